Background: an optimization exercise with open tools, aiming at small area, a short achievable clock period and few clock cycles. Do not read the settings as production practice. Where RTL was checked, it was by simulation tests only, not by an equivalence proof against the original. The runs stand in the order in which they began. Some may have run side by side, so a run need not build on the results above it, and the first need not be the original design. The series may have gaps, and a smaller design here may also do less where the tests do not look. No functional check of the RTL was part of runs 9, 10 and 14. No activity file was given, so power comes from the tool's default toggle rates.

==> flow/design.v <==
module wpd_decomp (
    input  wire        clk,
    input  wire        rst,           
    input  wire        in_valid,
    input  wire [7:0]  in_data,
    output wire        in_ready,
    output wire        out_valid,
    output wire [7:0]  out_data,
    input  wire        out_ready,
    output wire        ctx_valid,
    output wire [31:0] ignored_count,
    output wire [1:0]  err_code       
);
    localparam [4:0] TAG_TIME     = 5'd0;
    localparam [4:0] TAG_ACCEL    = 5'd1;
    localparam [4:0] TAG_LSCONFIG = 5'd2;
    localparam [4:0] TAG_LSDATA   = 5'd3;
    localparam [4:0] TAG_TEMP     = 5'd4;
    localparam [4:0] TAG_TAG      = 5'd5;
    localparam [4:0] TAG_ACCELCMP = 5'd6;
    localparam [4:0] TAG_COUNT    = 5'd7;
    localparam [4:0] TAG_EVENT    = 5'd8;
    localparam [2:0] S_HDR  = 3'd0;   
    localparam [2:0] S_PASS = 3'd1;   
    localparam [2:0] S_CB   = 3'd2;   
    localparam [2:0] S_LOAD = 3'd3;   
    localparam [2:0] S_SKIP = 3'd4;   
    localparam [2:0] S_DEC  = 3'd5;   
    localparam [2:0] S_EMIT = 3'd6;   
    localparam [2:0] S_ERR  = 3'd7;   
    localparam [1:0] K_STILL = 2'd0;
    localparam [1:0] K_LIT8  = 2'd1;
    localparam [1:0] K_DELTA = 2'd2;
    localparam [1:0] K_BAD   = 2'd3;
    reg  [2:0]   state;
    reg  [4:0]   cnt;         
    reg  [2:0]   pidx;        
    reg          is_accel;    
    reg  [1:0]   kind;        
    reg  [3:0]   width;       
    reg  [3:0]   fcm1;        
    reg  [3:0]   field;       
    reg  [1:0]   axis;        
    reg  [1:0]   ebyte;       
    reg  [4:0]   lidx;        
    reg  [7:0]   pay [0:17];  
    reg  [7:0]   bitpos;      
    reg  signed [7:0] w0, w1, w2;   
    reg          vld;
    reg  [31:0]  ignored;
    reg  [1:0]   err;
    reg          ov;
    reg  [7:0]   ob;
    wire [4:0] tag = in_data[4:0];
    function [4:0] fixed_len;
        input [7:0] b0;
        begin
            case (b0[4:0])
                TAG_TIME:     fixed_len = 5'd5;
                TAG_ACCEL:    fixed_len = 5'd4;
                TAG_LSCONFIG: fixed_len = 5'd2;
                TAG_LSDATA:   fixed_len = 5'd1 + {3'd0, b0[7]} + {3'd0, b0[7]}
                                               + {3'd0, b0[6]} + {3'd0, b0[6]}
                                               + {3'd0, b0[5]} + {3'd0, b0[5]};
                TAG_TEMP:     fixed_len = 5'd3;
                TAG_TAG:      fixed_len = 5'd2;
                TAG_COUNT:    fixed_len = 5'd3;
                TAG_EVENT:    fixed_len = 5'd2;
                default:      fixed_len = 5'd0;
            endcase
        end
    endfunction
    wire [2:0] cb_sel = in_data[6:4];
    wire       cb_top = in_data[7];
    wire [3:0] cb_fcm1 = in_data[3:0];
    reg  [1:0] cb_kind;
    reg  [3:0] cb_width;    
    always @* begin
        case (cb_sel)
            3'd0: begin cb_kind = K_DELTA; cb_width = 4'd3; end
            3'd1: begin cb_kind = K_DELTA; cb_width = 4'd4; end
            3'd2: begin cb_kind = K_DELTA; cb_width = 4'd5; end
            3'd3: begin cb_kind = K_DELTA; cb_width = 4'd6; end
            3'd4: begin cb_kind = K_LIT8;  cb_width = 4'd8; end
            3'd5: begin
                if (cb_top) begin cb_kind = K_STILL; cb_width = 4'd0; end
                else        begin cb_kind = K_BAD;   cb_width = 4'd8; end
            end
            default: begin cb_kind = K_BAD; cb_width = 4'd8; end
        endcase
    end
    wire [4:0] cb_fc      = {1'b0, cb_fcm1} + 5'd1;
    wire [8:0] total_bits = cb_fc * cb_width * 9'd3;
    wire       cb_toolong = (cb_kind != K_STILL) && (total_bits > 9'd144);
    wire [4:0] cb_paylen  = (cb_kind == K_STILL) ? 5'd0 : total_bits[8:3] + {4'd0, |total_bits[2:0]};
    wire [143:0] pay_bits;
    genvar gi;
    generate
        for (gi = 0; gi < 18; gi = gi + 1) begin : g_pay
            assign pay_bits[143 - 8*gi -: 8] = pay[gi];
        end
    endgenerate
    wire [143:0] shifted = pay_bits << bitpos;
    wire [7:0]   raw8    = shifted[143:136];
    reg  signed [7:0] field_val;    
    always @* begin
        case (width)
            4'd3:    field_val = {{5{raw8[7]}}, raw8[7:5]};
            4'd4:    field_val = {{4{raw8[7]}}, raw8[7:4]};
            4'd5:    field_val = {{3{raw8[7]}}, raw8[7:3]};
            4'd6:    field_val = {{2{raw8[7]}}, raw8[7:2]};
            default: field_val = raw8;
        endcase
    end
    reg signed [7:0] prev;
    always @* begin
        case (axis)
            2'd0:    prev = w0;
            2'd1:    prev = w1;
            default: prev = w2;
        endcase
    end
    wire signed [7:0] new_wrap = prev + field_val;
    wire signed [9:0] diff     = {{2{new_wrap[7]}}, new_wrap} - {{2{prev[7]}}, prev};
    wire        [9:0] mag      = diff[9] ? -diff : diff;
    reg         [3:0] min_w;    
    always @* begin
        if      (mag[8]) min_w = 4'd10;
        else if (mag[7]) min_w = 4'd9;
        else if (mag[6]) min_w = 4'd8;
        else if (mag[5]) min_w = 4'd7;
        else if (mag[4]) min_w = 4'd6;
        else if (mag[3]) min_w = 4'd5;
        else if (mag[2]) min_w = 4'd4;
        else if (mag[1]) min_w = 4'd3;
        else if (mag[0]) min_w = 4'd2;
        else             min_w = 4'd1;
    end
    reg signed [7:0] dec_val;
    always @* begin
        if (kind == K_LIT8)
            dec_val = field_val;
        else if (min_w <= width)
            dec_val = new_wrap;
        else if (min_w > 4'd6) begin
            if (prev[7] && field_val[7])
                dec_val = -8'sd128;
            else if (!prev[7] && prev != 8'sd0 && !field_val[7] && field_val != 8'sd0)
                dec_val = 8'sd127;
            else
                dec_val = new_wrap;
        end else
            dec_val = prev;
    end
    wire out_free = !ov || out_ready;
    reg  in_rdy;
    always @* begin
        case (state)
            S_HDR, S_PASS: in_rdy = out_free;
            S_CB, S_LOAD, S_SKIP: in_rdy = 1'b1;
            default: in_rdy = 1'b0;
        endcase
    end
    wire in_fire = in_valid && in_rdy;
    assign in_ready      = in_rdy;
    assign out_valid     = ov;
    assign out_data      = ob;
    assign ctx_valid     = vld;
    assign ignored_count = ignored;
    assign err_code      = err;
    integer i;
    always @(posedge clk) begin
        if (rst) begin
            state    <= S_HDR;
            cnt      <= 5'd0;
            pidx     <= 3'd0;
            is_accel <= 1'b0;
            kind     <= K_STILL;
            width    <= 4'd0;
            fcm1     <= 4'd0;
            field    <= 4'd0;
            axis     <= 2'd0;
            ebyte    <= 2'd0;
            lidx     <= 5'd0;
            bitpos   <= 8'd0;
            w0       <= 8'sd0;
            w1       <= 8'sd0;
            w2       <= 8'sd0;
            vld      <= 1'b0;
            ignored  <= 32'd0;
            err      <= 2'd0;
            ov       <= 1'b0;
            ob       <= 8'd0;
            for (i = 0; i < 18; i = i + 1)
                pay[i] <= 8'd0;
        end else begin
            if (ov && out_ready)
                ov <= 1'b0;
            case (state)
                S_HDR: if (in_fire) begin
                    if (tag == TAG_ACCELCMP) begin
                        state <= S_CB;
                    end else if (fixed_len(in_data) == 5'd0) begin
                        err   <= 2'd1;
                        state <= S_ERR;
                    end else begin
                        ov       <= 1'b1;
                        ob       <= in_data;
                        is_accel <= (tag == TAG_ACCEL);
                        if (tag == TAG_ACCEL)
                            vld <= 1'b1;
                        pidx <= 3'd1;
                        cnt  <= fixed_len(in_data) - 5'd1;
                        if (fixed_len(in_data) != 5'd1)
                            state <= S_PASS;
                    end
                end
                S_PASS: if (in_fire) begin
                    ov <= 1'b1;
                    ob <= in_data;
                    if (is_accel) begin
                        if (pidx == 3'd1) w0 <= in_data;
                        if (pidx == 3'd2) w1 <= in_data;
                        if (pidx == 3'd3) w2 <= in_data;
                    end
                    pidx <= pidx + 3'd1;
                    cnt  <= cnt - 5'd1;
                    if (cnt == 5'd1)
                        state <= S_HDR;
                end
                S_CB: if (in_fire) begin
                    kind   <= cb_kind;
                    width  <= cb_width;
                    fcm1   <= cb_fcm1;
                    field  <= 4'd0;
                    axis   <= 2'd0;
                    ebyte  <= 2'd0;
                    lidx   <= 5'd0;
                    bitpos <= 8'd0;
                    cnt    <= cb_paylen;
                    if (cb_toolong) begin
                        err   <= 2'd1;
                        state <= S_ERR;
                    end else if (cb_kind == K_BAD) begin
                        err   <= 2'd2;
                        state <= S_ERR;
                    end else if (cb_kind != K_LIT8 && !vld) begin
                        ignored <= ignored + 32'd1;
                        state   <= (cb_paylen == 5'd0) ? S_HDR : S_SKIP;
                    end else begin
                        if (cb_kind == K_LIT8)
                            vld <= 1'b1;
                        state <= (cb_kind == K_STILL) ? S_EMIT : S_LOAD;
                    end
                end
                S_SKIP: if (in_fire) begin
                    cnt <= cnt - 5'd1;
                    if (cnt == 5'd1)
                        state <= S_HDR;
                end
                S_LOAD: if (in_fire) begin
                    pay[lidx] <= in_data;
                    lidx <= lidx + 5'd1;
                    cnt  <= cnt - 5'd1;
                    if (cnt == 5'd1)
                        state <= S_DEC;
                end
                S_DEC: begin
                    case (axis)
                        2'd0:    w0 <= dec_val;
                        2'd1:    w1 <= dec_val;
                        default: w2 <= dec_val;
                    endcase
                    bitpos <= bitpos + {4'd0, width};
                    if (axis == 2'd2) begin
                        axis  <= 2'd0;
                        state <= S_EMIT;
                    end else
                        axis <= axis + 2'd1;
                end
                S_EMIT: if (out_free) begin
                    ov <= 1'b1;
                    case (ebyte)
                        2'd0:    ob <= {3'd0, TAG_ACCEL};
                        2'd1:    ob <= w0;
                        2'd2:    ob <= w1;
                        default: ob <= w2;
                    endcase
                    ebyte <= ebyte + 2'd1;
                    if (ebyte == 2'd3) begin
                        field <= field + 4'd1;
                        if (field == fcm1)
                            state <= S_HDR;
                        else if (kind != K_STILL)
                            state <= S_DEC;
                    end
                end
                default: ;   
            endcase
        end
    end
endmodule
==> flow/run.sh <==
#!/bin/bash
# synth_recipe.tcl (not shown) runs the flow's synth.tcl, then flattens the netlist and writes it again
# the make line also repeats each setting of config.mk as NAME=value (left out here)
make -C /OpenROAD-flow-scripts/flow DESIGN_CONFIG=/design/flow/config.mk WORK_HOME=/design/flow/orfs CLKGATE_MAP_FILE= SYNTH_SCRIPT=/design/flow/synth_recipe.tcl finish
==> flow/config.mk <==
export PLATFORM = sky130hd
export DESIGN_NAME = wpd_decomp
export DESIGN_NICKNAME = wpd_decomp
export VERILOG_FILES = /design/flow/design.v
export SDC_FILE = /design/flow/constraint.sdc
export NUM_CORES = 4
export LEC_CHECK = 0
export CAP_MARGIN = 20
export CORE_MARGIN = 2
export CORE_UTILIZATION = 40
export SLEW_MARGIN = 20
==> flow/constraint.sdc <==
create_clock -name core_clock -period 10.0 [get_ports {clk}]
set_input_delay 2.0000 -clock core_clock [delete_from_list [all_inputs] [get_ports {clk}]]
set_output_delay 2.0000 -clock core_clock [all_outputs]
set_load 0.01 [all_outputs]
==> notes.md, run 1 <==
FF-to-FF Start=bitpos[0]; RSZ-0062 raised after global routing=false; Worst path slowest cell=dfxtp_4; Slew Viols, Final=0; Primary FF master, synth=edfxtp_1; Synth cell types=95; worst slew pin tran=1.19 ns; Rows=83; EDFF count, synth=144; Yosys warnings=1; first-pass GRT wire length=107000 um; initial antenna violation count=1; DP Area=21800 sq um; clock power share=32.9%; CTS Buf Count=30; sequential power share=36.6%; CTS Root Cell=clkbuf_16; Die Ht=232 um; Die ar.=53800 sq um; vias per cell=6.41; Clock Path Buffers=3; drt wl/cell=24.2 um; Die X=232 um; Final Power=0.00344 W; fin crit share=92.5%; ranking of synthesized cells by area=edfxtp_1, mux4_2, dfxtp_1; pin count of the biggest net entering global routing=94; R2R cell count=36; first drt pass iteration count=7; Hold Crit Depth=2; RR Endpoint=w0[5]; DRC viols=0; maximum vdd drop=0.136 mV; CP Capture Type=register; largest area contributor in the netlist=edfxtp_1; routed vias=18700; DP HPWL=50600 um; Post-Place Cells=2850; Comb pwr share=30.5%; finished layout cell area=22900 sq um; initial core utilization=40.5%; 1st-iter DRT viols=2325; Resized cells post-CTS=0; fin nets=2300; Setup-failing EPs final=0; count of state elements after synthesis=255; routed wire length=70300 um; post-synthesis sequential area ratio=31.5%; clk_skew=0.0199 ns; Hold Path Origin=fcm1[2]; critical path class=register to register; switching portion of total power=35.1%; CP max FO=42; Clock Pin Slew Worst Setup and Hold Paths=0.06 ns; H-tree depth=1; Int Pwr=0.00224 W; top-count cell post-synth=nor2_1; Fill cells=4930; Max Cap Violations=0; Pleak=7.83 nW; Synth Net Count=2306; Critical Path Source Type=register; final worst path period need=9.25 ns; clk latency of the worst-skew pair=0.61 ns; fmax=108 MHz; Slew headroom=20.7%; remaining global-route overflow=0; critical path's largest stage delay=0.80 ns; CORE AREA=51300 sq um; Hold Worst Slack=0.476 ns; CTS Sinks=255; R2R setup slack=0.75 ns; Synth-to-Final Area Change=10.2%; Hold Crit Class=register to register; CP required=10.49 ns; Final Non-Filler Cells=2912; vias in the first global route=17500; cell count after synthesis=2215; gr usage total=25.5%; Final ANT Viol Nets=0; list of most frequent post-synthesis cells=nor2_1, nand2_1, mux2i_1; routability cong.=0.990; Cell Area, Synth=20800 sq um; I/O pin count=57; TritonCTS clock tree=done; share of cells above drive strength 1=12.9%; Synth async-reset ratio=0%; IO buf count=56; final setup TNS=0 ns; synthesized area per cell=9.38 sq um; Inserted Diodes=0; worst hold path endpoint=fcm1[2]; Final Hold Vio Count=0; Synth top area share=20.8%; critical path arrival=9.75 ns; NetSw=0.00121 W; pwr/cell area=150 nW/um^2; status=complete, no violations
==> critical path, delay by kind of cell, from the launching register on <==
family | cells | cell delay [ns]
XOR/XNOR | 1 | 0.38
AO/OA/AOI/OAI | 17 | 4.07
flip-flops | 1 | 0.80
AND/OR/NAND/NOR | 8 | 1.20
multiplexers | 2 | 0.43
adder cells (fa/ha/maj) | 4 | 1.37
buffers and inverters | 4 | 0.86
==> worst max path at each step <==
stage                     startpoint  endpoint  slack (ns)  cells past startpoint
after floorplan            bitpos[1]     w2[4]        1.28                     43
final                      bitpos[0]     w0[5]        0.75                     36
after global routing       bitpos[0]     w1[6]       0.006                     36
after detailed placement   bitpos[1]     w1[2]        0.74                     40
after global placement     bitpos[1]     w2[2]        0.97                     39
after CTS                  bitpos[1]     w1[2]        0.71                     40
==> kinds of logic (layout without fill, tap and decap cells) <==
| kind of cell | after synthesis | after routing | synth area share [%] |
|---|---|---|---|
| AOI/OAI and AO/OA | 481 | 481 | 16.4 |
| xor gates and xnor gates | 54 | 54 | 2.34 |
| adders and majority gates | 79 | 79 | 5.16 |
| buffers and inverters | 238 | 255 | 5.64 |
| DFF | 255 | 255 | 31.5 |
| muxes | 286 | 286 | 20.7 |
| and+or+nand+nor | 822 | 822 | 18.3 |
==> sequential cells by signal (all words and copies together), names as in the netlist, 5 cells and up <==
name / flops
bitpos: 8
cnt: 5
ignored: 32
lidx: 5
ob: 8
pay: 144
w0: 8
w1: 8
w2: 8
==> per-stage QoR <==
stage / utilization [%] / worst slack, ns
final: 44.6 / 0.745
after global routing: 44.6 / 0.00612
after CTS: 44.4 / 0.712
after detailed placement: 42.4 / 0.742
after global placement: 42.4 / 0.973
after floorplan: - / 1.28
==> cell usage in the layout, fill, tap and decap left out, types with 32 or more instances in the layout <==
| cell | netlist | layout |
|---|---|---|
| a22oi_1 | 55 | 55 |
| o21ai_0 | 54 | 54 |
| buf_4 | 16 | 60 |
| inv_1 | 74 | 74 |
| clkbuf_16 | 0 | 32 |
| nand3_1 | 62 | 62 |
| mux4_2 | 112 | 112 |
| nor3_1 | 46 | 46 |
| nor2_1 | 325 | 325 |
| edfxtp_1 | 144 | 144 |
| a311oi_1 | 32 | 32 |
| mux2i_1 | 155 | 155 |
| nand2_1 | 184 | 183 |
| dfxtp_1 | 111 | 106 |
| clkdlybuf4s50_1 | 0 | 55 |
| ha_1 | 68 | 68 |
| a21oi_1 | 139 | 139 |
==> power groups by stage <==
| stage | logic [W] | clock network [W] | registers, W |
|---|---|---|---|
| after CTS | 0.00103 | 0.00115 | 0.00125 |
| after global placement | 0.00101 | 0 | 0.00127 |
| after floorplan | 0.000772 | 0 | 0.00124 |
| after detailed placement | 0.00102 | 0 | 0.00128 |
| final | 0.00105 | 0.00113 | 0.00126 |
| after global routing | 0.00116 | 0.00119 | 0.00127 |
==> layout make-up <==
| type | instances | area [sq um] | area share, % |
|---|---|---|---|
| Clock buffer | 39 | 857 | 3.74 |
| Clock inverter | 16 | 156 | 0.683 |
| Inverter | 80 | 300 | 1.31 |
| Multi-Input combinational cell | 1722 | 13100 | 57.1 |
| Sequential cell | 255 | 6560 | 28.7 |
| Tap cell | 680 | 851 | 3.72 |
| Timing Repair Buffer | 120 | 1100 | 4.80 |
==> metal layers <==
layer / routed length [um] / GRT usage (%) / vias up
met4: 2060 / 8.31 / 2
li1: - / - / 8312
met1: 29900 / 36.5 / 9121
met5: 13 / 0 / -
met3: 7860 / 5.83 / 154
met2: 30500 / 37.9 / 1078
==> timing repair <==
item                       CTS  global route
hold buffers                 0             0
setup buffers                0             6
setup endpoints to repair    0            21
Testbench counts, summed over its fixed seeds: cycles 156,690.
==> inputs of run 2 (changes only) <==
==> flow/design.v (replaced) <==
module wpd_decomp (
    input  wire        clk,
    input  wire        rst,           
    input  wire        in_valid,
    input  wire [7:0]  in_data,
    output wire        in_ready,
    output wire        out_valid,
    output wire [7:0]  out_data,
    input  wire        out_ready,
    output wire        ctx_valid,
    output wire [31:0] ignored_count,
    output wire [1:0]  err_code
);
    localparam [1:0] S_HDR  = 2'd0;
    localparam [1:0] S_PASS = 2'd1;
    localparam [1:0] S_CB   = 2'd2;
    localparam [1:0] S_RUN  = 2'd3;
    reg  [15:0] buf_q;      
    reg  [4:0]  p;          
    reg  [1:0]  state;
    reg  [2:0]  cnt;        
    reg         is_accel;
    reg  [2:0]  sel;        
    reg  [3:0]  fcnt;       
    reg  [1:0]  phase;      
    reg         drop;
    reg  [7:0]  w0, w1, w2;
    reg         vld;
    reg  [31:0] ignored;
    reg  [1:0]  err;
    reg         ov;
    reg  [7:0]  ob;
    wire adv = !ov || out_ready;
    wire [23:0] wide = {buf_q, 8'h00};
    wire [23:0] wsh  = wide >> p;
    wire [7:0]  x8   = wsh[7:0];
    reg  [3:0] wbits;
    reg  [7:0] d;
    reg        dmin;
    always @* begin
        case (sel)
            3'd0: begin wbits = 4'd3; d = {{5{x8[7]}}, x8[7:5]}; dmin = (x8[7:5] == 3'b100); end
            3'd1: begin wbits = 4'd4; d = {{4{x8[7]}}, x8[7:4]}; dmin = (x8[7:4] == 4'b1000); end
            3'd2: begin wbits = 4'd5; d = {{3{x8[7]}}, x8[7:3]}; dmin = (x8[7:3] == 5'b10000); end
            3'd3: begin wbits = 4'd6; d = {{2{x8[7]}}, x8[7:2]}; dmin = (x8[7:2] == 6'b100000); end
            3'd4: begin wbits = 4'd8; d = x8; dmin = 1'b0; end
            default: begin wbits = 4'd0; d = 8'h00; dmin = 1'b0; end
        endcase
    end
    wire [8:0] s = {w0[7], w0} + {d[7], d};
    reg  [7:0] dec;
    always @* begin
        if (s[8] && !s[7])
            dec = 8'h80;
        else if (!s[8] && s[7])
            dec = 8'h7f;
        else if (dmin && sel != 3'd3)
            dec = w0;
        else if (dmin && w0[7])
            dec = 8'h80;
        else
            dec = s[7:0];
    end
    wire [7:0] newv = (sel == 3'd4) ? x8 : (sel == 3'd5) ? w0 : dec;
    wire [2:0] cb_sel  = x8[6:4];
    wire       cb_top  = x8[7];
    wire [3:0] cb_fcm1 = x8[3:0];
    wire cb_still = (cb_sel == 3'd5) && cb_top;
    wire cb_lit   = (cb_sel == 3'd4);
    wire cb_bad   = cb_sel[2] && cb_sel != 3'd4 && !cb_still;
    reg  cb_long;
    always @* begin
        case (cb_sel)
            3'd0: cb_long = 1'b0;
            3'd1: cb_long = cb_fcm1 >= 4'd12;
            3'd2: cb_long = cb_fcm1 >= 4'd9;
            3'd3: cb_long = cb_fcm1 >= 4'd8;
            default: cb_long = !cb_still && cb_fcm1 >= 4'd6;
        endcase
    end
    wire [4:0] tag = x8[4:0];
    reg  [2:0] hlen_m1;
    reg        hvalid;
    always @* begin
        hvalid = 1'b1;
        case (tag)
            5'd0: hlen_m1 = 3'd4;
            5'd1: hlen_m1 = 3'd3;
            5'd2: hlen_m1 = 3'd1;
            5'd3: hlen_m1 = {({1'b0, x8[7]} + {1'b0, x8[6]} + {1'b0, x8[5]}), 1'b0};
            5'd4: hlen_m1 = 3'd2;
            5'd5: hlen_m1 = 3'd1;
            5'd7: hlen_m1 = 3'd2;
            5'd8: hlen_m1 = 3'd1;
            default: begin hlen_m1 = 3'd0; hvalid = 1'b0; end
        endcase
    end
    wire have8 = p[4] || p[3];
    wire haveW = p >= {1'b0, wbits};
    wire in_rdy  = (err == 2'd0) && (p <= 5'd8);
    wire in_fire = in_valid && in_rdy;
    assign in_ready      = in_rdy;
    assign out_valid     = ov;
    assign out_data      = ob;
    assign ctx_valid     = vld;
    assign ignored_count = ignored;
    assign err_code      = err;
    reg [3:0] cons;
    reg       align;
    always @* begin
        cons  = 4'd0;
        align = 1'b0;
        if (err == 2'd0 && adv) begin
            case (state)
                S_HDR:  if (have8) cons = 4'd8;
                S_PASS: if (have8) cons = 4'd8;
                S_CB:   if (have8 && !cb_long && !cb_bad) cons = 4'd8;
                default: if (phase != 2'd0 && haveW) begin
                    cons  = wbits;
                    align = (phase == 2'd3) && (fcnt == 4'd0);
                end
            endcase
        end
    end
    wire [4:0] p_cons = p - {1'b0, cons};
    wire [4:0] p_al   = align ? {p_cons[4:3], 3'b000} : p_cons;
    wire [4:0] p_next = p_al + (in_fire ? 5'd8 : 5'd0);
    always @(posedge clk) begin
        if (rst) begin
            buf_q    <= 16'd0;
            p        <= 5'd0;
            state    <= S_HDR;
            cnt      <= 3'd0;
            is_accel <= 1'b0;
            sel      <= 3'd0;
            fcnt     <= 4'd0;
            phase    <= 2'd0;
            drop     <= 1'b0;
            w0       <= 8'd0;
            w1       <= 8'd0;
            w2       <= 8'd0;
            vld      <= 1'b0;
            ignored  <= 32'd0;
            err      <= 2'd0;
            ov       <= 1'b0;
            ob       <= 8'd0;
        end else begin
            if (in_fire)
                buf_q <= {buf_q[7:0], in_data};
            p <= p_next;
            if (ov && out_ready)
                ov <= 1'b0;
            if (err == 2'd0 && adv) begin
                case (state)
                    S_HDR: if (have8) begin
                        if (tag == 5'd6) begin
                            state <= S_CB;
                        end else if (!hvalid) begin
                            err <= 2'd1;
                        end else begin
                            ov       <= 1'b1;
                            ob       <= x8;
                            is_accel <= (tag == 5'd1);
                            if (tag == 5'd1)
                                vld <= 1'b1;
                            cnt <= hlen_m1;
                            sel <= 3'd4;
                            if (hlen_m1 != 3'd0)
                                state <= S_PASS;
                        end
                    end
                    S_PASS: if (have8) begin
                        ov <= 1'b1;
                        ob <= x8;
                        if (is_accel) begin
                            w0 <= w1;
                            w1 <= w2;
                            w2 <= x8;
                        end
                        cnt <= cnt - 3'd1;
                        if (cnt == 3'd1)
                            state <= S_HDR;
                    end
                    S_CB: if (have8) begin
                        if (cb_long) begin
                            err <= 2'd1;
                        end else if (cb_bad) begin
                            err <= 2'd2;
                        end else begin
                            sel   <= cb_still ? 3'd5 : cb_sel;
                            fcnt  <= cb_fcm1;
                            phase <= 2'd1;
                            state <= S_RUN;
                            if (cb_lit)
                                vld <= 1'b1;
                            if (!cb_lit && !vld) begin
                                drop    <= 1'b1;
                                ignored <= ignored + 32'd1;
                            end else begin
                                drop <= 1'b0;
                                ov   <= 1'b1;
                                ob   <= 8'h01;
                            end
                        end
                    end
                    default: begin
                        if (phase == 2'd0) begin
                            if (!drop) begin
                                ov <= 1'b1;
                                ob <= 8'h01;
                            end
                            phase <= 2'd1;
                        end else if (haveW) begin
                            if (!drop) begin
                                ov <= 1'b1;
                                ob <= newv;
                                w0 <= w1;
                                w1 <= w2;
                                w2 <= newv;
                            end
                            if (phase == 2'd3) begin
                                phase <= 2'd0;
                                fcnt  <= fcnt - 4'd1;
                                if (fcnt == 4'd0)
                                    state <= S_HDR;
                            end else
                                phase <= phase + 2'd1;
                        end
                    end
                endcase
            end
        end
    end
endmodule
==> notes.md, run 2 <==
status=complete, no violations; fin nets=1009; post-synthesis sequential area ratio=28.1%; Clock Path Buffers=2; post-synthesis adder-cell area fraction=5.49%; Rows=49; Synth async-reset ratio=0%; CORE AREA=18100 sq um; share of cells above drive strength 1=9.27%; CP required=10.19 ns; largest area contributor in the netlist=dfxtp_1; Final Hold Vio Count=0; Synth-to-Final Area Change=12.8%; RSZ-0062 raised after global routing=false; vias per cell=5.91; I/O pin count=57; EDFF count, synth=0; critical path class=register to register; CP max FO=27; first-pass GRT wire length=34600 um; Post-Place Cells=1184; most frequent cells in the layout=nand2_1, dfxtp_1, a21oi_1; R2R setup slack=3.99 ns; Worst path slowest cell=dfxtp_1; final worst path period need=6.01 ns; CP Capture Type=register; Fill cells=1834; TritonCTS clock tree=done; Cell Area, Synth=7470 sq um; gr usage total=21.5%; clk latency of the worst-skew pair=0.36 ns; largest registers=ignored x32, buf_q x16; register with the most flip-flops=ignored; Final ANT Viol Nets=0; top-count cell post-synth=nand2_1; critical path's largest stage delay=0.96 ns; routability cong.=0.921; CTS Hold Bufs=0; Setup-failing EPs final=0; clock power share=23.0%; Yosys warnings=1; first drt pass iteration count=8; vias in the first global route=6490; post-layout util=46.4%; maximum vdd drop=0.105 mV; DRC viols=0; pin count of the biggest net entering global routing=59; FF/Latch Area=2100 sq um; Int Pwr=0.000941 W; IO buf count=56; Clock Pin Slew Worst Setup and Hold Paths=0.08 ns; initial antenna violation count=0; Max Cap Violations=0; drt wl/cell=17.7 um; worst slew pin tran=1.04 ns; xor/xnor share of the synthesized area=2.81%; fmax=166 MHz; Post-CTS Setup Bufs=0; area occupied by multi-input gates=4930 sq um; Slew headroom=28.9%; cell count after synthesis=949; count of state elements after synthesis=105; crit-path cells=inv_1 > mux4_2 > or2_1 > nand2_2 > inv_2 > o21ai_0 > mux2i_1 > o21a_1 > inv_1 > ha_1 > a211o_1 > a2111oi_0 > o21ai_0 > xnor2_1 > a221oi_1 > or2_2 > a221o_1 > a32oi_1 > a211oi_1; routed wire length=21200 um; CTS Root Cell=clkbuf_16; Die X=141 um; CTS Buf Count=9; pwr/cell area=198 nW/um^2; fin crit share=60.1%; NetSw=0.000731 W; max reg flops=32; 1st-iter DRT viols=732; final setup TNS=0 ns; Final Non-Filler Cells=1200; Synth top area share=28.1%; synthesized area per cell=7.87 sq um; Slew Viols, Final=0; DP HPWL=15200 um; routed vias=7090; H-tree depth=3; initial core utilization=41.2%; Resized cells post-CTS=0; Pleak=2.86 nW; largest family of logic cells by synthesized area=compound AO/OA/AOI/OAI gates; list of most frequent post-synthesis cells=nand2_1, dfxtp_1, a21oi_1; clk_skew=0.0111 ns; Comb pwr share=45.9%; area fraction in compound gates after synthesis=25.9%; remaining global-route overflow=0; switching portion of total power=43.7%; Synth Net Count=992; post-synthesis simple-gate area fraction=25.3%; most common cell after layout, fill and taps aside=nand2_1; Die Ht=141 um; Primary FF master, synth=dfxtp_1; ranking of synthesized cells by area=dfxtp_1, a21oi_1, nand2_1; sequential power share=31.2%; Critical Path Source Type=register; critical path arrival=6.20 ns; Hold Crit Class=register to register; Synth cell types=94; mux cell area share after synthesis=6.40%; CTS Sinks=105; Inserted Diodes=0; Die ar.=19800 sq um
-- run 2: cell count changes after synthesis, sizes merged, moves of 25 or more --
cell / previous run / this run
a22oi: 55 / 5
edfxtp: 144 / 0
inv: 76 / 44
ha: 68 / 28
clkbuf: 94 / 43
a311oi: 33 / 2
mux2i: 155 / 14
nand3: 63 / 30
a21oi: 140 / 97
nand2: 185 / 116
nor2: 325 / 93
buf: 64 / 15
nor3: 46 / 21
mux4: 112 / 10
-- run 2: cells by family after synthesis --
group / Yosys count
fa+ha+maj: 31
mux: 34
flops: 105
compound gates: 275
buf+inv: 103
simple gates: 377
xor+xnor: 24
-- run 2: critical path: cells and delay by family (launching register included) --
| kind | cells | cell delay, ns |
|---|---|---|
| and+or+nand+nor | 3 | 0.86 |
| buffers and inverters | 3 | 0.54 |
| DFF | 1 | 0.96 |
| xor gates and xnor gates | 1 | 0.23 |
| adders and majority gates | 1 | 0.23 |
| AOI/OAI and AO/OA | 9 | 2.40 |
| muxes | 2 | 0.60 |
-- run 2: power by group through the flow --
| stage | combinational [W] | clock, W | sequential [W] |
|---|---|---|---|
| finish | 0.000767 | 0.000384 | 0.000521 |
| CTS | 0.000756 | 0.000392 | 0.000520 |
| global placement | 0.000751 | 0 | 0.000529 |
| detailed placement | 0.000752 | 0 | 0.000529 |
| global route | 0.000840 | 0.000404 | 0.000528 |
| floorplan | 0.000568 | 0 | 0.000504 |
-- run 2: routing by layer --
layer,wire length (um),track usage (%),vias up
met5,0,0,-
met4,453,6.95,0
met3,1310,2.75,34
met2,9330,33.0,247
met1,10200,31.4,3306
li1,-,-,3503
-- run 2: final timing paths --
path / from / end / cells after the start
setup reg to reg: p[2] / ob[5] / 19
hold / removal: w1[0] / w0[0] / 2
setup / recovery: p[2] / ob[5] / 19
hold reg to reg: w1[0] / w0[0] / 2
-- run 2: per-stage QoR --
step | hold slack, ns | power, W | worst slack (ns) | cell area [sq um]
floorplan | 0.432 | 0.00107 | 5.05 | 7470
global placement | 0.439 | 0.00128 | 4.23 | 8110
detailed placement | 0.442 | 0.00128 | 4.16 | 8110
CTS | 0.453 | 0.00167 | 4.11 | 8430
global route | 0.465 | 0.00177 | 3.47 | 8430
finish | 0.452 | 0.00167 | 3.99 | 8430
-- run 2: area by class of cell --
| type | count | area share [%] |
|---|---|---|
| tap | 229 | 3.40 |
| inverter | 45 | 2.00 |
| multi-input combinational | 741 | 58.5 |
| clock inverter | 7 | 1.14 |
| sequential | 105 | 24.9 |
| clock buffer | 9 | 2.67 |
| timing repair buffer | 64 | 7.33 |
Testbench counts for the RTL of run 2, summed over its fixed seeds: cycles 90,178.
==> inputs of run 3 (changes only) <==
==> flow/design.v (replaced) <==
module wpd_decomp (
    input  wire        clk,
    input  wire        rst,           
    input  wire        in_valid,
    input  wire [7:0]  in_data,
    output wire        in_ready,
    output wire        out_valid,
    output wire [7:0]  out_data,
    input  wire        out_ready,
    output wire        ctx_valid,
    output wire [31:0] ignored_count,
    output wire [1:0]  err_code
);
    localparam integer BW = 16;          
    localparam integer PW = 5;
    localparam [1:0] S_HDR  = 2'd0;
    localparam [1:0] S_PASS = 2'd1;
    localparam [1:0] S_CB   = 2'd2;
    localparam [1:0] S_RUN  = 2'd3;
    reg  [BW-1:0] buf_q;    
    reg  [PW-1:0] p;        
    reg  [1:0]  state;
    reg  [2:0]  cnt;        
    reg         is_accel;
    reg  [2:0]  sel;        
    reg  [3:0]  fcnt;       
    reg  [1:0]  phase;      
    reg         drop;
    reg  [7:0]  dq;         
    reg  [7:0]  w0, w1, w2;
    reg         vld;
    reg  [31:0] ignored;
    reg  [1:0]  err;
    reg         ov;         
    reg  [7:0]  ob;
    reg         ov1;        
    reg  [7:0]  ob1;
    wire adv = !ov1;
    reg        push;        
    reg  [7:0] pd;
    wire head_free = !ov || out_ready;
    wire [BW+7:0] wide = {buf_q, 8'h00};
    wire [BW+7:0] wsh  = wide >> p;
    wire [7:0]    x8   = wsh[7:0];
    reg  [3:0] wbits;
    reg  [7:0] dn;
    always @* begin
        case (sel)
            3'd0: begin wbits = 4'd3; dn = (x8[7:5] == 3'b100)   ? {w_next[7:2] == 6'b100000, 7'd0} : {{5{x8[7]}}, x8[7:5]}; end
            3'd1: begin wbits = 4'd4; dn = (x8[7:4] == 4'b1000)  ? {w_next[7:3] == 5'b10000, 7'd0}  : {{4{x8[7]}}, x8[7:4]}; end
            3'd2: begin wbits = 4'd5; dn = (x8[7:3] == 5'b10000) ? {w_next[7:4] == 4'b1000, 7'd0}   : {{3{x8[7]}}, x8[7:3]}; end
            3'd3: begin wbits = 4'd6; dn = (x8[7:2] == 6'b100000 && w_next[7]) ? 8'h80 : {{2{x8[7]}}, x8[7:2]}; end
            3'd4: begin wbits = 4'd8; dn = x8; end
            default: begin wbits = 4'd0; dn = 8'h00; end
        endcase
    end
    wire [7:0] w_next = (phase == 2'd0) ? w0 : w1;
    wire [8:0] s = {w0[7], w0} + {dq[7], dq};
    wire [7:0] dec = (s[8] && !s[7]) ? 8'h80 : (!s[8] && s[7]) ? 8'h7f : s[7:0];
    wire [7:0] newv = (sel == 3'd4) ? dq : dec;
    wire [2:0] cb_sel  = x8[6:4];
    wire       cb_top  = x8[7];
    wire [3:0] cb_fcm1 = x8[3:0];
    wire cb_still = (cb_sel == 3'd5) && cb_top;
    wire cb_lit   = (cb_sel == 3'd4);
    wire cb_bad   = cb_sel[2] && cb_sel != 3'd4 && !cb_still;
    reg  cb_long;
    always @* begin
        case (cb_sel)
            3'd0: cb_long = 1'b0;
            3'd1: cb_long = cb_fcm1 >= 4'd12;
            3'd2: cb_long = cb_fcm1 >= 4'd9;
            3'd3: cb_long = cb_fcm1 >= 4'd8;
            default: cb_long = !cb_still && cb_fcm1 >= 4'd6;
        endcase
    end
    wire [4:0] tag = x8[4:0];
    reg  [2:0] hlen_m1;
    reg        hvalid;
    always @* begin
        hvalid = 1'b1;
        case (tag)
            5'd0: hlen_m1 = 3'd4;
            5'd1: hlen_m1 = 3'd3;
            5'd2: hlen_m1 = 3'd1;
            5'd3: hlen_m1 = {({1'b0, x8[7]} + {1'b0, x8[6]} + {1'b0, x8[5]}), 1'b0};
            5'd4: hlen_m1 = 3'd2;
            5'd5: hlen_m1 = 3'd1;
            5'd7: hlen_m1 = 3'd2;
            5'd8: hlen_m1 = 3'd1;
            default: begin hlen_m1 = 3'd0; hvalid = 1'b0; end
        endcase
    end
    wire have8 = p >= 8;
    wire haveW = p >= {1'b0, wbits};
    wire take  = (phase != 2'd3);            
    wire fend  = drop ? (phase == 2'd2) : (phase == 2'd3);
    wire last  = fend && (fcnt == 4'd0);
    wire step  = !take || haveW;             
    wire in_rdy  = (err == 2'd0) && (p <= BW - 8);
    wire in_fire = in_valid && in_rdy;
    assign in_ready      = in_rdy;
    assign out_valid     = ov;
    assign out_data      = ob;
    assign ctx_valid     = vld;
    assign ignored_count = ignored;
    assign err_code      = err;
    reg [3:0] cons;
    reg       align;
    always @* begin
        cons  = 4'd0;
        align = 1'b0;
        if (err == 2'd0 && adv) begin
            case (state)
                S_HDR:  if (have8) cons = 4'd8;
                S_PASS: if (have8) cons = 4'd8;
                S_CB:   if (have8 && !cb_long && !cb_bad) cons = 4'd8;
                default: if (step) begin
                    if (take) cons = wbits;
                    align = last;
                end
            endcase
        end
    end
    wire [PW-1:0] p_cons = p - cons;
    wire [PW-1:0] p_al   = align ? {p_cons[PW-1:3], 3'b000} : p_cons;
    wire [PW-1:0] p_al8  = p_al + 5'd8;
    wire [PW-1:0] p_next = in_fire ? p_al8 : p_al;
    always @* begin
        push = 1'b0;
        pd   = x8;
        if (err == 2'd0 && adv) begin
            case (state)
                S_HDR:  push = have8 && tag != 5'd6 && hvalid;
                S_PASS: push = have8;
                S_CB:   push = 1'b0;
                default: begin
                    push = step && !drop;
                    pd   = (phase == 2'd0) ? 8'h01 : newv;
                end
            endcase
        end
    end
    always @(posedge clk) begin
        if (head_free)
            ob <= ov1 ? ob1 : pd;
        if (!ov1)
            ob1 <= pd;
        if (in_fire)
            buf_q <= {buf_q[BW-9:0], in_data};
        if (err == 2'd0 && adv) begin
            case (state)
                S_HDR: if (have8) begin
                    is_accel <= (tag == 5'd1);
                    cnt      <= hlen_m1;
                    sel      <= 3'd4;
                end
                S_PASS: if (have8) begin
                    cnt <= cnt - 3'd1;
                end
                S_CB: if (have8) begin
                    sel   <= cb_still ? 3'd5 : cb_sel;
                    fcnt  <= cb_fcm1;
                    drop  <= !cb_lit && !vld;
                    phase <= 2'd0;
                end
                default: if (step) begin
                    if (take)
                        dq <= dn;
                    if (fend) begin
                        phase <= 2'd0;
                        fcnt  <= fcnt - 4'd1;
                    end else
                        phase <= phase + 2'd1;
                end
            endcase
        end
    end
    always @(posedge clk) begin
        if (rst) begin
            p        <= 0;
            state    <= S_HDR;
            w0       <= 8'd0;
            w1       <= 8'd0;
            w2       <= 8'd0;
            vld      <= 1'b0;
            ignored  <= 32'd0;
            err      <= 2'd0;
            ov       <= 1'b0;
            ov1      <= 1'b0;
        end else begin
            p   <= p_next;
            ov  <= ov1 || push || !head_free;
            ov1 <= !head_free && (ov1 || push);
            if (err == 2'd0 && adv) begin
                case (state)
                    S_HDR: if (have8) begin
                        if (tag == 5'd6) begin
                            state <= S_CB;
                        end else if (!hvalid) begin
                            err <= 2'd1;
                        end else begin
                            if (tag == 5'd1)
                                vld <= 1'b1;
                            if (hlen_m1 != 3'd0)
                                state <= S_PASS;
                        end
                    end
                    S_PASS: if (have8) begin
                        if (is_accel) begin
                            w0 <= w1;
                            w1 <= w2;
                            w2 <= x8;
                        end
                        if (cnt == 3'd1)
                            state <= S_HDR;
                    end
                    S_CB: if (have8) begin
                        if (cb_long) begin
                            err <= 2'd1;
                        end else if (cb_bad) begin
                            err <= 2'd2;
                        end else begin
                            if (cb_lit)
                                vld <= 1'b1;
                            if (!cb_lit && !vld) begin
                                ignored <= ignored + 32'd1;
                                state   <= cb_still ? S_HDR : S_RUN;
                            end else
                                state <= S_RUN;
                        end
                    end
                    default: if (step) begin
                        if (phase != 2'd0 && !drop) begin
                            w0 <= w1;
                            w1 <= w2;
                            w2 <= newv;
                        end
                        if (last)
                            state <= S_HDR;
                    end
                endcase
            end
        end
    end
endmodule
==> notes.md, run 3 <==
post-layout util=47.7%; Max Cap Violations=0; CP max FO=15; largest registers=ignored x32, buf_q x16; routed vias=6606; count of state elements after synthesis=122; Synth Net Count=884; critical path class=register to register; vias in the first global route=5980; Primary FF master, synth=dfxtp_1; Resized cells post-CTS=0; Slew headroom=31.8%; share of cells above drive strength 1=8.77%; CP required=10.34 ns; DRC viols=0; RSZ-0062 raised after global routing=false; pin count of the biggest net entering global routing=91; EDFF count, synth=46; drt wl/cell=17.8 um; ranking of synthesized cells by area=dfxtp_1, edfxtp_1, mux4_2; Die Ht=142 um; Post-CTS Setup Bufs=0; initial antenna violation count=0; register with the most flip-flops=ignored; Setup-failing EPs final=0; TritonCTS clock tree=done; I/O pin count=57; CTS Root Cell=clkbuf_16; Synth-to-Final Area Change=17.0%; Pleak=3.21 nW; Critical Path Source Type=register; Die ar.=20200 sq um; Final Hold Vio Count=0; cell count after synthesis=846; Rows=50; Cell Area, Synth=7630 sq um; synthesized area per cell=9.02 sq um; Final Power=0.00210 W; first-pass GRT wire length=32000 um; pwr/cell area=235 nW/um^2; most common cell after layout, fill and taps aside=dfxtp_1; H-tree depth=4; final worst path period need=4.47 ns; Hold Crit Class=register to register; DP HPWL=13700 um; CTS Sinks=122; gr usage total=20.0%; Die X=142 um; post-synthesis sequential area ratio=38.0%; clk latency of the worst-skew pair=0.43 ns; remaining global-route overflow=0; Yosys warnings=1; first drt pass iteration count=5; CP Capture Type=register; fmax=224 MHz; critical path arrival=4.81 ns; initial core utilization=40.8%; fin crit share=44.7%; routability cong.=0.918; Synth async-reset ratio=0%; IO buf count=56; largest area contributor in the netlist=dfxtp_1; status=complete, no violations; Clock Pin Slew Worst Setup and Hold Paths=0.06 ns; CORE AREA=18700 sq um; Synth top area share=19.9%; Slew Viols, Final=0; Inserted Diodes=0; worst slew pin tran=1.02 ns; clk_skew=0.0130 ns; Synth cell types=82; Clock Path Buffers=2; max reg flops=32; fin nets=914; list of most frequent post-synthesis cells=dfxtp_1, nor2_1, nand2_1; 1st-iter DRT viols=614; CTS Hold Bufs=0; maximum vdd drop=0.159 mV; routed wire length=20000 um; final setup TNS=0 ns; Fill cells=1774; R2R setup slack=5.53 ns; CTS Buf Count=17; vias per cell=5.88; top-count cell post-synth=dfxtp_1; most frequent cells in the layout=dfxtp_1, nor2_1, nand2_1; Final ANT Viol Nets=0
run 3: changes by cell type in the layout (fill, tap and decap cells not counted), sizes merged, moves of 18 or more:
cell / before / now
a21oi: 97 / 60
dfxtp: 105 / 76
edfxtp: 0 / 46
nand2: 116 / 71
nor2: 93 / 73
nor2b: 13 / 37
nor3: 21 / 39
run 3: area by class of cell:
| class | count | area (sq um) | area share, % |
|---|---|---|---|
| multi-input combinational | 639 | 4380 | 49.1 |
| sequential | 122 | 2900 | 32.5 |
| timing repair buffer | 69 | 653 | 7.32 |
| clock buffer | 19 | 454 | 5.09 |
| tap | 234 | 293 | 3.28 |
| clock inverter | 13 | 140 | 1.57 |
| inverter | 27 | 101 | 1.14 |
run 3: cell families (layout without fill, tap and decap cells):
group           count (synthesis)  count (layout)  synth area share, %
flops                         122             122                 38.0
buf+inv                        85             128                 4.58
fa+ha+maj                      28              28                 4.82
mux                            52              52                 9.54
xor+xnor                       13              13                 1.49
simple gates                  334             334                 22.6
compound gates                212             212                 18.9
run 3: metal layers:
layer,vias up,global-route usage (%),part of all wire [%]
met5,-,0,0
met4,0,6.79,1.6
met3,20,4.21,5.8
met2,226,29.9,45
met1,3147,28.7,48
li1,3213,-,-
run 3: stage by stage:
stage | std cells | setup WS (ns) | hold WS [ns] | cell area [sq um]
after floorplan | 846 | 6.05 | 0.432 | 7630
after global placement | 1091 | 5.66 | 0.445 | 8330
after detailed placement | 1091 | 5.59 | 0.445 | 8330
after CTS | 1123 | 5.56 | 0.451 | 8930
after global routing | 1123 | 5.11 | 0.469 | 8930
final | 1123 | 5.53 | 0.451 | 8930
run 3: critical path, cell delays in order (launching register included):
cell and delay (ns):
dfxtp_1 0.50, buf_4 0.27, nor2b_1 0.38, nand2_1 0.08
and4b_1 0.24, nor2_1 0.78, o21ai_1 0.30, a32oi_1 0.35
nor2_1 0.08, a221oi_1 0.34, ha_1 0.32, a21oi_1 0.16
xor2_1 0.09, or3_1 0.32, a21oi_1 0.15
run 3: power breakdown:
| part | switching [W] | internal, W | leakage (nW) |
|---|---|---|---|
| Sequential | 0.0000892 | 0.000627 | 1.06 |
| Clock | 0.000244 | 0.000384 | 0.299 |
| Combinational | 0.000465 | 0.000291 | 1.85 |
| Total | 0.000797 | 0.00130 | 3.21 |
run 3: path summary, 6_finish.rpt:
kind | start | to | cells after the start
worst max register to register | p[3] | p[4] | 14
worst max-delay path | p[3] | p[4] | 14
worst min register to register | w2[3] | w1[3] | 2
worst min-delay path | w2[3] | w1[3] | 2
Testbench counts for the RTL of run 3, summed over its fixed seeds: cycles 92,272.
==> inputs of run 4 (changes only) <==
--- a/flow/config.mk
+++ b/flow/config.mk
@@ -8,4 +8,5 @@
 export CAP_MARGIN = 20
 export CORE_MARGIN = 2
-export CORE_UTILIZATION = 40
+export CORE_UTILIZATION = 65
+export CTS_BUF_LIST = sky130_fd_sc_hd__clkbuf_4 sky130_fd_sc_hd__clkbuf_8
 export SLEW_MARGIN = 20
==> notes.md, run 4 <==
EDFF count, synth=46; Primary FF master, synth=dfxtp_1; CP max FO=23; post-synthesis sequential area ratio=38.0%; DRC viols=0; most frequent cells in the layout=dfxtp_1, nor2_1, nand2_1; vias per cell=6.72; fin nets=911; H-tree depth=4; pin count of the biggest net entering global routing=91; Slew Viols, Final=0; Max Cap Violations=0; first-pass GRT wire length=32700 um; gr usage total=32.3%; Post-CTS Setup Bufs=0; Die X=112 um; clk_skew=0.0180 ns; DP HPWL=13800 um; met3 WL post-DR=1620 um; maximum vdd drop=0.180 mV; critical path class=register to register; top-count cell post-synth=dfxtp_1; routed vias=6918; Clock Path Buffers=2; vias in the first global route=6590; Pleak=3.08 nW; Synth-to-Final Area Change=12.1%; largest area contributor in the netlist=dfxtp_1; largest registers=ignored x32, buf_q x16; first drt pass iteration count=5; finished layout cell area=8550 sq um; max reg flops=32; TritonCTS clock tree=done; CORE AREA=11400 sq um; Die Ht=112 um; DP Area=8200 sq um; I/O pin count=57; count of state elements after synthesis=122; initial core utilization=66.8%; most common cell after layout, fill and taps aside=dfxtp_1; drt wl/cell=19.4 um; CP Capture Type=register; worst slew pin tran=1.02 ns; initial antenna violation count=0; fmax=216 MHz; Top Metal Used=met4; Clock Pin Slew Worst Setup and Hold Paths=0.07 ns; register with the most flip-flops=ignored; Resized cells post-CTS=0; ranking of synthesized cells by area=dfxtp_1, edfxtp_1, mux4_2; clk latency of the worst-skew pair=0.46 ns; critical path arrival=5.00 ns; remaining global-route overflow=0; CTS Hold Bufs=0; post-layout util=74.9%; Slew headroom=31.8%; CTS Sinks=122; Synth cell types=82; Final Power=0.00189 W; Setup-failing EPs final=0; Final ANT Viol Nets=0; RSZ-0062 raised after global routing=false; Die ar.=12600 sq um; synthesized area per cell=9.02 sq um; CP required=10.37 ns; list of most frequent post-synthesis cells=dfxtp_1, nor2_1, nand2_1; CTS Buf Count=17; final setup TNS=0 ns; Final Hold Vio Count=0; IO buf count=56; pwr/cell area=221 nW/um^2; Cell Area, Synth=7630 sq um; Hold Crit Class=register to register; Rows=39; 1st-iter DRT viols=730; Critical Path Source Type=register; fin crit share=46.2%; Yosys warnings=1; Metal-1 WL=8110 um; status=complete, no violations; Synth async-reset ratio=0%; Synth top area share=19.9%; routability cong.=0.922; share of cells above drive strength 1=8.24%; Synth Net Count=884; final worst path period need=4.62 ns; cell count after synthesis=846; routed wire length=19900 um; CTS Root Cell=clkbuf_8; WL met2=9530 um; Inserted Diodes=0
-- run 4: kinds of logic after synthesis --
family | after synthesis | synth area share, %
AO/OA/AOI/OAI | 212 | 18.9
XOR/XNOR | 13 | 1.49
adder cells (fa/ha/maj) | 28 | 4.82
buffers and inverters | 85 | 4.58
flip-flops | 122 | 38.0
multiplexers | 52 | 9.54
AND/OR/NAND/NOR | 334 | 22.6
-- run 4: worst max-delay path: stages, from the launching register on --
cell,delay [ns]
dfxtp_1,0.85
nor2b_1,0.46
nand2_1,0.10
and4b_1,0.24
nor2_1,0.76
o21ai_1,0.31
a32oi_1,0.36
nor2_1,0.08
a221oi_1,0.33
ha_1,0.31
a21oi_1,0.16
xor2_1,0.10
or3_1,0.33
a21oi_1,0.16
-- run 4: stage by stage --
step / setup WS (ns) / hold slack (ns) / instances
3_5_place_dp: 5.54 / 0.448 / 997
6_report: 5.38 / 0.455 / 1029
3_3_place_gp: 5.67 / 0.436 / 997
4_1_cts: 5.50 / 0.458 / 1029
2_1_floorplan: 6.05 / 0.432 / 846
5_1_grt: 4.92 / 0.482 / 1029
-- run 4: power by group --
part | switching [W] | internal, W | leakage (nW)
clock network | 0.000205 | 0.000202 | 0.183
logic | 0.000472 | 0.000287 | 1.83
registers | 0.0000975 | 0.000627 | 1.06
-- run 4: final cells by class --
cell class	instances	area, sq um
Fill cell	808	2870
Timing Repair Buffer	66	631
Sequential cell	122	2900
Clock buffer	19	255
Clock inverter	13	98.8
Multi-Input combinational cell	639	4380
Inverter	27	101
Tap cell	143	179
-- run 4: path summary, 6_finish.rpt --
| path | from | depth (start not counted) | to | slack (ns) |
|---|---|---|---|---|
| worst min-delay path | w2[7] | 2 | w1[7] | 0.45 |
| worst max-delay path | p[3] | 13 | p[4] | 5.38 |
| worst max register to register | p[3] | 13 | p[4] | 5.38 |
| worst min register to register | w2[7] | 2 | w1[7] | 0.45 |
-- run 4: layer usage --
layer	up-vias	track usage (%)
met5	-	0
met4	0	14.6
met2	385	52.7
li1	3201	-
met1	3268	41.9
met3	64	6.53
==> inputs of run 5 (changes only) <==
==> flow/design.v (replaced) <==
module wpd_decomp (
    input  wire        clk,
    input  wire        rst,           
    input  wire        in_valid,
    input  wire [7:0]  in_data,
    output wire        in_ready,
    output wire        out_valid,
    output wire [7:0]  out_data,
    input  wire        out_ready,
    output wire        ctx_valid,
    output wire [31:0] ignored_count,
    output wire [1:0]  err_code
);
    localparam [1:0] S_HDR  = 2'd0;
    localparam [1:0] S_PASS = 2'd1;
    localparam [1:0] S_CB   = 2'd2;
    localparam [1:0] S_RUN  = 2'd3;
    reg  [15:0] buf_q;      
    reg  [4:0]  p;          
    reg         in_rdy;
    reg  [1:0]  state;
    reg  [2:0]  cnt;        
    reg         is_accel;
    reg  [2:0]  sel;        
    reg  [3:0]  fcnt;       
    reg  [1:0]  phase;      
    reg         drop;       
    reg  [7:0]  dq;         
    reg         dv;         
    reg         drot;       
    reg         duse;       
    reg  [7:0]  w0, w1, w2;
    reg         vld;
    reg         inc_q;      
    reg  [7:0]  ig0, ig1, ig2, ig3;
    reg         c1, c2, c3;
    reg  [1:0]  err;
    reg         ov;         
    reg  [7:0]  ob;
    reg         ov1;        
    reg  [7:0]  ob1;
    wire adv  = !ov1;
    wire go   = adv && (err == 2'd0);
    wire head_free = !ov || out_ready;
    wire in_fire   = in_valid && in_rdy;
    wire        have8 = p[4] || p[3];
    wire [7:0]  xa    = p[4] ? buf_q[15:8] : buf_q[7:0];
    wire [23:0] wsh   = {buf_q, 8'h00} >> p;
    wire [7:0]  x8    = wsh[7:0];
    wire [7:0] w_next = (dv && drot) ? w1 : w0;
    reg  [3:0] wbits;
    reg  [7:0] dn;
    always @* begin
        case (sel)
            3'd0: begin wbits = 4'd3; dn = (x8[7:5] == 3'b100)   ? {w_next[7:2] == 6'b100000, 7'd0} : {{5{x8[7]}}, x8[7:5]}; end
            3'd1: begin wbits = 4'd4; dn = (x8[7:4] == 4'b1000)  ? {w_next[7:3] == 5'b10000, 7'd0}  : {{4{x8[7]}}, x8[7:4]}; end
            3'd2: begin wbits = 4'd5; dn = (x8[7:3] == 5'b10000) ? {w_next[7:4] == 4'b1000, 7'd0}   : {{3{x8[7]}}, x8[7:3]}; end
            3'd3: begin wbits = 4'd6; dn = (x8[7:2] == 6'b100000 && w_next[7]) ? 8'h80 : {{2{x8[7]}}, x8[7:2]}; end
            3'd4: begin wbits = 4'd8; dn = xa; end
            default: begin wbits = 4'd0; dn = 8'h00; end
        endcase
    end
    wire [2:0] cb_sel  = xa[6:4];
    wire       cb_top  = xa[7];
    wire [3:0] cb_fcm1 = xa[3:0];
    wire cb_still = (cb_sel == 3'd5) && cb_top;
    wire cb_lit   = (cb_sel == 3'd4);
    wire cb_bad   = cb_sel[2] && cb_sel != 3'd4 && !cb_still;
    wire cb_drop  = !cb_lit && !vld;
    reg  cb_long;
    always @* begin
        case (cb_sel)
            3'd0: cb_long = 1'b0;
            3'd1: cb_long = cb_fcm1 >= 4'd12;
            3'd2: cb_long = cb_fcm1 >= 4'd9;
            3'd3: cb_long = cb_fcm1 >= 4'd8;
            default: cb_long = !cb_still && cb_fcm1 >= 4'd6;
        endcase
    end
    wire [4:0] tag = xa[4:0];
    reg  [2:0] hlen_m1;
    reg        hvalid;
    always @* begin
        hvalid = 1'b1;
        case (tag)
            5'd0: hlen_m1 = 3'd4;
            5'd1: hlen_m1 = 3'd3;
            5'd2: hlen_m1 = 3'd1;
            5'd3: hlen_m1 = {({1'b0, xa[7]} + {1'b0, xa[6]} + {1'b0, xa[5]}), 1'b0};
            5'd4: hlen_m1 = 3'd2;
            5'd5: hlen_m1 = 3'd1;
            5'd7: hlen_m1 = 3'd2;
            5'd8: hlen_m1 = 3'd1;
            default: begin hlen_m1 = 3'd0; hvalid = 1'b0; end
        endcase
    end
    wire take = (phase != 2'd0);
    wire last = (phase == 2'd3) && (fcnt == 4'd0);
    wire [5:0] pmw    = {1'b0, p} - {2'b00, wbits};    
    wire       step   = !take || !pmw[5];
    wire [4:0] p_take = take ? pmw[4:0] : p;
    wire [4:0] p_run  = !step ? p : last ? {p_take[4:3], 3'b000} : p_take;
    wire [4:0] p_byte = have8 ? {1'b0, p[4], p[2:0]} : p;    
    wire [4:0] p_al   = !go ? p : (state == S_RUN) ? p_run : p_byte;
    wire [4:0] p_next = in_fire ? {p_al[4] | p_al[3], !p_al[3], p_al[2:0]} : p_al;   
    wire       rdy_next = in_fire ? (p_al == 5'd0) : (p_al <= 5'd8);
    reg set_err;
    always @* begin
        set_err = 1'b0;
        if (go && have8) begin
            if (state == S_HDR) set_err = (tag != 5'd6) && !hvalid;
            if (state == S_CB)  set_err = cb_long || cb_bad;
        end
    end
    wire [7:0] a    = duse ? w0 : 8'h00;
    wire [8:0] s    = {a[7], a} + {dq[7], dq};
    wire [7:0] newv = (s[8] && !s[7]) ? 8'h80 : (!s[8] && s[7]) ? 8'h7f : s[7:0];
    wire       push = adv && dv;
    assign in_ready      = in_rdy;
    assign out_valid     = ov;
    assign out_data      = ob;
    assign ctx_valid     = vld;
    assign ignored_count = {ig3, ig2, ig1, ig0};
    assign err_code      = err;
    always @(posedge clk) begin
        if (head_free)
            ob <= ov1 ? ob1 : newv;
        if (!ov1)
            ob1 <= newv;
        if (in_fire)
            buf_q <= {buf_q[7:0], in_data};
        if (go) begin
            case (state)
                S_HDR: begin
                    dq       <= xa;
                    drot     <= 1'b0;
                    duse     <= 1'b0;
                    is_accel <= (tag == 5'd1);
                    cnt      <= hlen_m1;
                end
                S_PASS: begin
                    dq   <= xa;
                    drot <= is_accel;
                    duse <= 1'b0;
                    if (have8)
                        cnt <= cnt - 3'd1;
                end
                S_CB: begin
                    sel   <= cb_still ? 3'd5 : cb_sel;
                    fcnt  <= cb_fcm1;
                    drop  <= cb_drop;
                    phase <= cb_drop ? 2'd1 : 2'd0;
                end
                default: if (step) begin
                    dq   <= take ? dn : 8'h01;
                    drot <= take;
                    duse <= take && (!sel[2] || sel == 3'd5);
                    if (phase == 2'd3) begin
                        phase <= drop ? 2'd1 : 2'd0;
                        fcnt  <= fcnt - 4'd1;
                    end else
                        phase <= phase + 2'd1;
                end
            endcase
        end
    end
    always @(posedge clk) begin
        if (rst) begin
            p       <= 5'd0;
            in_rdy  <= 1'b0;
            state   <= S_HDR;
            dv      <= 1'b0;
            w0      <= 8'd0;
            w1      <= 8'd0;
            w2      <= 8'd0;
            vld     <= 1'b0;
            inc_q   <= 1'b0;
            ig0     <= 8'd0;
            ig1     <= 8'd0;
            ig2     <= 8'd0;
            ig3     <= 8'd0;
            c1      <= 1'b0;
            c2      <= 1'b0;
            c3      <= 1'b0;
            err     <= 2'd0;
            ov      <= 1'b0;
            ov1     <= 1'b0;
        end else begin
            p      <= p_next;
            in_rdy <= (err == 2'd0) && !set_err && rdy_next;
            ov     <= ov1 || push || !head_free;
            ov1    <= !head_free && (ov1 || push);
            inc_q <= 1'b0;
            ig0 <= ig0 + {7'd0, inc_q};
            ig1 <= ig1 + {7'd0, c1};
            ig2 <= ig2 + {7'd0, c2};
            ig3 <= ig3 + {7'd0, c3};
            c1  <= inc_q && (ig0 == 8'hff);
            c2  <= c1 && (ig1 == 8'hff);
            c3  <= c2 && (ig2 == 8'hff);
            if (push && drot) begin
                w0 <= w1;
                w1 <= w2;
                w2 <= newv;
            end
            if (set_err)
                err <= (state == S_CB && !cb_long) ? 2'd2 : 2'd1;
            if (go) begin
                dv <= 1'b0;
                case (state)
                    S_HDR: if (have8 && hvalid && tag != 5'd6) begin
                        dv <= 1'b1;
                        if (tag == 5'd1)
                            vld <= 1'b1;
                        if (hlen_m1 != 3'd0)
                            state <= S_PASS;
                    end else if (have8 && tag == 5'd6)
                        state <= S_CB;
                    S_PASS: if (have8) begin
                        dv <= 1'b1;
                        if (cnt == 3'd1)
                            state <= S_HDR;
                    end
                    S_CB: if (have8 && !cb_long && !cb_bad) begin
                        if (cb_lit)
                            vld <= 1'b1;
                        inc_q <= cb_drop;
                        state <= (cb_drop && cb_still) ? S_HDR : S_RUN;
                    end
                    default: if (step) begin
                        dv <= !drop;
                        if (last)
                            state <= S_HDR;
                    end
                endcase
            end
        end
    end
endmodule
--- a/flow/config.mk
+++ b/flow/config.mk
@@ -8,5 +8,4 @@
 export CAP_MARGIN = 20
 export CORE_MARGIN = 2
-export CORE_UTILIZATION = 65
-export CTS_BUF_LIST = sky130_fd_sc_hd__clkbuf_4 sky130_fd_sc_hd__clkbuf_8
+export CORE_UTILIZATION = 40
 export SLEW_MARGIN = 20
==> notes.md, run 5 <==
status=complete, no violations; initial antenna violation count=0; xor/xnor share of the synthesized area=3.68%; delay-heaviest family, CP=buffers and inverters; worst slew pin tran=0.970 ns; Die Ht=138 um; DRC viols=0; post-synthesis adder-cell area fraction=6.10%; CP required=8.00 ns; Hold Crit Depth=2; Hold Crit Class=register to register; first drt pass iteration count=8; RSZ-0062 raised after global routing=false; Clock Path Buffers=2; Final Power=0.00204 W; clk_skew=0.0145 ns; area fraction in compound gates after synthesis=15.3%; most common cell after layout, fill and taps aside=nand2_1; largest area contributor in the netlist=dfxtp_1; pwr/cell area=242 nW/um^2; R2R setup slack=6.58 ns; Fill cells=1565; max reg flops=16; worst hold path endpoint=ob1[7]; vias in the first global route=5790; fmax=289 MHz; Synth top area share=23.0%; first-pass GRT wire length=28500 um; CP Capture Type=output port; H-tree depth=4; R2R cell count=7; Crit path buffers/inverters=1; ranking of synthesized cells by area=dfxtp_1, edfxtp_1, ha_1; Primary FF master, synth=dfxtp_1; routability cong.=0.940; vias per cell=5.68; fin nets=837; post-route setup slack=6.54 ns; largest family of logic cells by synthesized area=simple AND/OR/NAND/NOR gates; EDFF count, synth=48; maximum vdd drop=0.174 mV; TritonCTS clock tree=done; Setup-failing EPs final=0; Synth-to-Final Area Change=18.2%; cell count after synthesis=745; Post-CTS Setup Bufs=0; list of most frequent post-synthesis cells=nand2_1, dfxtp_1, nor2_1; Cell Area, Synth=7140 sq um; critical path arrival=1.46 ns; 1st-iter DRT viols=406; Pleak=3.04 nW; remaining global-route overflow=0; gr usage total=19.3%; Slew headroom=34.7%; Clock Pin Slew Worst Setup and Hold Paths=0.07 ns; Inserted Diodes=0; critical path class=register to output port; Synth Net Count=790; Final ANT Viol Nets=0; Max Cap Violations=0; IO buf count=56; initial core utilization=41.1%; Critical Path Source Type=register; CTS Root Cell=clkbuf_16; final worst path period need=3.46 ns; pin count of the biggest net entering global routing=70; Setup WS pre-CTS=6.28 ns; Synth cell types=76; routed wire length=17400 um; CP max FO=5; Rows=48; share of cells above drive strength 1=9.07%; drt wl/cell=16.9 um; CORE AREA=17400 sq um; synthesized area per cell=9.58 sq um; top-count cell post-synth=nand2_1; FF/Latch Area=3080 sq um; RR Endpoint=dq[7]; area occupied by multi-input gates=3810 sq um; CTS Buf Count=17; Slew Viols, Final=0; Yosys warnings=1; CTS Hold Bufs=0; Die X=138 um; CTS Sinks=130; register with the most flip-flops=buf_q; count of state elements after synthesis=130; fin crit share=34.6%; Synth async-reset ratio=0%; FF-to-FF Start=p[0]; post-synthesis sequential area ratio=43.2%; Hold Path Origin=ob1[7]; most frequent cells in the layout=nand2_1, dfxtp_1, nor2_1; clk latency of the worst-skew pair=0.43 ns; final setup TNS=0 ns; Resized cells post-CTS=0; Die ar.=18900 sq um; crit-path cells=clkdlybuf4s50_1; Final Hold Vio Count=0; post-synthesis simple-gate area fraction=19.5%; critical path's largest stage delay=0.61 ns; DP HPWL=12600 um; Worst path slowest cell=clkdlybuf4s50_1; routed vias=5850; mux cell area share after synthesis=8.78%; I/O pin count=57
-- run 5: changes by cell type after synthesis, moves of 10 or more --
cell and change:
a22oi_1 -13, o31ai_1 -10, mux2i_1 +10, nor2_1 -16, mux2_2 +12, nor3_1 -16, xor2_1 +12, mux2_1 -23
clkbuf_1 -26, nand2_1 +15, nor2b_1 -23
-- run 5: routing by layer --
| metal | share of wire (%) | global-route usage [%] | up-vias | wire (um) |
|---|---|---|---|---|
| met4 | 2.4 | 8.59 | 0 | 418 |
| met3 | 3.8 | 4.12 | 41 | 656 |
| met2 | 49 | 31.7 | 177 | 8600 |
| li1 | - | - | 2813 | - |
| met5 | 0 | 0 | - | 0 |
| met1 | 45 | 24.4 | 2819 | 7780 |
-- run 5: through the flow --
step	utilization [%]	area, sq um	hold WS, ns	cells
after floorplan	-	7140	0.425	745
after global placement	45.2	7840	0.442	998
after detailed placement	45.2	7840	0.446	998
after CTS	48.6	8430	0.456	1030
after global routing	48.6	8430	0.484	1030
final	48.6	8430	0.451	1030
-- run 5: worst max path at each step --
stage | cells after the start | endpoint | startpoint | slack [ns]
floorplan | 4 | in_rdy | in_valid | 6.89
global placement | 4 | in_rdy | in_valid | 6.32
detailed placement | 4 | in_rdy | in_valid | 6.28
CTS | 7 | dq[7] | p[0] | 6.29
global route | 7 | dq[7] | p[0] | 6.33
finish | 1 | ignored_count[4] | ig0[4] | 6.54
-- run 5: layout make-up --
class                           count  share of cell area (%)
Sequential cell                   130                    36.6
Clock inverter                     15                    1.96
Inverter                           23                    1.02
Tap cell                          225                    3.34
Timing Repair Buffer               60                    6.94
Clock buffer                       17                    5.04
Multi-Input combinational cell    560                    45.1
-- run 5: power breakdown --
part / total [W] / switching (W) / internal [W] / leakage [nW]
clock network: 0.000625 / 0.000270 / 0.000355 / 0.292
registers: 0.000768 / 0.0000716 / 0.000696 / 1.13
logic: 0.000647 / 0.000389 / 0.000257 / 1.62
-- run 5: cell families after synthesis --
family / Yosys count
mux: 48
xor+xnor: 30
fa+ha+maj: 33
flops: 130
simple gates: 280
buf+inv: 55
compound gates: 169
Testbench counts for the RTL of run 5, summed over its fixed seeds: cycles 92,884.
==> inputs of run 6 (changes only) <==
==> flow/flow/run.sh (new file) <==
#!/bin/bash
# Standard layout with plain buffers on the ports and timing repair aimed
# below the 10 ns clock period; each tool's output goes to ORFS's own logs
# under orfs/logs, and make's output to standard.log here.
set -euo pipefail
bash standard.sh \
  "BUFFER_PORTS_ARGS=-buffer_cell sky130_fd_sc_hd__buf_2" \
  "SETUP_SLACK_MARGIN=7" \
  finish > standard.log 2>&1
==> flow/standard.sh (new file) <==
#!/bin/bash
# synth_recipe.tcl (not shown) runs the flow's synth.tcl, then flattens the netlist and writes it again
# the make line also repeats each setting of config.mk as NAME=value (left out here)
make -C /OpenROAD-flow-scripts/flow DESIGN_CONFIG=/design/flow/config.mk WORK_HOME=/design/flow/orfs CLKGATE_MAP_FILE= SYNTH_SCRIPT=/design/flow/synth_recipe.tcl "${@:-finish}"
removed: flow/run.sh
==> notes.md, run 6 <==
crit-path cells=buf_2; IO buf count=56; CTS Root Cell=clkbuf_16; pin count of the biggest net entering global routing=70; first drt pass iteration count=5; R2R cell count=7; vias per cell=5.62; Post-Place Cells=998; clock power share=30.5%; DP HPWL=12500 um; fmax=337 MHz; Inserted Diodes=0; Setup-failing EPs final=0; max reg flops=16; Synth async-reset ratio=0%; Die X=138 um; Pleak=3.18 nW; Setup WS pre-CTS=6.67 ns; delay-heaviest family, CP=flip-flops; count of state elements after synthesis=130; DRC viols=0; DP Area=7570 sq um; post-synthesis sequential area ratio=43.2%; R2R setup slack=7.09 ns; vias in the first global route=5556; CP required=8.00 ns; status=complete, no violations; CP Launch Point=ig0[7]; CP Capture Type=output port; register with the most flip-flops=buf_q; CTS Buf Count=17; post-layout util=48.0%; list of most frequent post-synthesis cells=nand2_1, dfxtp_1, nor2_1; finished layout cell area=8330 sq um; Synth top area share=23.0%; Yosys warnings=1; critical path arrival=0.96 ns; fin crit share=29.6%; crit path to=ignored_count[7]; RSZ-0062 raised after global routing=true; Primary FF master, synth=dfxtp_1; Comb pwr share=32.1%; switching portion of total power=35.7%; maximum vdd drop=0.174 mV; final worst path period need=2.96 ns; 1st-iter DRT viols=389; Slew headroom=36.5%; RR Endpoint=dq[7]; Final Hold Vio Count=0; Die ar.=18900 sq um; initial core utilization=41.1%; Crit path buffers/inverters=1; routed wire length=17400 um; initial antenna violation count=0; Die Ht=138 um; largest area contributor in the netlist=dfxtp_1; critical path class=register to output port; Fill cells=1595; H-tree depth=4; Int Pwr=0.00131 W; synthesized area per cell=9.58 sq um; TritonCTS clock tree=done; routability cong.=0.917; Final Non-Filler Cells=1036; critical path's largest stage delay=0.39 ns; Critical Path Source Type=register; ranking of synthesized cells by area=dfxtp_1, edfxtp_1, ha_1; fin nets=843; FF-to-FF Start=p[1]; Synth Net Count=790; sequential power share=37.4%; remaining global-route overflow=0; top-count cell post-synth=nand2_1; routed vias=5822; EDFF count, synth=48; most frequent cells in the layout=nand2_1, dfxtp_1, nor2_1; cell count after synthesis=745; post-route setup slack=7.04 ns; CTS Sinks=130; pwr/cell area=245 nW/um^2; worst slew pin tran=0.952 ns; Rows=48; Synth-to-Final Area Change=16.7%; first-pass GRT wire length=28000 um; I/O pin count=57; most common cell after layout, fill and taps aside=nand2_1; Clock Path Buffers=2; Stages on worst setup path=1; Final ANT Viol Nets=0; Hold Crit Class=register to register; Slew Viols, Final=0; gr usage total=18.9%; clk latency of the worst-skew pair=0.42 ns; Worst path slowest cell=dfxtp_1; CP max FO=4; Max Cap Violations=0; Cell Area, Synth=7140 sq um; Synth cell types=76; final setup TNS=0 ns; drt wl/cell=16.8 um; clk_skew=0.0144 ns; NetSw=0.000728 W; Clock Pin Slew Worst Setup and Hold Paths=0.06 ns; CORE AREA=17400 sq um; share of cells above drive strength 1=20.7%
[run 6: kinds of logic (layout without fill, tap and decap cells)]
logic type               Yosys count  in the layout  synth area share (%)
AND/OR/NAND/NOR                  280            280                  19.5
multiplexers                      48             48                  8.78
buffers and inverters             55            121                  3.45
flip-flops                       130            130                  43.2
AO/OA/AOI/OAI                    169            169                  15.3
adder cells (fa/ha/maj)           33             33                  6.10
XOR/XNOR                          30             30                  3.68
[run 6: worst min-delay path by stage]
stage	start	end	slack (ns)	depth (start not counted)
floorplan	w2[0]	w2[0]	0.42	2
global placement	ob1[7]	ob1[7]	0.44	2
detailed placement	w1[1]	w0[1]	0.45	2
CTS	ob1[7]	ob1[7]	0.46	2
global route	w0[0]	w0[0]	0.49	2
finish	ob1[7]	ob1[7]	0.46	2
[run 6: area by class of cell]
cell class / instances / area [sq um] / share of cell area, %
Inverter: 23 / 86.3 / 1.04
Clock inverter: 13 / 136 / 1.64
Sequential cell: 130 / 3110 / 37.4
Multi-Input combinational cell: 560 / 3870 / 46.5
Clock buffer: 19 / 454 / 5.45
Tap cell: 225 / 282 / 3.38
Timing Repair Buffer: 66 / 387 / 4.64
[run 6: power groups by stage]
| stage | logic [W] | clock network, W | registers (W) |
|---|---|---|---|
| global placement | 0.000598 | 0 | 0.000775 |
| finish | 0.000654 | 0.000621 | 0.000763 |
| detailed placement | 0.000613 | 0 | 0.000778 |
| floorplan | 0.000456 | 0 | 0.000760 |
| CTS | 0.000634 | 0.000632 | 0.000764 |
| global route | 0.000730 | 0.000659 | 0.000777 |
[run 6: what timing repair did]
action,4_1_cts,5_1_grt
pin swaps,0,1
setup buffers,1,3
hold buffers,0,0
setup endpoints to repair,30,56
gates resized for setup,16,31
gates cloned,0,1
[run 6: routing by layer]
layer / GRT usage, % / vias up / part of all wire (%)
met1: 24.9 / 2803 / 44
met2: 31.1 / 163 / 50
met4: 6.93 / 0 / 2.3
met3: 3.50 / 29 / 4.2
met5: 0 / - / 0
li1: - / 2827 / -
[run 6: through the flow]
stage	power [W]	hold slack (ns)
finish	0.00204	0.455
global route	0.00217	0.486
CTS	0.00203	0.462
detailed placement	0.00139	0.450
global placement	0.00137	0.442
floorplan	0.00122	0.425
==> inputs of run 7 (changes only) <==
--- a/flow/design.v
+++ b/flow/design.v
@@ -147,8 +147,11 @@
                 end
                 S_CB: begin
+                    dq    <= 8'h01;
+                    drot  <= 1'b0;
+                    duse  <= 1'b0;
                     sel   <= cb_still ? 3'd5 : cb_sel;
                     fcnt  <= cb_fcm1;
                     drop  <= cb_drop;
-                    phase <= cb_drop ? 2'd1 : 2'd0;
+                    phase <= 2'd1;
                 end
                 default: if (step) begin
@@ -226,4 +229,5 @@
                             vld <= 1'b1;
                         inc_q <= cb_drop;
+                        dv    <= !cb_drop;
                         state <= (cb_drop && cb_still) ? S_HDR : S_RUN;
                     end
==> notes.md, run 7 <==
Hold Worst Slack=0.448 ns; CTS Sinks=130; clk_skew=0.00733 ns; DP HPWL=12900 um; first-pass GRT wire length=29200 um; IO buf count=56; first drt pass iteration count=5; delay-heaviest family, CP=flip-flops; crit-path cells=buf_2; worst slew pin tran=0.838 ns; Die ar.=19400 sq um; Worst path slowest cell=edfxtp_1; max reg flops=16; CP Capture Type=output port; critical path arrival=0.97 ns; Die X=139 um; Synth-to-Final Area Change=16.0%; CTS Root Cell=clkbuf_16; maximum vdd drop=0.147 mV; ranking of synthesized cells by area=dfxtp_1, edfxtp_1, ha_1; cell count after synthesis=787; routability cong.=0.917; top-count cell post-synth=nand2_1; routed vias=6073; most common cell after layout, fill and taps aside=nand2_1; TritonCTS clock tree=done; remaining global-route overflow=0; largest area contributor in the netlist=dfxtp_1; Critical Path Source Type=register; Pleak=3.30 nW; Max Cap Violations=0; Clock Pin Slew Worst Setup and Hold Paths=0.06 ns; list of most frequent post-synthesis cells=nand2_1, dfxtp_1, nor2_1; initial core utilization=40.8%; pwr/cell area=234 nW/um^2; EDFF count, synth=48; initial antenna violation count=0; I/O pin count=57; RSZ-0062 raised after global routing=true; vias per cell=5.64; fin nets=880; DRC viols=0; CTS Buf Count=17; Crit path buffers/inverters=1; Final ANT Viol Nets=0; Synth cell types=79; Primary FF master, synth=dfxtp_1; critical path's largest stage delay=0.39 ns; most frequent cells in the layout=nand2_1, nor2_1, a21oi_1; Synth Net Count=832; clk latency of the worst-skew pair=0.43 ns; synthesized area per cell=9.32 sq um; CP required=8.00 ns; H-tree depth=4; Die Ht=139 um; Yosys warnings=1; Hold Crit Class=register to register; Final Non-Filler Cells=1077; critical path class=register to output port; Synth top area share=22.4%; post-synthesis sequential area ratio=42.0%; status=complete, no violations; 1st-iter DRT viols=628; Rows=49; pin count of the biggest net entering global routing=70; Synth async-reset ratio=0%; routed wire length=17900 um; CORE AREA=18000 sq um; share of cells above drive strength 1=19.7%; drt wl/cell=16.6 um; fmax=337 MHz; CP max FO=1; Clock Path Buffers=2; Slew headroom=44.1%; final setup TNS=0 ns; gr usage total=18.6%; fin crit share=29.7%; Setup-failing EPs final=0; Inserted Diodes=0; Post-Place Cells=1040; Cell Area, Synth=7330 sq um; count of state elements after synthesis=130; final worst path period need=2.97 ns; register with the most flip-flops=buf_q; Final Hold Vio Count=0; Slew Viols, Final=0; vias in the first global route=5625
run 7: cell count changes after synthesis, moves of 7 or more:
cell,change
inv_1,+13
nor2_1,+16
a22oi_1,+7
o21ai_0,-14
a21oi_1,+8
run 7: report_power, final:
| group | internal (W) | switching (W) | leakage (nW) |
|---|---|---|---|
| Combinational | 0.000225 | 0.000390 | 1.86 |
| Sequential | 0.000686 | 0.0000689 | 1.15 |
| Clock | 0.000354 | 0.000269 | 0.291 |
| Total | 0.00126 | 0.000728 | 3.30 |
run 7: logic make-up after synthesis:
group / Yosys count / synth area share (%)
DFF: 130 / 42.0
AOI/OAI and AO/OA: 196 / 18.2
buffers and inverters: 70 / 4.28
muxes: 37 / 6.33
xor gates and xnor gates: 30 / 3.58
adders and majority gates: 34 / 6.07
and+or+nand+nor: 290 / 19.5
run 7: final timing paths:
path                             start          end  slack (ns)  depth (start not counted)
worst max-delay path             ob[3]  out_data[3]        7.03                          1
worst min-delay path            ob1[6]       ob1[6]        0.45                          2
worst max register to register    duse        ob[1]        7.11                         10
worst min register to register  ob1[6]       ob1[6]        0.45                          2
run 7: final cells by class:
type,instances,area [sq um]
multi-input cells,587,4030
clock inverters,15,163
fillers,1724,9450
flip-flops and latches,130,3120
well taps,229,287
repair buffers,65,359
inverters,34,130
clock buffers,17,425
run 7: per-layer routing:
layer,GRT usage (%),up-vias,share of wire (%)
met5,0,-,0
met4,5.64,0,1.1
met3,4.20,17,4.8
met2,30.0,161,48
met1,25.1,2906,46
li1,-,2989,-
run 7: timing repair:
item	in CTS	in global routing
setup buffers	3	2
pin swaps	1	5
resized for setup	25	33
hold buffers	0	0
setup endpoints to repair	58	61
run 7: stage by stage:
step           setup WS, ns  instance area, sq um  total power (W)  util [%]
3_5_place_dp           6.46                  7740          0.00135      43.1
2_1_floorplan          7.03                  7330          0.00118         -
4_1_cts                7.00                  8420          0.00199      46.9
6_report               7.03                  8510          0.00199      47.4
3_3_place_gp           6.48                  7740          0.00135      43.1
5_1_grt                6.97                  8510          0.00211      47.4
Testbench counts for the RTL of run 7, summed over its fixed seeds: cycles 89,846.
==> inputs of run 8 (changes only) <==
==> flow/flow/run.sh (replaced) <==
#!/bin/bash
# Standard layout with plain buffers on the ports, a smaller clock tree
# (8x clock buffers on larger sink clusters, no dummy loads), a denser core
# and timing repair aimed below the 10 ns clock period. ORFS writes each
# tool's full output under orfs/logs; make's output goes to standard.log.
set -euo pipefail
bash standard.sh \
  "BUFFER_PORTS_ARGS=-buffer_cell sky130_fd_sc_hd__buf_1" \
  "SETUP_SLACK_MARGIN=7" \
  "CORE_UTILIZATION=55" \
  "CTS_ARGS=-sink_clustering_enable -repair_clock_nets -dont_use_dummy_load -buf_list sky130_fd_sc_hd__clkbuf_8 -sink_clustering_size 30" \
  finish > standard.log 2>&1
==> notes.md, run 8 <==
Slew Viols, Final=0; fin crit share=29.6%; fmax=338 MHz; Setup WS pre-CTS=6.40 ns; Synth async-reset ratio=0%; maximum vdd drop=0.124 mV; clock power share=18.5%; Hold Crit Class=register to register; DP HPWL=13600 um; pin count of the biggest net entering global routing=70; pwr/cell area=211 nW/um^2; routed wire length=18700 um; Cell Area, Synth=7330 sq um; Inserted Diodes=0; gr usage total=26.3%; Fill cells=1160; final setup TNS=0 ns; Synth-to-Final Area Change=11.2%; Clock Pin Slew Worst Setup and Hold Paths=0.08 ns; max reg flops=16; I/O pin count=57; RSZ-0062 raised after global routing=true; GR Util met2=39.7%; crit-path cells=clkbuf_2; critical path arrival=0.96 ns; vias in the first global route=5760; delay-heaviest family, CP=flip-flops; DP Area=7610 sq um; switching portion of total power=38.2%; share of cells above drive strength 1=17.7%; Synth cell types=79; Int Pwr=0.00106 W; CP max FO=1; Synth Net Count=832; clk latency of the worst-skew pair=0.44 ns; count of state elements after synthesis=130; finished layout cell area=8160 sq um; CP Launch Point=ob[4]; Clock Path Buffers=2; Die X=119 um; top-count cell post-synth=nand2_1; drt wl/cell=18.4 um; CTS Sinks=130; CP required=8.00 ns; largest area contributor in the netlist=dfxtp_1; Hold Path Origin=ob1[0]; post-synthesis sequential area ratio=42.0%; EDFF count, synth=48; most frequent cells in the layout=nand2_1, nor2_1, a21oi_1; met3 Use GR=6.27%; initial core utilization=55.8%; Final ANT Viol Nets=0; initial antenna violation count=0; most common cell after layout, fill and taps aside=nand2_1; DRC viols=0; routability cong.=0.890; register with the most flip-flops=buf_q; critical path's largest stage delay=0.38 ns; Setup-failing EPs final=0; Max Cap Violations=0; cell count after synthesis=787; CTS Buf Count=17; list of most frequent post-synthesis cells=nand2_1, dfxtp_1, nor2_1; status=complete, no violations; NetSw=0.000657 W; Post-Place Cells=987; first-pass GRT wire length=29300 um; final worst path period need=2.96 ns; busiest grt layer=met2; vias per cell=6.15; post-route setup slack=7.04 ns; CTS Root Cell=clkbuf_8; sequential power share=44.0%; Final Hold Vio Count=0; worst slew pin tran=0.958 ns; Slew headroom=35.7%; 1st-iter DRT viols=568; remaining global-route overflow=0; FF-to-FF Start=sel[2]; Synth top area share=22.4%; Rows=42; fin nets=885; IO buf count=56; clk_skew=0.0296 ns; CTS Hold Bufs=0; first drt pass iteration count=6; routed vias=6239; critical path class=register to output port; H-tree depth=4; Primary FF master, synth=dfxtp_1; Final Power=0.00172 W; synthesized area per cell=9.32 sq um; Die Ht=119 um; Die ar.=14300 sq um; Crit path buffers/inverters=1; Critical Path Source Type=register; M1 GR Usage=37.0%; CORE AREA=13100 sq um; TritonCTS clock tree=done; CP Capture Type=output port; Yosys warnings=1; Worst path slowest cell=edfxtp_1; ranking of synthesized cells by area=dfxtp_1, edfxtp_1, ha_1; Pleak=3.10 nW; Final Non-Filler Cells=1014; Comb pwr share=37.6%
run 8: changes by cell type in the layout (fill, tap and decap cells not counted), sizes merged:
| cell | previous run | this run |
|---|---|---|
| clkbuf | 17 | 44 |
| clkinv | 4 | 0 |
| bufinv | 1 | 0 |
| inv | 44 | 34 |
| buf | 65 | 43 |
run 8: layer usage:
metal	wire length, um	part of all wire, %
met1	8680	46
met2	8330	45
met3	1240	6.7
met4	423	2.3
met5	0	0
run 8: through the flow:
stage	hold slack [ns]	util, %
after global placement	0.425	57.9
after global routing	0.470	62.1
after detailed placement	0.431	57.9
after floorplan	0.408	-
final	0.451	62.1
after CTS	0.450	60.6
run 8: logic make-up (layout without fill, tap and decap cells):
| kind of cell | count (synthesis) | in the layout | share of synthesized area, % |
|---|---|---|---|
| and+or+nand+nor | 290 | 290 | 19.5 |
| AOI/OAI and AO/OA | 196 | 196 | 18.2 |
| DFF | 130 | 130 | 42.0 |
| buffers and inverters | 70 | 121 | 4.28 |
| muxes | 37 | 37 | 6.33 |
| adders and majority gates | 34 | 34 | 6.07 |
| xor gates and xnor gates | 30 | 30 | 3.58 |
run 8: worst paths after layout:
check	end	slack, ns	cells past startpoint
max	out_data[4]	7.04	1
min	ob1[0]	0.45	2
max reg2reg	fcnt[3]	7.09	9
min reg2reg	ob1[0]	0.45	2
run 8: repair_timing:
item                       CTS  global route
setup buffers                4             6
setup endpoints to repair   67            80
pin swaps                    1             4
gates resized for setup     43            66
run 8: final cells by class:
cell class,instances,area [sq um],area share (%)
inverters,34,130,1.60
well taps,176,220,2.70
clock buffers,17,234,2.87
multi-input cells,587,4070,49.9
flip-flops and latches,130,3130,38.3
repair buffers,70,377,4.62
run 8: worst reg2reg max path, delay by kind of cell (launching register included):
family | cells | cell delay, ns
adder cells (fa/ha/maj) | 1 | 0.28
flip-flops | 1 | 0.55
AND/OR/NAND/NOR | 4 | 1.03
AO/OA/AOI/OAI | 3 | 0.47
buffers and inverters | 1 | 0.26
run 8: power by group through the flow:
stage	combinational (W)	sequential (W)	clock, W
floorplan	0.000426	0.000750	0
global placement	0.000577	0.000764	0
detailed placement	0.000583	0.000768	0
CTS	0.000607	0.000756	0.000324
global route	0.000706	0.000768	0.000343
finish	0.000646	0.000756	0.000317
==> inputs of run 9 (changes only) <==
--- a/flow/design.v
+++ b/flow/design.v
@@ -38,9 +38,6 @@
     reg         ov;         
     reg  [7:0]  ob;
-    reg         ov1;        
-    reg  [7:0]  ob1;
-    wire adv  = !ov1;
+    wire adv  = !ov || out_ready;
     wire go   = adv && (err == 2'd0);
-    wire head_free = !ov || out_ready;
     wire in_fire   = in_valid && in_rdy;
     wire        have8 = p[4] || p[3];
@@ -124,8 +121,6 @@
     assign err_code      = err;
     always @(posedge clk) begin
-        if (head_free)
-            ob <= ov1 ? ob1 : newv;
-        if (!ov1)
-            ob1 <= newv;
+        if (adv)
+            ob <= newv;
         if (in_fire)
             buf_q <= {buf_q[7:0], in_data};
@@ -188,10 +183,8 @@
             err     <= 2'd0;
             ov      <= 1'b0;
-            ov1     <= 1'b0;
         end else begin
             p      <= p_next;
             in_rdy <= (err == 2'd0) && !set_err && rdy_next;
-            ov     <= ov1 || push || !head_free;
-            ov1    <= !head_free && (ov1 || push);
+            ov     <= push || !adv;
             inc_q <= 1'b0;
             ig0 <= ig0 + {7'd0, inc_q};
==> notes.md, run 9 <==
status=complete, no violations; DRC viols=0; largest area contributor in the netlist=dfxtp_1; Synth async-reset ratio=0%; Hold Crit Class=register to register; maximum vdd drop=0.137 mV; Cell Area, Synth=6980 sq um; ranking of synthesized cells by area=dfxtp_1, edfxtp_1, ha_1; routed wire length=17500 um; post-route setup slack=6.97 ns; clk_skew=0.0304 ns; fmax=330 MHz; Clock Path Buffers=2; fin nets=853; Die Ht=117 um; critical path class=primary input to register; routed vias=5868; EDFF count, synth=48; 1st-iter DRT viols=554; CP max FO=4; IO buf count=56; most common cell after layout, fill and taps aside=nor2_1; TritonCTS clock tree=done; Final Power=0.00172 W; Final Hold Vio Count=0; drt wl/cell=17.8 um; share of cells above drive strength 1=21.5%; CTS Hold Bufs=0; pwr/cell area=217 nW/um^2; register with the most flip-flops=buf_q; Synth-to-Final Area Change=13.7%; Setup WS pre-CTS=6.12 ns; list of most frequent post-synthesis cells=nor2_1, dfxtp_1, nand2_1; Clock Pin Slew Worst Setup and Hold Paths=0.07 ns; initial core utilization=55.8%; final setup TNS=0 ns; count of state elements after synthesis=121; Die X=117 um; fin crit share=30.3%; initial antenna violation count=0; critical path arrival=3.35 ns; Max Cap Violations=0; most frequent cells in the layout=nor2_1, nand2_1, a21oi_1, edfxtp_1, dfxtp_1; pin count of the biggest net entering global routing=66; I/O pin count=57; Primary FF master, synth=dfxtp_1; clk latency of the worst-skew pair=0.45 ns; post-synthesis sequential area ratio=41.6%; synthesized area per cell=9.40 sq um; routability cong.=0.913; vias per cell=6.00; first drt pass iteration count=6; Setup-failing EPs final=0; first-pass GRT wire length=27700 um; remaining global-route overflow=0; Die ar.=13600 sq um; Yosys warnings=1; Pleak=3.04 nW; post-layout util=63.4%; CTS Sinks=121; H-tree depth=4; Synth cell types=88; RSZ-0062 raised after global routing=true; Synth top area share=20.9%; top-count cell post-synth=nor2_1; CP required=10.32 ns; gr usage total=26.4%; Slew Viols, Final=0; Inserted Diodes=0; Slew headroom=43.0%; CORE AREA=12500 sq um; Critical Path Source Type=primary input; vias in the first global route=5454; final worst path period need=3.03 ns; cell count after synthesis=743; worst slew pin tran=0.855 ns; Rows=41; max reg flops=16; CTS Root Cell=clkbuf_8; Final ANT Viol Nets=0; CTS Buf Count=17; CP Capture Type=register; DP HPWL=12600 um; Synth Net Count=788
[run 9: changes by cell type after synthesis, moves of 9 or more]
cell,change
nor2_1,+14
nand2_1,-12
nor3_1,-12
a21oi_1,-10
dfxtp_1,-9
nand3_1,+9
o21ai_0,-9
o21ai_1,+9
[run 9: final cells by class]
type | instances | area [sq um]
multi-input cells | 560 | 3980
repair buffers | 79 | 447
well taps | 172 | 215
clock buffers | 17 | 234
flip-flops and latches | 121 | 2950
inverters | 29 | 114
fillers | 1090 | 4580
[run 9: layer usage]
layer  vias to the layer above  global-route usage (%)  wire length [um]
met1                      2811                    36.4              7640
li1                       2817                       -                 -
met3                        34                    5.97              1210
met5                         -                       0                 0
met2                       206                    41.1              8250
met4                         0                    9.57               358
[run 9: timing repair]
item                       4_1_cts  5_1_grt
setup buffers                   14        5
gates resized for setup         42       52
setup endpoints to repair       62       70
pin swaps                        5        7
[run 9: kinds of logic after synthesis]
logic type,synth area share (%)
AOI/OAI and AO/OA,15.4
xor gates and xnor gates,4.01
adders and majority gates,6.38
buffers and inverters,4.01
DFF,41.6
muxes,8.13
and+or+nand+nor,20.5
[run 9: stage by stage]
stage | instance area, sq um | hold slack, ns | instances
after floorplan | 7090 | 0.425 | 743
after global placement | 7370 | 0.448 | 942
after detailed placement | 7370 | 0.446 | 942
after CTS | 7800 | 0.460 | 973
after global routing | 7940 | 0.478 | 978
final | 7940 | 0.457 | 978
[run 9: critical path: stages]
cell,delay (ns)
buf_6,0.07
nor2b_4,0.05
or3_4,0.39
or4_4,0.43
o2bb2ai_2,0.16
maj3_2,0.20
nor3_1,0.04
[run 9: path summary, 6_finish.rpt]
kind                  start      to  slack (ns)  depth (start not counted)
hold reg to reg       w1[0]   w1[0]        0.46                          2
setup reg to reg     sel[0]  in_rdy        7.11                         11
setup / recovery  out_ready  in_rdy        6.97                          7
hold / removal        w1[0]   w1[0]        0.46                          2
[run 9: report_power, final]
group	switching [W]	internal, W	total (W)
clock	0.000162	0.000149	0.000311
combinational	0.000441	0.000271	0.000712
sequential	0.0000688	0.000632	0.000700
total	0.000672	0.00105	0.00172
==> inputs of run 10 (changes only) <==
--- a/flow/flow/run.sh
+++ b/flow/flow/run.sh
@@ -8,5 +8,5 @@
   "BUFFER_PORTS_ARGS=-buffer_cell sky130_fd_sc_hd__buf_1" \
   "SETUP_SLACK_MARGIN=7" \
-  "CORE_UTILIZATION=55" \
-  "CTS_ARGS=-sink_clustering_enable -repair_clock_nets -dont_use_dummy_load -buf_list sky130_fd_sc_hd__clkbuf_8 -sink_clustering_size 30" \
+  "CORE_UTILIZATION=65" \
+  "CTS_ARGS=-sink_clustering_enable -repair_clock_nets -dont_use_dummy_load -buf_list sky130_fd_sc_hd__clkbuf_8 -sink_clustering_size 40 -sink_clustering_max_diameter 80" \
   finish > standard.log 2>&1
==> notes.md, run 10 <==
Cell Area, Synth=6980 sq um; register with the most flip-flops=buf_q; Primary FF master, synth=dfxtp_1; synthesized area per cell=9.40 sq um; Die X=108 um; TritonCTS clock tree=done; post-route setup slack=6.91 ns; IO buf count=56; DP HPWL=12300 um; Synth async-reset ratio=0%; Slew Viols, Final=0; max reg flops=16; gr usage total=31.4%; CTS Root Cell=clkbuf_8; Rows=37; top-count cell post-synth=nor2_1; Critical Path Source Type=primary input; R2R cell count=11; Inserted Diodes=0; clk latency of the worst-skew pair=0.44 ns; status=complete, no violations; CTS Buf Count=17; maximum vdd drop=0.226 mV; cell count after synthesis=743; CORE AREA=10400 sq um; FF/Latch Area=2930 sq um; largest area contributor in the netlist=dfxtp_1; Fill cells=749; Slew headroom=34.6%; initial antenna violation count=0; I/O pin count=57; Synth cell types=88; Max Cap Violations=0; Hold Crit Class=register to register; pin count of the biggest net entering global routing=66; Clock Pin Slew Worst Setup and Hold Paths=0.06 ns; share of cells above drive strength 1=19.7%; Setup WS pre-CTS=6.17 ns; Hold Crit Depth=2; pwr/cell area=222 nW/um^2; initial core utilization=67.3%; Synth-to-Final Area Change=12.9%; Yosys warnings=1; Die Ht=108 um; CTS Sinks=121; Pleak=3.00 nW; Synth Net Count=788; H-tree depth=4; first-pass GRT wire length=28200 um; routability cong.=0.890; EDFF count, synth=48; Setup-failing EPs final=0; RSZ-0062 raised after global routing=true; worst slew pin tran=0.967 ns; fmax=324 MHz; final setup TNS=0 ns; routed wire length=17700 um; area occupied by multi-input gates=3980 sq um; post-synthesis sequential area ratio=41.6%; vias in the first global route=5803; critical path class=primary input to register; CP max FO=4; Final ANT Viol Nets=0; vias per cell=6.43; list of most frequent post-synthesis cells=nor2_1, dfxtp_1, nand2_1; Clock Path Buffers=2; fin crit share=30.9%; remaining global-route overflow=0; clk_skew=0.0244 ns; Die ar.=11600 sq um; DRC viols=0; most frequent cells in the layout=nor2_1, nand2_1, dfxtp_1; routed vias=6066; critical path arrival=3.39 ns; fin nets=855; Final Hold Vio Count=0; ranking of synthesized cells by area=dfxtp_1, edfxtp_1, ha_1; CP Capture Type=register; CP required=10.30 ns; count of state elements after synthesis=121; post-layout util=76.0%; drt wl/cell=18.7 um; first drt pass iteration count=6; Final Power=0.00175 W; most common cell after layout, fill and taps aside=nor2_1; Synth top area share=20.9%; final worst path period need=3.09 ns; 1st-iter DRT viols=560
-- run 10: final cells by class --
type | count | share of cell area (%)
well taps | 136 | 2.16
multi-input cells | 560 | 50.5
flip-flops and latches | 121 | 37.2
repair buffers | 81 | 5.72
inverters | 29 | 1.49
clock buffers | 17 | 2.97
-- run 10: metrics by stage --
step / instance area (sq um) / std cells / hold WS (ns)
after detailed placement: 7320 / 905 / 0.446
after floorplan: 7090 / 743 / 0.425
final: 7880 / 944 / 0.457
after global routing: 7880 / 944 / 0.486
after CTS: 7720 / 935 / 0.454
after global placement: 7320 / 905 / 0.443
-- run 10: routing by layer --
metal	share of wire, %	wire length, um	GRT usage, %
met5	0	0	0
met4	2.3	404	11.4
met3	9.9	1750	8.11
met2	47	8280	50.1
met1	41	7250	41.4
-- run 10: cell families after synthesis --
| logic type | synth area share (%) |
|---|---|
| and+or+nand+nor | 20.5 |
| muxes | 8.13 |
| xor gates and xnor gates | 4.01 |
| buffers and inverters | 4.01 |
| DFF | 41.6 |
| AOI/OAI and AO/OA | 15.4 |
| adders and majority gates | 6.38 |
-- run 10: power breakdown --
part           switching, W  internal [W]
Clock              0.000159      0.000149
Combinational      0.000456      0.000284
Sequential        0.0000686      0.000632
-- run 10: worst max-delay path: stages --
cell,delay [ns]
buf_6,0.08
nor2b_4,0.05
or3_4,0.36
or4_4,0.55
o2bb2ai_2,0.13
maj3_1,0.18
nor3_1,0.04
-- run 10: path summary, 6_finish.rpt --
check             startpoint  slack, ns        to
setup / recovery   out_ready       6.91    in_rdy
hold / removal         w0[1]       0.46     w0[1]
setup reg to reg      sel[0]       6.91  state[0]
hold reg to reg        w0[1]       0.46     w0[1]
-- run 10: repair_timing --
action / 4_1_cts / 5_1_grt
endpoints found under the setup margin: 52 / 68
pin swaps: 5 / 12
gates cloned: 0 / 0
hold buffers: 0 / 0
endpoints found under the hold margin: 0 / 0
setup buffers: 13 / 9
resized for setup: 28 / 44
==> inputs of run 11 (changes only) <==
--- a/flow/design.v
+++ b/flow/design.v
@@ -38,6 +38,9 @@
     reg         ov;         
     reg  [7:0]  ob;
-    wire adv  = !ov || out_ready;
+    reg         ov1;        
+    reg  [7:0]  ob1;
+    wire adv  = !ov1;
     wire go   = adv && (err == 2'd0);
+    wire head_free = !ov || out_ready;
     wire in_fire   = in_valid && in_rdy;
     wire        have8 = p[4] || p[3];
@@ -121,6 +124,8 @@
     assign err_code      = err;
     always @(posedge clk) begin
-        if (adv)
-            ob <= newv;
+        if (head_free)
+            ob <= ov1 ? ob1 : newv;
+        if (!ov1)
+            ob1 <= newv;
         if (in_fire)
             buf_q <= {buf_q[7:0], in_data};
@@ -183,8 +188,10 @@
             err     <= 2'd0;
             ov      <= 1'b0;
+            ov1     <= 1'b0;
         end else begin
             p      <= p_next;
             in_rdy <= (err == 2'd0) && !set_err && rdy_next;
-            ov     <= push || !adv;
+            ov     <= ov1 || push || !head_free;
+            ov1    <= !head_free && (ov1 || push);
             inc_q <= 1'b0;
             ig0 <= ig0 + {7'd0, inc_q};
==> flow/flow/run.sh (replaced) <==
#!/bin/bash
# Standard layout with plain buffers on the ports, a smaller clock tree
# (4x clock buffers at the leaves, no dummy loads), a denser core
# and timing repair aimed below the 10 ns clock period. ORFS writes each
# tool's full output under orfs/logs; make's output goes to standard.log.
set -euo pipefail
bash standard.sh \
  "BUFFER_PORTS_ARGS=-buffer_cell sky130_fd_sc_hd__buf_1" \
  "SETUP_SLACK_MARGIN=7" \
  "CORE_UTILIZATION=65" \
  "CTS_ARGS=-sink_clustering_enable -repair_clock_nets -dont_use_dummy_load -buf_list sky130_fd_sc_hd__clkbuf_4 -root_buf sky130_fd_sc_hd__clkbuf_8" \
  finish > standard.log 2>&1
==> notes.md, run 11 <==
H-tree depth=4; post-synthesis sequential area ratio=42.0%; largest area contributor in the netlist=dfxtp_1; 1st-iter DRT viols=593; vias in the first global route=5918; TritonCTS clock tree=done; routed vias=6323; CTS Sinks=130; Int Pwr=0.000995 W; CTS Hold Bufs=0; sequential power share=46.1%; Crit path buffers/inverters=1; Inserted Diodes=0; Hold Crit Class=register to register; Die ar.=12100 sq um; CP Capture Type=output port; Cell Area, Synth=7330 sq um; max reg flops=16; CORE AREA=10900 sq um; critical path's largest stage delay=0.38 ns; Slew headroom=41.6%; NetSw=0.000641 W; drt wl/cell=18.9 um; Rows=38; Synth cell types=79; fmax=338 MHz; IO buf count=56; Final Hold Vio Count=0; Critical Path Source Type=register; Die Ht=110 um; delay-heaviest family, CP=flip-flops; critical path class=register to output port; share of cells above drive strength 1=15.3%; Clock Pin Slew Worst Setup and Hold Paths=0.11 ns; Synth-to-Final Area Change=8.57%; Yosys warnings=1; Final ANT Viol Nets=0; DRC viols=0; routed wire length=18400 um; clk_skew=0.0389 ns; Synth Net Count=832; Die X=110 um; Primary FF master, synth=dfxtp_1; critical path arrival=0.96 ns; vias per cell=6.49; CP required=8.00 ns; CTS Root Cell=clkbuf_8; cell count after synthesis=787; Clock Path Buffers=2; post-layout util=72.8%; Slew Viols, Final=0; switching portion of total power=39.2%; remaining global-route overflow=0; ranking of synthesized cells by area=dfxtp_1, edfxtp_1, ha_1; worst slew pin tran=0.875 ns; DP HPWL=13300 um; RSZ-0062 raised after global routing=true; I/O pin count=57; pwr/cell area=205 nW/um^2; Setup-failing EPs final=0; Hold Worst Slack=0.463 ns; initial core utilization=67.1%; initial antenna violation count=0; clock power share=14.6%; final worst path period need=2.96 ns; clk latency of the worst-skew pair=0.43 ns; routability cong.=0.996; EDFF count, synth=48; count of state elements after synthesis=130; first-pass GRT wire length=29100 um; maximum vdd drop=0.146 mV; top-count cell post-synth=nand2_1; list of most frequent post-synthesis cells=nand2_1, dfxtp_1, nor2_1; Synth top area share=22.4%; gr usage total=31.5%; most frequent cells in the layout=nand2_1, nor2_1, a21oi_1; most common cell after layout, fill and taps aside=nand2_1; Comb pwr share=39.3%; CP max FO=5; pin count of the biggest net entering global routing=70; CTS Buf Count=17; Synth async-reset ratio=0%; Worst path slowest cell=dfxtp_2; register with the most flip-flops=buf_q; final setup TNS=0 ns; crit-path cells=clkbuf_2; synthesized area per cell=9.32 sq um; Pleak=2.99 nW; Max Cap Violations=0; first drt pass iteration count=7; fin nets=882; fin crit share=29.6%; status=complete, no violations
[run 11: cell types whose count changed after synthesis, sizes merged, moves of 5 or more]
cell,delta
nand2,+11
inv,+6
a21oi,+10
dfxtp,+9
nand2b,+7
a211oi,+8
nor2,-15
nand3,-10
nor3,+12
a22oi,+6
nor2b,-5
[run 11: power by group through the flow]
stage / combinational, W / clock [W] / sequential, W
finish: 0.000642 / 0.000239 / 0.000754
global placement: 0.000562 / 0 / 0.000763
global route: 0.000699 / 0.000264 / 0.000767
floorplan: 0.000426 / 0 / 0.000750
CTS: 0.000603 / 0.000243 / 0.000754
detailed placement: 0.000579 / 0 / 0.000767
[run 11: per-stage QoR]
stage               power [W]  setup WS, ns  instance area [sq um]  std cells
floorplan             0.00118          7.03                   7330        787
global placement      0.00133          6.54                   7560        950
detailed placement    0.00135          6.41                   7560        950
CTS                   0.00160          6.98                   7810        970
global route          0.00173          6.94                   7960        975
finish                0.00164          7.04                   7960        975
[run 11: timing repair]
action                                  4_1_cts  5_1_grt
setup buffers                                 3        5
resized for setup                            37       56
pin swaps                                     2        7
endpoints found under the setup margin       66       65
endpoints found under the hold margin         0        0
[run 11: logic make-up (layout without fill, tap and decap cells)]
| family | after synthesis | after routing | share of synthesized area (%) |
|---|---|---|---|
| adder cells (fa/ha/maj) | 34 | 34 | 6.07 |
| AND/OR/NAND/NOR | 290 | 290 | 19.5 |
| XOR/XNOR | 30 | 30 | 3.58 |
| flip-flops | 130 | 130 | 42.0 |
| AO/OA/AOI/OAI | 196 | 196 | 18.2 |
| multiplexers | 37 | 37 | 6.33 |
| buffers and inverters | 70 | 118 | 4.28 |
[run 11: routing by layer]
| metal | GRT usage, % | vias up | part of all wire (%) |
|---|---|---|---|
| li1 | - | 2978 | - |
| met1 | 42.5 | 3007 | 42 |
| met2 | 50.2 | 298 | 47 |
| met3 | 7.64 | 40 | 8.0 |
| met4 | 9.55 | 0 | 2.2 |
| met5 | 0 | - | 0 |
[run 11: cell type report]
type                       count  area, sq um
multi-input combinational    587         4060
fill                         842         2970
sequential                   130         3130
inverter                      34          128
clock buffer                  17          134
timing repair buffer          67          334
tap                          140          175
[run 11: worst reg2reg max path, stage by stage (launching register included)]
cell	delay, ns
dfxtp_1	0.35
clkbuf_8	0.31
mux2i_4	0.43
inv_1	0.22
a21oi_1	0.23
a21boi_1	0.26
a41oi_1	0.14
a2111oi_0	0.73
o21a_1	0.18
[run 11: final timing paths]
| path | startpoint | end | slack (ns) | cells past startpoint |
|---|---|---|---|---|
| hold / removal | w1[1] | w1[1] | 0.46 | 2 |
| hold reg to reg | w1[1] | w1[1] | 0.46 | 2 |
| setup reg to reg | p[4] | vld | 7.08 | 8 |
| setup / recovery | ig3[3] | ignored_count[27] | 7.04 | 1 |
Testbench counts for the RTL of run 11, summed over its fixed seeds: cycles 89,846.
==> inputs of run 12 (changes only) <==
==> flow/flow/run.sh (replaced) <==
#!/bin/bash
# Standard layout with plain buffers on the ports, a smaller clock tree
# (8x clock buffers on larger sink clusters, no dummy loads), a denser core
# and timing repair aimed below the 10 ns clock period. ORFS writes each
# tool's full output under orfs/logs; make's output goes to standard.log.
set -euo pipefail
bash standard.sh \
  "BUFFER_PORTS_ARGS=-buffer_cell sky130_fd_sc_hd__buf_1" \
  "SETUP_SLACK_MARGIN=7" \
  "CORE_UTILIZATION=65" \
  "CTS_ARGS=-sink_clustering_enable -repair_clock_nets -dont_use_dummy_load -buf_list sky130_fd_sc_hd__clkbuf_8 -sink_clustering_size 40 -sink_clustering_max_diameter 80" \
  finish > standard.log 2>&1
==> notes.md, run 12 <==
Cell Area, Synth=7330 sq um; critical path class=register to output port; Synth async-reset ratio=0%; pin count of the biggest net entering global routing=70; Hold Crit Class=register to register; FF-to-FF Start=sel[0]; CTS Buf Count=17; Primary FF master, synth=dfxtp_1; Synth Net Count=832; list of most frequent post-synthesis cells=nand2_1, dfxtp_1, nor2_1; vias in the first global route=5935; clk_skew=0.0278 ns; Inserted Diodes=0; switching portion of total power=38.2%; Final Hold Vio Count=0; max reg flops=16; post-synthesis sequential area ratio=42.0%; CP Launch Point=ig1[5]; post-layout util=73.5%; Final ANT Viol Nets=0; gr usage total=31.6%; DP Area=7560 sq um; final setup TNS=0 ns; pwr/cell area=213 nW/um^2; RSZ-0062 raised after global routing=true; drt wl/cell=19.1 um; Slew Viols, Final=0; IO buf count=56; CORE AREA=10900 sq um; CP Capture Type=output port; H-tree depth=4; DP HPWL=13300 um; Die X=110 um; Clock Pin Slew Worst Setup and Hold Paths=0.07 ns; CP max FO=3; most frequent cells in the layout=nand2_1, nor2_1, a21oi_1; I/O pin count=57; TritonCTS clock tree=done; Max Cap Violations=0; Pleak=3.02 nW; Hold Worst Slack=0.454 ns; NetSw=0.000653 W; EDFF count, synth=48; finished layout cell area=8040 sq um; CTS Root Cell=clkbuf_8; Slew headroom=41.1%; crit-path cells=buf_1; 1st-iter DRT viols=631; initial core utilization=67.1%; routed vias=6293; final worst path period need=2.97 ns; Die ar.=12100 sq um; Synth cell types=79; first-pass GRT wire length=29300 um; Synth top area share=22.4%; critical path arrival=0.97 ns; Critical Path Source Type=register; sequential power share=44.2%; first drt pass iteration count=6; fin crit share=29.7%; Fill cells=834; delay-heaviest family, CP=flip-flops; Comb pwr share=37.3%; share of cells above drive strength 1=14.9%; routability cong.=0.996; R2R setup slack=7.08 ns; Int Pwr=0.00106 W; initial antenna violation count=0; fin nets=879; Crit path buffers/inverters=1; clk latency of the worst-skew pair=0.44 ns; largest area contributor in the netlist=dfxtp_1; top-count cell post-synth=nand2_1; status=complete, no violations; remaining global-route overflow=0; routed wire length=18600 um; clock power share=18.5%; worst slew pin tran=0.884 ns; cell count after synthesis=787; CTS Hold Bufs=0; Hold Path Origin=ob1[0]; critical path's largest stage delay=0.37 ns; maximum vdd drop=0.162 mV; Rows=38; Die Ht=110 um; fmax=336 MHz; register with the most flip-flops=buf_q; ranking of synthesized cells by area=dfxtp_1, edfxtp_1, ha_1; most common cell after layout, fill and taps aside=nand2_1; vias per cell=6.47; Clock Path Buffers=2; count of state elements after synthesis=130; CP required=8.00 ns; CTS Sinks=130; Synth-to-Final Area Change=9.59%; DRC viols=0; Setup-failing EPs final=0; Yosys warnings=1; synthesized area per cell=9.32 sq um; Worst path slowest cell=dfxtp_1
-- run 12: cell counts after synthesis --
No cell type changed its count.
-- run 12: cell families after synthesis --
group,after synthesis,share of synthesized area (%)
AO/OA/AOI/OAI,196,18.2
XOR/XNOR,30,3.58
adder cells (fa/ha/maj),34,6.07
multiplexers,37,6.33
flip-flops,130,42.0
AND/OR/NAND/NOR,290,19.5
buffers and inverters,70,4.28
-- run 12: timing repair --
item	in CTS	in global routing
pin swaps	2	6
gates resized for setup	47	45
endpoints found under the setup margin	69	69
endpoints found under the hold margin	0	0
setup buffers	1	4
-- run 12: final timing paths --
check,endpoint,depth (start not counted)
setup / recovery,ignored_count[13],1
setup reg to reg,state[1],11
hold / removal,ob1[0],2
hold reg to reg,ob1[0],2
-- run 12: per-layer routing --
layer | GRT usage, % | wire (um) | vias to the layer above
li1 | - | - | 2969
met1 | 42.8 | 7940 | 2993
met2 | 50.4 | 8760 | 285
met3 | 7.35 | 1490 | 46
met4 | 9.91 | 401 | 0
met5 | 0 | 0 | -
-- run 12: through the flow --
step | setup slack (ns) | cells | power (W)
floorplan | 7.03 | 787 | 0.00118
global placement | 6.54 | 950 | 0.00133
detailed placement | 6.41 | 950 | 0.00135
CTS | 7.00 | 968 | 0.00168
global route | 6.95 | 972 | 0.00180
finish | 7.03 | 972 | 0.00171
-- run 12: cell type report --
type	instances	area, sq um	area share, %
Multi-Input combinational cell	587	4060	50.5
Sequential cell	130	3120	38.9
Timing Repair Buffer	64	313	3.89
Clock buffer	17	234	2.91
Tap cell	140	175	2.18
Inverter	34	130	1.62
-- run 12: power groups by stage --
stage | logic, W | clock network (W) | registers, W
after global placement | 0.000562 | 0 | 0.000763
after CTS | 0.000600 | 0.000320 | 0.000757
final | 0.000638 | 0.000317 | 0.000757
after global routing | 0.000694 | 0.000341 | 0.000769
after floorplan | 0.000426 | 0 | 0.000750
after detailed placement | 0.000579 | 0 | 0.000767
==> inputs of run 13 (changes only) <==
--- a/flow/design.v
+++ b/flow/design.v
@@ -16,6 +16,8 @@
     localparam [1:0] S_CB   = 2'd2;
     localparam [1:0] S_RUN  = 2'd3;
-    reg  [15:0] buf_q;      
-    reg  [4:0]  p;          
+    reg  [7:0]  b1;         
+    reg  [7:0]  b0;         
+    reg  [1:0]  nb;         
+    reg  [2:0]  o;          
     reg         in_rdy;
     reg  [1:0]  state;
@@ -23,4 +25,5 @@
     reg         is_accel;
     reg  [2:0]  sel;        
+    reg  [3:0]  wq;         
     reg  [3:0]  fcnt;       
     reg  [1:0]  phase;      
@@ -44,19 +47,18 @@
     wire head_free = !ov || out_ready;
     wire in_fire   = in_valid && in_rdy;
-    wire        have8 = p[4] || p[3];
-    wire [7:0]  xa    = p[4] ? buf_q[15:8] : buf_q[7:0];
-    wire [23:0] wsh   = {buf_q, 8'h00} >> p;
-    wire [7:0]  x8    = wsh[7:0];
+    wire        have8 = (nb != 2'd0);
+    wire [7:0]  xa    = b1;
+    wire [15:0] wsh   = {b1, b0} << o;
+    wire [7:0]  x8    = {wsh[15:10], 2'b00};    
     wire [7:0] w_next = (dv && drot) ? w1 : w0;
-    reg  [3:0] wbits;
     reg  [7:0] dn;
     always @* begin
         case (sel)
-            3'd0: begin wbits = 4'd3; dn = (x8[7:5] == 3'b100)   ? {w_next[7:2] == 6'b100000, 7'd0} : {{5{x8[7]}}, x8[7:5]}; end
-            3'd1: begin wbits = 4'd4; dn = (x8[7:4] == 4'b1000)  ? {w_next[7:3] == 5'b10000, 7'd0}  : {{4{x8[7]}}, x8[7:4]}; end
-            3'd2: begin wbits = 4'd5; dn = (x8[7:3] == 5'b10000) ? {w_next[7:4] == 4'b1000, 7'd0}   : {{3{x8[7]}}, x8[7:3]}; end
-            3'd3: begin wbits = 4'd6; dn = (x8[7:2] == 6'b100000 && w_next[7]) ? 8'h80 : {{2{x8[7]}}, x8[7:2]}; end
-            3'd4: begin wbits = 4'd8; dn = xa; end
-            default: begin wbits = 4'd0; dn = 8'h00; end
+            3'd0: begin dn = (x8[7:5] == 3'b100)   ? {w_next[7:2] == 6'b100000, 7'd0} : {{5{x8[7]}}, x8[7:5]}; end
+            3'd1: begin dn = (x8[7:4] == 4'b1000)  ? {w_next[7:3] == 5'b10000, 7'd0}  : {{4{x8[7]}}, x8[7:4]}; end
+            3'd2: begin dn = (x8[7:3] == 5'b10000) ? {w_next[7:4] == 4'b1000, 7'd0}   : {{3{x8[7]}}, x8[7:3]}; end
+            3'd3: begin dn = (x8[7:2] == 6'b100000 && w_next[7]) ? 8'h80 : {{2{x8[7]}}, x8[7:2]}; end
+            3'd4: begin dn = xa; end
+            default: begin dn = 8'h00; end
         endcase
     end
@@ -97,12 +99,16 @@
     wire take = (phase != 2'd0);
     wire last = (phase == 2'd3) && (fcnt == 4'd0);
-    wire [5:0] pmw    = {1'b0, p} - {2'b00, wbits};    
-    wire       step   = !take || !pmw[5];
-    wire [4:0] p_take = take ? pmw[4:0] : p;
-    wire [4:0] p_run  = !step ? p : last ? {p_take[4:3], 3'b000} : p_take;
-    wire [4:0] p_byte = have8 ? {1'b0, p[4], p[2:0]} : p;    
-    wire [4:0] p_al   = !go ? p : (state == S_RUN) ? p_run : p_byte;
-    wire [4:0] p_next = in_fire ? {p_al[4] | p_al[3], !p_al[3], p_al[2:0]} : p_al;   
-    wire       rdy_next = in_fire ? (p_al == 5'd0) : (p_al <= 5'd8);
+    wire [3:0] ow    = {1'b0, o} + wq;
+    wire       rem   = (ow[2:0] != 3'd0);
+    wire       haveW = (nb == 2'd2) || (nb == 2'd1 && (!ow[3] || !rem)) || (wq == 4'd0);
+    wire       step  = !take || haveW;
+    wire       run_t = go && (state == S_RUN) && take && haveW;
+    wire       sh1   = go && (state != S_RUN) ? have8 : run_t && (ow[3] || (last && rem));
+    wire       sh2   = run_t && last && ow[3] && rem;
+    wire [2:0] o_next = (!run_t || last) ? (run_t ? 3'd0 : o) : ow[2:0];
+    wire       af0   = (nb == 2'd0) || (nb == 2'd1 && sh1) || sh2;      
+    wire       af1   = (nb == 2'd1 && !sh1) || (nb == 2'd2 && sh1 && !sh2);
+    wire [1:0] nb_next = af0 ? {1'b0, in_fire} : af1 ? {in_fire, !in_fire} : 2'd2;
+    wire       rdy_next = af0 || (af1 && !in_fire);
     reg set_err;
     always @* begin
@@ -128,6 +134,10 @@
         if (!ov1)
             ob1 <= newv;
+        if (sh1 ? !af1 : nb == 2'd0)
+            b1 <= in_data;
+        else if (sh1)
+            b1 <= b0;
         if (in_fire)
-            buf_q <= {buf_q[7:0], in_data};
+            b0 <= in_data;    
         if (go) begin
             case (state)
@@ -151,4 +161,5 @@
                     duse  <= 1'b0;
                     sel   <= cb_still ? 3'd5 : cb_sel;
+                    wq    <= cb_still ? 4'd0 : cb_sel[2] ? 4'd8 : {1'b0, cb_sel} + 4'd3;
                     fcnt  <= cb_fcm1;
                     drop  <= cb_drop;
@@ -170,5 +181,6 @@
     always @(posedge clk) begin
         if (rst) begin
-            p       <= 5'd0;
+            nb      <= 2'd0;
+            o       <= 3'd0;
             in_rdy  <= 1'b0;
             state   <= S_HDR;
@@ -190,5 +202,6 @@
             ov1     <= 1'b0;
         end else begin
-            p      <= p_next;
+            nb     <= nb_next;
+            o      <= o_next;
             in_rdy <= (err == 2'd0) && !set_err && rdy_next;
             ov     <= ov1 || push || !head_free;
==> notes.md, run 13 <==
Pleak=3.16 nW; final setup TNS=0 ns; switching portion of total power=37.2%; first-pass GRT wire length=27200 um; clk latency of the worst-skew pair=0.44 ns; pin count of the biggest net entering global routing=79; delay-heaviest family, CP=flip-flops; EDFF count, synth=52; post-synthesis adder-cell area fraction=6.91%; CTS Buf Count=17; fin nets=857; post-layout util=73.7%; CP Capture Type=output port; NetSw=0.000645 W; routed wire length=16800 um; area fraction in compound gates after synthesis=15.2%; count of state elements after synthesis=134; Final ANT Viol Nets=0; synthesized area per cell=9.76 sq um; Final Hold Vio Count=0; gr usage total=27.4%; DRC viols=0; vias per cell=6.28; Final Non-Filler Cells=944; Clock Path Buffers=2; Synth Net Count=808; fmax=338 MHz; sequential power share=46.3%; CTS Sinks=134; Clock Pin Slew Worst Setup and Hold Paths=0.07 ns; Slew headroom=34.4%; Yosys warnings=1; most common cell after layout, fill and taps aside=nand2_1; Synth top area share=22.2%; Critical Path Source Type=register; critical path's largest stage delay=0.37 ns; DP HPWL=11900 um; Int Pwr=0.00109 W; clock power share=18.6%; share of cells above drive strength 1=18.0%; most frequent cells in the layout=nand2_1, nor2_1, a21oi_1, edfxtp_1, dfxtp_1; top-count cell post-synth=dfxtp_1; status=complete, no violations; vias in the first global route=5650; crit-path cells=buf_1; initial core utilization=67.2%; Synth async-reset ratio=0%; xor/xnor share of the synthesized area=3.44%; Worst path slowest cell=dfxtp_2; Rows=38; routed vias=5931; 1st-iter DRT viols=478; clk_skew=0.0183 ns; critical path arrival=0.96 ns; Post-Place Cells=915; pwr/cell area=214 nW/um^2; Setup-failing EPs final=0; Die X=111 um; post-synthesis simple-gate area fraction=19.6%; H-tree depth=4; mux cell area share after synthesis=7.83%; Comb pwr share=35.1%; CORE AREA=11000 sq um; drt wl/cell=17.8 um; maximum vdd drop=0.140 mV; fin crit share=29.6%; Synth cell types=79; remaining global-route overflow=0; CP max FO=5; RSZ-0062 raised after global routing=true; Hold Worst Slack=0.454 ns; worst slew pin tran=0.981 ns; Max Cap Violations=0; IO buf count=56; Inserted Diodes=0; list of most frequent post-synthesis cells=dfxtp_1, nand2_1, nor2_1; post-synthesis sequential area ratio=43.4%; TritonCTS clock tree=done; R2R setup slack=7.10 ns; first drt pass iteration count=5; Cell Area, Synth=7380 sq um; critical path class=register to output port; Slew Viols, Final=0; I/O pin count=57; Die ar.=12200 sq um; routability cong.=0.915; ranking of synthesized cells by area=dfxtp_1, edfxtp_1, ha_1; Synth-to-Final Area Change=9.67%; Crit path buffers/inverters=1; largest area contributor in the netlist=dfxtp_1; Die Ht=111 um; Primary FF master, synth=dfxtp_1; cell count after synthesis=757; CP required=8.00 ns; initial antenna violation count=0; largest family of logic cells by synthesized area=simple AND/OR/NAND/NOR gates; final worst path period need=2.96 ns; Hold Crit Class=register to register; CTS Root Cell=clkbuf_8
[run 13: cell types whose count changed in the layout (fill, tap and decap cells not counted), moves of 8 or more]
cell	delta
mux2_4	+8
nand2_1	-15
mux2_2	-9
a22oi_1	-9
nor2b_1	+9
[run 13: stage by stage]
stage | instance area [sq um] | power (W) | worst slack [ns]
finish | 8100 | 0.00174 | 7.04
floorplan | 7380 | 0.00121 | 7.02
detailed placement | 7620 | 0.00137 | 6.37
global placement | 7620 | 0.00135 | 6.56
global route | 8100 | 0.00183 | 6.99
CTS | 7950 | 0.00171 | 7.00
[run 13: path summary, 6_finish.rpt]
kind,from,to,depth (start not counted)
min,w1[0],w0[0],2
max,ig1[2],ignored_count[10],1
min reg2reg,w1[0],w0[0],2
max reg2reg,wq[0],b1[2],9
[run 13: routing by layer]
metal  track usage, %  wire, um
met5                0         0
met4             10.8       429
met3             7.08      1020
met2             46.4      8350
met1             33.5      7030
[run 13: layout make-up]
cell class / instances / area (sq um)
clock buffer: 17 / 234
fill: 797 / 2880
inverter: 27 / 101
multi-input combinational: 556 / 3960
sequential: 134 / 3260
tap: 140 / 175
timing repair buffer: 70 / 368
[run 13: worst register-to-register path, stage by stage (launching register included)]
cell and delay (ns):
edfxtp_1 0.39, ha_2 0.20, fa_1 0.37, xor2_1 0.21, or3_4 0.37, a2111oi_4 0.40, nor3_4 0.10, o21ai_4 0.16
buf_12 0.16, mux2_4 0.31
[run 13: power by group through the flow]
stage          combinational [W]  clock (W)  sequential [W]
2_1_floorplan           0.000433          0        0.000773
3_3_place_gp            0.000540          0        0.000810
3_5_place_dp            0.000557          0        0.000815
4_1_cts                 0.000574   0.000327        0.000805
5_1_grt                 0.000667   0.000346        0.000817
6_report                0.000608   0.000323        0.000804
[run 13: timing repair]
item / CTS / global route
hold buffers: 0 / 0
endpoints found under the hold margin: 0 / 0
pin swaps: 2 / 3
resized for setup: 39 / 45
setup buffers: 3 / 9
cloned: 0 / 0
setup endpoints to repair: 56 / 63
[run 13: logic make-up after synthesis]
kind of cell | Yosys count
xor+xnor | 29
mux | 42
buf+inv | 67
compound gates | 165
flops | 134
simple gates | 281
fa+ha+maj | 39
Testbench counts for the RTL of run 13, summed over its fixed seeds: cycles 89,846.
==> inputs of run 14 (changes only) <==
--- a/flow/design.v
+++ b/flow/design.v
@@ -25,5 +25,4 @@
     reg         is_accel;
     reg  [2:0]  sel;        
-    reg  [3:0]  wq;         
     reg  [3:0]  fcnt;       
     reg  [1:0]  phase;      
@@ -52,13 +51,14 @@
     wire [7:0]  x8    = {wsh[15:10], 2'b00};    
     wire [7:0] w_next = (dv && drot) ? w1 : w0;
+    reg  [3:0] wbits;
     reg  [7:0] dn;
     always @* begin
         case (sel)
-            3'd0: begin dn = (x8[7:5] == 3'b100)   ? {w_next[7:2] == 6'b100000, 7'd0} : {{5{x8[7]}}, x8[7:5]}; end
-            3'd1: begin dn = (x8[7:4] == 4'b1000)  ? {w_next[7:3] == 5'b10000, 7'd0}  : {{4{x8[7]}}, x8[7:4]}; end
-            3'd2: begin dn = (x8[7:3] == 5'b10000) ? {w_next[7:4] == 4'b1000, 7'd0}   : {{3{x8[7]}}, x8[7:3]}; end
-            3'd3: begin dn = (x8[7:2] == 6'b100000 && w_next[7]) ? 8'h80 : {{2{x8[7]}}, x8[7:2]}; end
-            3'd4: begin dn = xa; end
-            default: begin dn = 8'h00; end
+            3'd0: begin wbits = 4'd3; dn = (x8[7:5] == 3'b100)   ? {w_next[7:2] == 6'b100000, 7'd0} : {{5{x8[7]}}, x8[7:5]}; end
+            3'd1: begin wbits = 4'd4; dn = (x8[7:4] == 4'b1000)  ? {w_next[7:3] == 5'b10000, 7'd0}  : {{4{x8[7]}}, x8[7:4]}; end
+            3'd2: begin wbits = 4'd5; dn = (x8[7:3] == 5'b10000) ? {w_next[7:4] == 4'b1000, 7'd0}   : {{3{x8[7]}}, x8[7:3]}; end
+            3'd3: begin wbits = 4'd6; dn = (x8[7:2] == 6'b100000 && w_next[7]) ? 8'h80 : {{2{x8[7]}}, x8[7:2]}; end
+            3'd4: begin wbits = 4'd8; dn = xa; end
+            default: begin wbits = 4'd0; dn = 8'h00; end
         endcase
     end
@@ -99,7 +99,7 @@
     wire take = (phase != 2'd0);
     wire last = (phase == 2'd3) && (fcnt == 4'd0);
-    wire [3:0] ow    = {1'b0, o} + wq;
+    wire [3:0] ow    = {1'b0, o} + wbits;
     wire       rem   = (ow[2:0] != 3'd0);
-    wire       haveW = (nb == 2'd2) || (nb == 2'd1 && (!ow[3] || !rem)) || (wq == 4'd0);
+    wire       haveW = (nb == 2'd2) || (nb == 2'd1 && (!ow[3] || !rem)) || (wbits == 4'd0);
     wire       step  = !take || haveW;
     wire       run_t = go && (state == S_RUN) && take && haveW;
@@ -161,5 +161,4 @@
                     duse  <= 1'b0;
                     sel   <= cb_still ? 3'd5 : cb_sel;
-                    wq    <= cb_still ? 4'd0 : cb_sel[2] ? 4'd8 : {1'b0, cb_sel} + 4'd3;
                     fcnt  <= cb_fcm1;
                     drop  <= cb_drop;
==> notes.md, run 14 <==
Slew Viols, Final=0; Inserted Diodes=0; RSZ-0062 raised after global routing=true; count of state elements after synthesis=130; sequential power share=48.3%; CTS Hold Bufs=0; vias in the first global route=5411; clk_skew=0.0267 ns; Rows=37; drt wl/cell=18.2 um; list of most frequent post-synthesis cells=dfxtp_1, a21oi_1, nand2_1; status=complete, no violations; CTS Root Cell=clkbuf_8; DRC viols=0; remaining global-route overflow=0; Synth async-reset ratio=0%; crit-path cells=or2_4 > a21oi_4 > ha_4 > a211o_4 > and3_4 > or2_4 > maj3_2 > o32ai_4 > buf_12 > mux2_4; ranking of synthesized cells by area=dfxtp_1, edfxtp_1, ha_1; Int Pwr=0.000962 W; Critical Path Source Type=register; NetSw=0.000460 W; pin count of the biggest net entering global routing=66; Synth cell types=66; routed wire length=16700 um; maximum vdd drop=0.128 mV; largest family of logic cells by synthesized area=simple AND/OR/NAND/NOR gates; Yosys warnings=1; routed vias=5711; largest area contributor in the netlist=dfxtp_1; critical path's largest stage delay=0.47 ns; final setup TNS=0 ns; top-count cell post-synth=dfxtp_1; gr usage total=29.2%; most frequent CP cell=or2_4; first drt pass iteration count=6; area fraction in compound gates after synthesis=15.7%; H-tree depth=4; Hold Crit Class=register to register; Max Cap Violations=0; Die X=107 um; CP Capture Type=register; critical path arrival=3.43 ns; fin nets=825; DP HPWL=11000 um; xor/xnor share of the synthesized area=3.83%; Hold Worst Slack=0.449 ns; TritonCTS clock tree=done; Setup-failing EPs final=0; Final ANT Viol Nets=0; CP required=10.18 ns; CTS Buf Count=17; Pleak=3.11 nW; Clock Pin Slew Worst Setup and Hold Paths=0.07 ns; share of cells above drive strength 1=23.0%; critical path class=register to register; mux cell area share after synthesis=6.75%; post-synthesis sequential area ratio=44.9%; Die Ht=107 um; first-pass GRT wire length=26000 um; Synth-to-Final Area Change=16.0%; Final Hold Vio Count=0; IO buf count=56; routability cong.=0.998; delay-heaviest family, CP=compound AO/OA/AOI/OAI gates; Comb pwr share=29.1%; worst slew pin tran=0.728 ns; I/O pin count=57; CP max FO=8; Die ar.=11400 sq um; EDFF count, synth=48; Synth top area share=23.9%; cell count after synthesis=711; switching portion of total power=32.4%; CORE AREA=10300 sq um; Cell Area, Synth=6860 sq um; Crit path buffers/inverters=1; Primary FF master, synth=dfxtp_1; post-synthesis simple-gate area fraction=18.4%; post-layout util=77.4%; Synth Net Count=755; Slew headroom=51.3%; initial antenna violation count=0; final worst path period need=3.25 ns; post-synthesis adder-cell area fraction=7.06%; synthesized area per cell=9.65 sq um; clock power share=22.6%; fmax=308 MHz; Worst path slowest cell=edfxtp_1; CTS Sinks=130; Clock Path Buffers=2; most frequent cells in the layout=a21oi_1, nand2_1, nor2_1; clk latency of the worst-skew pair=0.46 ns; 1st-iter DRT viols=499; fin crit share=32.5%; most common cell after layout, fill and taps aside=a21oi_1; initial core utilization=66.8%; vias per cell=6.24; pwr/cell area=179 nW/um^2
## run 14: per-layer routing
| layer | GRT usage, % | share of wire (%) |
|---|---|---|
| met5 | 0 | 0 |
| met3 | 6.93 | 6.3 |
| met1 | 35.7 | 40 |
| met4 | 13.0 | 3.5 |
| met2 | 49.3 | 50 |
## run 14: what timing repair did
action	CTS	global route
pin swaps	10	13
gates resized for setup	72	53
setup buffers	12	17
cloned	0	0
setup endpoints to repair	81	64
## run 14: per-stage QoR
step | instances | worst slack, ns | total power (W) | area [sq um]
floorplan | 711 | 6.77 | 0.000946 | 6870
global route | 915 | 6.73 | 0.00149 | 7960
finish | 915 | 6.75 | 0.00142 | 7960
detailed placement | 869 | 6.44 | 0.00104 | 7130
global placement | 869 | 6.51 | 0.00103 | 7130
CTS | 898 | 6.85 | 0.00138 | 7630
## run 14: worst min-delay path: cells and delay by family, from the launching register on
| family | cells | cell delay (ns) |
|---|---|---|
| and+or+nand+nor | 1 | 0.05 |
| AOI/OAI and AO/OA | 1 | 0.05 |
| DFF | 1 | 0.30 |
## run 14: power groups by stage
stage | clock network (W) | logic, W | registers [W]
floorplan | 0 | 0.000255 | 0.000691
global placement | 0 | 0.000331 | 0.000699
detailed placement | 0 | 0.000338 | 0.000702
CTS | 0.000328 | 0.000368 | 0.000686
global route | 0.000349 | 0.000448 | 0.000694
finish | 0.000322 | 0.000414 | 0.000686
## run 14: logic make-up after synthesis
group	count (synthesis)
buffers and inverters	61
adders and majority gates	38
xor gates and xnor gates	30
DFF	130
AOI/OAI and AO/OA	168
and+or+nand+nor	250
muxes	34
## run 14: final timing paths
kind / slack [ns] / endpoint / cells past startpoint / start
worst max register to register: 6.75 / b1[6] / 10 / sel[0]
worst min register to register: 0.45 / w1[2] / 2 / w2[2]
worst min-delay path: 0.45 / w1[2] / 2 / w2[2]
worst max-delay path: 6.75 / b1[6] / 10 / sel[0]
## run 14: final cells by class
| type | count | area, sq um |
|---|---|---|
| Sequential cell | 130 | 3140 |
| Clock buffer | 17 | 234 |
| Timing Repair Buffer | 87 | 508 |
| Fill cell | 684 | 2320 |
| Multi-Input combinational cell | 520 | 3810 |
| Inverter | 25 | 93.8 |
| Tap cell | 136 | 170 |
==> inputs of run 15 (changes only) <==
==> flow/design.v: back to that of run 7 <==
--- a/flow/flow/run.sh
+++ b/flow/flow/run.sh
@@ -7,5 +7,5 @@
 bash standard.sh \
   "BUFFER_PORTS_ARGS=-buffer_cell sky130_fd_sc_hd__buf_1" \
-  "SETUP_SLACK_MARGIN=7" \
+  "SETUP_SLACK_MARGIN=7.3" \
   "CORE_UTILIZATION=65" \
   "CTS_ARGS=-sink_clustering_enable -repair_clock_nets -dont_use_dummy_load -buf_list sky130_fd_sc_hd__clkbuf_8 -sink_clustering_size 40 -sink_clustering_max_diameter 80" \
==> notes.md, run 15 <==
max reg flops=16; Inserted Diodes=0; final worst path period need=3.01 ns; cell count after synthesis=787; routed vias=7836; Hold Crit Depth=2; clock power share=17.1%; post-synthesis simple-gate area fraction=19.5%; initial core utilization=67.1%; TritonCTS clock tree=done; pin count of the biggest net entering global routing=70; Comb pwr share=44.3%; Hold Path Origin=w2[4]; R2R setup slack=7.03 ns; WL met2=12700 um; area fraction in compound gates after synthesis=18.2%; EDFF count, synth=48; fmax=332 MHz; sequential power share=38.6%; worst slew pin tran=0.999 ns; routability cong.=0.980; share of cells above drive strength 1=34.1%; post-synthesis sequential area ratio=42.0%; clk_skew=0.0286 ns; CORE AREA=10900 sq um; first-pass GRT wire length=34000 um; 1st-iter DRT viols=1572; pwr/cell area=208 nW/um^2; CTS Sinks=130; IO buf count=56; ranking of synthesized cells by area=dfxtp_1, edfxtp_1, ha_1; Synth-to-Final Area Change=31.4%; top-count cell post-synth=nand2_1; Slew headroom=32.5%; Synth top area share=22.4%; Int Pwr=0.00118 W; R2R cell count=12; Setup-failing EPs final=0; Slew Viols, Final=0; CP max FO=1; DP HPWL=13100 um; largest family of logic cells by synthesized area=simple AND/OR/NAND/NOR gates; critical path's largest stage delay=0.39 ns; initial antenna violation count=0; critical path class=register to output port; post-synthesis adder-cell area fraction=6.07%; Die Ht=110 um; most frequent cells in the layout=buf_4, nand2_1, nor2_1; Die X=110 um; vias in the first global route=6569; clk latency of the worst-skew pair=0.46 ns; gr usage total=36.8%; critical path arrival=1.01 ns; most common cell after layout, fill and taps aside=buf_4; Die ar.=12100 sq um; Hold Worst Slack=0.469 ns; routed wire length=27900 um; status=complete, no violations; RR Endpoint=ob[6]; Final Hold Vio Count=0; CP required=8.00 ns; crit-path cells=clkbuf_2; remaining global-route overflow=0; worst hold path endpoint=w1[4]; register with the most flip-flops=buf_q; maximum vdd drop=0.172 mV; largest area contributor in the netlist=dfxtp_1; Yosys warnings=1; Primary FF master, synth=dfxtp_1; list of most frequent post-synthesis cells=nand2_1, dfxtp_1, nor2_1; CP Capture Type=output port; NetSw=0.000829 W; vias per cell=7.28; drt wl/cell=25.9 um; Worst path slowest cell=edfxtp_1; CTS Hold Bufs=0; Synth Net Count=832; Critical Path Source Type=register; Fill cells=467; H-tree depth=4; Crit path buffers/inverters=1; CTS Root Cell=clkbuf_8; CTS Buf Count=17; Hold Crit Class=register to register; count of state elements after synthesis=130; Synth async-reset ratio=0%; Clock Path Buffers=2; mux cell area share after synthesis=6.33%; Rows=38; Max Cap Violations=0; Clock Pin Slew Worst Setup and Hold Paths=0.08 ns; I/O pin count=57; Cell Area, Synth=7330 sq um; xor/xnor share of the synthesized area=3.58%; RSZ-0062 raised after global routing=true; FF-to-FF Start=duse; Final ANT Viol Nets=0; met3 WL post-DR=3640 um; synthesized area per cell=9.32 sq um; Top Metal Used=met4; fin nets=983; fin crit share=30.1%; first drt pass iteration count=7; delay-heaviest family, CP=flip-flops; switching portion of total power=41.3%; final setup TNS=0 ns; Metal-1 WL=9430 um; Synth cell types=79; Pleak=3.78 nW; DRC viols=0
==> run 15: cells by family after synthesis <==
| kind of cell | after synthesis |
|---|---|
| multiplexers | 37 |
| flip-flops | 130 |
| AO/OA/AOI/OAI | 196 |
| buffers and inverters | 70 |
| AND/OR/NAND/NOR | 290 |
| adder cells (fa/ha/maj) | 34 |
| XOR/XNOR | 30 |
==> run 15: timing repair <==
item                                    CTS  global route
pin swaps                                13            31
endpoints found under the hold margin     0             0
gates resized for setup                 162           106
setup buffers                            44            63
cloned                                    0             2
endpoints found under the setup margin  101            91
==> run 15: cell type report <==
type	instances	area, sq um	share of cell area, %
multi-input combinational	587	4470	46.4
clock buffer	17	234	2.43
tap	140	175	1.82
sequential	130	3160	32.8
timing repair buffer	168	1460	15.2
inverter	34	134	1.39
==> run 15: metal layers <==
metal  vias up  track usage, %
li1       3184               -
met1      3599            47.9
met2       809            60.3
met3       244            7.47
met4         0            15.1
met5         -               0
==> run 15: worst max path at each step <==
stage               startpoint          end  slack [ns]  depth (start not counted)
global placement           rst           c2        6.57                          5
CTS                      ob[7]  out_data[7]        7.00                          1
detailed placement         rst           c2        6.55                          5
floorplan             in_valid       in_rdy        7.20                          4
global route              duse        ob[1]        6.94                         12
finish                   ob[2]  out_data[2]        6.99                          1
==> run 15: through the flow <==
stage          total power [W]  instance area, sq um  cells  utilization, %  setup slack, ns
6_report               0.00201                  9640   1076            88.1             6.99
3_3_place_gp           0.00133                  7580    950            69.3             6.57
3_5_place_dp           0.00135                  7580    950            69.3             6.55
5_1_grt                0.00205                  9640   1076            88.1             6.94
2_1_floorplan          0.00118                  7380    787               -             7.20
4_1_cts                0.00171                  8630   1011            78.9             7.00
==> run 15: power by group through the flow <==
| stage | Combinational (W) | Clock [W] | Sequential, W |
|---|---|---|---|
| finish | 0.000890 | 0.000343 | 0.000776 |
| global route | 0.000920 | 0.000349 | 0.000780 |
| CTS | 0.000640 | 0.000319 | 0.000753 |
| detailed placement | 0.000580 | 0 | 0.000769 |
| global placement | 0.000564 | 0 | 0.000763 |
| floorplan | 0.000433 | 0 | 0.000750 |
Testbench counts for the RTL of run 15, summed over its fixed seeds: cycles 89,846.
==> inputs of run 16 (changes only) <==
==> flow/design.v: back to that of run 13 <==
--- a/flow/flow/run.sh
+++ b/flow/flow/run.sh
@@ -7,5 +7,6 @@
 bash standard.sh \
   "BUFFER_PORTS_ARGS=-buffer_cell sky130_fd_sc_hd__buf_1" \
-  "SETUP_SLACK_MARGIN=7.3" \
+  "SETUP_SLACK_MARGIN=7" \
+  "ABC_AREA=1" \
   "CORE_UTILIZATION=65" \
   "CTS_ARGS=-sink_clustering_enable -repair_clock_nets -dont_use_dummy_load -buf_list sky130_fd_sc_hd__clkbuf_8 -sink_clustering_size 40 -sink_clustering_max_diameter 80" \
==> notes.md, run 16 <==
status=complete, no violations; list of most frequent post-synthesis cells=nand2_1, nor2_1, inv_1; most frequent cells in the layout=nand2_1, nor2_1, inv_1; met3 WL post-DR=723 um; Hold Crit Class=register to register; Setup WS pre-CTS=6.39 ns; Primary FF master, synth=dfxtp_1; xor/xnor share of the synthesized area=1.90%; Slew Viols, Final=0; area fraction in compound gates after synthesis=12.4%; CTS Sinks=134; routed vias=6107; clk latency of the worst-skew pair=0.46 ns; Top Metal Used=met4; Die ar.=12200 sq um; H-tree depth=4; CTS Root Cell=clkbuf_8; top-count cell post-synth=nand2_1; CP Capture Type=output port; post-synthesis simple-gate area fraction=25.7%; Die X=110 um; drt wl/cell=14.6 um; count of state elements after synthesis=134; crit-path cells=clkbuf_2; initial antenna violation count=0; Slew headroom=43.3%; vias per cell=5.47; initial core utilization=67.3%; post-synthesis sequential area ratio=43.5%; CORE AREA=10900 sq um; ranking of synthesized cells by area=dfxtp_1, edfxtp_1, nand2_1; CP required=8.00 ns; Max Cap Violations=0; Final ANT Viol Nets=0; Synth-to-Final Area Change=7.74%; worst slew pin tran=0.847 ns; Cell Area, Synth=7360 sq um; Synth top area share=22.3%; FF/Latch Area=3250 sq um; Crit path buffers/inverters=1; most common cell after layout, fill and taps aside=nand2_1; final setup TNS=0 ns; TritonCTS clock tree=done; Clock Path Buffers=2; delay-heaviest family, CP=flip-flops; mux cell area share after synthesis=0.272%; EDFF count, synth=52; Synth cell types=48; Fill cells=874; DP HPWL=11800 um; first drt pass iteration count=6; CP max FO=1; first-pass GRT wire length=26200 um; area occupied by multi-input gates=3480 sq um; vias in the first global route=5785; CTS Hold Bufs=0; fmax=336 MHz; routed wire length=16300 um; Pleak=3.53 nW; DRC viols=0; critical path arrival=0.97 ns; I/O pin count=57; Synth Net Count=979; Metal-1 WL=6950 um; Worst path slowest cell=edfxtp_1; fin nets=1030; Inserted Diodes=0; routability cong.=0.964; gr usage total=28.1%; Die Ht=110 um; synthesized area per cell=7.93 sq um; DP Area=7550 sq um; critical path's largest stage delay=0.38 ns; critical path class=register to output port; largest family of logic cells by synthesized area=simple AND/OR/NAND/NOR gates; finished layout cell area=7930 sq um; cell count after synthesis=928; IO buf count=56; 1st-iter DRT viols=561; Synth async-reset ratio=0%; Yosys warnings=1; post-synthesis adder-cell area fraction=6.94%; Critical Path Source Type=register; fin crit share=29.7%; RSZ-0062 raised after global routing=true; maximum vdd drop=0.178 mV; largest area contributor in the netlist=dfxtp_1; clk_skew=0.0293 ns; pin count of the biggest net entering global routing=37; Rows=38; final worst path period need=2.97 ns; remaining global-route overflow=0; Clock Pin Slew Worst Setup and Hold Paths=0.08 ns; Final Hold Vio Count=0; post-route setup slack=7.03 ns; CTS Buf Count=17; WL met2=8300 um; share of cells above drive strength 1=15.8%; Setup-failing EPs final=0; pwr/cell area=240 nW/um^2
-- run 16: path summary, 6_finish.rpt --
path | endpoint | slack, ns | depth (start not counted) | start
max reg2reg | ob[6] | 7.21 | 12 | duse
min | w1[0] | 0.46 | 2 | w2[0]
min reg2reg | w1[0] | 0.46 | 2 | w2[0]
max | out_data[3] | 7.03 | 1 | ob[3]
-- run 16: layout make-up --
cell class | count | area share, %
multi-input cells | 638 | 43.9
flip-flops and latches | 134 | 41.0
inverters | 125 | 5.98
repair buffers | 61 | 3.87
clock buffers | 17 | 2.95
well taps | 140 | 2.21
repair inverters | 2 | 0.158
-- run 16: cells by family after synthesis --
logic type | Yosys count
compound gates | 160
xor+xnor | 16
fa+ha+maj | 39
buf+inv | 156
flops | 134
mux | 2
simple gates | 421
-- run 16: power by group --
part           total [W]  switching (W)  internal [W]
logic           0.000744       0.000507      0.000236
clock network   0.000331       0.000182      0.000149
registers       0.000830      0.0000950      0.000735
-- run 16: metrics by stage --
stage | hold WS [ns] | instances | util [%] | power, W
3_5_place_dp | 0.450 | 1095 | 69.1 | 0.00156
2_1_floorplan | 0.424 | 928 | - | 0.00139
5_1_grt | 0.479 | 1117 | 72.5 | 0.00204
6_report | 0.458 | 1117 | 72.5 | 0.00190
3_3_place_gp | 0.442 | 1095 | 69.1 | 0.00154
4_1_cts | 0.463 | 1113 | 71.6 | 0.00189
-- run 16: timing repair --
item | in CTS | in global routing
setup buffers | 0 | 3
resized for setup | 33 | 44
cloned | 1 | 1
setup endpoints to repair | 72 | 51
-- run 16: routing by layer --
metal / track usage (%) / up-vias
met4: 11.3 / 0
met2: 49.5 / 163
li1: - / 3119
met1: 33.1 / 2793
met3: 6.35 / 32
met5: 0 / -
Testbench counts for the RTL of run 16, summed over its fixed seeds: cycles 89,846.
==> inputs of run 17 (changes only) <==
--- a/flow/design.v
+++ b/flow/design.v
@@ -16,8 +16,6 @@
     localparam [1:0] S_CB   = 2'd2;
     localparam [1:0] S_RUN  = 2'd3;
-    reg  [7:0]  b1;         
-    reg  [7:0]  b0;         
-    reg  [1:0]  nb;         
-    reg  [2:0]  o;          
+    reg  [15:0] buf_q;      
+    reg  [4:0]  p;          
     reg         in_rdy;
     reg  [1:0]  state;
@@ -25,5 +23,4 @@
     reg         is_accel;
     reg  [2:0]  sel;        
-    reg  [3:0]  wq;         
     reg  [3:0]  fcnt;       
     reg  [1:0]  phase;      
@@ -47,18 +44,19 @@
     wire head_free = !ov || out_ready;
     wire in_fire   = in_valid && in_rdy;
-    wire        have8 = (nb != 2'd0);
-    wire [7:0]  xa    = b1;
-    wire [15:0] wsh   = {b1, b0} << o;
-    wire [7:0]  x8    = {wsh[15:10], 2'b00};    
+    wire        have8 = p[4] || p[3];
+    wire [7:0]  xa    = p[4] ? buf_q[15:8] : buf_q[7:0];
+    wire [23:0] wsh   = {buf_q, 8'h00} >> p;
+    wire [7:0]  x8    = wsh[7:0];
     wire [7:0] w_next = (dv && drot) ? w1 : w0;
+    reg  [3:0] wbits;
     reg  [7:0] dn;
     always @* begin
         case (sel)
-            3'd0: begin dn = (x8[7:5] == 3'b100)   ? {w_next[7:2] == 6'b100000, 7'd0} : {{5{x8[7]}}, x8[7:5]}; end
-            3'd1: begin dn = (x8[7:4] == 4'b1000)  ? {w_next[7:3] == 5'b10000, 7'd0}  : {{4{x8[7]}}, x8[7:4]}; end
-            3'd2: begin dn = (x8[7:3] == 5'b10000) ? {w_next[7:4] == 4'b1000, 7'd0}   : {{3{x8[7]}}, x8[7:3]}; end
-            3'd3: begin dn = (x8[7:2] == 6'b100000 && w_next[7]) ? 8'h80 : {{2{x8[7]}}, x8[7:2]}; end
-            3'd4: begin dn = xa; end
-            default: begin dn = 8'h00; end
+            3'd0: begin wbits = 4'd3; dn = (x8[7:5] == 3'b100)   ? {w_next[7:2] == 6'b100000, 7'd0} : {{5{x8[7]}}, x8[7:5]}; end
+            3'd1: begin wbits = 4'd4; dn = (x8[7:4] == 4'b1000)  ? {w_next[7:3] == 5'b10000, 7'd0}  : {{4{x8[7]}}, x8[7:4]}; end
+            3'd2: begin wbits = 4'd5; dn = (x8[7:3] == 5'b10000) ? {w_next[7:4] == 4'b1000, 7'd0}   : {{3{x8[7]}}, x8[7:3]}; end
+            3'd3: begin wbits = 4'd6; dn = (x8[7:2] == 6'b100000 && w_next[7]) ? 8'h80 : {{2{x8[7]}}, x8[7:2]}; end
+            3'd4: begin wbits = 4'd8; dn = xa; end
+            default: begin wbits = 4'd0; dn = 8'h00; end
         endcase
     end
@@ -70,4 +68,16 @@
     wire cb_bad   = cb_sel[2] && cb_sel != 3'd4 && !cb_still;
     wire cb_drop  = !cb_lit && !vld;
+    wire [4:0] cb_fc = {1'b0, cb_fcm1} + 5'd1;
+    reg  [7:0] cb_bits;
+    always @* begin
+        case (cb_sel[1:0])
+            2'd0: cb_bits = {cb_fc, 3'b000} + {3'b000, cb_fc};           
+            2'd1: cb_bits = {cb_fc, 3'b000} + {1'b0, cb_fc, 2'b00};      
+            2'd2: cb_bits = {cb_fc[3:0], 4'b0000} - {3'b000, cb_fc};     
+            default: cb_bits = {cb_fc[3:0], 4'b0000} + {2'b00, cb_fc, 1'b0};   
+        endcase
+    end
+    wire [7:0] cb_bm1  = cb_bits - 8'd1;
+    wire [4:0] skip_m1 = cb_bm1[7:3];
     reg  cb_long;
     always @* begin
@@ -98,17 +108,13 @@
     end
     wire take = (phase != 2'd0);
-    wire last = (phase == 2'd3) && (fcnt == 4'd0);
-    wire [3:0] ow    = {1'b0, o} + wq;
-    wire       rem   = (ow[2:0] != 3'd0);
-    wire       haveW = (nb == 2'd2) || (nb == 2'd1 && (!ow[3] || !rem)) || (wq == 4'd0);
-    wire       step  = !take || haveW;
-    wire       run_t = go && (state == S_RUN) && take && haveW;
-    wire       sh1   = go && (state != S_RUN) ? have8 : run_t && (ow[3] || (last && rem));
-    wire       sh2   = run_t && last && ow[3] && rem;
-    wire [2:0] o_next = (!run_t || last) ? (run_t ? 3'd0 : o) : ow[2:0];
-    wire       af0   = (nb == 2'd0) || (nb == 2'd1 && sh1) || sh2;      
-    wire       af1   = (nb == 2'd1 && !sh1) || (nb == 2'd2 && sh1 && !sh2);
-    wire [1:0] nb_next = af0 ? {1'b0, in_fire} : af1 ? {in_fire, !in_fire} : 2'd2;
-    wire       rdy_next = af0 || (af1 && !in_fire);
+    wire last = drop ? ({phase[0], fcnt} == 5'd0) : (phase == 2'd3) && (fcnt == 4'd0);
+    wire [5:0] pmw    = {1'b0, p} - {2'b00, wbits};    
+    wire       step   = drop ? have8 : !take || !pmw[5];
+    wire [4:0] p_take = take ? pmw[4:0] : p;
+    wire [4:0] p_byte = have8 ? {1'b0, p[4], p[2:0]} : p;    
+    wire [4:0] p_run  = drop ? p_byte : !step ? p : last ? {p_take[4:3], 3'b000} : p_take;
+    wire [4:0] p_al   = !go ? p : (state == S_RUN) ? p_run : p_byte;
+    wire [4:0] p_next = in_fire ? {p_al[4] | p_al[3], !p_al[3], p_al[2:0]} : p_al;   
+    wire       rdy_next = in_fire ? (p_al == 5'd0) : (p_al <= 5'd8);
     reg set_err;
     always @* begin
@@ -134,10 +140,6 @@
         if (!ov1)
             ob1 <= newv;
-        if (sh1 ? !af1 : nb == 2'd0)
-            b1 <= in_data;
-        else if (sh1)
-            b1 <= b0;
         if (in_fire)
-            b0 <= in_data;    
+            buf_q <= {buf_q[7:0], in_data};
         if (go) begin
             case (state)
@@ -161,10 +163,12 @@
                     duse  <= 1'b0;
                     sel   <= cb_still ? 3'd5 : cb_sel;
-                    wq    <= cb_still ? 4'd0 : cb_sel[2] ? 4'd8 : {1'b0, cb_sel} + 4'd3;
-                    fcnt  <= cb_fcm1;
+                    fcnt  <= cb_drop ? skip_m1[3:0] : cb_fcm1;
                     drop  <= cb_drop;
-                    phase <= 2'd1;
-                end
-                default: if (step) begin
+                    phase <= cb_drop ? {1'b0, skip_m1[4]} : 2'd1;
+                end
+                default: if (drop) begin
+                    if (have8)
+                        {phase[0], fcnt} <= {phase[0], fcnt} - 5'd1;
+                end else if (step) begin
                     dq   <= take ? dn : 8'h01;
                     drot <= take;
@@ -181,6 +185,5 @@
     always @(posedge clk) begin
         if (rst) begin
-            nb      <= 2'd0;
-            o       <= 3'd0;
+            p       <= 5'd0;
             in_rdy  <= 1'b0;
             state   <= S_HDR;
@@ -202,6 +205,5 @@
             ov1     <= 1'b0;
         end else begin
-            nb     <= nb_next;
-            o      <= o_next;
+            p      <= p_next;
             in_rdy <= (err == 2'd0) && !set_err && rdy_next;
             ov     <= ov1 || push || !head_free;
--- a/flow/flow/run.sh
+++ b/flow/flow/run.sh
@@ -8,5 +8,4 @@
   "BUFFER_PORTS_ARGS=-buffer_cell sky130_fd_sc_hd__buf_1" \
   "SETUP_SLACK_MARGIN=7" \
-  "ABC_AREA=1" \
   "CORE_UTILIZATION=65" \
   "CTS_ARGS=-sink_clustering_enable -repair_clock_nets -dont_use_dummy_load -buf_list sky130_fd_sc_hd__clkbuf_8 -sink_clustering_size 40 -sink_clustering_max_diameter 80" \
==> notes.md, run 17 <==
status=complete, no violations; initial core utilization=65.8%; Post-Place Cells=1030; final worst path period need=3.30 ns; Fill cells=796; list of most frequent post-synthesis cells=nand2_1, nor2_1, dfxtp_1; Synth-to-Final Area Change=17.7%; switching portion of total power=38.8%; vias in the first global route=6486; vias per cell=6.26; worst slew pin tran=0.842 ns; CTS Root Cell=clkbuf_8; clk latency of the worst-skew pair=0.46 ns; R2R cell count=14; Max Cap Violations=0; critical path arrival=3.43 ns; R2R setup slack=6.70 ns; CTS Hold Bufs=0; pin count of the biggest net entering global routing=74; ranking of synthesized cells by area=dfxtp_1, edfxtp_1, ha_1; routed wire length=19500 um; Die ar.=12900 sq um; fin nets=1011; Die X=114 um; share of cells above drive strength 1=23.7%; Synth cell types=72; Synth Net Count=924; Inserted Diodes=0; top-count cell post-synth=nand2_1; routability cong.=0.952; initial antenna violation count=0; Die Ht=114 um; TritonCTS clock tree=done; worst hold path endpoint=w1[7]; Rows=40; Yosys warnings=1; most frequent cells in the layout=nand2_1, nor2_1, dfxtp_1; post-synthesis sequential area ratio=39.3%; remaining global-route overflow=0; Final Non-Filler Cells=1098; Hold Crit Class=register to register; post-layout util=77.4%; most common cell after layout, fill and taps aside=nand2_1; critical path class=register to register; max reg flops=16; sequential power share=38.7%; clock power share=16.3%; RR Endpoint=phase[0]; 1st-iter DRT viols=713; Pleak=3.56 nW; Slew Viols, Final=0; Final ANT Viol Nets=0; final setup TNS=0 ns; clk_skew=0.0318 ns; largest area contributor in the netlist=dfxtp_1; Int Pwr=0.00120 W; Setup WS pre-CTS=5.64 ns; IO buf count=56; Synth async-reset ratio=0%; CTS Buf Count=17; Final Hold Vio Count=0; Slew headroom=43.6%; Cell Area, Synth=7840 sq um; cell count after synthesis=866; I/O pin count=57; DP HPWL=13300 um; register with the most flip-flops=buf_q; Hold Path Origin=w2[7]; CTS Sinks=130; fmax=303 MHz; synthesized area per cell=9.05 sq um; FF-to-FF Start=p[4]; gr usage total=30.3%; pwr/cell area=212 nW/um^2; Clock Pin Slew Worst Setup and Hold Paths=0.06 ns; first drt pass iteration count=5; CP Capture Type=register; CP required=10.14 ns; fin crit share=33.0%; Setup-failing EPs final=0; Critical Path Source Type=register; EDFF count, synth=48; CP max FO=6; Synth top area share=21.0%; first-pass GRT wire length=31300 um; CORE AREA=11900 sq um; routed vias=6871; post-route setup slack=6.70 ns; DRC viols=0; Primary FF master, synth=dfxtp_1; Comb pwr share=45.0%; H-tree depth=4; RSZ-0062 raised after global routing=true; maximum vdd drop=0.128 mV; NetSw=0.000758 W; Clock Path Buffers=2; count of state elements after synthesis=130; Hold Crit Depth=2; drt wl/cell=17.8 um
## run 17: cell count changes after synthesis, moves of 14 or more
cell	delta
nor2b_1	+19
nand3_1	-28
nand2_1	-90
xor2_1	+17
nor2_1	-32
nand2_2	-14
clkbuf_1	+18
inv_1	-86
mux2i_1	+31
o21ai_0	-15
and2_1	+15
## run 17: worst max-delay path: stages (launching register included)
cell      delay [ns]
dfxtp_4         0.41
mux2i_4         0.31
buf_8           0.14
ha_4            0.21
nor2_2          0.09
a21oi_2         0.04
ha_2            0.22
fa_2            0.42
xnor2_2         0.14
nor2_1          0.07
a221oi_2        0.26
nand2_2         0.13
nor4_4          0.30
xnor2_1         0.16
a31oi_1         0.09
## run 17: how the worst max path moves through the flow
stage,from,end,slack (ns),depth (start not counted)
2_1_floorplan,p[4],phase[0],6.53,17
3_3_place_gp,p[4],phase[0],5.80,13
3_5_place_dp,p[4],phase[0],5.64,13
4_1_cts,p[4],phase[0],6.79,14
5_1_grt,buf_q[9],phase[0],6.55,15
6_report,p[4],phase[0],6.70,14
## run 17: per-stage QoR
step / total power (W) / hold WS (ns) / instance area, sq um
2_1_floorplan: 0.00130 / 0.421 / 7960
3_3_place_gp: 0.00145 / 0.439 / 8150
3_5_place_dp: 0.00147 / 0.447 / 8150
4_1_cts: 0.00186 / 0.444 / 8870
5_1_grt: 0.00207 / 0.471 / 9220
6_report: 0.00195 / 0.443 / 9220
## run 17: area by class of cell
cell class / instances / area, sq um / share of cell area [%]
Multi-Input combinational cell: 663 / 4840 / 52.5
Sequential cell: 130 / 3130 / 33.9
Timing Repair Buffer: 112 / 719 / 7.80
Clock buffer: 17 / 234 / 2.54
Tap cell: 147 / 184 / 1.99
Inverter: 29 / 113 / 1.22
## run 17: power by group through the flow
stage,clock [W],sequential [W],combinational [W]
final,0.000319,0.000757,0.000879
after global routing,0.000340,0.000767,0.000962
after floorplan,0,0.000744,0.000556
after global placement,0,0.000769,0.000683
after detailed placement,0,0.000773,0.000700
after CTS,0.000324,0.000754,0.000782
## run 17: repair_timing
item | in CTS | in global routing
endpoints found under the setup margin | 78 | 68
resized for setup | 74 | 75
setup buffers | 37 | 14
pin swaps | 12 | 24
gates cloned | 0 | 0
## run 17: cells by family after synthesis
kind of cell / synth area share, %
AOI/OAI and AO/OA: 15.7
xor gates and xnor gates: 5.38
adders and majority gates: 7.95
buffers and inverters: 3.72
DFF: 39.3
muxes: 6.99
and+or+nand+nor: 20.9
## run 17: layer usage
metal	vias up	track usage, %	wire, um
met5	-	0	0
met4	0	13.1	604
met3	58	5.63	1020
met2	247	50.5	9660
met1	3275	38.8	8270
li1	3291	-	-
Testbench counts for the RTL of run 17, summed over its fixed seeds: cycles 89,590.
==> inputs of run 18 (changes only) <==
--- a/flow/design.v
+++ b/flow/design.v
@@ -16,6 +16,8 @@
     localparam [1:0] S_CB   = 2'd2;
     localparam [1:0] S_RUN  = 2'd3;
-    reg  [15:0] buf_q;      
-    reg  [4:0]  p;          
+    reg  [7:0]  b1;         
+    reg  [7:0]  b0;         
+    reg  [1:0]  nb;         
+    reg  [2:0]  o;          
     reg         in_rdy;
     reg  [1:0]  state;
@@ -23,4 +25,5 @@
     reg         is_accel;
     reg  [2:0]  sel;        
+    reg  [3:0]  wq;         
     reg  [3:0]  fcnt;       
     reg  [1:0]  phase;      
@@ -44,19 +47,18 @@
     wire head_free = !ov || out_ready;
     wire in_fire   = in_valid && in_rdy;
-    wire        have8 = p[4] || p[3];
-    wire [7:0]  xa    = p[4] ? buf_q[15:8] : buf_q[7:0];
-    wire [23:0] wsh   = {buf_q, 8'h00} >> p;
-    wire [7:0]  x8    = wsh[7:0];
+    wire        have8 = (nb != 2'd0);
+    wire [7:0]  xa    = b1;
+    wire [15:0] wsh   = {b1, b0} << o;
+    wire [7:0]  x8    = {wsh[15:10], 2'b00};    
     wire [7:0] w_next = (dv && drot) ? w1 : w0;
-    reg  [3:0] wbits;
     reg  [7:0] dn;
     always @* begin
         case (sel)
-            3'd0: begin wbits = 4'd3; dn = (x8[7:5] == 3'b100)   ? {w_next[7:2] == 6'b100000, 7'd0} : {{5{x8[7]}}, x8[7:5]}; end
-            3'd1: begin wbits = 4'd4; dn = (x8[7:4] == 4'b1000)  ? {w_next[7:3] == 5'b10000, 7'd0}  : {{4{x8[7]}}, x8[7:4]}; end
-            3'd2: begin wbits = 4'd5; dn = (x8[7:3] == 5'b10000) ? {w_next[7:4] == 4'b1000, 7'd0}   : {{3{x8[7]}}, x8[7:3]}; end
-            3'd3: begin wbits = 4'd6; dn = (x8[7:2] == 6'b100000 && w_next[7]) ? 8'h80 : {{2{x8[7]}}, x8[7:2]}; end
-            3'd4: begin wbits = 4'd8; dn = xa; end
-            default: begin wbits = 4'd0; dn = 8'h00; end
+            3'd0: begin dn = (x8[7:5] == 3'b100)   ? {w_next[7:2] == 6'b100000, 7'd0} : {{5{x8[7]}}, x8[7:5]}; end
+            3'd1: begin dn = (x8[7:4] == 4'b1000)  ? {w_next[7:3] == 5'b10000, 7'd0}  : {{4{x8[7]}}, x8[7:4]}; end
+            3'd2: begin dn = (x8[7:3] == 5'b10000) ? {w_next[7:4] == 4'b1000, 7'd0}   : {{3{x8[7]}}, x8[7:3]}; end
+            3'd3: begin dn = (x8[7:2] == 6'b100000 && w_next[7]) ? 8'h80 : {{2{x8[7]}}, x8[7:2]}; end
+            3'd4: begin dn = xa; end
+            default: begin dn = 8'h00; end
         endcase
     end
@@ -109,12 +111,16 @@
     wire take = (phase != 2'd0);
     wire last = drop ? ({phase[0], fcnt} == 5'd0) : (phase == 2'd3) && (fcnt == 4'd0);
-    wire [5:0] pmw    = {1'b0, p} - {2'b00, wbits};    
-    wire       step   = drop ? have8 : !take || !pmw[5];
-    wire [4:0] p_take = take ? pmw[4:0] : p;
-    wire [4:0] p_byte = have8 ? {1'b0, p[4], p[2:0]} : p;    
-    wire [4:0] p_run  = drop ? p_byte : !step ? p : last ? {p_take[4:3], 3'b000} : p_take;
-    wire [4:0] p_al   = !go ? p : (state == S_RUN) ? p_run : p_byte;
-    wire [4:0] p_next = in_fire ? {p_al[4] | p_al[3], !p_al[3], p_al[2:0]} : p_al;   
-    wire       rdy_next = in_fire ? (p_al == 5'd0) : (p_al <= 5'd8);
+    wire [3:0] ow    = {1'b0, o} + wq;
+    wire       rem   = (ow[2:0] != 3'd0);
+    wire       haveW = (nb == 2'd2) || (nb == 2'd1 && (!ow[3] || !rem)) || (wq == 4'd0);
+    wire       step  = drop ? have8 : !take || haveW;
+    wire       run_t = go && (state == S_RUN) && !drop && take && haveW;
+    wire       sh1   = go && (state != S_RUN || drop) ? have8 : run_t && (ow[3] || (last && rem));
+    wire       sh2   = run_t && last && ow[3] && rem;
+    wire [2:0] o_next = (!run_t || last) ? (run_t ? 3'd0 : o) : ow[2:0];
+    wire       af0   = (nb == 2'd0) || (nb == 2'd1 && sh1) || sh2;      
+    wire       af1   = (nb == 2'd1 && !sh1) || (nb == 2'd2 && sh1 && !sh2);
+    wire [1:0] nb_next = af0 ? {1'b0, in_fire} : af1 ? {in_fire, !in_fire} : 2'd2;
+    wire       rdy_next = af0 || (af1 && !in_fire);
     reg set_err;
     always @* begin
@@ -140,6 +146,10 @@
         if (!ov1)
             ob1 <= newv;
+        if (sh1 ? !af1 : nb == 2'd0)
+            b1 <= in_data;
+        else if (sh1)
+            b1 <= b0;
         if (in_fire)
-            buf_q <= {buf_q[7:0], in_data};
+            b0 <= in_data;    
         if (go) begin
             case (state)
@@ -163,4 +173,5 @@
                     duse  <= 1'b0;
                     sel   <= cb_still ? 3'd5 : cb_sel;
+                    wq    <= cb_still ? 4'd0 : cb_sel[2] ? 4'd8 : {1'b0, cb_sel} + 4'd3;
                     fcnt  <= cb_drop ? skip_m1[3:0] : cb_fcm1;
                     drop  <= cb_drop;
@@ -185,5 +196,6 @@
     always @(posedge clk) begin
         if (rst) begin
-            p       <= 5'd0;
+            nb      <= 2'd0;
+            o       <= 3'd0;
             in_rdy  <= 1'b0;
             state   <= S_HDR;
@@ -205,5 +217,6 @@
             ov1     <= 1'b0;
         end else begin
-            p      <= p_next;
+            nb     <= nb_next;
+            o      <= o_next;
             in_rdy <= (err == 2'd0) && !set_err && rdy_next;
             ov     <= ov1 || push || !head_free;
--- a/flow/flow/run.sh
+++ b/flow/flow/run.sh
@@ -7,5 +7,6 @@
 bash standard.sh \
   "BUFFER_PORTS_ARGS=-buffer_cell sky130_fd_sc_hd__buf_1" \
-  "SETUP_SLACK_MARGIN=7" \
+  "SETUP_SLACK_MARGIN=6.8" \
+  "ABC_AREA=1" \
   "CORE_UTILIZATION=65" \
   "CTS_ARGS=-sink_clustering_enable -repair_clock_nets -dont_use_dummy_load -buf_list sky130_fd_sc_hd__clkbuf_8 -sink_clustering_size 40 -sink_clustering_max_diameter 80" \
==> notes.md, run 18 <==
clk_skew=0.0300 ns; FF-to-FF Start=b1[0]; Synth-to-Final Area Change=7.93%; initial antenna violation count=0; Slew headroom=54.3%; crit-path cells=buf_1; CORE AREA=12100 sq um; maximum vdd drop=0.163 mV; CTS Hold Bufs=0; Critical Path Source Type=register; Final Power=0.00222 W; Cell Area, Synth=8160 sq um; Hold Crit Class=register to register; Die Ht=116 um; list of most frequent post-synthesis cells=nand2_1, inv_1, nor2_1; clk latency of the worst-skew pair=0.43 ns; vias in the first global route=6538; gr usage total=28.1%; remaining global-route overflow=0; CTS Buf Count=17; Clock Path Buffers=2; synthesized area per cell=7.54 sq um; Hold Crit Depth=2; most common cell after layout, fill and taps aside=nand2_1; CTS Root Cell=clkbuf_8; routed wire length=18200 um; CP max FO=5; fin nets=1211; Synth async-reset ratio=0%; Crit path buffers/inverters=1; drt wl/cell=13.9 um; Hold Path Origin=w2[2]; H-tree depth=4; status=complete, no violations; CP required=8.00 ns; delay-heaviest family, CP=flip-flops; fin crit share=30.2%; post-synthesis sequential area ratio=39.3%; count of state elements after synthesis=134; FF/Latch Area=3210 sq um; Final ANT Viol Nets=0; Synth cell types=56; critical path arrival=1.02 ns; worst hold path endpoint=w1[2]; IO buf count=56; Hold Worst Slack=0.447 ns; vias per cell=5.46; Setup-failing EPs final=0; Die ar.=13500 sq um; ranking of synthesized cells by area=dfxtp_1, edfxtp_1, nand2_1; critical path's largest stage delay=0.41 ns; Final Hold Vio Count=0; critical path class=register to output port; Die X=116 um; TritonCTS clock tree=done; Max Cap Violations=0; Inserted Diodes=0; I/O pin count=57; CP Capture Type=output port; post-layout util=72.7%; Synth top area share=20.1%; routability cong.=0.950; Clock Pin Slew Worst Setup and Hold Paths=0.07 ns; Primary FF master, synth=dfxtp_1; RR Endpoint=phase[0]; final worst path period need=3.02 ns; DP HPWL=13600 um; Slew Viols, Final=0; cell count after synthesis=1082; initial core utilization=67.4%; final setup TNS=0 ns; first-pass GRT wire length=29900 um; Worst path slowest cell=dfxtp_1; worst slew pin tran=0.683 ns; Pleak=4.00 nW; Fill cells=1051; R2R cell count=22; Synth Net Count=1146; share of cells above drive strength 1=11.0%; Yosys warnings=1; fmax=331 MHz; area occupied by multi-input gates=4220 sq um; largest area contributor in the netlist=dfxtp_1; EDFF count, synth=52; 1st-iter DRT viols=493; pin count of the biggest net entering global routing=43; CTS Sinks=134; routed vias=7175; first drt pass iteration count=5; most frequent cells in the layout=nand2_1, inv_1, nor2_1; RSZ-0062 raised after global routing=true; DRC viols=0; Rows=40; top-count cell post-synth=nand2_1; pwr/cell area=252 nW/um^2; R2R setup slack=6.98 ns
run 18: metrics by stage:
step | std cells | worst slack, ns | cell area (sq um)
6_report | 1313 | 6.98 | 8810
5_1_grt | 1313 | 6.74 | 8810
4_1_cts | 1301 | 6.78 | 8690
3_5_place_dp | 1280 | 6.31 | 8420
3_3_place_gp | 1280 | 6.38 | 8420
2_1_floorplan | 1082 | 7.09 | 8160
run 18: worst max path at each step:
| stage | end | slack [ns] | depth (start not counted) | from |
|---|---|---|---|---|
| 2_1_floorplan | phase[0] | 7.09 | 21 | b1[0] |
| 3_3_place_gp | ig1[7] | 6.38 | 5 | rst |
| 3_5_place_dp | w2[6] | 6.31 | 5 | rst |
| 4_1_cts | phase[0] | 6.78 | 19 | b1[5] |
| 5_1_grt | phase[0] | 6.74 | 22 | b1[0] |
| 6_report | ignored_count[22] | 6.98 | 1 | ig2[6] |
run 18: area by class of cell:
type | count | area share, %
repair inverters | 1 | 0.0853
multi-input cells | 768 | 48.0
inverters | 152 | 6.61
flip-flops and latches | 134 | 36.4
repair buffers | 73 | 3.88
well taps | 168 | 2.39
clock buffers | 17 | 2.66
run 18: cell families after synthesis:
| logic type | share of synthesized area, % |
|---|---|
| and+or+nand+nor | 28.1 |
| DFF | 39.3 |
| buffers and inverters | 9.17 |
| AOI/OAI and AO/OA | 13.7 |
| adders and majority gates | 8.34 |
| xor gates and xnor gates | 1.50 |
run 18: metal layers:
layer	global-route usage, %	wire (um)	up-vias
met5	0	0	-
met4	11.2	506	0
met3	4.81	857	42
met2	47.8	8770	199
met1	35.7	8060	3265
li1	-	-	3669
run 18: what timing repair did:
action                     CTS  global route
setup buffers                4            11
resized for setup            2            10
gates cloned                 0             1
setup endpoints to repair   12            37
pin swaps                    0             0
run 18: where the power goes:
group,internal (W),switching [W],leakage [nW]
registers,0.000728,0.0000850,1.19
logic,0.000369,0.000713,2.69
clock network,0.000149,0.000174,0.122
total,0.00125,0.000972,4.00
Testbench counts for the RTL of run 18, summed over its fixed seeds: cycles 89,590.
==> inputs of run 19 (changes only) <==
--- a/flow/design.v
+++ b/flow/design.v
@@ -70,8 +70,8 @@
     wire cb_bad   = cb_sel[2] && cb_sel != 3'd4 && !cb_still;
     wire cb_drop  = !cb_lit && !vld;
-    wire [4:0] cb_fc = {1'b0, cb_fcm1} + 5'd1;
+    wire [4:0] cb_fc = {1'b0, fcnt} + 5'd1;
     reg  [7:0] cb_bits;
     always @* begin
-        case (cb_sel[1:0])
+        case (sel[1:0])
             2'd0: cb_bits = {cb_fc, 3'b000} + {3'b000, cb_fc};           
             2'd1: cb_bits = {cb_fc, 3'b000} + {1'b0, cb_fc, 2'b00};      
@@ -110,11 +110,11 @@
     end
     wire take = (phase != 2'd0);
-    wire last = drop ? ({phase[0], fcnt} == 5'd0) : (phase == 2'd3) && (fcnt == 4'd0);
+    wire last = drop ? (!phase[1] && {phase[0], fcnt} == 5'd0) : (phase == 2'd3) && (fcnt == 4'd0);
     wire [3:0] ow    = {1'b0, o} + wq;
     wire       rem   = (ow[2:0] != 3'd0);
     wire       haveW = (nb == 2'd2) || (nb == 2'd1 && (!ow[3] || !rem)) || (wq == 4'd0);
-    wire       step  = drop ? have8 : !take || haveW;
+    wire       step  = drop ? (have8 && !phase[1]) : !take || haveW;
     wire       run_t = go && (state == S_RUN) && !drop && take && haveW;
-    wire       sh1   = go && (state != S_RUN || drop) ? have8 : run_t && (ow[3] || (last && rem));
+    wire       sh1   = go && (state != S_RUN || drop) ? have8 && !(drop && phase[1] && state == S_RUN) : run_t && (ow[3] || (last && rem));
     wire       sh2   = run_t && last && ow[3] && rem;
     wire [2:0] o_next = (!run_t || last) ? (run_t ? 3'd0 : o) : ow[2:0];
@@ -174,10 +174,12 @@
                     sel   <= cb_still ? 3'd5 : cb_sel;
                     wq    <= cb_still ? 4'd0 : cb_sel[2] ? 4'd8 : {1'b0, cb_sel} + 4'd3;
-                    fcnt  <= cb_drop ? skip_m1[3:0] : cb_fcm1;
+                    fcnt  <= cb_fcm1;
                     drop  <= cb_drop;
-                    phase <= cb_drop ? {1'b0, skip_m1[4]} : 2'd1;
+                    phase <= cb_drop ? 2'd2 : 2'd1;
                 end
                 default: if (drop) begin
-                    if (have8)
+                    if (phase[1])
+                        {phase, fcnt} <= {1'b0, skip_m1};
+                    else if (have8)
                         {phase[0], fcnt} <= {phase[0], fcnt} - 5'd1;
                 end else if (step) begin
==> notes.md, run 19 <==
clk latency of the worst-skew pair=0.44 ns; Cell Area, Synth=7910 sq um; DRC viols=0; CTS Hold Bufs=0; Die ar.=13100 sq um; Synth cell types=47; most common cell after layout, fill and taps aside=nand2_1; FF/Latch Area=3210 sq um; Top Metal Used=met4; Pleak=3.83 nW; Rows=40; Final Hold Vio Count=0; final worst path period need=3.11 ns; IO buf count=56; CP Launch Point=fcnt[0]; Die X=114 um; DP HPWL=13200 um; Slew Viols, Final=0; clk_skew=0.0221 ns; Hold Worst Slack=0.459 ns; status=complete, no violations; Inserted Diodes=0; ranking of synthesized cells by area=dfxtp_1, edfxtp_1, nand2_1; routed wire length=17700 um; Metal-1 WL=7840 um; Final Power=0.00218 W; top-count cell post-synth=nand2_1; Clock Path Buffers=2; CP max FO=5; routability cong.=0.928; Die Ht=114 um; H-tree depth=4; 1st-iter DRT viols=662; first drt pass iteration count=5; CORE AREA=12000 sq um; post-layout util=71.1%; Synth Net Count=1139; CP required=10.19 ns; CP Capture Type=register; critical path class=register to register; WL met2=8300 um; CTS Sinks=134; Max Cap Violations=0; Final ANT Viol Nets=0; remaining global-route overflow=0; first-pass GRT wire length=29300 um; CTS Root Cell=clkbuf_8; Fill cells=1055; post-synthesis sequential area ratio=40.5%; fin crit share=31.1%; initial antenna violation count=0; R2R setup slack=6.89 ns; critical path arrival=3.30 ns; Hold Crit Class=register to register; met3 WL post-DR=1160 um; vias in the first global route=6290; TritonCTS clock tree=done; Synth-to-Final Area Change=7.58%; fmax=322 MHz; area occupied by multi-input gates=3990 sq um; crit path to=phase[0]; CTS Buf Count=17; Yosys warnings=1; Primary FF master, synth=dfxtp_1; initial core utilization=66.1%; count of state elements after synthesis=134; Synth async-reset ratio=0%; FF-to-FF Start=fcnt[0]; maximum vdd drop=0.175 mV; I/O pin count=57; Critical Path Source Type=register; most frequent cells in the layout=nand2_1, inv_1, nor2_1; synthesized area per cell=7.32 sq um; Setup-failing EPs final=0; gr usage total=28.0%; share of cells above drive strength 1=7.04%; RR Endpoint=phase[0]; RSZ-0062 raised after global routing=true; drt wl/cell=13.8 um; pin count of the biggest net entering global routing=40; pwr/cell area=257 nW/um^2; Synth top area share=20.8%; Clock Pin Slew Worst Setup and Hold Paths=0.08 ns; final setup TNS=0 ns; list of most frequent post-synthesis cells=nand2_1, inv_1, nor2_1; R2R cell count=17; largest area contributor in the netlist=dfxtp_1; EDFF count, synth=52; cell count after synthesis=1081; worst slew pin tran=0.845 ns; Slew headroom=43.5%; fin nets=1197; vias per cell=5.58; routed vias=7161
## run 19: per-layer routing
layer  GRT usage, %  vias up
li1               -     3660
met1           37.0     3213
met2           46.8      256
met3           4.66       32
met4           10.0        0
met5              0        -
## run 19: cell type report
class	instances	share of cell area (%)
clock buffer	17	2.75
inverter	158	7.03
multi-input combinational	762	46.9
sequential	134	37.7
tap	147	2.16
timing repair buffer	66	3.44
## run 19: stage by stage
| stage | cell area (sq um) | setup slack [ns] | std cells |
|---|---|---|---|
| 2_1_floorplan | 7910 | 7.02 | 1081 |
| 6_report | 8510 | 6.89 | 1284 |
| 3_5_place_dp | 8180 | 6.38 | 1259 |
| 3_3_place_gp | 8180 | 6.38 | 1259 |
| 4_1_cts | 8450 | 6.83 | 1280 |
| 5_1_grt | 8510 | 6.65 | 1284 |
## run 19: repair_timing
item,4_1_cts,5_1_grt
setup endpoints to repair,21,23
resized for setup,1,7
setup buffers,4,3
## run 19: kinds of logic (layout without fill, tap and decap cells)
family	after synthesis	in the layout	synth area share, %
AOI/OAI and AO/OA	198	198	13.7
adders and majority gates	46	46	7.66
xor gates and xnor gates	11	11	1.22
and+or+nand+nor	507	507	27.7
DFF	134	134	40.5
buffers and inverters	185	241	9.29
## run 19: power by group
group          internal (W)  leakage [nW]  total [W]  switching [W]
clock              0.000149         0.122   0.000318       0.000169
combinational      0.000326          2.52    0.00101       0.000682
sequential         0.000754          1.19   0.000858       0.000103
total               0.00123          3.83    0.00218       0.000954
## run 19: worst max-delay path: stages (launching register included)
cell and delay, ns:
edfxtp_1 0.45, ha_1 0.29, nand2_2 0.12, inv_2 0.05, nor2_1 0.35, ha_1 0.36
a21oi_1 0.22, nand3b_1 0.11, nand3_1 0.11, nand2_1 0.08, nor2_1 0.17, nand4_1 0.15
nand2_1 0.08, nand2_1 0.07, nand2_1 0.07, nand2_1 0.06, nand2_1 0.08, nand2_1 0.05
## run 19: worst min path at each step
| stage | depth (start not counted) | endpoint | startpoint |
|---|---|---|---|
| floorplan | 2 | ob1[4] | ob1[4] |
| global placement | 2 | ob1[4] | ob1[4] |
| detailed placement | 2 | ob1[4] | ob1[4] |
| CTS | 2 | c3 | c2 |
| global route | 2 | c3 | c2 |
| finish | 2 | c3 | c2 |
Testbench counts for the RTL of run 19, summed over its fixed seeds: cycles 89,618.
==> inputs of run 20 (changes only) <==
--- a/flow/design.v
+++ b/flow/design.v
@@ -16,8 +16,6 @@
     localparam [1:0] S_CB   = 2'd2;
     localparam [1:0] S_RUN  = 2'd3;
-    reg  [7:0]  b1;         
-    reg  [7:0]  b0;         
-    reg  [1:0]  nb;         
-    reg  [2:0]  o;          
+    reg  [15:0] buf_q;      
+    reg  [4:0]  p;          
     reg         in_rdy;
     reg  [1:0]  state;
@@ -25,5 +23,4 @@
     reg         is_accel;
     reg  [2:0]  sel;        
-    reg  [3:0]  wq;         
     reg  [3:0]  fcnt;       
     reg  [1:0]  phase;      
@@ -47,18 +44,19 @@
     wire head_free = !ov || out_ready;
     wire in_fire   = in_valid && in_rdy;
-    wire        have8 = (nb != 2'd0);
-    wire [7:0]  xa    = b1;
-    wire [15:0] wsh   = {b1, b0} << o;
-    wire [7:0]  x8    = {wsh[15:10], 2'b00};    
+    wire        have8 = p[4] || p[3];
+    wire [7:0]  xa    = p[4] ? buf_q[15:8] : buf_q[7:0];
+    wire [23:0] wsh   = {buf_q, 8'h00} >> p;
+    wire [7:0]  x8    = wsh[7:0];
     wire [7:0] w_next = (dv && drot) ? w1 : w0;
+    reg  [3:0] wbits;
     reg  [7:0] dn;
     always @* begin
         case (sel)
-            3'd0: begin dn = (x8[7:5] == 3'b100)   ? {w_next[7:2] == 6'b100000, 7'd0} : {{5{x8[7]}}, x8[7:5]}; end
-            3'd1: begin dn = (x8[7:4] == 4'b1000)  ? {w_next[7:3] == 5'b10000, 7'd0}  : {{4{x8[7]}}, x8[7:4]}; end
-            3'd2: begin dn = (x8[7:3] == 5'b10000) ? {w_next[7:4] == 4'b1000, 7'd0}   : {{3{x8[7]}}, x8[7:3]}; end
-            3'd3: begin dn = (x8[7:2] == 6'b100000 && w_next[7]) ? 8'h80 : {{2{x8[7]}}, x8[7:2]}; end
-            3'd4: begin dn = xa; end
-            default: begin dn = 8'h00; end
+            3'd0: begin wbits = 4'd3; dn = (x8[7:5] == 3'b100)   ? {w_next[7:2] == 6'b100000, 7'd0} : {{5{x8[7]}}, x8[7:5]}; end
+            3'd1: begin wbits = 4'd4; dn = (x8[7:4] == 4'b1000)  ? {w_next[7:3] == 5'b10000, 7'd0}  : {{4{x8[7]}}, x8[7:4]}; end
+            3'd2: begin wbits = 4'd5; dn = (x8[7:3] == 5'b10000) ? {w_next[7:4] == 4'b1000, 7'd0}   : {{3{x8[7]}}, x8[7:3]}; end
+            3'd3: begin wbits = 4'd6; dn = (x8[7:2] == 6'b100000 && w_next[7]) ? 8'h80 : {{2{x8[7]}}, x8[7:2]}; end
+            3'd4: begin wbits = 4'd8; dn = xa; end
+            default: begin wbits = 4'd0; dn = 8'h00; end
         endcase
     end
@@ -111,16 +109,12 @@
     wire take = (phase != 2'd0);
     wire last = drop ? (!phase[1] && {phase[0], fcnt} == 5'd0) : (phase == 2'd3) && (fcnt == 4'd0);
-    wire [3:0] ow    = {1'b0, o} + wq;
-    wire       rem   = (ow[2:0] != 3'd0);
-    wire       haveW = (nb == 2'd2) || (nb == 2'd1 && (!ow[3] || !rem)) || (wq == 4'd0);
-    wire       step  = drop ? (have8 && !phase[1]) : !take || haveW;
-    wire       run_t = go && (state == S_RUN) && !drop && take && haveW;
-    wire       sh1   = go && (state != S_RUN || drop) ? have8 && !(drop && phase[1] && state == S_RUN) : run_t && (ow[3] || (last && rem));
-    wire       sh2   = run_t && last && ow[3] && rem;
-    wire [2:0] o_next = (!run_t || last) ? (run_t ? 3'd0 : o) : ow[2:0];
-    wire       af0   = (nb == 2'd0) || (nb == 2'd1 && sh1) || sh2;      
-    wire       af1   = (nb == 2'd1 && !sh1) || (nb == 2'd2 && sh1 && !sh2);
-    wire [1:0] nb_next = af0 ? {1'b0, in_fire} : af1 ? {in_fire, !in_fire} : 2'd2;
-    wire       rdy_next = af0 || (af1 && !in_fire);
+    wire [5:0] pmw    = {1'b0, p} - {2'b00, wbits};    
+    wire       step   = drop ? (have8 && !phase[1]) : !take || !pmw[5];
+    wire [4:0] p_take = take ? pmw[4:0] : p;
+    wire [4:0] p_byte = have8 ? {1'b0, p[4], p[2:0]} : p;    
+    wire [4:0] p_run  = drop ? (phase[1] ? p : p_byte) : !step ? p : last ? {p_take[4:3], 3'b000} : p_take;
+    wire [4:0] p_al   = !go ? p : (state == S_RUN) ? p_run : p_byte;
+    wire [4:0] p_next = in_fire ? {p_al[4] | p_al[3], !p_al[3], p_al[2:0]} : p_al;   
+    wire       rdy_next = in_fire ? (p_al == 5'd0) : (p_al <= 5'd8);
     reg set_err;
     always @* begin
@@ -146,10 +140,6 @@
         if (!ov1)
             ob1 <= newv;
-        if (sh1 ? !af1 : nb == 2'd0)
-            b1 <= in_data;
-        else if (sh1)
-            b1 <= b0;
         if (in_fire)
-            b0 <= in_data;    
+            buf_q <= {buf_q[7:0], in_data};
         if (go) begin
             case (state)
@@ -173,5 +163,4 @@
                     duse  <= 1'b0;
                     sel   <= cb_still ? 3'd5 : cb_sel;
-                    wq    <= cb_still ? 4'd0 : cb_sel[2] ? 4'd8 : {1'b0, cb_sel} + 4'd3;
                     fcnt  <= cb_fcm1;
                     drop  <= cb_drop;
@@ -198,6 +187,5 @@
     always @(posedge clk) begin
         if (rst) begin
-            nb      <= 2'd0;
-            o       <= 3'd0;
+            p       <= 5'd0;
             in_rdy  <= 1'b0;
             state   <= S_HDR;
@@ -219,6 +207,5 @@
             ov1     <= 1'b0;
         end else begin
-            nb     <= nb_next;
-            o      <= o_next;
+            p      <= p_next;
             in_rdy <= (err == 2'd0) && !set_err && rdy_next;
             ov     <= ov1 || push || !head_free;
--- a/flow/flow/run.sh
+++ b/flow/flow/run.sh
@@ -7,6 +7,5 @@
 bash standard.sh \
   "BUFFER_PORTS_ARGS=-buffer_cell sky130_fd_sc_hd__buf_1" \
-  "SETUP_SLACK_MARGIN=6.8" \
-  "ABC_AREA=1" \
+  "SETUP_SLACK_MARGIN=7" \
   "CORE_UTILIZATION=65" \
   "CTS_ARGS=-sink_clustering_enable -repair_clock_nets -dont_use_dummy_load -buf_list sky130_fd_sc_hd__clkbuf_8 -sink_clustering_size 40 -sink_clustering_max_diameter 80" \
==> notes.md, run 20 <==
synthesized area per cell=9.24 sq um; cell count after synthesis=874; Clock Path Buffers=2; Critical Path Source Type=register; Hold Crit Class=register to register; list of most frequent post-synthesis cells=nand2_1, dfxtp_1, nor2_1; most common cell after layout, fill and taps aside=nand2_1; fin nets=1002; crit-path cells=inv_4 > ha_4 > nor2_1 > a21oi_1 > ha_2 > fa_1 > a21o_1 > a21oi_1 > xnor2_1 > nor2_1 > a221oi_2 > nand3b_1 > nor3b_1; final worst path period need=3.01 ns; clk latency of the worst-skew pair=0.45 ns; ranking of synthesized cells by area=dfxtp_1, edfxtp_1, ha_1; critical path class=register to register; Synth Net Count=929; critical path arrival=3.18 ns; Max Cap Violations=0; drt wl/cell=19.2 um; IO buf count=56; 1st-iter DRT viols=771; clk_skew=0.0322 ns; Pleak=3.48 nW; post-route setup slack=6.99 ns; CTS Hold Bufs=0; top-count cell post-synth=nand2_1; routability cong.=0.946; Synth cell types=88; RSZ-0062 raised after global routing=true; Worst path slowest cell=edfxtp_1; CP required=10.18 ns; routed wire length=21300 um; status=complete, no violations; fmax=333 MHz; Slew Viols, Final=0; Rows=40; Setup-failing EPs final=0; final setup TNS=0 ns; Hold Worst Slack=0.436 ns; pwr/cell area=172 nW/um^2; worst slew pin tran=0.811 ns; Fill cells=852; critical path's largest stage delay=0.53 ns; TritonCTS clock tree=done; vias per cell=6.45; Clock Pin Slew Worst Setup and Hold Paths=0.08 ns; Final ANT Viol Nets=0; EDFF count, synth=48; Die X=115 um; most frequent cells in the layout=nand2_1, nor2_1, a21oi_1; count of state elements after synthesis=130; initial antenna violation count=0; fin crit share=30.1%; Synth async-reset ratio=0%; Synth-to-Final Area Change=14.1%; Die Ht=115 um; pin count of the biggest net entering global routing=67; max reg flops=16; CP Capture Type=register; Primary FF master, synth=dfxtp_1; first drt pass iteration count=7; largest area contributor in the netlist=dfxtp_1; CTS Buf Count=17; vias in the first global route=6609; Synth top area share=20.3%; post-layout util=76.4%; gr usage total=31.9%; Yosys warnings=1; DP HPWL=14600 um; first-pass GRT wire length=33100 um; share of cells above drive strength 1=19.7%; CTS Sinks=130; H-tree depth=4; DRC viols=0; Inserted Diodes=0; routed vias=7184; maximum vdd drop=0.103 mV; register with the most flip-flops=buf_q; I/O pin count=57; CP max FO=5; Die ar.=13300 sq um; CORE AREA=12100 sq um; Cell Area, Synth=8070 sq um; CTS Root Cell=clkbuf_8; post-synthesis sequential area ratio=38.2%; initial core utilization=66.9%; Slew headroom=44.4%; Final Hold Vio Count=0; Setup WS pre-CTS=6.41 ns; remaining global-route overflow=0
-- run 20: kinds of logic after synthesis --
family / synth area share [%]
XOR/XNOR: 4.45
multiplexers: 7.79
buffers and inverters: 4.70
AO/OA/AOI/OAI: 19.1
flip-flops: 38.2
AND/OR/NAND/NOR: 18.5
adder cells (fa/ha/maj): 7.25
-- run 20: metal layers --
metal  wire length (um)  track usage [%]  part of all wire, %  up-vias
met5                  0                0                    0        -
met4               1000             16.7                  4.7        0
met3               1620             7.06                  7.6       84
met2              10000             52.0                   47      355
met1               8720             39.8                   41     3377
li1                   -                -                    -     3368
-- run 20: layout make-up --
| cell class | count | area (sq um) | share of cell area [%] |
|---|---|---|---|
| clock buffer | 17 | 234 | 2.54 |
| inverter | 36 | 141 | 1.53 |
| multi-input combinational | 664 | 4930 | 53.5 |
| sequential | 130 | 3120 | 33.9 |
| tap | 168 | 210 | 2.28 |
| timing repair buffer | 98 | 577 | 6.26 |
-- run 20: timing repair --
action | CTS | global route
setup buffers | 17 | 19
gates cloned | 0 | 2
pin swaps | 4 | 15
resized for setup | 51 | 68
setup endpoints to repair | 64 | 76
-- run 20: critical path: cells and delay by family, from the launching register on --
kind	cells	cell delay [ns]
compound gates	4	0.70
xor+xnor	1	0.16
fa+ha+maj	3	0.82
buf+inv	1	0.12
flops	1	0.53
simple gates	4	0.42
-- run 20: metrics by stage --
| stage | cells | cell area [sq um] | power, W |
|---|---|---|---|
| 4_1_cts | 1092 | 8830 | 0.00153 |
| 2_1_floorplan | 874 | 8100 | 0.00105 |
| 3_3_place_gp | 1058 | 8320 | 0.00116 |
| 6_report | 1113 | 9210 | 0.00159 |
| 3_5_place_dp | 1058 | 8320 | 0.00117 |
| 5_1_grt | 1113 | 9210 | 0.00167 |
-- run 20: path summary, 6_finish.rpt --
path	startpoint	to	slack, ns	cells after the start
worst max-delay path	fcnt[0]	phase[0]	6.99	13
worst min-delay path	w1[1]	w0[1]	0.44	2
worst max register to register	fcnt[0]	phase[0]	6.99	13
worst min register to register	w1[1]	w0[1]	0.44	2
-- run 20: power by group --
group / internal [W] / switching, W / total [W]
combinational: 0.000225 / 0.000335 / 0.000560
clock: 0.000149 / 0.000174 / 0.000323
sequential: 0.000652 / 0.0000530 / 0.000705
total: 0.00103 / 0.000562 / 0.00159
Testbench counts for the RTL of run 20, summed over its fixed seeds: cycles 89,618.
==> inputs of run 21 (changes only) <==
--- a/flow/design.v
+++ b/flow/design.v
@@ -16,6 +16,8 @@
     localparam [1:0] S_CB   = 2'd2;
     localparam [1:0] S_RUN  = 2'd3;
-    reg  [15:0] buf_q;      
-    reg  [4:0]  p;          
+    reg  [7:0]  b1;         
+    reg  [7:0]  b0;         
+    reg  [1:0]  nb;         
+    reg  [2:0]  o;          
     reg         in_rdy;
     reg  [1:0]  state;
@@ -23,4 +25,5 @@
     reg         is_accel;
     reg  [2:0]  sel;        
+    reg  [3:0]  wq;         
     reg  [3:0]  fcnt;       
     reg  [1:0]  phase;      
@@ -44,19 +47,18 @@
     wire head_free = !ov || out_ready;
     wire in_fire   = in_valid && in_rdy;
-    wire        have8 = p[4] || p[3];
-    wire [7:0]  xa    = p[4] ? buf_q[15:8] : buf_q[7:0];
-    wire [23:0] wsh   = {buf_q, 8'h00} >> p;
-    wire [7:0]  x8    = wsh[7:0];
+    wire        have8 = (nb != 2'd0);
+    wire [7:0]  xa    = b1;
+    wire [15:0] wsh   = {b1, b0} << o;
+    wire [7:0]  x8    = {wsh[15:10], 2'b00};    
     wire [7:0] w_next = (dv && drot) ? w1 : w0;
-    reg  [3:0] wbits;
     reg  [7:0] dn;
     always @* begin
         case (sel)
-            3'd0: begin wbits = 4'd3; dn = (x8[7:5] == 3'b100)   ? {w_next[7:2] == 6'b100000, 7'd0} : {{5{x8[7]}}, x8[7:5]}; end
-            3'd1: begin wbits = 4'd4; dn = (x8[7:4] == 4'b1000)  ? {w_next[7:3] == 5'b10000, 7'd0}  : {{4{x8[7]}}, x8[7:4]}; end
-            3'd2: begin wbits = 4'd5; dn = (x8[7:3] == 5'b10000) ? {w_next[7:4] == 4'b1000, 7'd0}   : {{3{x8[7]}}, x8[7:3]}; end
-            3'd3: begin wbits = 4'd6; dn = (x8[7:2] == 6'b100000 && w_next[7]) ? 8'h80 : {{2{x8[7]}}, x8[7:2]}; end
-            3'd4: begin wbits = 4'd8; dn = xa; end
-            default: begin wbits = 4'd0; dn = 8'h00; end
+            3'd0: begin dn = (x8[7:5] == 3'b100)   ? {w_next[7:2] == 6'b100000, 7'd0} : {{5{x8[7]}}, x8[7:5]}; end
+            3'd1: begin dn = (x8[7:4] == 4'b1000)  ? {w_next[7:3] == 5'b10000, 7'd0}  : {{4{x8[7]}}, x8[7:4]}; end
+            3'd2: begin dn = (x8[7:3] == 5'b10000) ? {w_next[7:4] == 4'b1000, 7'd0}   : {{3{x8[7]}}, x8[7:3]}; end
+            3'd3: begin dn = (x8[7:2] == 6'b100000 && w_next[7]) ? 8'h80 : {{2{x8[7]}}, x8[7:2]}; end
+            3'd4: begin dn = xa; end
+            default: begin dn = 8'h00; end
         endcase
     end
@@ -68,16 +70,74 @@
     wire cb_bad   = cb_sel[2] && cb_sel != 3'd4 && !cb_still;
     wire cb_drop  = !cb_lit && !vld;
-    wire [4:0] cb_fc = {1'b0, fcnt} + 5'd1;
-    reg  [7:0] cb_bits;
-    always @* begin
-        case (sel[1:0])
-            2'd0: cb_bits = {cb_fc, 3'b000} + {3'b000, cb_fc};           
-            2'd1: cb_bits = {cb_fc, 3'b000} + {1'b0, cb_fc, 2'b00};      
-            2'd2: cb_bits = {cb_fc[3:0], 4'b0000} - {3'b000, cb_fc};     
-            default: cb_bits = {cb_fc[3:0], 4'b0000} + {2'b00, cb_fc, 1'b0};   
+    reg  [4:0] skip_m1;
+    always @* begin
+        case ({sel[1:0], fcnt})
+            6'd0: skip_m1 = 5'd1;
+            6'd1: skip_m1 = 5'd2;
+            6'd2: skip_m1 = 5'd3;
+            6'd3: skip_m1 = 5'd4;
+            6'd4: skip_m1 = 5'd5;
+            6'd5: skip_m1 = 5'd6;
+            6'd6: skip_m1 = 5'd7;
+            6'd7: skip_m1 = 5'd8;
+            6'd8: skip_m1 = 5'd10;
+            6'd9: skip_m1 = 5'd11;
+            6'd10: skip_m1 = 5'd12;
+            6'd11: skip_m1 = 5'd13;
+            6'd12: skip_m1 = 5'd14;
+            6'd13: skip_m1 = 5'd15;
+            6'd14: skip_m1 = 5'd16;
+            6'd15: skip_m1 = 5'd17;
+            6'd16: skip_m1 = 5'd1;
+            6'd17: skip_m1 = 5'd2;
+            6'd18: skip_m1 = 5'd4;
+            6'd19: skip_m1 = 5'd5;
+            6'd20: skip_m1 = 5'd7;
+            6'd21: skip_m1 = 5'd8;
+            6'd22: skip_m1 = 5'd10;
+            6'd23: skip_m1 = 5'd11;
+            6'd24: skip_m1 = 5'd13;
+            6'd25: skip_m1 = 5'd14;
+            6'd26: skip_m1 = 5'd16;
+            6'd27: skip_m1 = 5'd17;
+            6'd28: skip_m1 = 5'd19;
+            6'd29: skip_m1 = 5'd20;
+            6'd30: skip_m1 = 5'd22;
+            6'd31: skip_m1 = 5'd23;
+            6'd32: skip_m1 = 5'd1;
+            6'd33: skip_m1 = 5'd3;
+            6'd34: skip_m1 = 5'd5;
+            6'd35: skip_m1 = 5'd7;
+            6'd36: skip_m1 = 5'd9;
+            6'd37: skip_m1 = 5'd11;
+            6'd38: skip_m1 = 5'd13;
+            6'd39: skip_m1 = 5'd14;
+            6'd40: skip_m1 = 5'd16;
+            6'd41: skip_m1 = 5'd18;
+            6'd42: skip_m1 = 5'd20;
+            6'd43: skip_m1 = 5'd22;
+            6'd44: skip_m1 = 5'd24;
+            6'd45: skip_m1 = 5'd26;
+            6'd46: skip_m1 = 5'd28;
+            6'd47: skip_m1 = 5'd29;
+            6'd48: skip_m1 = 5'd2;
+            6'd49: skip_m1 = 5'd4;
+            6'd50: skip_m1 = 5'd6;
+            6'd51: skip_m1 = 5'd8;
+            6'd52: skip_m1 = 5'd11;
+            6'd53: skip_m1 = 5'd13;
+            6'd54: skip_m1 = 5'd15;
+            6'd55: skip_m1 = 5'd17;
+            6'd56: skip_m1 = 5'd20;
+            6'd57: skip_m1 = 5'd22;
+            6'd58: skip_m1 = 5'd24;
+            6'd59: skip_m1 = 5'd26;
+            6'd60: skip_m1 = 5'd29;
+            6'd61: skip_m1 = 5'd31;
+            6'd62: skip_m1 = 5'd1;
+            6'd63: skip_m1 = 5'd3;
+            default: skip_m1 = 5'd0;
         endcase
     end
-    wire [7:0] cb_bm1  = cb_bits - 8'd1;
-    wire [4:0] skip_m1 = cb_bm1[7:3];
     reg  cb_long;
     always @* begin
@@ -109,12 +169,16 @@
     wire take = (phase != 2'd0);
     wire last = drop ? (!phase[1] && {phase[0], fcnt} == 5'd0) : (phase == 2'd3) && (fcnt == 4'd0);
-    wire [5:0] pmw    = {1'b0, p} - {2'b00, wbits};    
-    wire       step   = drop ? (have8 && !phase[1]) : !take || !pmw[5];
-    wire [4:0] p_take = take ? pmw[4:0] : p;
-    wire [4:0] p_byte = have8 ? {1'b0, p[4], p[2:0]} : p;    
-    wire [4:0] p_run  = drop ? (phase[1] ? p : p_byte) : !step ? p : last ? {p_take[4:3], 3'b000} : p_take;
-    wire [4:0] p_al   = !go ? p : (state == S_RUN) ? p_run : p_byte;
-    wire [4:0] p_next = in_fire ? {p_al[4] | p_al[3], !p_al[3], p_al[2:0]} : p_al;   
-    wire       rdy_next = in_fire ? (p_al == 5'd0) : (p_al <= 5'd8);
+    wire [3:0] ow    = {1'b0, o} + wq;
+    wire       rem   = (ow[2:0] != 3'd0);
+    wire       haveW = (nb == 2'd2) || (nb == 2'd1 && (!ow[3] || !rem)) || (wq == 4'd0);
+    wire       step  = drop ? (have8 && !phase[1]) : !take || haveW;
+    wire       run_t = go && (state == S_RUN) && !drop && take && haveW;
+    wire       sh1   = go && (state != S_RUN || drop) ? have8 && !(drop && phase[1] && state == S_RUN) : run_t && (ow[3] || (last && rem));
+    wire       sh2   = run_t && last && ow[3] && rem;
+    wire [2:0] o_next = (!run_t || last) ? (run_t ? 3'd0 : o) : ow[2:0];
+    wire       af0   = (nb == 2'd0) || (nb == 2'd1 && sh1) || sh2;      
+    wire       af1   = (nb == 2'd1 && !sh1) || (nb == 2'd2 && sh1 && !sh2);
+    wire [1:0] nb_next = af0 ? {1'b0, in_fire} : af1 ? {in_fire, !in_fire} : 2'd2;
+    wire       rdy_next = af0 || (af1 && !in_fire);
     reg set_err;
     always @* begin
@@ -140,6 +204,10 @@
         if (!ov1)
             ob1 <= newv;
+        if (sh1 ? !af1 : nb == 2'd0)
+            b1 <= in_data;
+        else if (sh1)
+            b1 <= b0;
         if (in_fire)
-            buf_q <= {buf_q[7:0], in_data};
+            b0 <= in_data;    
         if (go) begin
             case (state)
@@ -163,4 +231,5 @@
                     duse  <= 1'b0;
                     sel   <= cb_still ? 3'd5 : cb_sel;
+                    wq    <= cb_still ? 4'd0 : cb_sel[2] ? 4'd8 : {1'b0, cb_sel} + 4'd3;
                     fcnt  <= cb_fcm1;
                     drop  <= cb_drop;
@@ -187,5 +256,6 @@
     always @(posedge clk) begin
         if (rst) begin
-            p       <= 5'd0;
+            nb      <= 2'd0;
+            o       <= 3'd0;
             in_rdy  <= 1'b0;
             state   <= S_HDR;
@@ -207,5 +277,6 @@
             ov1     <= 1'b0;
         end else begin
-            p      <= p_next;
+            nb     <= nb_next;
+            o      <= o_next;
             in_rdy <= (err == 2'd0) && !set_err && rdy_next;
             ov     <= ov1 || push || !head_free;
--- a/flow/flow/run.sh
+++ b/flow/flow/run.sh
@@ -7,5 +7,6 @@
 bash standard.sh \
   "BUFFER_PORTS_ARGS=-buffer_cell sky130_fd_sc_hd__buf_1" \
-  "SETUP_SLACK_MARGIN=7" \
+  "SETUP_SLACK_MARGIN=6.8" \
+  "ABC_AREA=1" \
   "CORE_UTILIZATION=65" \
   "CTS_ARGS=-sink_clustering_enable -repair_clock_nets -dont_use_dummy_load -buf_list sky130_fd_sc_hd__clkbuf_8 -sink_clustering_size 40 -sink_clustering_max_diameter 80" \
==> notes.md, run 21 <==
Slew Viols, Final=0; most frequent cells in the layout=nand2_1, inv_1, nor2_1; fmax=320 MHz; Resized cells post-CTS=0; Synth async-reset ratio=0%; critical path arrival=3.45 ns; clk_skew=0.0357 ns; Synth top area share=21.4%; Rows=39; vias in the first global route=6001; post-synthesis sequential area ratio=41.8%; finished layout cell area=8130 sq um; status=complete, no violations; synthesized area per cell=7.72 sq um; Inserted Diodes=0; TritonCTS clock tree=done; CP max FO=39; Synth cell types=49; EDFF count, synth=52; Clock Path Buffers=2; share of cells above drive strength 1=6.17%; critical path class=primary input to register; final setup TNS=0 ns; Hold Crit Class=register to register; top-count cell post-synth=nand2_1; ranking of synthesized cells by area=dfxtp_1, edfxtp_1, nand2_1; CTS Sinks=134; gr usage total=27.9%; fin nets=1098; count of state elements after synthesis=134; H-tree depth=4; vias per cell=5.53; CP Capture Type=register; Fill cells=988; initial antenna violation count=0; Die Ht=113 um; CORE AREA=11500 sq um; Hold Path Origin=w2[7]; drt wl/cell=14.5 um; Slew headroom=44.7%; CP required=10.33 ns; Yosys warnings=1; first-pass GRT wire length=28400 um; fin crit share=31.2%; CTS Root Cell=clkbuf_8; pin count of the biggest net entering global routing=40; R2R cell count=9; FF-to-FF Start=o[0]; CTS Hold Bufs=0; Critical Path Source Type=primary input; Primary FF master, synth=dfxtp_1; Final Hold Vio Count=0; routability cong.=0.951; Die X=113 um; DP HPWL=12900 um; Setup-failing EPs final=0; DRC viols=0; Synth-to-Final Area Change=6.09%; RSZ-0062 raised after global routing=true; WL met2=7550 um; first drt pass iteration count=5; maximum vdd drop=0.179 mV; 1st-iter DRT viols=604; worst hold path endpoint=w1[7]; Final ANT Viol Nets=0; I/O pin count=57; cell count after synthesis=993; Cell Area, Synth=7660 sq um; Hold Worst Slack=0.460 ns; Metal-1 WL=8130 um; Top Metal Used=met4; routed wire length=17100 um; Die ar.=12700 sq um; RR Endpoint=dq[6]; DP Area=7890 sq um; Post-CTS Setup Bufs=0; Hold Crit Depth=2; most common cell after layout, fill and taps aside=nand2_1; met3 WL post-DR=1060 um; IO buf count=56; routed vias=6529; pwr/cell area=254 nW/um^2; initial core utilization=66.8%; Pleak=3.52 nW; R2R setup slack=7.14 ns; Synth Net Count=1052; remaining global-route overflow=0; CTS Buf Count=17; list of most frequent post-synthesis cells=nand2_1, inv_1, nor2_1; worst slew pin tran=0.827 ns; final worst path period need=3.12 ns; clk latency of the worst-skew pair=0.46 ns; Clock Pin Slew Worst Setup and Hold Paths=0.07 ns; Max Cap Violations=0; largest area contributor in the netlist=dfxtp_1
run 21: cell types whose count changed after synthesis, moves of 14 or more:
cell,delta
nor2_1,+36
nand2_1,+111
inv_1,+85
xor2_1,-14
nor2b_1,-18
o21ai_0,+47
nand3_1,+29
mux2i_1,-21
run 21: area by class of cell:
type | count | area, sq um | area share, %
inverters | 125 | 473 | 5.82
repair buffers | 58 | 225 | 2.77
multi-input cells | 703 | 3810 | 46.9
clock buffers | 17 | 234 | 2.88
flip-flops and latches | 134 | 3200 | 39.4
well taps | 143 | 179 | 2.20
run 21: worst max-delay path: stages:
cell        delay (ns)
buf_1             0.07
buf_4             0.36
clkinvlp_4        0.62
and3_1            0.39
run 21: cells by family after synthesis:
kind of cell    synth area share, %
fa+ha+maj                      7.97
xor+xnor                       1.94
compound gates                 14.5
flops                          41.8
buf+inv                        8.43
simple gates                   25.4
run 21: metal layers:
layer | vias to the layer above | GRT usage (%)
met2 | 192 | 43.4
met3 | 30 | 6.53
li1 | 3361 | -
met4 | 0 | 10.1
met5 | - | 0
met1 | 2946 | 38.3
run 21: worst max-delay path by stage:
stage,start,to,slack [ns],depth (start not counted)
finish,rst,err[0],6.88,4
floorplan,rst,w0[6],7.10,6
detailed placement,rst,ig1[6],6.37,5
global placement,rst,c3,6.41,5
global route,rst,ov,6.78,5
CTS,o[0],dq[7],6.82,9
run 21: metrics by stage:
stage	utilization [%]	power (W)	instances	worst slack, ns
final	70.9	0.00206	1180	6.88
after global routing	70.9	0.00222	1180	6.78
after CTS	70.8	0.00205	1180	6.82
after detailed placement	68.8	0.00173	1163	6.37
after global placement	68.8	0.00172	1163	6.41
after floorplan	-	0.00152	993	7.10
run 21: where the power goes:
group / total, W / leakage [nW] / switching [W] / internal, W
logic: 0.000879 / 2.22 / 0.000600 / 0.000279
registers: 0.000861 / 1.18 / 0.000110 / 0.000751
clock network: 0.000320 / 0.122 / 0.000172 / 0.000149
Testbench counts for the RTL of run 21, summed over its fixed seeds: cycles 89,618.
==> inputs of run 22 (changes only) <==
--- a/flow/design.v
+++ b/flow/design.v
@@ -16,8 +16,6 @@
     localparam [1:0] S_CB   = 2'd2;
     localparam [1:0] S_RUN  = 2'd3;
-    reg  [7:0]  b1;         
-    reg  [7:0]  b0;         
-    reg  [1:0]  nb;         
-    reg  [2:0]  o;          
+    reg  [15:0] buf_q;      
+    reg  [4:0]  p;          
     reg         in_rdy;
     reg  [1:0]  state;
@@ -25,5 +23,4 @@
     reg         is_accel;
     reg  [2:0]  sel;        
-    reg  [3:0]  wq;         
     reg  [3:0]  fcnt;       
     reg  [1:0]  phase;      
@@ -47,18 +44,19 @@
     wire head_free = !ov || out_ready;
     wire in_fire   = in_valid && in_rdy;
-    wire        have8 = (nb != 2'd0);
-    wire [7:0]  xa    = b1;
-    wire [15:0] wsh   = {b1, b0} << o;
-    wire [7:0]  x8    = {wsh[15:10], 2'b00};    
+    wire        have8 = p[4] || p[3];
+    wire [7:0]  xa    = p[4] ? buf_q[15:8] : buf_q[7:0];
+    wire [23:0] wsh   = {buf_q, 8'h00} >> p;
+    wire [7:0]  x8    = wsh[7:0];
     wire [7:0] w_next = (dv && drot) ? w1 : w0;
+    reg  [3:0] wbits;
     reg  [7:0] dn;
     always @* begin
         case (sel)
-            3'd0: begin dn = (x8[7:5] == 3'b100)   ? {w_next[7:2] == 6'b100000, 7'd0} : {{5{x8[7]}}, x8[7:5]}; end
-            3'd1: begin dn = (x8[7:4] == 4'b1000)  ? {w_next[7:3] == 5'b10000, 7'd0}  : {{4{x8[7]}}, x8[7:4]}; end
-            3'd2: begin dn = (x8[7:3] == 5'b10000) ? {w_next[7:4] == 4'b1000, 7'd0}   : {{3{x8[7]}}, x8[7:3]}; end
-            3'd3: begin dn = (x8[7:2] == 6'b100000 && w_next[7]) ? 8'h80 : {{2{x8[7]}}, x8[7:2]}; end
-            3'd4: begin dn = xa; end
-            default: begin dn = 8'h00; end
+            3'd0: begin wbits = 4'd3; dn = (x8[7:5] == 3'b100)   ? {w_next[7:2] == 6'b100000, 7'd0} : {{5{x8[7]}}, x8[7:5]}; end
+            3'd1: begin wbits = 4'd4; dn = (x8[7:4] == 4'b1000)  ? {w_next[7:3] == 5'b10000, 7'd0}  : {{4{x8[7]}}, x8[7:4]}; end
+            3'd2: begin wbits = 4'd5; dn = (x8[7:3] == 5'b10000) ? {w_next[7:4] == 4'b1000, 7'd0}   : {{3{x8[7]}}, x8[7:3]}; end
+            3'd3: begin wbits = 4'd6; dn = (x8[7:2] == 6'b100000 && w_next[7]) ? 8'h80 : {{2{x8[7]}}, x8[7:2]}; end
+            3'd4: begin wbits = 4'd8; dn = xa; end
+            default: begin wbits = 4'd0; dn = 8'h00; end
         endcase
     end
@@ -169,16 +167,12 @@
     wire take = (phase != 2'd0);
     wire last = drop ? (!phase[1] && {phase[0], fcnt} == 5'd0) : (phase == 2'd3) && (fcnt == 4'd0);
-    wire [3:0] ow    = {1'b0, o} + wq;
-    wire       rem   = (ow[2:0] != 3'd0);
-    wire       haveW = (nb == 2'd2) || (nb == 2'd1 && (!ow[3] || !rem)) || (wq == 4'd0);
-    wire       step  = drop ? (have8 && !phase[1]) : !take || haveW;
-    wire       run_t = go && (state == S_RUN) && !drop && take && haveW;
-    wire       sh1   = go && (state != S_RUN || drop) ? have8 && !(drop && phase[1] && state == S_RUN) : run_t && (ow[3] || (last && rem));
-    wire       sh2   = run_t && last && ow[3] && rem;
-    wire [2:0] o_next = (!run_t || last) ? (run_t ? 3'd0 : o) : ow[2:0];
-    wire       af0   = (nb == 2'd0) || (nb == 2'd1 && sh1) || sh2;      
-    wire       af1   = (nb == 2'd1 && !sh1) || (nb == 2'd2 && sh1 && !sh2);
-    wire [1:0] nb_next = af0 ? {1'b0, in_fire} : af1 ? {in_fire, !in_fire} : 2'd2;
-    wire       rdy_next = af0 || (af1 && !in_fire);
+    wire [5:0] pmw    = {1'b0, p} - {2'b00, wbits};    
+    wire       step   = drop ? (have8 && !phase[1]) : !take || !pmw[5];
+    wire [4:0] p_take = take ? pmw[4:0] : p;
+    wire [4:0] p_byte = have8 ? {1'b0, p[4], p[2:0]} : p;    
+    wire [4:0] p_run  = drop ? (phase[1] ? p : p_byte) : !step ? p : last ? {p_take[4:3], 3'b000} : p_take;
+    wire [4:0] p_al   = !go ? p : (state == S_RUN) ? p_run : p_byte;
+    wire [4:0] p_next = in_fire ? {p_al[4] | p_al[3], !p_al[3], p_al[2:0]} : p_al;   
+    wire       rdy_next = in_fire ? (p_al == 5'd0) : (p_al <= 5'd8);
     reg set_err;
     always @* begin
@@ -204,10 +198,6 @@
         if (!ov1)
             ob1 <= newv;
-        if (sh1 ? !af1 : nb == 2'd0)
-            b1 <= in_data;
-        else if (sh1)
-            b1 <= b0;
         if (in_fire)
-            b0 <= in_data;    
+            buf_q <= {buf_q[7:0], in_data};
         if (go) begin
             case (state)
@@ -231,5 +221,4 @@
                     duse  <= 1'b0;
                     sel   <= cb_still ? 3'd5 : cb_sel;
-                    wq    <= cb_still ? 4'd0 : cb_sel[2] ? 4'd8 : {1'b0, cb_sel} + 4'd3;
                     fcnt  <= cb_fcm1;
                     drop  <= cb_drop;
@@ -256,6 +245,5 @@
     always @(posedge clk) begin
         if (rst) begin
-            nb      <= 2'd0;
-            o       <= 3'd0;
+            p       <= 5'd0;
             in_rdy  <= 1'b0;
             state   <= S_HDR;
@@ -277,6 +265,5 @@
             ov1     <= 1'b0;
         end else begin
-            nb     <= nb_next;
-            o      <= o_next;
+            p      <= p_next;
             in_rdy <= (err == 2'd0) && !set_err && rdy_next;
             ov     <= ov1 || push || !head_free;
--- a/flow/flow/run.sh
+++ b/flow/flow/run.sh
@@ -7,6 +7,5 @@
 bash standard.sh \
   "BUFFER_PORTS_ARGS=-buffer_cell sky130_fd_sc_hd__buf_1" \
-  "SETUP_SLACK_MARGIN=6.8" \
-  "ABC_AREA=1" \
+  "SETUP_SLACK_MARGIN=7" \
   "CORE_UTILIZATION=65" \
   "CTS_ARGS=-sink_clustering_enable -repair_clock_nets -dont_use_dummy_load -buf_list sky130_fd_sc_hd__clkbuf_8 -sink_clustering_size 40 -sink_clustering_max_diameter 80" \
==> notes.md, run 22 <==
Pleak=3.27 nW; CTS Hold Bufs=0; Final Hold Vio Count=0; clk latency of the worst-skew pair=0.44 ns; R2R cell count=7; cell count after synthesis=845; gr usage total=30.9%; top-count cell post-synth=nand2_1; ranking of synthesized cells by area=dfxtp_1, edfxtp_1, ha_1; IO buf count=56; Synth cell types=89; RR Endpoint=dq[3]; RSZ-0062 raised after global routing=true; vias in the first global route=6381; Hold Crit Class=register to register; fin nets=956; final setup TNS=0 ns; clk_skew=0.0320 ns; worst hold path endpoint=w1[0]; sequential power share=39.6%; Hold Crit Depth=2; initial core utilization=66.6%; CP required=10.20 ns; CTS Buf Count=17; Primary FF master, synth=dfxtp_1; CP Capture Type=register; largest area contributor in the netlist=dfxtp_1; routed wire length=20400 um; critical path class=register to register; Max Cap Violations=0; register with the most flip-flops=buf_q; worst slew pin tran=0.868 ns; Fill cells=899; count of state elements after synthesis=130; list of most frequent post-synthesis cells=nand2_1, dfxtp_1, nor2_1; Setup-failing EPs final=0; pwr/cell area=229 nW/um^2; critical path's largest stage delay=0.76 ns; pin count of the biggest net entering global routing=68; Die X=115 um; Worst path slowest cell=dfxtp_1; Synth Net Count=898; Clock Path Buffers=2; Clock Pin Slew Worst Setup and Hold Paths=0.08 ns; Int Pwr=0.00119 W; initial antenna violation count=0; critical path arrival=3.17 ns; DP HPWL=14400 um; switching portion of total power=40.6%; remaining global-route overflow=0; first-pass GRT wire length=31900 um; clock power share=16.0%; FF/Latch Area=3120 sq um; fin crit share=29.7%; most frequent cells in the layout=nand2_1, nor2_1, dfxtp_1; Slew Viols, Final=0; CORE AREA=12000 sq um; max reg flops=16; share of cells above drive strength 1=17.8%; routability cong.=1.04; final worst path period need=2.97 ns; Synth top area share=20.5%; routed vias=6898; crit-path cells=or2_2 > a211oi_2 > a221oi_4 > nor2_1 > a211oi_1 > a21oi_1 > o32ai_1; Inserted Diodes=0; fmax=336 MHz; Die Ht=115 um; Yosys warnings=1; DRC viols=0; FF-to-FF Start=p[3]; H-tree depth=4; most common cell after layout, fill and taps aside=nand2_1; Critical Path Source Type=register; Synth-to-Final Area Change=9.40%; CP max FO=15; first drt pass iteration count=5; 1st-iter DRT viols=646; drt wl/cell=19.5 um; Post-Place Cells=1007; Die ar.=13200 sq um; vias per cell=6.58; status=complete, no violations; NetSw=0.000815 W; maximum vdd drop=0.162 mV; Synth async-reset ratio=0%; Final ANT Viol Nets=0; R2R setup slack=7.03 ns; area occupied by multi-input gates=4630 sq um; Comb pwr share=44.5%; TritonCTS clock tree=done; synthesized area per cell=9.47 sq um; Slew headroom=42.0%; I/O pin count=57; Hold Path Origin=w2[0]; post-synthesis sequential area ratio=38.5%; CTS Sinks=130; Final Non-Filler Cells=1048; Cell Area, Synth=8000 sq um; EDFF count, synth=48; CTS Root Cell=clkbuf_8; Rows=40
[run 22: changes by cell type after synthesis, moves of 16 or more]
cell     delta
and2_1     +16
inv_1      -88
mux2i_1    +19
nand2_1   -124
nand3_1    -27
nor2_1     -47
nor2b_1    +19
o21ai_0    -42
[run 22: metrics by stage]
| stage | util [%] | total power, W | hold WS [ns] | instance area (sq um) | setup WS (ns) |
|---|---|---|---|---|---|
| 2_1_floorplan | - | 0.00140 | 0.425 | 8010 | 7.00 |
| 3_3_place_gp | 68.0 | 0.00158 | 0.439 | 8170 | 6.53 |
| 3_5_place_dp | 68.0 | 0.00161 | 0.445 | 8170 | 6.36 |
| 4_1_cts | 71.2 | 0.00195 | 0.454 | 8550 | 7.00 |
| 5_1_grt | 72.9 | 0.00212 | 0.490 | 8760 | 6.97 |
| 6_report | 72.9 | 0.00201 | 0.455 | 8760 | 7.03 |
[run 22: worst max-delay path: cells and delay by family, from the launching register on]
kind	cells	cell delay, ns
AOI/OAI and AO/OA	5	1.41
DFF	1	0.76
and+or+nand+nor	2	0.57
[run 22: how the worst max path moves through the flow]
stage                     startpoint                 to  slack, ns
after global placement        sel[1]            fcnt[0]       6.53
after floorplan               sel[0]            fcnt[0]       7.00
after detailed placement      sel[1]            fcnt[0]       6.36
final                           p[3]              dq[3]       7.03
after global routing          sel[0]               p[4]       6.97
after CTS                     ig3[4]  ignored_count[28]       7.00
[run 22: repair_timing]
action,4_1_cts,5_1_grt
setup buffers,9,15
hold endpoints to repair,0,0
pin swaps,1,3
setup endpoints to repair,61,38
resized for setup,41,35
[run 22: kinds of logic (layout without fill, tap and decap cells)]
group                    Yosys count  after routing  share of synthesized area (%)
flip-flops                       130            130                           38.5
buffers and inverters             77            133                           4.69
AND/OR/NAND/NOR                  314            314                           20.0
AO/OA/AOI/OAI                    201            201                           17.8
multiplexers                      47             47                           8.54
adder cells (fa/ha/maj)           42             42                           6.82
XOR/XNOR                          34             34                           3.72
[run 22: area by class of cell]
class                      instances  share of cell area [%]
multi-input combinational        638                    52.9
sequential                       130                    35.7
timing repair buffer              83                    5.17
clock buffer                      17                    2.67
tap                              147                    2.10
inverter                          33                    1.49
[run 22: power by group through the flow]
stage | Sequential [W] | Clock, W | Combinational [W]
6_report | 0.000795 | 0.000320 | 0.000893
5_1_grt | 0.000807 | 0.000342 | 0.000967
4_1_cts | 0.000795 | 0.000325 | 0.000835
3_5_place_dp | 0.000811 | 0 | 0.000796
3_3_place_gp | 0.000805 | 0 | 0.000778
2_1_floorplan | 0.000770 | 0 | 0.000626
[run 22: per-layer routing]
layer	track usage (%)	vias to the layer above	wire length [um]
met5	0	-	0
met4	13.4	0	716
met3	5.75	80	1610
met2	50.0	363	9530
met1	40.8	3258	8560
li1	-	3197	-
Testbench counts for the RTL of run 22, summed over its fixed seeds: cycles 89,618.
==> inputs of run 23 (changes only) <==
==> flow/design.v: back to that of run 21 <==
--- a/flow/flow/run.sh
+++ b/flow/flow/run.sh
@@ -8,4 +8,5 @@
   "BUFFER_PORTS_ARGS=-buffer_cell sky130_fd_sc_hd__buf_1" \
   "SETUP_SLACK_MARGIN=7" \
+  "ABC_AREA=1" \
   "CORE_UTILIZATION=65" \
   "CTS_ARGS=-sink_clustering_enable -repair_clock_nets -dont_use_dummy_load -buf_list sky130_fd_sc_hd__clkbuf_8 -sink_clustering_size 40 -sink_clustering_max_diameter 80" \
==> notes.md, run 23 <==
vias per cell=5.54; final worst path period need=2.98 ns; CP required=8.00 ns; pwr/cell area=251 nW/um^2; Pleak=3.68 nW; post-synthesis simple-gate area fraction=25.4%; largest area contributor in the netlist=dfxtp_1; Setup-failing EPs final=0; Synth top area share=21.4%; final setup TNS=0 ns; RSZ-0062 raised after global routing=true; cell count after synthesis=993; synthesized area per cell=7.72 sq um; Clock Path Buffers=2; gr usage total=28.2%; Rows=39; Yosys warnings=1; IO buf count=56; crit-path cells=clkbuf_2; worst slew pin tran=0.863 ns; CTS Root Cell=clkbuf_8; CTS Sinks=134; EDFF count, synth=52; vias in the first global route=6018; DRC viols=0; initial antenna violation count=0; first drt pass iteration count=5; Slew headroom=42.3%; post-synthesis adder-cell area fraction=7.97%; H-tree depth=4; Synth-to-Final Area Change=7.43%; remaining global-route overflow=0; xor/xnor share of the synthesized area=1.94%; routed vias=6543; routed wire length=17300 um; I/O pin count=57; mux cell area share after synthesis=0%; first-pass GRT wire length=28600 um; Max Cap Violations=0; initial core utilization=66.8%; Critical Path Source Type=register; Inserted Diodes=0; ranking of synthesized cells by area=dfxtp_1, edfxtp_1, nand2_1; Worst path slowest cell=edfxtp_1; critical path arrival=0.98 ns; maximum vdd drop=0.179 mV; Slew Viols, Final=0; CORE AREA=11500 sq um; largest family of logic cells by synthesized area=simple AND/OR/NAND/NOR gates; DP HPWL=12900 um; Cell Area, Synth=7660 sq um; Die ar.=12700 sq um; Synth cell types=49; drt wl/cell=14.6 um; delay-heaviest family, CP=flip-flops; list of most frequent post-synthesis cells=nand2_1, inv_1, nor2_1; share of cells above drive strength 1=12.3%; Synth async-reset ratio=0%; Hold Crit Class=register to register; pin count of the biggest net entering global routing=37; top-count cell post-synth=nand2_1; fin nets=1100; status=complete, no violations; most common cell after layout, fill and taps aside=nand2_1; CTS Buf Count=17; Clock Pin Slew Worst Setup and Hold Paths=0.09 ns; Stages on worst setup path=1; critical path class=register to output port; routability cong.=0.951; clk latency of the worst-skew pair=0.46 ns; Die Ht=113 um; Final Hold Vio Count=0; post-layout util=71.8%; 1st-iter DRT viols=558; CP Capture Type=output port; R2R cell count=4; CP max FO=1; fmax=336 MHz; Crit path buffers/inverters=1; TritonCTS clock tree=done; fin crit share=29.8%; Hold Crit Depth=1; Synth Net Count=1052; Fill cells=964; count of state elements after synthesis=134; area fraction in compound gates after synthesis=14.5%; post-synthesis sequential area ratio=41.8%; clk_skew=0.0339 ns; most frequent cells in the layout=nand2_1, inv_1, nor2_1; critical path's largest stage delay=0.38 ns; Final ANT Viol Nets=0; Primary FF master, synth=dfxtp_1; Die X=113 um
run 23: cell count changes in the layout (fill, tap and decap cells not counted), moves of 11 or more:
| cell | delta |
|---|---|
| nand2b_1 | -15 |
| nand2_1 | +124 |
| and2_1 | -16 |
| mux2i_1 | -17 |
| buf_1 | -13 |
| xor2_1 | -15 |
| buf_4 | -22 |
| inv_1 | +88 |
| nor2_1 | +48 |
| mux4_2 | -11 |
| o21ai_0 | +43 |
| nand3_1 | +27 |
| nor2b_1 | -18 |
| clkbuf_2 | +15 |
run 23: area by class of cell:
cell class / count / area (sq um) / area share [%]
Clock buffer: 17 / 234 / 2.84
Inverter: 125 / 473 / 5.75
Multi-Input combinational cell: 703 / 3820 / 46.4
Sequential cell: 134 / 3240 / 39.4
Tap cell: 143 / 179 / 2.17
Timing Repair Buffer: 59 / 279 / 3.39
Timing Repair inverter: 1 / 7.51 / 0.0912
run 23: repair_timing:
| action | CTS | global route |
|---|---|---|
| setup buffers | 0 | 1 |
| gates cloned | 1 | 0 |
| hold buffers | 0 | 0 |
| setup endpoints to repair | 66 | 43 |
| gates resized for setup | 21 | 46 |
run 23: final timing paths:
check,start,endpoint,slack (ns)
min reg2reg,ig1[5],ig1[5],0.46
max reg2reg,state[0],sel[1],7.26
min,ig1[5],ig1[5],0.46
max,ob[5],out_data[5],7.02
run 23: logic make-up (layout without fill, tap and decap cells):
group | after synthesis | in the layout
flops | 134 | 134
buf+inv | 156 | 202
xor+xnor | 17 | 17
fa+ha+maj | 47 | 47
simple gates | 445 | 445
compound gates | 194 | 194
run 23: per-stage QoR:
stage | std cells | hold WS (ns) | total power (W) | area, sq um | worst slack, ns
after floorplan | 993 | 0.418 | 0.00152 | 7660 | 7.10
after global placement | 1163 | 0.444 | 0.00172 | 7890 | 6.41
after detailed placement | 1163 | 0.452 | 0.00173 | 7890 | 6.37
after CTS | 1181 | 0.459 | 0.00206 | 8160 | 7.00
after global routing | 1182 | 0.480 | 0.00222 | 8230 | 6.97
final | 1182 | 0.456 | 0.00207 | 8230 | 7.02
run 23: power breakdown:
| group | total [W] | internal, W | leakage, nW | switching, W |
|---|---|---|---|---|
| logic | 0.000886 | 0.000284 | 2.36 | 0.000601 |
| clock network | 0.000320 | 0.000149 | 0.122 | 0.000171 |
| registers | 0.000861 | 0.000751 | 1.20 | 0.000110 |
| total | 0.00207 | 0.00118 | 3.68 | 0.000883 |
run 23: metal layers:
layer / share of wire, % / GRT usage (%) / wire, um / vias up
met5: 0 / 0 / 0 / -
met4: 2.4 / 10.1 / 423 / 0
met3: 6.7 / 6.43 / 1150 / 38
met2: 45 / 44.2 / 7740 / 202
met1: 46 / 38.6 / 7950 / 2930
li1: - / - / - / 3373
Testbench counts for the RTL of run 23, summed over its fixed seeds: cycles 89,618.
==> inputs of run 24 (changes only) <==
==> flow/design.v: back to that of run 13 <==
--- a/flow/flow/run.sh
+++ b/flow/flow/run.sh
@@ -7,5 +7,5 @@
 bash standard.sh \
   "BUFFER_PORTS_ARGS=-buffer_cell sky130_fd_sc_hd__buf_1" \
-  "SETUP_SLACK_MARGIN=7" \
+  "SETUP_SLACK_MARGIN=6.8" \
   "ABC_AREA=1" \
   "CORE_UTILIZATION=65" \
==> notes.md, run 24 <==
status=complete, no violations; CP Capture Type=output port; Hold Crit Class=register to register; Slew headroom=50.8%; routed wire length=16200 um; pin count of the biggest net entering global routing=38; Synth async-reset ratio=0%; worst slew pin tran=0.735 ns; Die Ht=110 um; largest area contributor in the netlist=dfxtp_1; NetSw=0.000781 W; Die X=110 um; Critical Path Source Type=register; vias in the first global route=5863; fmax=329 MHz; clk latency of the worst-skew pair=0.46 ns; final setup TNS=0 ns; top-count cell post-synth=nand2_1; Hold Crit Depth=2; M1 GR Usage=33.3%; clk_skew=0.0296 ns; IO buf count=56; post-synthesis sequential area ratio=43.5%; remaining global-route overflow=0; most frequent cells in the layout=nand2_1, nor2_1, inv_1; 1st-iter DRT viols=546; clock power share=16.9%; GR Util met2=49.7%; final worst path period need=3.04 ns; Worst path slowest cell=dfxtp_1; CTS Buf Count=17; Die ar.=12200 sq um; Crit path buffers/inverters=1; first-pass GRT wire length=26400 um; synthesized area per cell=7.93 sq um; R2R cell count=11; RSZ-0062 raised after global routing=false; delay-heaviest family, CP=flip-flops; Yosys warnings=1; routability cong.=0.905; Slew Viols, Final=0; initial antenna violation count=0; post-route setup slack=6.96 ns; gr usage total=28.2%; maximum vdd drop=0.168 mV; Clock Pin Slew Worst Setup and Hold Paths=0.07 ns; Max Cap Violations=0; CP required=8.00 ns; CTS Sinks=134; Synth cell types=48; TritonCTS clock tree=done; list of most frequent post-synthesis cells=nand2_1, nor2_1, inv_1; met3 Use GR=5.94%; Synth Net Count=979; Rows=38; CTS Hold Bufs=0; pwr/cell area=243 nW/um^2; Synth-to-Final Area Change=6.10%; Cell Area, Synth=7360 sq um; CTS Root Cell=clkbuf_8; fin nets=1026; Setup WS pre-CTS=6.03 ns; DRC viols=0; drt wl/cell=14.6 um; critical path arrival=1.04 ns; critical path class=register to output port; Int Pwr=0.00111 W; Stages on worst setup path=1; CORE AREA=10900 sq um; initial core utilization=67.3%; Final Hold Vio Count=0; vias per cell=5.51; Setup-failing EPs final=0; critical path's largest stage delay=0.41 ns; Primary FF master, synth=dfxtp_1; ranking of synthesized cells by area=dfxtp_1, edfxtp_1, nand2_1; I/O pin count=57; Post-CTS Setup Bufs=0; Comb pwr share=39.2%; first drt pass iteration count=6; CP max FO=5; Synth top area share=22.3%; sequential power share=43.9%; routed vias=6136; busiest grt layer=met2; DP HPWL=12100 um; EDFF count, synth=52; switching portion of total power=41.2%; fin crit share=30.4%; share of cells above drive strength 1=8.63%; H-tree depth=4; Final ANT Viol Nets=0; Pleak=3.34 nW; Clock Path Buffers=2; most common cell after layout, fill and taps aside=nand2_1; crit-path cells=buf_1; cell count after synthesis=928; Inserted Diodes=0; count of state elements after synthesis=134
## run 24: cell count changes in the layout (fill, tap and decap cells not counted), moves of 12 or more
cell / previous run / this run
clkbuf_2: 25 / 0
dfxtp_2: 23 / 1
o21ai_0: 77 / 56
buf_2: 12 / 0
nand2_1: 213 / 186
dfxtp_1: 57 / 81
buf_1: 19 / 55
## run 24: kinds of logic (layout without fill, tap and decap cells)
kind of cell / after synthesis / in the layout / synth area share (%)
xor gates and xnor gates: 16 / 16 / 1.90
muxes: 2 / 2 / 0.272
and+or+nand+nor: 421 / 421 / 25.7
adders and majority gates: 39 / 39 / 6.94
AOI/OAI and AO/OA: 160 / 160 / 12.4
buffers and inverters: 156 / 201 / 9.22
DFF: 134 / 134 / 43.5
## run 24: metal layers
layer  vias to the layer above  part of all wire, %
met5                         -                    0
met4                         0                  1.9
met3                        31                  5.6
met2                       187                   50
met1                      2802                   43
li1                       3116                    -
## run 24: layout make-up
cell class              instances  area, sq um
well taps                     140          175
repair buffers                 57          221
multi-input cells             638         3480
repair inverters                2         15.0
fillers                       877         3130
inverters                     125          474
flip-flops and latches        134         3200
clock buffers                  17          234
## run 24: worst paths after layout
path                             start           endpoint  slack [ns]
worst max register to register    o[0]            fcnt[3]        7.02
worst max-delay path            ig1[2]  ignored_count[10]        6.96
worst min-delay path             w2[3]              w1[3]        0.46
worst min register to register   w2[3]              w1[3]        0.46
## run 24: per-stage QoR
| stage | instance area [sq um] | hold WS (ns) | util (%) | cells | power [W] |
|---|---|---|---|---|---|
| 3_3_place_gp | 7540 | 0.441 | 69.0 | 1094 | 0.00155 |
| 5_1_grt | 7810 | 0.478 | 71.4 | 1113 | 0.00203 |
| 2_1_floorplan | 7360 | 0.424 | - | 928 | 0.00139 |
| 4_1_cts | 7800 | 0.456 | 71.3 | 1113 | 0.00189 |
| 6_report | 7810 | 0.457 | 71.4 | 1113 | 0.00190 |
| 3_5_place_dp | 7540 | 0.450 | 69.0 | 1094 | 0.00157 |
## run 24: worst min-delay path: cells and delay by family (launching register included)
| family | cells | cell delay (ns) |
|---|---|---|
| AO/OA/AOI/OAI | 1 | 0.05 |
| buffers and inverters | 1 | 0.06 |
| flip-flops | 1 | 0.30 |
## run 24: repair_timing
item	in CTS	in global routing
resized for setup	5	1
setup endpoints to repair	55	8
endpoints found under the hold margin	0	0
pin swaps	0	0
gates cloned	2	0
## run 24: power groups by stage
stage / registers [W] / clock network [W] / logic (W)
after floorplan: 0.000803 / 0 / 0.000590
after global placement: 0.000834 / 0 / 0.000713
after detailed placement: 0.000840 / 0 / 0.000729
after CTS: 0.000830 / 0.000324 / 0.000735
after global routing: 0.000847 / 0.000342 / 0.000843
final: 0.000832 / 0.000320 / 0.000743
Testbench counts for the RTL of run 24, summed over its fixed seeds: cycles 89,846.
==> inputs of run 25 (changes only) <==
--- a/flow/flow/run.sh
+++ b/flow/flow/run.sh
@@ -7,5 +7,5 @@
 bash standard.sh \
   "BUFFER_PORTS_ARGS=-buffer_cell sky130_fd_sc_hd__buf_1" \
-  "SETUP_SLACK_MARGIN=6.8" \
+  "SETUP_SLACK_MARGIN=6.5" \
   "ABC_AREA=1" \
   "CORE_UTILIZATION=65" \
==> notes.md, run 25 <==
status=complete, no violations; Yosys warnings=1; H-tree depth=4; final worst path period need=3.29 ns; vias in the first global route=5811; Synth Net Count=979; clk latency of the worst-skew pair=0.45 ns; routability cong.=0.905; Clock Pin Slew Worst Setup and Hold Paths=0.07 ns; CORE AREA=10900 sq um; cell count after synthesis=928; Die ar.=12200 sq um; final setup TNS=0 ns; Final ANT Viol Nets=0; CTS Root Cell=clkbuf_8; initial core utilization=67.3%; Cell Area, Synth=7360 sq um; Max Cap Violations=0; Post-CTS Setup Bufs=0; critical path's largest stage delay=0.58 ns; most common cell after layout, fill and taps aside=nand2_1; first-pass GRT wire length=26100 um; first drt pass iteration count=5; Die X=110 um; worst slew pin tran=0.875 ns; share of cells above drive strength 1=8.33%; Slew headroom=41.4%; CP required=10.31 ns; fmax=304 MHz; 1st-iter DRT viols=487; Synth cell types=48; TritonCTS clock tree=done; Die Ht=110 um; synthesized area per cell=7.93 sq um; clk_skew=0.0298 ns; CP max FO=35; Synth-to-Final Area Change=5.93%; Pleak=3.35 nW; DRC viols=0; critical path class=primary input to register; IO buf count=56; CP Capture Type=register; vias per cell=5.51; post-route setup slack=6.71 ns; Rows=38; DP HPWL=12100 um; Final Hold Vio Count=0; EDFF count, synth=52; CTS Buf Count=17; RSZ-0062 raised after global routing=false; I/O pin count=57; Fill cells=877; ranking of synthesized cells by area=dfxtp_1, edfxtp_1, nand2_1; remaining global-route overflow=0; routed wire length=16000 um; initial antenna violation count=0; Setup WS pre-CTS=6.03 ns; post-synthesis sequential area ratio=43.5%; drt wl/cell=14.4 um; most frequent cells in the layout=nand2_1, nor2_1, inv_1; critical path arrival=3.59 ns; CTS Sinks=134; post-layout util=71.3%; pin count of the biggest net entering global routing=40; list of most frequent post-synthesis cells=nand2_1, nor2_1, inv_1; crit-path cells=clkbuf_2 > inv_1 > buf_8 > nand3_1 > o21ai_0; gr usage total=27.8%; Clock Path Buffers=2; Inserted Diodes=0; Setup-failing EPs final=0; pwr/cell area=243 nW/um^2; FF/Latch Area=3200 sq um; count of state elements after synthesis=134; Synth top area share=22.3%; Final Power=0.00189 W; Slew Viols, Final=0; fin nets=1025; Hold Crit Class=register to register; top-count cell post-synth=nand2_1; maximum vdd drop=0.167 mV; Primary FF master, synth=dfxtp_1; largest area contributor in the netlist=dfxtp_1; Synth async-reset ratio=0%; Critical Path Source Type=primary input; area occupied by multi-input gates=3480 sq um; fin crit share=32.9%; routed vias=6132; Worst path slowest cell=clkbuf_2
run 25: path summary, 6_finish.rpt:
check | startpoint | endpoint | slack, ns | cells after the start
max | rst | ov | 6.71 | 5
min | w2[3] | w1[3] | 0.45 | 2
max reg2reg | o[0] | dq[3] | 6.91 | 9
min reg2reg | w2[3] | w1[3] | 0.45 | 2
run 25: cell families after synthesis:
group	share of synthesized area, %
flip-flops	43.5
AO/OA/AOI/OAI	12.4
adder cells (fa/ha/maj)	6.94
XOR/XNOR	1.90
AND/OR/NAND/NOR	25.7
buffers and inverters	9.22
multiplexers	0.272
run 25: per-layer routing:
| layer | wire length, um | GRT usage (%) |
|---|---|---|
| met5 | 0 | 0 |
| met1 | 6830 | 32.7 |
| met4 | 337 | 12.2 |
| met3 | 911 | 6.00 |
| met2 | 7950 | 48.9 |
run 25: repair_timing:
item | CTS | global route
gates resized for setup | 0 | 1
hold buffers | 0 | 0
setup endpoints to repair | 0 | 14
run 25: worst max-delay path, delay by kind of cell:
family	cells	cell delay (ns)
simple gates	1	0.09
compound gates	1	0.08
buf+inv	3	1.40
run 25: per-stage QoR:
stage / std cells / hold slack, ns / cell area, sq um
CTS: 1111 / 0.456 / 7780
global route: 1112 / 0.475 / 7790
detailed placement: 1094 / 0.450 / 7540
floorplan: 928 / 0.424 / 7360
finish: 1112 / 0.453 / 7790
global placement: 1094 / 0.441 / 7540
run 25: final cells by class:
type,instances,area share [%]
clock buffers,17,3.00
flip-flops and latches,134,41.1
inverters,125,6.04
well taps,140,2.25
multi-input cells,638,44.6
repair buffers,58,3.00
run 25: report_power, final:
group	leakage (nW)	switching [W]	internal (W)	total (W)
Clock	0.122	0.000170	0.000149	0.000319
Combinational	2.05	0.000511	0.000229	0.000740
Sequential	1.18	0.0000967	0.000735	0.000832
Total	3.35	0.000778	0.00111	0.00189

-- afterwards: timing with drivers on the ports --
In the flow no input, the clock included, has a driving cell. The finished layouts below were timed again as built, in two steps.
Step 1 (the two cells are an assumption about what drives the block):
set clk [get_ports {clk}]
set_driving_cell -lib_cell sky130_fd_sc_hd__clkbuf_16 $clk
set_driving_cell -lib_cell sky130_fd_sc_hd__buf_2 [delete_from_list [all_inputs] $clk]
Step 2 adds t to the input delays and takes it off the output delays; t is the mean of the earliest and latest rising clock arrival at the registers after step 1. Input paths then give back, and output paths get back, about the clock's delay inside the block.
Slacks: ideal ports / drivers / drivers and shift; pairs: ideal ports / drivers.
| run | shift t [ns] | slack for setup (ns) | worst data-port slew with drivers (ns) |
|---|---|---|---|
| run 1 | 0.655 | 0.745 / 0.745 / 0.745 | 0.04 |
| run 2 | 0.405 | 3.991 / 3.991 / 3.991 | 0.03 |
| run 3 | 0.470 | 5.530 / 5.530 / 5.530 | 0.03 |
| run 4 | 0.491 | 5.375 / 5.375 / 5.375 | 0.04 |
| run 5 | 0.465 | 6.538 / 6.494 / 6.316 | 0.03 |
| run 6 | 0.455 | 7.035 / 6.993 / 6.676 | 0.03 |
| run 7 | 0.468 | 7.030 / 6.986 / 6.671 | 0.03 |
| run 8 | 0.463 | 7.038 / 7.001 / 6.660 | 0.03 |
| run 9 | 0.476 | 6.973 / 6.970 / 6.494 | 0.04 |
| run 10 | 0.458 | 6.910 / 6.881 / 6.423 | 0.06 |
| run 11 | 0.445 | 7.041 / 7.005 / 6.665 | 0.04 |
| run 12 | 0.461 | 7.026 / 6.989 / 6.649 | 0.04 |
| run 13 | 0.473 | 7.041 / 7.002 / 6.684 | 0.03 |
| run 14 | 0.484 | 6.749 / 6.749 / 6.629 | 0.05 |
| run 15 | 0.494 | 6.989 / 6.949 / 6.693 | 0.04 |
| run 16 | 0.482 | 7.027 / 6.991 / 6.582 | 0.03 |
| run 17 | 0.478 | 6.702 / 6.702 / 6.697 | 0.04 |
| run 18 | 0.459 | 6.976 / 6.937 / 6.690 | 0.03 |
| run 19 | 0.461 | 6.893 / 6.893 / 6.725 | 0.03 |
| run 20 | 0.478 | 6.993 / 6.993 / 6.688 | 0.03 |
| run 21 | 0.473 | 6.878 / 6.892 / 6.419 | 0.03 |
| run 22 | 0.464 | 7.028 / 7.003 / 6.708 | 0.03 |
| run 23 | 0.478 | 7.025 / 6.990 / 6.648 | 0.03 |
| run 24 | 0.478 | 6.963 / 6.927 / 6.691 | 0.03 |
| run 25 | 0.475 | 6.715 / 6.725 / 6.251 | 0.03 |
After both steps setup and hold are still met in every run listed. For run 10, which loses most, drivers alone change the setup slack by -0.029 ns; drivers and shift together by -0.487 ns.
